This is an optimization exercise on Yosys and OpenROAD, whose aim is small area, a short achievable clock period and few clock cycles per item, not a production implementation.
Function was checked by simulation only, so behaviour that the tests miss may differ from the original.
The runs stand in the order in which they began. Some may have run side by side, so a run need not build on the results above it, and the first need not be the original design.
Some runs may be left out. An edit can pass the tests and still lose a function that they never use.
The clock cells of runs 10 to 21 come from the design's own scripts or RTL, not from TritonCTS.
The clock input has no modelled driver; a real chip could not lean on it and would need a root buffer or a full tree.
No activity file was given, so power comes from the tool's default toggle rates.

### run.sh
#!/bin/bash
# synth_recipe.tcl (not shown) runs the flow's synth.tcl, then flattens the netlist and writes it again
# the make line also repeats each setting of config.mk as NAME=value (left out here)
make -C /OpenROAD-flow-scripts/flow DESIGN_CONFIG=/design/flow/config.mk WORK_HOME=/design/flow/orfs CLKGATE_MAP_FILE= SYNTH_SCRIPT=/design/flow/synth_recipe.tcl finish
### config.mk
export PLATFORM = sky130hd
export DESIGN_NAME = fcodec
export DESIGN_NICKNAME = fcodec
export VERILOG_FILES = /design/flow/design.v
export SDC_FILE = /design/flow/constraint.sdc
export NUM_CORES = 4
export LEC_CHECK = 0
export CAP_MARGIN = 20
export CORE_MARGIN = 2
export CORE_UTILIZATION = 40
export SLEW_MARGIN = 20
### constraint.sdc
create_clock -name core_clock -period 14.0 [get_ports {clk}]
set_input_delay 2.8000 -clock core_clock [delete_from_list [all_inputs] [get_ports {clk}]]
set_output_delay 2.8000 -clock core_clock [all_outputs]
set_load 0.01 [all_outputs]
### design.v
module fcodec (
    input  wire        clk,
    input  wire        rst,
    input  wire        in_valid,
    output wire        in_ready,
    input  wire [2:0]  op,
    input  wire [7:0]  sig,
    input  wire [63:0] opa,
    output reg         out_valid,
    output reg  [31:0] res,
    output reg         frng,
    output reg  [1:0]  err
);
    assign in_ready = 1'b1;
    wire        w24   = op[1];                  
    wire [4:0]  s     = sig[4:0];               
    wire [4:0]  e_w   = (w24 ? 5'd23 : 5'd15) - s;    
    wire signed [20:0] bias = (21'sd1 <<< (e_w - 5'd1)) - 21'sd1;
    wire [22:0] smax  = (23'd1 << s) - 23'd1;   
    reg [1:0] chk_err;
    always @(*) begin
        chk_err = 2'd0;
        case (op)
            3'd0, 3'd1: if (sig < 8'd4 || sig > 8'd12) chk_err = 2'd3;
            3'd2, 3'd3: if (sig < 8'd4 || sig > 8'd20) chk_err = 2'd3;
            3'd4, 3'd5: if (sig != 8'd0) chk_err = 2'd1;
            default:    chk_err = 2'd1;
        endcase
    end
    wire        e_sign = opa[31];
    wire [7:0]  e32    = opa[30:23];
    wire [22:0] f23    = opa[22:0];
    wire [4:0]  shift  = 5'd23 - s;
    wire [23:0] f_rnd  = {1'b0, f23} + (24'd1 << (shift - 5'd1));
    wire [23:0] sig_r  = f_rnd >> shift;
    wire [22:0] sig_c  = (sig_r >= {1'b0, smax}) ? smax : sig_r[22:0];
    wire signed [20:0] se = $signed({13'd0, e32}) - 21'sd127;
    reg  [22:0] e_mag;
    reg  [23:0] m;
    reg  signed [20:0] d;
    reg  [23:0] m_rnd;
    always @(*) begin
        m     = 24'd0;
        d     = 21'sd0;
        m_rnd = 24'd0;
        if (se <= -bias) begin
            m = {1'b0, sig_c} | (24'd1 << s);
            d = 21'sd1 - bias - se;
            if (d >= 21'sd16) begin
                e_mag = 23'd0;
            end else begin
                m_rnd = m + (24'd1 << (d[4:0] - 5'd1));
                e_mag = m_rnd[22:0] >> d[4:0];
            end
        end else if (se > bias) begin
            e_mag = ((((23'd1 << e_w) - 23'd2)) << s) | smax;
        end else begin
            e_mag = ((se + bias) << s) | sig_c;
        end
    end
    wire [31:0] enc_res = w24 ? {8'd0, e_sign, e_mag[22:0]}
                              : {16'd0, e_sign, e_mag[14:0]};
    wire        d_sign = w24 ? opa[23] : opa[15];
    wire [22:0] d_mag  = w24 ? opa[22:0] : {8'd0, opa[14:0]};
    wire [22:0] ef     = d_mag >> s;
    wire [22:0] d_sig  = d_mag & smax;
    reg  [4:0]  p;
    reg  signed [21:0] r;
    reg  [22:0] fo;
    reg  [31:0] dec_res;
    reg         dec_frng;
    integer     i;
    always @(*) begin
        p = 5'd0;
        for (i = 0; i < 23; i = i + 1)
            if (d_sig[i]) p = i[4:0];
        if (ef == 23'd0) begin
            r  = 22'sd128 - $signed({bias[20], bias}) - $signed({17'd0, s}) + $signed({17'd0, p});
            fo = d_sig << (5'd23 - p);
        end else begin
            r  = $signed({1'b0, ef[20:0]}) - $signed({bias[20], bias}) + 22'sd127;
            fo = d_sig << (5'd23 - s);
        end
        if (d_mag == 23'd0) begin
            dec_res  = 32'd0;
            dec_frng = 1'b0;
        end else if (r >= 22'sd255) begin
            dec_res  = {d_sign, 31'h7F7FFFFF};
            dec_frng = 1'b1;
        end else if (r <= 22'sd0) begin
            dec_res  = {d_sign, 31'd0};
            dec_frng = 1'b1;
        end else begin
            dec_res  = {d_sign, r[7:0], fo};
            dec_frng = 1'b0;
        end
    end
    wire val32 = !(opa[30:23] == 8'hFF || (opa[30:23] == 8'h00 && opa[22:0] != 23'd0));
    wire val64 = !(opa[62:52] == 11'h7FF || (opa[62:52] == 11'h000 && opa[51:0] != 52'd0));
    always @(posedge clk) begin
        if (rst) begin
            out_valid <= 1'b0;
            res       <= 32'd0;
            frng      <= 1'b0;
            err       <= 2'd0;
        end else begin
            out_valid <= in_valid;
            if (in_valid) begin
                err  <= chk_err;
                frng <= 1'b0;
                res  <= 32'd0;
                if (chk_err == 2'd0) begin
                    case (op)
                        3'd0, 3'd2: res <= enc_res;
                        3'd1, 3'd3: begin res <= dec_res; frng <= dec_frng; end
                        3'd4:       res <= {31'd0, val32};
                        default:    res <= {31'd0, val64};
                    endcase
                end
            end
        end
    end
endmodule
==> flow_summary.ini, run 1 <==
[hold_path]
hold_depth = 2
hp-class = reg -> reg

[die]
rows = 84
core-area_mm2 = 0.0524
fp.dieW_um = 234
die_area_mm2 = 0.0548
initial_core_util_pct = 40.4
dieHeight_um = 234
ioPinCount = 115

[status]
status = complete, no violations

[synth]
syn_area_per_cell_um2 = 6.80
synth-seq-area-share_pct = 3.40
synthCells = 3116
yosys.area.top_type = ha_1
synth.most_common_cell = nor2_1
synthesis.nets = 3457
synth_edf_count = 0
synth_top_flop_cell = dfxtp_1
netlist.area_leader.share_pct = 14.9
synth.distinct_cells = 107
synth_async_sr_flop_share_pct = 0
synthesis.area_mm2 = 0.0212
synthTopCellsByArea = ha_1, a21oi_1, o21ai_0
ys_ff_latch = 36
synth_common_cells = nor2_1, nand2_1, ha_1, a21oi_1, o21ai_0
ys_warn_count = 1

[setup_path]
cp-start-kind = input pin
reg2reg_depth = 5
critical_path_arrival_ns = 13.40
cp.required_ns = 14.16
path_buf_inv = 6
cp_max_fo = 29
cpPeakStageDelay_ns = 0.71
crit_type = in -> reg
cp_top_family = compound AO/OA/AOI/OAI gates
slowest_stage = a211oi_1
path_depth = 44
cp-end-kind = flop

[sta]
finalHoldViolations = 0
fin_crit_sh_pct = 94.5
rsz0062_at_grt = false
slew-limit-headroom_pct = 18.2
tightest_slew_ns = 1.22
finalMaxSlewViolations = 0
fin_ws_ns = 0.764
fmax_mhz = 75.6
fin_worst_skew_ns = 0
fin_crit_ns = 13.24
setup_violations = 0
setup_tns_ns = 0

[finish]
stdcell_area_mm2 = 0.0233
final_cells = 3830
nNetsFinal = 3480
syn2layout_area_growth_pct = 9.80
fin_util_pct = 44.4
fillers = 5494
multi_input_area_mm2 = 0.0192
seqCellArea_um2 = 721
drive_gt1_share_pct = 7.32

[place]
placed_area_mm2 = 0.0231
hpwl_mm = 85.5
place_ws_ns = 0.842
dp_cells = 3820
port_buffers = 112
place_congestion = 1.06

[grt]
grt_antenna_before_repair = 4
track_usage_pct = 37.8
grt_max_degree = 60
grt_pass1_vias = 24500
grt-ovfl-total = 0
grt_pass1_wl_mm = 157

[routing]
drt_iter0_drc = 3245
vias = 26500
dr.pass1.iters = 6
drt-total-wl_mm = 107
antenna_left = 0
routedWlPerCell_um = 27.9
drcViolationCount = 0
via_per_inst = 6.91

[clocking]
numCtsBuffers = 5
cts_max_level = 2
cts_tree = built
clockRootBuffer = clkbuf_16
post_cts_buffers = 0
cts_hold_buf = 0
clockBufferDepth = 2
clk_pin_slew_ns = 0.06
clk-insertion-delay-late_ns = 0.29
ctsResizeCount = 0
cts.sinks = 36

[power]
power_density_mw_per_mm2 = 89.7
power.leakage_nw = 9.65
ir_drop_uv = 48.8

[run]
maxCapViolCount = 0
## metal layers
metal	vias up	global-route usage (%)	share of wire, %
li1	11900	-	-
met1	12600	47.6	40
met2	1546	59.0	43
met3	393	6.72	9.1
met4	4	25.1	8.1
met5	-	0	0.023
## worst paths after layout
path	start	end	slack (ns)
min	res[27]	res[27]	0.47
max	sig[3]	res[5]	0.76
min reg2reg	res[27]	res[27]	0.47
max reg2reg	res[0]	res[0]	12.54
## power by group
| part | switching, mW | leakage [nW] | internal, mW | total (mW) |
|---|---|---|---|---|
| combinational | 1.22 | 9.28 | 0.631 | 1.85 |
| sequential | 0.000437 | 0.291 | 0.103 | 0.104 |
| clock | 0.0488 | 0.0798 | 0.0837 | 0.133 |
## flip-flops by register name (all words and copies together), names as in the netlist
signal / flops
res: 32
out_valid: 1
err: 2
frng: 1
## layout make-up
class | instances | area share, %
clock buffers | 5 | 0.538
well taps | 688 | 3.70
diodes | 2 | 0.0215
flip-flops and latches | 36 | 3.10
multi-input cells | 2756 | 82.4
repair buffers | 210 | 7.96
clock inverters | 3 | 0.183
inverters | 130 | 2.10
## cell families after synthesis
| family | after synthesis | share of synthesized area (%) |
|---|---|---|
| flops | 36 | 3.40 |
| compound gates | 1125 | 35.7 |
| simple gates | 1109 | 25.2 |
| fa+ha+maj | 263 | 15.9 |
| buf+inv | 324 | 6.26 |
| other cells | 1 | 0.0177 |
| mux | 152 | 8.96 |
| xor+xnor | 106 | 4.52 |
## worst register-to-register path, cell delays in order, from the launching register on
cell     delay, ns
dfxtp_1       0.31
nand2_1       0.13
nand3_1       0.14
a31oi_1       0.17
o21ai_0       0.23
o41a_1        0.37
## stage by stage
step           power [mW]  hold slack [ns]
3_5_place_dp         1.89            0.459
4_1_cts              2.03            0.468
5_1_grt              2.22            0.493
3_3_place_gp         1.87            0.456
2_1_floorplan        1.30            0.486
6_report             2.09            0.466
## layout by cell type, fill, tap and decap left out, drive strengths merged, types with 13 or more instances in the layout
cell / n
a22oi: 29
xor2: 31
nor3: 100
a211oi: 52
nor2b: 32
a31oi: 39
buf: 103
nor2: 304
a21oi: 250
o21ai: 246
o211ai: 51
o21a: 36
nand2: 279
a2111oi: 14
mux2i: 93
and2: 36
inv: 125
nand3: 120
xnor2: 73
o211a: 14
or3: 26
mux2: 32
o221ai: 22
or2: 21
clkdlybuf4s50: 107
a221oi: 17
nor4: 45
dfxtp: 36
a211o: 18
mux4: 27
nand4: 41
o22ai: 41
a21o: 74
o31ai: 30
o21bai: 18
and3: 22
nand2b: 36
o2111ai: 21
ha: 252
a22o: 13
Testbench counts, summed over its fixed seeds: cycles 32,008, items 32,000.
==> run 2: changes to the inputs <==
==> design.v (replaced) <==
module fcodec (
    input  wire        clk,
    input  wire        rst,
    input  wire        in_valid,
    output wire        in_ready,
    input  wire [2:0]  op,
    input  wire [7:0]  sig,
    input  wire [63:0] opa,
    output reg         out_valid,
    output reg  [31:0] res,
    output reg         frng,
    output reg  [1:0]  err
);
    assign in_ready = 1'b1;
    reg        a_v;
    reg [31:0] a_opa;
    reg [2:0]  a_op;
    reg [4:0]  a_S;
    reg        a_shi;                     
    reg        a_x1, a_x0, a_fhi;         
    always @(posedge clk) begin
        a_v   <= ~rst & in_valid;
        a_opa <= opa[31:0];
        a_op  <= op;
        a_S   <= sig[4:0];
        a_shi <= |sig[7:5];
        a_x1  <= &opa[62:52];
        a_x0  <= ~|opa[62:52];
        a_fhi <= |opa[51:32];
    end
    wire       w24 = a_op[1];
    wire       enc = ~a_op[0];
    wire [4:0] S   = a_S;
    wire [63:0] t_ix = 64'd1 << {w24, S};
    wire [0:0] t_e3;
    assign t_e3[0] = |(t_ix & 64'h0010000000001000);
    wire [0:0] t_e4;
    assign t_e4[0] = |(t_ix & 64'h0008000000000800);
    wire [0:0] t_e5;
    assign t_e5[0] = |(t_ix & 64'h0004000000000400);
    wire [0:0] t_e6;
    assign t_e6[0] = |(t_ix & 64'h0002000000000200);
    wire [0:0] t_e7;
    assign t_e7[0] = |(t_ix & 64'h0001000000000100);
    wire [0:0] t_e8;
    assign t_e8[0] = |(t_ix & 64'h0000800000000080);
    wire [22:0] t_lows;
    assign t_lows[0] = |(t_ix & 64'h001ffff000001ff0);
    assign t_lows[1] = |(t_ix & 64'h001ffff000001ff0);
    assign t_lows[2] = |(t_ix & 64'h001ffff000001ff0);
    assign t_lows[3] = |(t_ix & 64'h001ffff000001ff0);
    assign t_lows[4] = |(t_ix & 64'h001fffe000001fe0);
    assign t_lows[5] = |(t_ix & 64'h001fffc000001fc0);
    assign t_lows[6] = |(t_ix & 64'h001fff8000001f80);
    assign t_lows[7] = |(t_ix & 64'h001fff0000001f00);
    assign t_lows[8] = |(t_ix & 64'h001ffe0000001e00);
    assign t_lows[9] = |(t_ix & 64'h001ffc0000001c00);
    assign t_lows[10] = |(t_ix & 64'h001ff80000001800);
    assign t_lows[11] = |(t_ix & 64'h001ff00000001000);
    assign t_lows[12] = |(t_ix & 64'h001fe00000000000);
    assign t_lows[13] = |(t_ix & 64'h001fc00000000000);
    assign t_lows[14] = |(t_ix & 64'h001f800000000000);
    assign t_lows[15] = |(t_ix & 64'h001f000000000000);
    assign t_lows[16] = |(t_ix & 64'h001e000000000000);
    assign t_lows[17] = |(t_ix & 64'h001c000000000000);
    assign t_lows[18] = |(t_ix & 64'h0018000000000000);
    assign t_lows[19] = |(t_ix & 64'h0010000000000000);
    assign t_lows[20] = |(t_ix & 64'h0000000000000000);
    assign t_lows[21] = |(t_ix & 64'h0000000000000000);
    assign t_lows[22] = |(t_ix & 64'h0000000000000000);
    wire [22:0] t_below;
    assign t_below[0] = |(t_ix & 64'h001ffff000001ff0);
    assign t_below[1] = |(t_ix & 64'h001ffff000001ff0);
    assign t_below[2] = |(t_ix & 64'h001ffff000001ff0);
    assign t_below[3] = |(t_ix & 64'h000ffff000001ff0);
    assign t_below[4] = |(t_ix & 64'h0007fff000001ff0);
    assign t_below[5] = |(t_ix & 64'h0003fff000001ff0);
    assign t_below[6] = |(t_ix & 64'h0001fff000001ff0);
    assign t_below[7] = |(t_ix & 64'h0000fff000001ff0);
    assign t_below[8] = |(t_ix & 64'h00007ff000001ff0);
    assign t_below[9] = |(t_ix & 64'h00003ff000001ff0);
    assign t_below[10] = |(t_ix & 64'h00001ff000001ff0);
    assign t_below[11] = |(t_ix & 64'h00000ff000000ff0);
    assign t_below[12] = |(t_ix & 64'h000007f0000007f0);
    assign t_below[13] = |(t_ix & 64'h000003f0000003f0);
    assign t_below[14] = |(t_ix & 64'h000001f0000001f0);
    assign t_below[15] = |(t_ix & 64'h000000f0000000f0);
    assign t_below[16] = |(t_ix & 64'h0000007000000070);
    assign t_below[17] = |(t_ix & 64'h0000003000000030);
    assign t_below[18] = |(t_ix & 64'h0000001000000010);
    assign t_below[19] = |(t_ix & 64'h0000000000000000);
    assign t_below[20] = |(t_ix & 64'h0000000000000000);
    assign t_below[21] = |(t_ix & 64'h0000000000000000);
    assign t_below[22] = |(t_ix & 64'h0000000000000000);
    wire [22:0] t_rsel;
    assign t_rsel[0] = |(t_ix & 64'h0000000000000000);
    assign t_rsel[1] = |(t_ix & 64'h0000000000000000);
    assign t_rsel[2] = |(t_ix & 64'h0010000000000000);
    assign t_rsel[3] = |(t_ix & 64'h0008000000000000);
    assign t_rsel[4] = |(t_ix & 64'h0004000000000000);
    assign t_rsel[5] = |(t_ix & 64'h0002000000000000);
    assign t_rsel[6] = |(t_ix & 64'h0001000000000000);
    assign t_rsel[7] = |(t_ix & 64'h0000800000000000);
    assign t_rsel[8] = |(t_ix & 64'h0000400000000000);
    assign t_rsel[9] = |(t_ix & 64'h0000200000000000);
    assign t_rsel[10] = |(t_ix & 64'h0000100000001000);
    assign t_rsel[11] = |(t_ix & 64'h0000080000000800);
    assign t_rsel[12] = |(t_ix & 64'h0000040000000400);
    assign t_rsel[13] = |(t_ix & 64'h0000020000000200);
    assign t_rsel[14] = |(t_ix & 64'h0000010000000100);
    assign t_rsel[15] = |(t_ix & 64'h0000008000000080);
    assign t_rsel[16] = |(t_ix & 64'h0000004000000040);
    assign t_rsel[17] = |(t_ix & 64'h0000002000000020);
    assign t_rsel[18] = |(t_ix & 64'h0000001000000010);
    assign t_rsel[19] = |(t_ix & 64'h0000000000000000);
    assign t_rsel[20] = |(t_ix & 64'h0000000000000000);
    assign t_rsel[21] = |(t_ix & 64'h0000000000000000);
    assign t_rsel[22] = |(t_ix & 64'h0000000000000000);
    wire [4:0] t_amtn;
    assign t_amtn[0] = |(t_ix & 64'h000aaaa000000aa0);
    assign t_amtn[1] = |(t_ix & 64'h0019999000001990);
    assign t_amtn[2] = |(t_ix & 64'h0007878000000780);
    assign t_amtn[3] = |(t_ix & 64'h00007f8000001f80);
    assign t_amtn[4] = |(t_ix & 64'h0000007000000070);
    wire [4:0] t_kden;
    assign t_kden[0] = |(t_ix & 64'h0015000000001500);
    assign t_kden[1] = |(t_ix & 64'h0013000000001300);
    assign t_kden[2] = |(t_ix & 64'h001f000000001f00);
    assign t_kden[3] = |(t_ix & 64'h0018800000000700);
    assign t_kden[4] = |(t_ix & 64'h001c000000000480);
    wire [22:0] t_mlo;
    assign t_mlo[0] = |(t_ix & 64'h0000000000000000);
    assign t_mlo[1] = |(t_ix & 64'h0000000000000000);
    assign t_mlo[2] = |(t_ix & 64'h0000000000000000);
    assign t_mlo[3] = |(t_ix & 64'h0000000000000000);
    assign t_mlo[4] = |(t_ix & 64'h0000001000000010);
    assign t_mlo[5] = |(t_ix & 64'h0000003000000030);
    assign t_mlo[6] = |(t_ix & 64'h0000007000000070);
    assign t_mlo[7] = |(t_ix & 64'h000000f0000000f0);
    assign t_mlo[8] = |(t_ix & 64'h000001f0000001f0);
    assign t_mlo[9] = |(t_ix & 64'h000003f0000003f0);
    assign t_mlo[10] = |(t_ix & 64'h000007f0000007f0);
    assign t_mlo[11] = |(t_ix & 64'h00000fe000000fe0);
    assign t_mlo[12] = |(t_ix & 64'h00001fc000001fc0);
    assign t_mlo[13] = |(t_ix & 64'h00003f8000001f80);
    assign t_mlo[14] = |(t_ix & 64'h00007f0000000000);
    assign t_mlo[15] = |(t_ix & 64'h0000fe0000000000);
    assign t_mlo[16] = |(t_ix & 64'h0001fc0000000000);
    assign t_mlo[17] = |(t_ix & 64'h0003f80000000000);
    assign t_mlo[18] = |(t_ix & 64'h0007f00000000000);
    assign t_mlo[19] = |(t_ix & 64'h000fe00000000000);
    assign t_mlo[20] = |(t_ix & 64'h001fc00000000000);
    assign t_mlo[21] = |(t_ix & 64'h001f800000000000);
    assign t_mlo[22] = |(t_ix & 64'h0000000000000000);
    wire [22:0] t_mhi;
    assign t_mhi[0] = |(t_ix & 64'h0000000000000000);
    assign t_mhi[1] = |(t_ix & 64'h0000000000000000);
    assign t_mhi[2] = |(t_ix & 64'h0000000000000000);
    assign t_mhi[3] = |(t_ix & 64'h0000000000000000);
    assign t_mhi[4] = |(t_ix & 64'h0000000000000000);
    assign t_mhi[5] = |(t_ix & 64'h0000000000000000);
    assign t_mhi[6] = |(t_ix & 64'h0000000000000000);
    assign t_mhi[7] = |(t_ix & 64'h0000000000000000);
    assign t_mhi[8] = |(t_ix & 64'h0000000000000000);
    assign t_mhi[9] = |(t_ix & 64'h0000000000000000);
    assign t_mhi[10] = |(t_ix & 64'h0000000000000000);
    assign t_mhi[11] = |(t_ix & 64'h0000001000000010);
    assign t_mhi[12] = |(t_ix & 64'h0000003000000030);
    assign t_mhi[13] = |(t_ix & 64'h0000007000000070);
    assign t_mhi[14] = |(t_ix & 64'h000000f000000000);
    assign t_mhi[15] = |(t_ix & 64'h000001f000000000);
    assign t_mhi[16] = |(t_ix & 64'h000003f000000000);
    assign t_mhi[17] = |(t_ix & 64'h000007f000000000);
    assign t_mhi[18] = |(t_ix & 64'h00000ff000000000);
    assign t_mhi[19] = |(t_ix & 64'h00001ff000000000);
    assign t_mhi[20] = |(t_ix & 64'h00003ff000000000);
    assign t_mhi[21] = |(t_ix & 64'h00007ff000000000);
    assign t_mhi[22] = |(t_ix & 64'h0000000000000000);
    wire [0:0] t_ege9;
    assign t_ege9[0] = |(t_ix & 64'h00007ff000000070);
    wire [0:0] t_eeq8;
    assign t_eeq8[0] = |(t_ix & 64'h0000800000000080);
    wire [7:0] t_cr;
    assign t_cr[0] = |(t_ix & 64'h0015000000001500);
    assign t_cr[1] = |(t_ix & 64'h000c000000000c00);
    assign t_cr[2] = |(t_ix & 64'h000c000000000c00);
    assign t_cr[3] = |(t_ix & 64'h0014000000000b00);
    assign t_cr[4] = |(t_ix & 64'h0007000000001300);
    assign t_cr[5] = |(t_ix & 64'h0019000000001d00);
    assign t_cr[6] = |(t_ix & 64'h001e000000001e00);
    assign t_cr[7] = |(t_ix & 64'h0000000000000000);
    reg [1:0] chk;
    always @(*) begin
        case (a_op)
            3'd0, 3'd1: chk = (a_shi || S < 5'd4 || S > 5'd12) ? 2'd3 : 2'd0;
            3'd2, 3'd3: chk = (a_shi || S < 5'd4 || S > 5'd20) ? 2'd3 : 2'd0;
            3'd4, 3'd5: chk = (a_shi || S != 5'd0) ? 2'd1 : 2'd0;
            default:    chk = 2'd1;
        endcase
    end
    wire val32 = !(a_opa[30:23] == 8'hFF || (a_opa[30:23] == 8'h00 && a_opa[22:0] != 23'd0));
    wire val64 = !(a_x1 || (a_x0 && (a_fhi || a_opa != 32'd0)));
    wire [7:0]  e32 = a_opa[30:23];
    wire [22:0] f23 = a_opa[22:0];
    wire den = (t_e8 & (e32 == 8'd0))   | (t_e7 & (e32 <= 8'd64))  |
               (t_e6 & (e32 <= 8'd96))  | (t_e5 & (e32 <= 8'd112)) |
               (t_e4 & (e32 <= 8'd120)) | (t_e3 & (e32 <= 8'd124));
    wire ovf = (t_e8 & (e32 == 8'd255)) | (t_e7 & (e32 > 8'd190))  |
               (t_e6 & (e32 > 8'd158))  | (t_e5 & (e32 > 8'd142))  |
               (t_e4 & (e32 > 8'd134))  | (t_e3 & (e32 > 8'd130));
    wire dzero = (t_e7 & (e32 <= 8'd49))  | (t_e6 & (e32 <= 8'd81))  |
                 (t_e5 & (e32 <= 8'd97))  | (t_e4 & (e32 <= 8'd105)) |
                 (t_e3 & (e32 <= 8'd109));
    wire dz  = den & dzero;
    wire        top  = w24 ? a_opa[22] : a_opa[14];
    wire [22:0] mag  = w24 ? a_opa[22:0] : {8'd0, a_opa[14:0]};
    wire        dden = ~|(mag & ~t_lows);
    wire        dzer = ~|mag;
    reg  [4:0]  q;
    integer i;
    always @(*) begin
        q = 5'd0;
        for (i = 0; i < 20; i = i + 1)
            if (mag[i]) q = i[4:0];
    end
    wire lo_any = |(mag & t_mlo);
    wire lo_all = &(mag | ~t_mlo);
    wire hi_any = |(mag & t_mhi);
    wire hi_all = &(mag | ~t_mhi);
    wire d_ovf  = t_ege9 ? (top & (hi_any | lo_all)) : (t_eeq8 & top & lo_all);
    wire d_unf  = t_ege9 ? (~top & ~(hi_all & lo_any)) : (t_eeq8 & dden);
    wire [7:0] r_den = t_cr + {3'd0, q};
    wire [4:0] amt = enc ? (den ? (t_kden - e32[4:0]) : t_amtn)
                         : (dden ? q : S);
    reg [55:0] V;
    always @(*) begin
        if (enc) begin
            if (den)
                V = dzero ? 56'd0 : {32'd0, 1'b1, f23 | t_below};
            else if (ovf)
                V = {{32{1'b1}}, 1'b0, {23{1'b1}}};
            else
                V = {{25{~e32[7]}}, e32[6:0], f23};
        end else begin
            if (w24)
                V = {{10{~top}}, a_opa[21:0], 24'd0};
            else
                V = {{18{~top}}, a_opa[13:0], 24'd0};
        end
    end
    reg [55:0] v;
    reg        st;
    integer k;
    always @(*) begin
        v  = V;
        st = 1'b1;
        for (k = 0; k < 5; k = k + 1) begin
            if (amt[k]) begin
                st = st & ((v & ((56'd1 << (1 << k)) - 56'd1)) == ((56'd1 << (1 << k)) - 56'd1));
                v  = v >> (1 << k);
            end
        end
    end
    wire [31:0] Y = v[31:0];
    wire rbit = |(f23 & t_rsel);
    wire all1 = &(f23 | t_below);
    wire inc1 = rbit & ~all1;
    wire incb = den ? (~dzero & (Y[0] | (inc1 & st))) : (~ovf & Y[0] & ~all1);
    reg        b_v;
    reg [31:1] b_Y;
    reg        b_incb, b_flip, b_w24, b_sign, b_dec, b_isval, b_valbit;
    reg [1:0]  b_err;
    reg        b_dden, b_dzer, b_dovf, b_dunf;
    reg [7:0]  b_rden;
    always @(posedge clk) begin
        b_v      <= ~rst & a_v;
        b_Y      <= Y[31:1];
        b_incb   <= incb;
        b_flip   <= ~den & ~ovf;
        b_w24    <= w24;
        b_sign   <= a_op[0] ? (w24 ? a_opa[23] : a_opa[15]) : a_opa[31];
        b_dec    <= a_op[0];
        b_isval  <= a_op[2];
        b_valbit <= a_op[0] ? val64 : val32;
        b_err    <= chk;
        b_dden   <= dden;
        b_dzer   <= dzer;
        b_dovf   <= d_ovf;
        b_dunf   <= d_unf;
        b_rden   <= r_den;
    end
    wire [22:0] msum = b_Y[23:1] + {22'd0, b_incb};
    wire [22:0] topf = b_flip ? (b_w24 ? 23'h400000 : 23'h004000) : 23'd0;
    wire [22:0] emag = msum ^ topf;
    wire [31:0] enc_res = b_w24 ? {8'd0, b_sign, emag} : {16'd0, b_sign, emag[14:0]};
    wire [7:0]  r = b_dden ? b_rden : {~b_Y[31], b_Y[30:24]};
    reg  [31:0] dec_res;
    always @(*) begin
        if (b_dzer)      dec_res = 32'd0;
        else if (b_dovf) dec_res = {b_sign, 31'h7F7FFFFF};
        else if (b_dunf) dec_res = {b_sign, 31'd0};
        else             dec_res = {b_sign, r, b_Y[23:1]};
    end
    wire dec_frng = ~b_dzer & (b_dovf | b_dunf);
    always @(posedge clk) begin
        out_valid <= ~rst & b_v;
        err       <= b_err;
        frng      <= (b_err == 2'd0) & ~b_isval & b_dec & dec_frng;
        if (b_err != 2'd0) res <= 32'd0;
        else if (b_isval)  res <= {31'd0, b_valbit};
        else if (b_dec)    res <= dec_res;
        else               res <= enc_res;
    end
endmodule
--- a/config.mk
+++ b/config.mk
@@ -5,6 +5,7 @@
 export SDC_FILE = /design/flow/constraint.sdc
 export NUM_CORES = 4
 export LEC_CHECK = 0
+export ABC_AREA = 1
 export CAP_MARGIN = 20
 export CORE_MARGIN = 2
 export CORE_UTILIZATION = 40
==> flow_summary.ini, run 2 <==
[power]
power.leakage_nw = 5.25
power_density_mw_per_mm2 = 115
ir_drop_uv = 76.6

[synth]
synth_common_cells = nand2_1, nand3_1, nor2_1, inv_1, dfxtp_1
ys_warn_count = 1
synth_edf_count = 0
ys_ff_latch = 134
netlist.area_leader.share_pct = 26.8
synth.most_common_cell = nand2_1
synth.distinct_cells = 60
synth_async_sr_flop_share_pct = 0
synthTopCellsByArea = dfxtp_1, nand2_1, nand3_1
synthXorXnorAreaFrac_pct = 1.66
yosys.area.top_type = dfxtp_1
synthCells = 1632
synth_top_flop_cell = dfxtp_1
synth-simple-area-share_pct = 38.3
synth_comb_area_leader = simple AND/OR/NAND/NOR gates
muxShareOfSynthArea_pct = 1.30
synth-seq-area-share_pct = 26.8
synthesis.area_mm2 = 0.0100
synth_compound_area_share_pct = 20.2
syn_area_per_cell_um2 = 6.13
synthAdderAreaFrac_pct = 1.78
synthesis.nets = 1723

[status]
status = complete, no violations

[place]
port_buffers = 112
place_congestion = 1.03
place_ws_ns = 7.97
dp_cells = 2002
hpwl_mm = 32.6

[setup_path]
path_depth = 26
cpPeakStageDelay_ns = 0.83
cp.required_ns = 14.29
reg2reg_depth = 26
cp_top_family = simple AND/OR/NAND/NOR gates
path_buf_inv = 5
slowest_stage = inv_2
cp-end-kind = flop
critical_path_arrival_ns = 6.51
cp_max_fo = 53
crit_path_frequent_cell = nand2_1
crit_type = reg -> reg
cp-start-kind = flop

[clocking]
clk_pin_slew_ns = 0.07
post_cts_buffers = 0
clockBufferDepth = 2
cts_tree = built
cts.sinks = 134
cts_hold_buf = 0
ctsResizeCount = 0
clockRootBuffer = clkbuf_16
clk-insertion-delay-late_ns = 0.43
numCtsBuffers = 17
cts_max_level = 4

[die]
fp.dieW_um = 162
ioPinCount = 115
die_area_mm2 = 0.0263
initial_core_util_pct = 40.9
rows = 57
core-area_mm2 = 0.0245
dieHeight_um = 162

[routing]
drcViolationCount = 0
vias = 11900
via_per_inst = 5.87
drt_iter0_drc = 1411
antenna_left = 0
drt-total-wl_mm = 41.6
dr.pass1.iters = 10
routedWlPerCell_um = 20.4

[grt]
grt-ovfl-total = 0
grt_max_degree = 55
grt_pass1_wl_mm = 64.7
grt_antenna_before_repair = 1
track_usage_pct = 31.8
grt_pass1_vias = 11400

[sta]
slew-limit-headroom_pct = 27.8
fin_crit_ns = 6.22
setup_tns_ns = 0
fin_crit_sh_pct = 44.4
setup_violations = 0
fin_ws_ns = 7.78
fin_worst_skew_ns = 0.0124
rsz0062_at_grt = false
finalMaxSlewViolations = 0
fmax_mhz = 161
tightest_slew_ns = 1.08
finalHoldViolations = 0

[finish]
final_common_cell = nand2_1
drive_gt1_share_pct = 5.67
layout_common_cells = nand2_1, nand3_1, nor2_1
final_cells = 2035
reg.largest.list = a_opa (32), res (32), b_Y (31)
syn2layout_area_growth_pct = 18.2
nNetsFinal = 1788

[run]
maxCapViolCount = 0

[hold_path]
hp-class = reg -> reg
hold_depth = 0
[run 2: cell count changes after synthesis, moves of 68 or more]
cell / before / now
nand3_1: 120 / 258
ha_1: 252 / 11
a21o_1: 74 / 0
a21oi_1: 248 / 91
dfxtp_1: 36 / 134
nor2_1: 304 / 153
o21ai_0: 236 / 126
clkbuf_1: 116 / 26
nand2_1: 279 / 347
mux2i_1: 93 / 13
xnor2_1: 73 / 5
nor3_1: 99 / 24
[run 2: worst reg2reg max path, cell delays in order, from the launching register on]
cell	delay (ns)
dfxtp_1	0.30
buf_4	0.22
inv_1	0.57
nand2_1	0.19
nor2_1	0.39
inv_1	0.15
nand2_1	0.19
nor3_1	0.09
nand2_1	0.22
inv_1	0.08
ha_1	0.22
fa_1	0.49
nand2_1	0.05
nand3_1	0.15
nand2_2	0.65
inv_2	0.85
nand3_1	0.20
nand3_1	0.11
nand2_1	0.11
o21ai_1	0.33
nor2_1	0.07
nand2_1	0.08
nor2_1	0.05
nand2_1	0.05
nand2_1	0.07
nand2_1	0.10
nand2_1	0.10
[run 2: worst paths after layout]
kind | slack [ns] | startpoint | end
hold reg to reg | 0.35 | b_err[0] | err[0]
hold / removal | 0.35 | b_err[0] | err[0]
setup reg to reg | 7.78 | a_op[1] | b_incb
setup / recovery | 7.78 | a_op[1] | b_incb
[run 2: report_power, final]
part           leakage (nW)  total [mW]  switching, mW  internal, mW
registers              1.11       0.466         0.0435         0.423
logic                  3.84       0.423          0.281         0.142
clock network         0.294       0.465          0.208         0.256
total                  5.25        1.35          0.533         0.821
[run 2: metrics by stage]
| step | power [mW] | util, % | hold slack, ns | area (um2) |
|---|---|---|---|---|
| global route | 1.43 | 48.3 | 0.364 | 11800 |
| detailed placement | 0.885 | 45.8 | 0.342 | 11200 |
| finish | 1.35 | 48.3 | 0.353 | 11800 |
| global placement | 0.885 | 45.8 | 0.352 | 11200 |
| CTS | 1.35 | 48.3 | 0.355 | 11800 |
| floorplan | 0.744 | - | 0.329 | 10000 |
[run 2: final cells by class]
class / count / area [um2]
Sequential cell: 134 / 2680
Clock inverter: 15 / 179
Inverter: 158 / 593
Tap cell: 324 / 405
Timing Repair Buffer: 120 / 1180
Antenna cell: 1 / 2.50
Multi-Input combinational cell: 1266 / 6350
Fill cell: 2604 / 12600
Clock buffer: 17 / 425
[run 2: metal layers]
layer	part of all wire, %	track usage [%]
met4	3.1	10.7
met3	9.6	6.69
met2	43	50.1
met5	0	0
met1	44	43.2
[run 2: cells by family after synthesis]
logic type	count (synthesis)
and+or+nand+nor	862
AOI/OAI and AO/OA	358
buffers and inverters	232
DFF	134
xor gates and xnor gates	19
adders and majority gates	13
muxes	13
other	1
Testbench counts for the RTL of run 2, summed over its fixed seeds: cycles 32,024, items 32,000.
==> run 3: changes to the inputs <==
==> design.v (replaced) <==
module fcodec (
    input  wire        clk,
    input  wire        rst,
    input  wire        in_valid,
    output wire        in_ready,
    input  wire [2:0]  op,
    input  wire [7:0]  sig,
    input  wire [63:0] opa,
    output reg         out_valid,
    output reg  [31:0] res,
    output reg         frng,
    output reg  [1:0]  err
);
    assign in_ready = 1'b1;
    reg        a_v;
    reg [31:0] a_opa;
    reg [2:0]  a_op;
    reg [4:0]  a_S;
    reg        a_shi;                     
    reg        a_x1, a_x0, a_fhi;         
    always @(posedge clk) begin
        a_v   <= ~rst & in_valid;
        a_opa <= opa[31:0];
        a_op  <= op;
        a_S   <= sig[4:0];
        a_shi <= |sig[7:5];
        a_x1  <= &opa[62:52];
        a_x0  <= ~|opa[62:52];
        a_fhi <= |opa[51:32];
    end
    wire       w24 = a_op[1];
    wire       enc = ~a_op[0];
    wire [4:0] S   = a_S;
    wire [63:0] t_ix = 64'd1 << {w24, S};
    wire [0:0] t_e3;
    assign t_e3[0] = |(t_ix & 64'h0010000000001000);
    wire [0:0] t_e4;
    assign t_e4[0] = |(t_ix & 64'h0008000000000800);
    wire [0:0] t_e5;
    assign t_e5[0] = |(t_ix & 64'h0004000000000400);
    wire [0:0] t_e6;
    assign t_e6[0] = |(t_ix & 64'h0002000000000200);
    wire [0:0] t_e7;
    assign t_e7[0] = |(t_ix & 64'h0001000000000100);
    wire [0:0] t_e8;
    assign t_e8[0] = |(t_ix & 64'h0000800000000080);
    wire [4:0] t_amtn;
    assign t_amtn[0] = |(t_ix & 64'h000aaaa000000aa0);
    assign t_amtn[1] = |(t_ix & 64'h0019999000001990);
    assign t_amtn[2] = |(t_ix & 64'h0007878000000780);
    assign t_amtn[3] = |(t_ix & 64'h00007f8000001f80);
    assign t_amtn[4] = |(t_ix & 64'h0000007000000070);
    wire [4:0] t_kden;
    assign t_kden[0] = |(t_ix & 64'h0015000000001500);
    assign t_kden[1] = |(t_ix & 64'h0013000000001300);
    assign t_kden[2] = |(t_ix & 64'h001f000000001f00);
    assign t_kden[3] = |(t_ix & 64'h0018800000000700);
    assign t_kden[4] = |(t_ix & 64'h001c000000000480);
    wire [0:0] t_ege9;
    assign t_ege9[0] = |(t_ix & 64'h00007ff000000070);
    wire [0:0] t_eeq8;
    assign t_eeq8[0] = |(t_ix & 64'h0000800000000080);
    wire [7:0] t_cr;
    assign t_cr[0] = |(t_ix & 64'h0015000000001500);
    assign t_cr[1] = |(t_ix & 64'h000c000000000c00);
    assign t_cr[2] = |(t_ix & 64'h000c000000000c00);
    assign t_cr[3] = |(t_ix & 64'h0014000000000b00);
    assign t_cr[4] = |(t_ix & 64'h0007000000001300);
    assign t_cr[5] = |(t_ix & 64'h0019000000001d00);
    assign t_cr[6] = |(t_ix & 64'h001e000000001e00);
    assign t_cr[7] = |(t_ix & 64'h0000000000000000);
    wire [31:0] sx = 32'd1 << S;
    wire [23:0] ge;
    genvar gi;
    generate
        for (gi = 0; gi < 24; gi = gi + 1) begin : g_ge
            assign ge[gi] = |(sx >> gi);
        end
    endgenerate
    wire [22:0] lows, below, rsel, mlo, mhi;
    generate
        for (gi = 0; gi < 23; gi = gi + 1) begin : g_mask
            assign lows[gi]  = ge[gi + 1];                             
            assign below[gi] = ~ge[23 - gi];                           
            assign rsel[gi]  = ge[22 - gi] & ~ge[23 - gi];             
            assign mlo[gi]   = ~ge[gi + 1] & ((gi < 6) ? 1'b1 : ge[(gi < 6) ? 0 : gi - 6]);
            assign mhi[gi]   = ((gi < 7) ? 1'b0 : ~ge[(gi < 7) ? 0 : gi - 6]) & ((gi <= 13) | (w24 & (gi <= 21)));
        end
    endgenerate
    reg [1:0] chk;
    always @(*) begin
        case (a_op)
            3'd0, 3'd1: chk = (a_shi || S < 5'd4 || S > 5'd12) ? 2'd3 : 2'd0;
            3'd2, 3'd3: chk = (a_shi || S < 5'd4 || S > 5'd20) ? 2'd3 : 2'd0;
            3'd4, 3'd5: chk = (a_shi || S != 5'd0) ? 2'd1 : 2'd0;
            default:    chk = 2'd1;
        endcase
    end
    wire val32 = !(a_opa[30:23] == 8'hFF || (a_opa[30:23] == 8'h00 && a_opa[22:0] != 23'd0));
    wire val64 = !(a_x1 || (a_x0 && (a_fhi || a_opa != 32'd0)));
    wire [7:0]  e32 = a_opa[30:23];
    wire [22:0] f23 = a_opa[22:0];
    wire den = (t_e8 & (e32 == 8'd0))   | (t_e7 & (e32 <= 8'd64))  |
               (t_e6 & (e32 <= 8'd96))  | (t_e5 & (e32 <= 8'd112)) |
               (t_e4 & (e32 <= 8'd120)) | (t_e3 & (e32 <= 8'd124));
    wire ovf = (t_e8 & (e32 == 8'd255)) | (t_e7 & (e32 > 8'd190))  |
               (t_e6 & (e32 > 8'd158))  | (t_e5 & (e32 > 8'd142))  |
               (t_e4 & (e32 > 8'd134))  | (t_e3 & (e32 > 8'd130));
    wire dzero = (t_e7 & (e32 <= 8'd49))  | (t_e6 & (e32 <= 8'd81))  |
                 (t_e5 & (e32 <= 8'd97))  | (t_e4 & (e32 <= 8'd105)) |
                 (t_e3 & (e32 <= 8'd109));
    wire dz  = den & dzero;
    wire        top  = w24 ? a_opa[22] : a_opa[14];
    wire [22:0] mag  = w24 ? a_opa[22:0] : {8'd0, a_opa[14:0]};
    wire        dden = ~|(mag & ~lows);
    wire        dzer = ~|mag;
    reg  [4:0]  q;
    integer i;
    always @(*) begin
        q = 5'd0;
        for (i = 0; i < 20; i = i + 1)
            if (mag[i]) q = i[4:0];
    end
    wire lo_any = |(mag & mlo);
    wire lo_all = &(mag | ~mlo);
    wire hi_any = |(mag & mhi);
    wire hi_all = &(mag | ~mhi);
    wire d_ovf  = t_ege9 ? (top & (hi_any | lo_all)) : (t_eeq8 & top & lo_all);
    wire d_unf  = t_ege9 ? (~top & ~(hi_all & lo_any)) : (t_eeq8 & dden);
    wire [7:0] r_den = t_cr + {3'd0, q};
    wire [4:0] amt = enc ? (den ? (t_kden - e32[4:0]) : t_amtn)
                         : (dden ? q : S);
    wire [51:0] V;
    wire [27:0] Vd = w24 ? {{6{~top}}, a_opa[21:0]} : {{14{~top}}, a_opa[13:0]};
    assign V[22:0]  = {23{enc}} & (f23 | below | {23{ovf}});
    assign V[23]    = enc & (den | (~ovf & e32[0]));
    assign V[29:24] = enc ? ({6{~den}} & ({6{ovf}} | e32[6:1])) : Vd[5:0];
    assign V[51:30] = enc ? {22{~den & (ovf | ~e32[7])}} : Vd[27:6];
    wire [46:0] v4 = amt[4] ? V[51:16]  : V[46:0];
    wire [38:0] v3 = amt[3] ? v4[46:8]  : v4[38:0];
    wire [34:0] v2 = amt[2] ? v3[38:4]  : v3[34:0];
    wire [32:0] v1 = amt[1] ? v2[34:2]  : v2[32:0];
    wire [31:0] Y  = amt[0] ? v1[32:1]  : v1[31:0];
    wire st = (~amt[4] | &V[15:0]) & (~amt[3] | &v4[7:0]) & (~amt[2] | &v3[3:0]) &
              (~amt[1] | &v2[1:0]) & (~amt[0] | v1[0]);
    wire rbit = |(f23 & rsel);
    wire all1 = &(f23 | below);
    wire inc1 = rbit & ~all1;
    wire incb = den ? (Y[0] | (inc1 & st)) : (~ovf & inc1);
    reg        b_v;
    reg [31:1] b_Y;
    reg        b_incb, b_flip, b_ez, b_w24, b_sign, b_dec, b_isval, b_valbit;
    reg [1:0]  b_err;
    reg        b_dden, b_dzer, b_dovf, b_dunf;
    reg [7:0]  b_rden;
    always @(posedge clk) begin
        b_v      <= ~rst & a_v;
        b_Y      <= Y[31:1];
        b_incb   <= incb;
        b_flip   <= ~den & ~ovf;
        b_ez     <= dz;
        b_w24    <= w24;
        b_sign   <= a_op[0] ? (w24 ? a_opa[23] : a_opa[15]) : a_opa[31];
        b_dec    <= a_op[0];
        b_isval  <= a_op[2];
        b_valbit <= a_op[0] ? val64 : val32;
        b_err    <= chk;
        b_dden   <= dden;
        b_dzer   <= dzer;
        b_dovf   <= d_ovf;
        b_dunf   <= d_unf;
        b_rden   <= r_den;
    end
    wire [22:0] msum = b_Y[23:1] + {22'd0, b_incb};
    wire [22:0] topf = b_flip ? (b_w24 ? 23'h400000 : 23'h004000) : 23'd0;
    wire [22:0] emag = b_ez ? 23'd0 : (msum ^ topf);
    wire [31:0] enc_res = b_w24 ? {8'd0, b_sign, emag} : {16'd0, b_sign, emag[14:0]};
    wire [7:0]  r = b_dden ? b_rden : {~b_Y[31], b_Y[30:24]};
    reg  [31:0] dec_res;
    always @(*) begin
        if (b_dzer)      dec_res = 32'd0;
        else if (b_dovf) dec_res = {b_sign, 31'h7F7FFFFF};
        else if (b_dunf) dec_res = {b_sign, 31'd0};
        else             dec_res = {b_sign, r, b_Y[23:1]};
    end
    wire dec_frng = ~b_dzer & (b_dovf | b_dunf);
    always @(posedge clk) begin
        out_valid <= ~rst & b_v;
        err       <= b_err;
        frng      <= (b_err == 2'd0) & ~b_isval & b_dec & dec_frng;
        if (b_err != 2'd0) res <= 32'd0;
        else if (b_isval)  res <= {31'd0, b_valbit};
        else if (b_dec)    res <= dec_res;
        else               res <= enc_res;
    end
endmodule
--- a/config.mk
+++ b/config.mk
@@ -6,7 +6,7 @@
 export NUM_CORES = 4
 export LEC_CHECK = 0
 export ABC_AREA = 1
-export CAP_MARGIN = 20
+export CAP_MARGIN = 80
 export CORE_MARGIN = 2
 export CORE_UTILIZATION = 40
-export SLEW_MARGIN = 20
+export SLEW_MARGIN = 80
==> flow_summary.ini, run 3 <==
[clocking]
clk_pin_slew_ns = 0.07
cts_max_level = 4
clockBufferDepth = 2
cts_hold_buf = 0
clk-insertion-delay-late_ns = 0.45
clockRootBuffer = clkbuf_16
numCtsBuffers = 17
ctsResizeCount = 0
cts_tree = built
post_cts_buffers = 0
cts.sinks = 135

[sta]
setup_tns_ns = 0
fin_worst_skew_ns = 0.0224
fin_crit_sh_pct = 35.2
rsz0062_at_grt = false
finalHoldViolations = 0
setup_violations = 0
finalMaxSlewViolations = 0
fin_ws_ns = 9.08
fin_crit_ns = 4.92
fmax_mhz = 203

[synth]
synthesis.area_mm2 = 0.00986
ys_warn_count = 1
synth.distinct_cells = 68
synthTopCellsByArea = dfxtp_1, nand2_1, nand3_1
synth_async_sr_flop_share_pct = 0
synth_common_cells = nand2_1, nand3_1, nor2_1, inv_1, dfxtp_1
synth-seq-area-share_pct = 27.4
synth_top_flop_cell = dfxtp_1
ys_ff_latch = 135
synthesis.nets = 1683
synth_edf_count = 0
synth.most_common_cell = nand2_1
synthCells = 1592
syn_area_per_cell_um2 = 6.19
netlist.area_leader.share_pct = 27.4
yosys.area.top_type = dfxtp_1

[finish]
final_common_cell = nand2_1
syn2layout_area_growth_pct = 27.6
fillers = 2546
multi_input_area_mm2 = 0.00676
layout_common_cells = nand2_1, nand3_1, inv_1
drive_gt1_share_pct = 13.7
seqCellArea_mm2 = 0.00275
nNetsFinal = 1779
reg.largest.list = a_opa (32), res (32), b_Y (31)

[hold_path]
hp-class = reg -> reg
min_to = err[1]
hp-start = b_err[1]
hold_depth = 0

[routing]
drcViolationCount = 0
drt_iter0_drc = 1138
dr.pass1.iters = 5
antenna_left = 0
via_per_inst = 5.69
routedWlPerCell_um = 19.1
drt-total-wl_mm = 38.7
vias = 11500

[setup_path]
crit_type = reg -> reg
r2r_end = b_Y[31]
cp_top_family = simple AND/OR/NAND/NOR gates
ff2ff_setup_slack_ns = 9.08
timing.rr.start = a_op[1]
cp.required_ns = 14.36
cpPeakStageDelay_ns = 0.55
path_buf_inv = 6
cp_max_fo = 33
crit_path_frequent_cell = nand2_1
critical_path_arrival_ns = 5.28
cp-end-kind = flop
slowest_stage = clkdlybuf4s50_1
cp-start-kind = flop
reg2reg_depth = 26

[grt]
grt_pass1_wl_mm = 60.7
grt_antenna_before_repair = 3
grt_pass1_vias = 11000
grt-ovfl-total = 0
grt_max_degree = 41
track_usage_pct = 30.1

[place]
hpwl_mm = 30.2
port_buffers = 112
place_congestion = 1.02
place_ws_ns = 9.13

[die]
ioPinCount = 115
initial_core_util_pct = 40.6
fp.dieW_um = 161
die_area_mm2 = 0.0259
rows = 57
core-area_mm2 = 0.0242
dieHeight_um = 161

[status]
status = complete, no violations

[power]
ir_drop_uv = 72.1
power_density_mw_per_mm2 = 111
power.leakage_nw = 5.60

[run]
maxCapViolCount = 0
## run 3: metrics by stage
| stage | power [mW] | instances | utilization, % | hold slack [ns] | instance area [um2] |
|---|---|---|---|---|---|
| 6_report | 1.40 | 2026 | 51.9 | 0.362 | 12600 |
| 3_3_place_gp | 0.882 | 1967 | 45.8 | 0.339 | 11100 |
| 5_1_grt | 1.48 | 2025 | 51.9 | 0.378 | 12600 |
| 3_5_place_dp | 0.909 | 1992 | 48.4 | 0.356 | 11700 |
| 4_1_cts | 1.39 | 2024 | 50.9 | 0.366 | 12300 |
| 2_1_floorplan | 0.754 | 1592 | - | 0.326 | 9860 |
## run 3: cell type report
| cell class | instances | area share (%) |
|---|---|---|
| clock inverters | 15 | 1.42 |
| multi-input cells | 1225 | 53.8 |
| well taps | 324 | 3.22 |
| clock buffers | 17 | 3.38 |
| inverters | 162 | 5.05 |
| flip-flops and latches | 135 | 21.9 |
| diodes | 1 | 0.0199 |
| repair buffers | 147 | 11.3 |
## run 3: worst max-delay path by stage
stage	startpoint	end	slack, ns	cells past startpoint
after detailed placement	a_S[2]	b_Y[26]	9.13	28
after CTS	a_S[2]	b_Y[26]	9.09	28
after global routing	a_S[2]	b_Y[29]	8.77	28
final	a_op[1]	b_Y[31]	9.08	26
after global placement	a_S[2]	b_Y[28]	9.00	26
after floorplan	a_S[2]	b_Y[18]	10.39	29
## run 3: kinds of logic (layout without fill, tap and decap cells)
group	count (synthesis)	after routing	share of synthesized area (%)
compound gates	300	300	18.6
xor+xnor	18	18	1.60
fa+ha+maj	13	13	1.80
buf+inv	232	341	9.81
flops	135	135	27.4
mux	5	5	0.508
other cells	1	2	0.0380
simple gates	888	888	40.2
## run 3: layer usage
metal  track usage (%)  part of all wire [%]
met1              38.4                    42
met2              48.3                    45
met3              6.75                   8.9
met4              14.2                   4.0
met5                 0                 0.041
## run 3: power breakdown
| part | total [mW] | internal [mW] | leakage, nW | switching (mW) |
|---|---|---|---|---|
| sequential | 0.476 | 0.428 | 1.13 | 0.0476 |
| clock | 0.481 | 0.257 | 0.294 | 0.224 |
| combinational | 0.442 | 0.164 | 4.18 | 0.278 |
Testbench counts for the RTL of run 3, summed over its fixed seeds: cycles 32,024, items 32,000.
==> run 4: changes to the inputs <==
==> flow/run.sh (new file) <==
#!/bin/bash
set -euo pipefail
bash standard.sh SETUP_SLACK_MARGIN=10.2 finish > orfs_make.log 2>&1
==> standard.sh (new file) <==
#!/bin/bash
# synth_recipe.tcl (not shown) runs the flow's synth.tcl, then flattens the netlist and writes it again
# the make line also repeats each setting of config.mk as NAME=value (left out here)
make -C /OpenROAD-flow-scripts/flow DESIGN_CONFIG=/design/flow/config.mk WORK_HOME=/design/flow/orfs CLKGATE_MAP_FILE= SYNTH_SCRIPT=/design/flow/synth_recipe.tcl "${@:-finish}"
--- a/config.mk
+++ b/config.mk
@@ -6,7 +6,7 @@
 export NUM_CORES = 4
 export LEC_CHECK = 0
 export ABC_AREA = 1
-export CAP_MARGIN = 80
+export CAP_MARGIN = 20
 export CORE_MARGIN = 2
 export CORE_UTILIZATION = 40
-export SLEW_MARGIN = 80
+export SLEW_MARGIN = 20
removed: run.sh
==> flow_summary.ini, run 4 <==
[routing]
drt_iter0_drc = 1186
dr.pass1.iters = 8
via_per_inst = 5.76
vias = 11900
antenna_left = 0
drt-total-wl_mm = 40.7
routedWlPerCell_um = 19.8
drcViolationCount = 0

[grt]
track_usage_pct = 31.2
grt-ovfl-total = 0
grt_antenna_before_repair = 0
grt_pass1_wl_mm = 62.8
grt_pass1_vias = 11200
grt_max_degree = 41

[sta]
finalMaxSlewViolations = 0
finalHoldViolations = 0
fin_crit_sh_pct = 27.4
fmax_mhz = 260
setup_violations = 0
tightest_slew_ns = 0.964
rsz0062_at_grt = true
fin_crit_ns = 3.84
fin_ws_ns = 10.16
fin_worst_skew_ns = 0.0171
setup_tns_ns = 0
slew-limit-headroom_pct = 35.6

[finish]
syn2layout_area_growth_pct = 30.7
diodes = 0
nNetsFinal = 1813
stdcell_area_mm2 = 0.0129
fin_util_pct = 53.1
reg.largest.list = a_opa (32), res (32), b_Y (31)
layout_common_cells = nand2_1, nand3_1, nor2_1
final_cells = 2059
final_common_cell = nand2_1
fillers = 2511
drive_gt1_share_pct = 17.0

[setup_path]
cpPeakStageDelay_ns = 0.36
startpoint = a_op[1]
cp.required_ns = 14.31
cp_max_fo = 7
timing.rr.start = a_op[1]
crit_type = reg -> reg
critical_path_arrival_ns = 4.15
cp_top_family = simple AND/OR/NAND/NOR gates
cp-start-kind = flop
slowest_stage = dfxtp_4
cp-end-kind = flop
path_buf_inv = 5

[clocking]
numCtsBuffers = 17
cts_max_level = 4
clk-insertion-delay-late_ns = 0.44
cts.sinks = 135
clockBufferDepth = 2
clockRootBuffer = clkbuf_16
cts_tree = built
clk_pin_slew_ns = 0.07

[run]
maxCapViolCount = 0

[synth]
yosys.area.top_type = dfxtp_1
synthesis.nets = 1683
synth-seq-area-share_pct = 27.4
ys_ff_latch = 135
synth_top_flop_cell = dfxtp_1
synthTopCellsByArea = dfxtp_1, nand2_1, nand3_1
synthesis.area_mm2 = 0.00986
synth_common_cells = nand2_1, nand3_1, nor2_1, inv_1, dfxtp_1
syn_area_per_cell_um2 = 6.19
synth_edf_count = 0
synth_async_sr_flop_share_pct = 0
ys_warn_count = 1
synth.distinct_cells = 68
synthCells = 1592
synth.most_common_cell = nand2_1
netlist.area_leader.share_pct = 27.4

[status]
status = complete, no violations

[place]
placed_area_mm2 = 0.0111
dp_cells = 1967
place_ws_ns = 9.02
hpwl_mm = 29.8
port_buffers = 112
place_congestion = 1.02

[power]
combPwrFrac_pct = 33.1
seq_power_share_pct = 33.2
swShare_pct = 39.8
p_int_mw = 0.860
power.leakage_nw = 5.90
clkPwrFrac_pct = 33.7
power_density_mw_per_mm2 = 111
p_switching_mw = 0.569
ir_drop_uv = 60.4

[die]
core-area_mm2 = 0.0242
dieHeight_um = 161
rows = 57
fp.dieW_um = 161
initial_core_util_pct = 40.6
ioPinCount = 115
die_area_mm2 = 0.0259

[hold_path]
hp-class = reg -> reg
hp-start = b_err[0]
run 4: cell counts after synthesis:
No cell type changed its count.
run 4: power groups by stage:
stage / Clock [mW] / Combinational [mW] / Sequential [mW]
after CTS: 0.487 / 0.440 / 0.473
after global routing: 0.506 / 0.521 / 0.479
after global placement: 0 / 0.400 / 0.482
after detailed placement: 0 / 0.401 / 0.482
final: 0.482 / 0.472 / 0.475
after floorplan: 0 / 0.291 / 0.462
run 4: final cells by class:
| class | instances | area (um2) | share of cell area [%] |
|---|---|---|---|
| well taps | 324 | 405 | 3.15 |
| repair buffers | 173 | 1670 | 13.0 |
| repair inverters | 1 | 7.51 | 0.0583 |
| inverters | 162 | 653 | 5.07 |
| clock buffers | 17 | 425 | 3.30 |
| multi-input cells | 1232 | 6820 | 52.9 |
| clock inverters | 15 | 179 | 1.39 |
| flip-flops and latches | 135 | 2720 | 21.1 |
run 4: kinds of logic (layout without fill, tap and decap cells):
kind of cell               after synthesis  count (layout)  synth area share, %
AOI/OAI and AO/OA                      300             300                 18.6
muxes                                    5               5                0.508
DFF                                    135             135                 27.4
buffers and inverters                  232             368                 9.81
adders and majority gates               13              13                 1.80
and+or+nand+nor                        888             895                 40.2
other                                    1               1               0.0380
xor gates and xnor gates                18              18                 1.60
run 4: path summary, 6_finish.rpt:
| path | endpoint | cells past startpoint | slack [ns] |
|---|---|---|---|
| min reg2reg | err[0] | 0 | 0.35 |
| max | b_Y[12] | 25 | 10.16 |
| max reg2reg | b_Y[12] | 25 | 10.16 |
| min | err[0] | 0 | 0.35 |
run 4: stage by stage:
stage	power [mW]	hold WS, ns
floorplan	0.754	0.326
global placement	0.882	0.339
detailed placement	0.882	0.340
CTS	1.40	0.353
global route	1.51	0.352
finish	1.43	0.354
run 4: routing by layer:
| layer | GRT usage, % | wire length [um] | vias up |
|---|---|---|---|
| met5 | 0 | 0 | - |
| met4 | 12.7 | 1460 | 0 |
| met3 | 6.93 | 4140 | 114 |
| met2 | 50.1 | 18200 | 642 |
| met1 | 40.8 | 16900 | 5458 |
| li1 | - | - | 5654 |
run 4: what timing repair did:
action / 4_1_cts / 5_1_grt
setup buffers: 33 / 16
pin swaps: 21 / 35
hold buffers: 0 / 0
gates resized for setup: 165 / 91
endpoints found under the setup margin: 68 / 54
cloned: 9 / 1
==> run 5: changes to the inputs <==
==> design.v (replaced) <==
module fcodec (
    input  wire        clk,
    input  wire        rst,
    input  wire        in_valid,
    output wire        in_ready,
    input  wire [2:0]  op,
    input  wire [7:0]  sig,
    input  wire [63:0] opa,
    output reg         out_valid,
    output reg  [31:0] res,
    output reg         frng,
    output reg  [1:0]  err
);
    assign in_ready = 1'b1;
    wire       w24 = op[1];
    wire       enc = ~op[0];
    wire [4:0] S   = sig[4:0];
    wire [63:0] t_ix = 64'd1 << {w24, S};
    wire [0:0] t_e3;
    assign t_e3[0] = |(t_ix & 64'h0010000000001000);
    wire [0:0] t_e4;
    assign t_e4[0] = |(t_ix & 64'h0008000000000800);
    wire [0:0] t_e5;
    assign t_e5[0] = |(t_ix & 64'h0004000000000400);
    wire [0:0] t_e6;
    assign t_e6[0] = |(t_ix & 64'h0002000000000200);
    wire [0:0] t_e7;
    assign t_e7[0] = |(t_ix & 64'h0001000000000100);
    wire [0:0] t_e8;
    assign t_e8[0] = |(t_ix & 64'h0000800000000080);
    wire [4:0] t_amtn;
    assign t_amtn[0] = |(t_ix & 64'h000aaaa000000aa0);
    assign t_amtn[1] = |(t_ix & 64'h0019999000001990);
    assign t_amtn[2] = |(t_ix & 64'h0007878000000780);
    assign t_amtn[3] = |(t_ix & 64'h00007f8000001f80);
    assign t_amtn[4] = |(t_ix & 64'h0000007000000070);
    wire [31:0] sx = 32'd1 << S;
    wire [22:0] lows;
    genvar gi;
    generate
        for (gi = 0; gi < 23; gi = gi + 1) begin : g_lows
            assign lows[gi] = |(sx >> (gi + 1));
        end
    endgenerate
    reg [1:0] chk;
    always @(*) begin
        case (op)
            3'd0, 3'd1: chk = (sig < 8'd4 || sig > 8'd12) ? 2'd3 : 2'd0;
            3'd2, 3'd3: chk = (sig < 8'd4 || sig > 8'd20) ? 2'd3 : 2'd0;
            3'd4, 3'd5: chk = (sig != 8'd0) ? 2'd1 : 2'd0;
            default:    chk = 2'd1;
        endcase
    end
    wire val32 = !(opa[30:23] == 8'hFF || (opa[30:23] == 8'h00 && opa[22:0] != 23'd0));
    wire val64 = !(opa[62:52] == 11'h7FF || (opa[62:52] == 11'h000 && opa[51:0] != 52'd0));
    wire [7:0] e32 = opa[30:23];
    wire den = (t_e8 & (e32 == 8'd0))   | (t_e7 & (e32 <= 8'd64))  |
               (t_e6 & (e32 <= 8'd96))  | (t_e5 & (e32 <= 8'd112)) |
               (t_e4 & (e32 <= 8'd120)) | (t_e3 & (e32 <= 8'd124));
    wire ovf = (t_e8 & (e32 == 8'd255)) | (t_e7 & (e32 > 8'd190))  |
               (t_e6 & (e32 > 8'd158))  | (t_e5 & (e32 > 8'd142))  |
               (t_e4 & (e32 > 8'd134))  | (t_e3 & (e32 > 8'd130));
    wire dzero = (t_e7 & (e32 <= 8'd49))  | (t_e6 & (e32 <= 8'd81))  |
                 (t_e5 & (e32 <= 8'd97))  | (t_e4 & (e32 <= 8'd105)) |
                 (t_e3 & (e32 <= 8'd109));
    wire [22:0] mag  = w24 ? opa[22:0] : {8'd0, opa[14:0]};
    wire        dden = ~|(mag & ~lows);
    reg  [4:0]  q;
    integer i;
    always @(*) begin
        q = 5'd0;
        for (i = 0; i < 20; i = i + 1)
            if (mag[i]) q = i[4:0];
    end
    wire [4:0] e5 = e32[4:0];
    wire [4:0] ad = ({5{t_e3}} & (5'd31 - e5)) | ({5{t_e4}} & (5'd28 - e5)) |
                    ({5{t_e5}} & (5'd21 - e5)) | ({5{t_e6}} & (5'd6  - e5)) |
                    ({5{t_e7}} & (5'd7  - e5)) | ({5{t_e8}} & (5'd8  - e5));
    wire [4:0] amt_den = {ad[4] ^ (~w24 & ad[3]), ad[3] ^ ~w24, ad[2:0]};
    wire [4:0] amt = enc ? (den ? amt_den : t_amtn) : (dden ? q : S);
    reg        a_v;
    reg [31:0] a_opa;
    reg [4:0]  a_S, a_q, a_amt;
    reg        a_w24, a_dec, a_isval, a_valbit;
    reg [1:0]  a_err;
    reg        a_den, a_ovf, a_dz, a_dden;
    always @(posedge clk) begin
        a_v      <= ~rst & in_valid;
        a_opa    <= opa[31:0];
        a_S      <= S;
        a_q      <= q;
        a_amt    <= amt;
        a_w24    <= w24;
        a_dec    <= op[0];
        a_isval  <= op[2];
        a_valbit <= op[0] ? val64 : val32;
        a_err    <= chk;
        a_den    <= den;
        a_ovf    <= ovf;
        a_dz     <= den & dzero;
        a_dden   <= dden;
    end
    wire [63:0] u_ix = 64'd1 << {a_w24, a_S};
    wire [0:0] u_ege9;
    assign u_ege9[0] = |(u_ix & 64'h00007ff000000070);
    wire [0:0] u_eeq8;
    assign u_eeq8[0] = |(u_ix & 64'h0000800000000080);
    wire [7:0] u_cr;
    assign u_cr[0] = |(u_ix & 64'h0015000000001500);
    assign u_cr[1] = |(u_ix & 64'h000c000000000c00);
    assign u_cr[2] = |(u_ix & 64'h000c000000000c00);
    assign u_cr[3] = |(u_ix & 64'h0014000000000b00);
    assign u_cr[4] = |(u_ix & 64'h0007000000001300);
    assign u_cr[5] = |(u_ix & 64'h0019000000001d00);
    assign u_cr[6] = |(u_ix & 64'h001e000000001e00);
    assign u_cr[7] = |(u_ix & 64'h0000000000000000);
    wire [31:0] sy = 32'd1 << a_S;
    wire [23:0] ge;
    generate
        for (gi = 0; gi < 24; gi = gi + 1) begin : g_ge
            assign ge[gi] = |(sy >> gi);
        end
    endgenerate
    wire [22:0] below, rsel, mlo, mhi;
    generate
        for (gi = 0; gi < 23; gi = gi + 1) begin : g_mask
            assign below[gi] = ~ge[23 - gi];                           
            assign rsel[gi]  = ge[22 - gi] & ~ge[23 - gi];             
            assign mlo[gi]   = ~ge[gi + 1] & ((gi < 6) ? 1'b1 : ge[(gi < 6) ? 0 : gi - 6]);
            assign mhi[gi]   = ((gi < 7) ? 1'b0 : ~ge[(gi < 7) ? 0 : gi - 6]) & ((gi <= 13) | (a_w24 & (gi <= 21)));
        end
    endgenerate
    wire        encr = ~a_dec;
    wire [7:0]  e32r = a_opa[30:23];
    wire [22:0] f23r = a_opa[22:0];
    wire        top  = a_w24 ? a_opa[22] : a_opa[14];
    wire [51:0] V;
    wire [27:0] Vd = a_w24 ? {{6{~top}}, a_opa[21:0]} : {{14{~top}}, a_opa[13:0]};
    assign V[22:0]  = {23{encr}} & (f23r | below | {23{a_ovf}});
    assign V[23]    = encr & (a_den | (~a_ovf & e32r[0]));
    assign V[29:24] = encr ? ({6{~a_den}} & ({6{a_ovf}} | e32r[6:1])) : Vd[5:0];
    assign V[51:30] = encr ? {22{~a_den & (a_ovf | ~e32r[7])}} : Vd[27:6];
    wire [4:0]  amt1 = a_amt;
    wire [46:0] v4 = amt1[4] ? V[51:16]  : V[46:0];
    wire [38:0] v3 = amt1[3] ? v4[46:8]  : v4[38:0];
    wire [34:0] v2 = amt1[2] ? v3[38:4]  : v3[34:0];
    wire [32:0] v1 = amt1[1] ? v2[34:2]  : v2[32:0];
    wire [31:0] Y  = amt1[0] ? v1[32:1]  : v1[31:0];
    wire st = (~amt1[4] | &V[15:0]) & (~amt1[3] | &v4[7:0]) & (~amt1[2] | &v3[3:0]) &
              (~amt1[1] | &v2[1:0]) & (~amt1[0] | v1[0]);
    wire rbit = |(f23r & rsel);
    wire all1 = &(f23r | below);
    wire inc1 = rbit & ~all1;
    wire incb = a_den ? (Y[0] | (inc1 & st)) : (~a_ovf & inc1);
    wire [22:0] magr   = a_w24 ? a_opa[22:0] : {8'd0, a_opa[14:0]};
    wire        dzer   = ~|magr;
    wire        lo_any = |(magr & mlo);
    wire        lo_all = &(magr | ~mlo);
    wire        hi_any = |(magr & mhi);
    wire        hi_all = &(magr | ~mhi);
    wire        d_ovf  = u_ege9 ? (top & (hi_any | lo_all)) : (u_eeq8 & top & lo_all);
    wire        d_unf  = u_ege9 ? (~top & ~(hi_all & lo_any)) : (u_eeq8 & a_dden);
    wire [7:0]  r      = a_dden ? (u_cr + {3'd0, a_q}) : {~Y[31], Y[30:24]};
    reg        b_v;
    reg [23:1] b_Y;
    reg [7:0]  b_r;
    reg        b_incb, b_flip, b_ez, b_w24, b_sign, b_dec, b_isval, b_valbit;
    reg [1:0]  b_err;
    reg        b_dzer, b_dovf, b_dunf;
    always @(posedge clk) begin
        b_v      <= ~rst & a_v;
        b_Y      <= Y[23:1];
        b_r      <= r;
        b_incb   <= incb;
        b_flip   <= ~a_den & ~a_ovf;
        b_ez     <= a_dz;
        b_w24    <= a_w24;
        b_sign   <= a_dec ? (a_w24 ? a_opa[23] : a_opa[15]) : a_opa[31];
        b_dec    <= a_dec;
        b_isval  <= a_isval;
        b_valbit <= a_valbit;
        b_err    <= a_err;
        b_dzer   <= dzer;
        b_dovf   <= d_ovf;
        b_dunf   <= d_unf;
    end
    wire [22:0] msum = b_Y[23:1] + {22'd0, b_incb};
    wire [22:0] topf = b_flip ? (b_w24 ? 23'h400000 : 23'h004000) : 23'd0;
    wire [22:0] emag = b_ez ? 23'd0 : (msum ^ topf);
    wire [31:0] enc_res = b_w24 ? {8'd0, b_sign, emag} : {16'd0, b_sign, emag[14:0]};
    reg  [31:0] dec_res;
    always @(*) begin
        if (b_dzer)      dec_res = 32'd0;
        else if (b_dovf) dec_res = {b_sign, 31'h7F7FFFFF};
        else if (b_dunf) dec_res = {b_sign, 31'd0};
        else             dec_res = {b_sign, b_r, b_Y[23:1]};
    end
    wire dec_frng = ~b_dzer & (b_dovf | b_dunf);
    always @(posedge clk) begin
        out_valid <= ~rst & b_v;
        err       <= b_err;
        frng      <= (b_err == 2'd0) & ~b_isval & b_dec & dec_frng;
        if (b_err != 2'd0) res <= 32'd0;
        else if (b_isval)  res <= {31'd0, b_valbit};
        else if (b_dec)    res <= dec_res;
        else               res <= enc_res;
    end
endmodule
==> flow/run.sh (replaced) <==
#!/bin/bash
# Layout flow: the standard ORFS flow (standard.sh: unchanged synthesis
# and steps) at the design's clock period and constraints, with three
# settings changed on the make command line:
#  - SETUP_SLACK_MARGIN: ORFS's timing repair aims for this setup slack
#    instead of 0, so the layout reaches a shorter period than the clock's;
#  - BUFFER_PORTS_ARGS: the port buffers are buf_1 cells (resized by the
#    repair where timing needs it) instead of the resizer's default pick;
#  - CTS_ARGS: ORFS's default clock tree options, without dummy loads.
# The make output goes to orfs_make.log; each ORFS step also writes its own
# log under orfs/logs.
set -euo pipefail
bash standard.sh \
  SETUP_SLACK_MARGIN=10.25 \
  "BUFFER_PORTS_ARGS=-buffer_cell sky130_fd_sc_hd__buf_1" \
  "CTS_ARGS=-sink_clustering_enable -repair_clock_nets -dont_use_dummy_load" \
  finish > orfs_make.log 2>&1
--- a/config.mk
+++ b/config.mk
@@ -8,5 +8,5 @@
 export ABC_AREA = 1
 export CAP_MARGIN = 20
 export CORE_MARGIN = 2
-export CORE_UTILIZATION = 40
+export CORE_UTILIZATION = 55
 export SLEW_MARGIN = 20
==> flow_summary.ini, run 5 <==
[status]
status = complete, no violations

[routing]
dr.pass1.iters = 6
drt-total-wl_mm = 40.4
drt_iter0_drc = 1851
via_per_inst = 6.32
routedWlPerCell_um = 19.4
drcViolationCount = 0
vias = 13200
antenna_left = 0

[sta]
tightest_slew_ns = 1.01
fin_crit_ns = 4.33
fin_crit_sh_pct = 30.9
setup_violations = 0
setup_tns_ns = 0
finalMaxSlewViolations = 0
finalHoldViolations = 0
slew-limit-headroom_pct = 32.7
fin_worst_skew_ns = 0.0237
rsz0062_at_grt = true
fmax_mhz = 231

[grt]
grt_max_degree = 42
grt_pass1_wl_mm = 61.3
grt_antenna_before_repair = 0
grt_pass1_vias = 11900
grt-ovfl-total = 0
track_usage_pct = 38.6

[finish]
final_cells = 2081
reg.largest.list = a_opa (32), res (32), b_Y (23)
syn2layout_area_growth_pct = 21.8
layout_common_cells = nand2_1, nand3_1, nor2_1
nNetsFinal = 1948
diodes = 0
drive_gt1_share_pct = 15.6
final_common_cell = nand2_1
fillers = 1638

[synth]
muxShareOfSynthArea_pct = 0.480
synth_comb_area_leader = simple AND/OR/NAND/NOR gates
syn_area_per_cell_um2 = 6.07
synthAdderAreaFrac_pct = 2.59
synth.most_common_cell = nand2_1
synth_async_sr_flop_share_pct = 0
synthXorXnorAreaFrac_pct = 0.756
ys_ff_latch = 139
synthTopCellsByArea = dfxtp_1, nand2_1, nand3_1
synth_edf_count = 0
synth.distinct_cells = 60
netlist.area_leader.share_pct = 26.7
ys_warn_count = 1
synth-simple-area-share_pct = 37.5
synth-seq-area-share_pct = 26.7
synthesis.area_mm2 = 0.0104
synthCells = 1717
yosys.area.top_type = dfxtp_1
synth_top_flop_cell = dfxtp_1
synth_compound_area_share_pct = 22.3
synthesis.nets = 1816
synth_common_cells = nand2_1, nor2_1, nand3_1, inv_1, dfxtp_1

[setup_path]
crit_type = in -> reg
critical_path_arrival_ns = 4.63
cp.required_ns = 14.30
cp-start-kind = input pin
cp_max_fo = 15
cp-end-kind = flop
ff2ff_setup_slack_ns = 10.50

[clocking]
cts.sinks = 139
clk-insertion-delay-late_ns = 0.43
cts_max_level = 4
clockRootBuffer = clkbuf_16
cts_hold_buf = 0
clk_pin_slew_ns = 0.06
numCtsBuffers = 17
cts_tree = built
clockBufferDepth = 2

[die]
die_area_mm2 = 0.0201
initial_core_util_pct = 55.9
fp.dieW_um = 142
core-area_mm2 = 0.0186
ioPinCount = 115
rows = 50
dieHeight_um = 142

[place]
dp_cells = 2003
hpwl_mm = 29.8
port_buffers = 112
place_congestion = 1.06

[power]
ir_drop_uv = 83.4
power_density_mw_per_mm2 = 103
power.leakage_nw = 5.69

[hold_path]
hp-class = reg -> reg

[run]
maxCapViolCount = 0
==> run 5: cell count changes after synthesis, moves of 14 or more <==
cell,previous run,this run
a21oi_1,74,98
clkbuf_1,31,45
inv_1,137,177
nand2_1,424,393
nor2_1,144,190
o21ai_0,67,124
o21ai_1,55,18
o22ai_1,16,42
==> run 5: final timing paths <==
check	cells after the start	startpoint	end
worst max-delay path	10	opa[25]	a_amt[4]
worst min-delay path	0	a_valbit	b_valbit
worst max register to register	21	a_S[2]	b_r[6]
worst min register to register	0	a_valbit	b_valbit
==> run 5: metal layers <==
layer	part of all wire (%)	global-route usage, %
met1	39	50.1
met2	46	62.5
met3	11	9.01
met4	4.0	14.8
met5	0	0
==> run 5: kinds of logic (layout without fill, tap and decap cells) <==
logic type      count (synthesis)  in the layout
fa+ha+maj                      21             21
simple gates                  892            893
xor+xnor                        9              9
buf+inv                       261            390
compound gates                389            389
mux                             5              5
flops                         139            139
other cells                     1              1
==> run 5: stage by stage <==
stage          power, mW  setup slack (ns)  area, um2  hold slack, ns  utilization, %
3_5_place_dp       0.893              8.48      11100           0.312            59.3
6_report            1.30              9.67      12700           0.325            68.1
3_3_place_gp       0.886              8.53      11100           0.311            59.3
2_1_floorplan      0.777              9.55      10600           0.310               -
4_1_cts             1.27              9.78      12200           0.325            65.5
5_1_grt             1.37              9.63      12700           0.333            68.1
==> run 5: cell type report <==
class	count	area, um2	area share, %
Inverter	194	795	6.26
Clock buffer	17	425	3.35
Multi-Input combinational cell	1318	7260	57.2
Tap cell	234	293	2.31
Timing Repair Buffer	179	1130	8.91
Sequential cell	139	2800	22.0
==> run 5: critical path: stages <==
cell and delay [ns]:
buf_4 0.21, ha_1 0.29, a21boi_2 0.24, nor2_2 0.07, nor4_2 0.27, a21oi_1 0.13
ha_2 0.19, xor2_1 0.17, o21bai_1 0.17, nand2_1 0.08
==> run 5: where the power goes <==
group	switching (mW)	internal [mW]	leakage, nW
clock network	0.154	0.210	0.209
logic	0.296	0.153	4.33
registers	0.0483	0.441	1.16
==> run 5: what timing repair did <==
action / in CTS / in global routing
cloned: 1 / 0
endpoints found under the hold margin: 0 / 0
pin swaps: 48 / 42
endpoints found under the setup margin: 17 / 17
gates resized for setup: 148 / 87
setup buffers: 36 / 22
Testbench counts for the RTL of run 5, summed over its fixed seeds: cycles 32,024, items 32,000.
==> run 6: changes to the inputs <==
==> design.v (replaced) <==
module fcodec (
    input  wire        clk,
    input  wire        rst,
    input  wire        in_valid,
    output wire        in_ready,
    input  wire [2:0]  op,
    input  wire [7:0]  sig,
    input  wire [63:0] opa,
    output reg         out_valid,
    output reg  [31:0] res,
    output reg         frng,
    output reg  [1:0]  err
);
    assign in_ready = 1'b1;
    reg        a_v;
    reg [31:0] a_opa;
    reg [2:0]  a_op;
    reg [4:0]  a_S;
    reg        a_shi;                     
    reg        a_x1, a_x0, a_fhi;         
    always @(posedge clk) begin
        a_v   <= ~rst & in_valid;
        a_opa <= opa[31:0];
        a_op  <= op;
        a_S   <= sig[4:0];
        a_shi <= |sig[7:5];
        a_x1  <= &opa[62:52];
        a_x0  <= ~|opa[62:52];
        a_fhi <= |opa[51:32];
    end
    wire       w24 = a_op[1];
    wire       enc = ~a_op[0];
    wire [4:0] S   = a_S;
    wire [63:0] t_ix = 64'd1 << {w24, S};
    wire [0:0] t_e3;
    assign t_e3[0] = |(t_ix & 64'h0010000000001000);
    wire [0:0] t_e4;
    assign t_e4[0] = |(t_ix & 64'h0008000000000800);
    wire [0:0] t_e5;
    assign t_e5[0] = |(t_ix & 64'h0004000000000400);
    wire [0:0] t_e6;
    assign t_e6[0] = |(t_ix & 64'h0002000000000200);
    wire [0:0] t_e7;
    assign t_e7[0] = |(t_ix & 64'h0001000000000100);
    wire [0:0] t_e8;
    assign t_e8[0] = |(t_ix & 64'h0000800000000080);
    wire [4:0] t_amtn;
    assign t_amtn[0] = |(t_ix & 64'h000aaaa000000aa0);
    assign t_amtn[1] = |(t_ix & 64'h0019999000001990);
    assign t_amtn[2] = |(t_ix & 64'h0007878000000780);
    assign t_amtn[3] = |(t_ix & 64'h00007f8000001f80);
    assign t_amtn[4] = |(t_ix & 64'h0000007000000070);
    wire [0:0] t_ege9;
    assign t_ege9[0] = |(t_ix & 64'h00007ff000000070);
    wire [0:0] t_eeq8;
    assign t_eeq8[0] = |(t_ix & 64'h0000800000000080);
    wire [7:0] t_cr;
    assign t_cr[0] = |(t_ix & 64'h0015000000001500);
    assign t_cr[1] = |(t_ix & 64'h000c000000000c00);
    assign t_cr[2] = |(t_ix & 64'h000c000000000c00);
    assign t_cr[3] = |(t_ix & 64'h0014000000000b00);
    assign t_cr[4] = |(t_ix & 64'h0007000000001300);
    assign t_cr[5] = |(t_ix & 64'h0019000000001d00);
    assign t_cr[6] = |(t_ix & 64'h001e000000001e00);
    assign t_cr[7] = |(t_ix & 64'h0000000000000000);
    wire [31:0] sx = 32'd1 << S;
    wire [23:0] ge;
    genvar gi;
    generate
        for (gi = 0; gi < 24; gi = gi + 1) begin : g_ge
            assign ge[gi] = |(sx >> gi);
        end
    endgenerate
    wire [22:0] lows, below, rsel, mlo, mhi;
    generate
        for (gi = 0; gi < 23; gi = gi + 1) begin : g_mask
            assign lows[gi]  = ge[gi + 1];                             
            assign below[gi] = ~ge[23 - gi];                           
            assign rsel[gi]  = ge[22 - gi] & ~ge[23 - gi];             
            assign mlo[gi]   = ~ge[gi + 1] & ((gi < 6) ? 1'b1 : ge[(gi < 6) ? 0 : gi - 6]);
            assign mhi[gi]   = ((gi < 7) ? 1'b0 : ~ge[(gi < 7) ? 0 : gi - 6]) & ((gi <= 13) | (w24 & (gi <= 21)));
        end
    endgenerate
    reg [1:0] chk;
    always @(*) begin
        case (a_op)
            3'd0, 3'd1: chk = (a_shi || S < 5'd4 || S > 5'd12) ? 2'd3 : 2'd0;
            3'd2, 3'd3: chk = (a_shi || S < 5'd4 || S > 5'd20) ? 2'd3 : 2'd0;
            3'd4, 3'd5: chk = (a_shi || S != 5'd0) ? 2'd1 : 2'd0;
            default:    chk = 2'd1;
        endcase
    end
    wire val32 = !(a_opa[30:23] == 8'hFF || (a_opa[30:23] == 8'h00 && a_opa[22:0] != 23'd0));
    wire val64 = !(a_x1 || (a_x0 && (a_fhi || a_opa != 32'd0)));
    wire [7:0]  e32 = a_opa[30:23];
    wire [22:0] f23 = a_opa[22:0];
    wire den = (t_e8 & (e32 == 8'd0))   | (t_e7 & (e32 <= 8'd64))  |
               (t_e6 & (e32 <= 8'd96))  | (t_e5 & (e32 <= 8'd112)) |
               (t_e4 & (e32 <= 8'd120)) | (t_e3 & (e32 <= 8'd124));
    wire ovf = (t_e8 & (e32 == 8'd255)) | (t_e7 & (e32 > 8'd190))  |
               (t_e6 & (e32 > 8'd158))  | (t_e5 & (e32 > 8'd142))  |
               (t_e4 & (e32 > 8'd134))  | (t_e3 & (e32 > 8'd130));
    wire dzero = (t_e7 & (e32 <= 8'd49))  | (t_e6 & (e32 <= 8'd81))  |
                 (t_e5 & (e32 <= 8'd97))  | (t_e4 & (e32 <= 8'd105)) |
                 (t_e3 & (e32 <= 8'd109));
    wire dz  = den & dzero;
    wire        top  = w24 ? a_opa[22] : a_opa[14];
    wire [22:0] mag  = w24 ? a_opa[22:0] : {8'd0, a_opa[14:0]};
    wire        dden = ~|(mag & ~lows);
    wire        dzer = ~|mag;
    reg  [4:0]  q;
    integer i;
    always @(*) begin
        q = 5'd0;
        for (i = 0; i < 20; i = i + 1)
            if (mag[i]) q = i[4:0];
    end
    wire lo_any = |(mag & mlo);
    wire lo_all = &(mag | ~mlo);
    wire hi_any = |(mag & mhi);
    wire hi_all = &(mag | ~mhi);
    wire d_ovf  = t_ege9 ? (top & (hi_any | lo_all)) : (t_eeq8 & top & lo_all);
    wire d_unf  = t_ege9 ? (~top & ~(hi_all & lo_any)) : (t_eeq8 & dden);
    wire [7:0] r_den = t_cr + {3'd0, q};
    wire [4:0] e5 = e32[4:0];
    wire [4:0] ad = ({5{t_e3}} & (5'd31 - e5)) | ({5{t_e4}} & (5'd28 - e5)) |
                    ({5{t_e5}} & (5'd21 - e5)) | ({5{t_e6}} & (5'd6  - e5)) |
                    ({5{t_e7}} & (5'd7  - e5)) | ({5{t_e8}} & (5'd8  - e5));
    wire [4:0] amt_den = {ad[4] ^ (~w24 & ad[3]), ad[3] ^ ~w24, ad[2:0]};
    wire [4:0] amt = enc ? (den ? amt_den : t_amtn) : (dden ? q : S);
    wire [51:0] V;
    wire [27:0] Vd = w24 ? {{6{~top}}, a_opa[21:0]} : {{14{~top}}, a_opa[13:0]};
    assign V[22:0]  = {23{enc}} & (f23 | below | {23{ovf}});
    assign V[23]    = enc & (den | (~ovf & e32[0]));
    assign V[29:24] = enc ? ({6{~den}} & ({6{ovf}} | e32[6:1])) : Vd[5:0];
    assign V[51:30] = enc ? {22{~den & (ovf | ~e32[7])}} : Vd[27:6];
    wire [46:0] v4 = amt[4] ? V[51:16]  : V[46:0];
    wire [38:0] v3 = amt[3] ? v4[46:8]  : v4[38:0];
    wire [34:0] v2 = amt[2] ? v3[38:4]  : v3[34:0];
    wire [32:0] v1 = amt[1] ? v2[34:2]  : v2[32:0];
    wire [31:0] Y  = amt[0] ? v1[32:1]  : v1[31:0];
    wire st = (~amt[4] | &V[15:0]) & (~amt[3] | &v4[7:0]) & (~amt[2] | &v3[3:0]) &
              (~amt[1] | &v2[1:0]) & (~amt[0] | v1[0]);
    wire rbit = |(f23 & rsel);
    wire all1 = &(f23 | below);
    wire inc1 = rbit & ~all1;
    wire incb = den ? (Y[0] | (inc1 & st)) : (~ovf & inc1);
    reg        b_v;
    reg [31:1] b_Y;
    reg        b_incb, b_flip, b_ez, b_w24, b_sign, b_dec, b_isval, b_valbit;
    reg [1:0]  b_err;
    reg        b_dden, b_dzer, b_dovf, b_dunf;
    reg [7:0]  b_rden;
    always @(posedge clk) begin
        b_v      <= ~rst & a_v;
        b_Y      <= Y[31:1];
        b_incb   <= incb;
        b_flip   <= ~den & ~ovf;
        b_ez     <= dz;
        b_w24    <= w24;
        b_sign   <= a_op[0] ? (w24 ? a_opa[23] : a_opa[15]) : a_opa[31];
        b_dec    <= a_op[0];
        b_isval  <= a_op[2];
        b_valbit <= a_op[0] ? val64 : val32;
        b_err    <= chk;
        b_dden   <= dden;
        b_dzer   <= dzer;
        b_dovf   <= d_ovf;
        b_dunf   <= d_unf;
        b_rden   <= r_den;
    end
    wire [22:0] msum = b_Y[23:1] + {22'd0, b_incb};
    wire [22:0] topf = b_flip ? (b_w24 ? 23'h400000 : 23'h004000) : 23'd0;
    wire [22:0] emag = b_ez ? 23'd0 : (msum ^ topf);
    wire [31:0] enc_res = b_w24 ? {8'd0, b_sign, emag} : {16'd0, b_sign, emag[14:0]};
    wire [7:0]  r = b_dden ? b_rden : {~b_Y[31], b_Y[30:24]};
    reg  [31:0] dec_res;
    always @(*) begin
        if (b_dzer)      dec_res = 32'd0;
        else if (b_dovf) dec_res = {b_sign, 31'h7F7FFFFF};
        else if (b_dunf) dec_res = {b_sign, 31'd0};
        else             dec_res = {b_sign, r, b_Y[23:1]};
    end
    wire dec_frng = ~b_dzer & (b_dovf | b_dunf);
    always @(posedge clk) begin
        out_valid <= ~rst & b_v;
        err       <= b_err;
        frng      <= (b_err == 2'd0) & ~b_isval & b_dec & dec_frng;
        if (b_err != 2'd0) res <= 32'd0;
        else if (b_isval)  res <= {31'd0, b_valbit};
        else if (b_dec)    res <= dec_res;
        else               res <= enc_res;
    end
endmodule
--- a/config.mk
+++ b/config.mk
@@ -8,5 +8,5 @@
 export ABC_AREA = 1
 export CAP_MARGIN = 20
 export CORE_MARGIN = 2
-export CORE_UTILIZATION = 55
+export CORE_UTILIZATION = 40
 export SLEW_MARGIN = 20
==> flow_summary.ini, run 6 <==
[place]
port_buffers = 112
place_congestion = 1.03
hpwl_mm = 31.3

[routing]
dr.pass1.iters = 6
routedWlPerCell_um = 20.1
drt_iter0_drc = 1527
vias = 12200
antenna_left = 0
drcViolationCount = 0
drt-total-wl_mm = 42.5
via_per_inst = 5.80

[finish]
diodes = 0
final_common_cell = nand2_1
syn2layout_area_growth_pct = 19.1
nNetsFinal = 1883
drive_gt1_share_pct = 12.4
layout_common_cells = nand2_1, nand3_1, nor2_1
fillers = 2662
reg.largest.list = a_opa (32), res (32), b_Y (31)

[die]
rows = 58
fp.dieW_um = 164
core-area_mm2 = 0.0251
die_area_mm2 = 0.0269
ioPinCount = 115
dieHeight_um = 164
initial_core_util_pct = 40.7

[synth]
synthesis.area_mm2 = 0.0102
synth_async_sr_flop_share_pct = 0
syn_area_per_cell_um2 = 6.23
netlist.area_leader.share_pct = 26.4
ys_warn_count = 1
synth.most_common_cell = nand2_1
synth-seq-area-share_pct = 26.4
synth_common_cells = nand2_1, nand3_1, nor2_1, inv_1, dfxtp_1
ys_ff_latch = 135
synthTopCellsByArea = dfxtp_1, nand2_1, nand3_1
synth.distinct_cells = 63
synth_top_flop_cell = dfxtp_1
synthCells = 1642
yosys.area.top_type = dfxtp_1
synthesis.nets = 1741
synth_edf_count = 0

[power]
power_density_mw_per_mm2 = 103
total_power_mw = 1.26
power.leakage_nw = 5.49
ir_drop_uv = 62.9

[setup_path]
cp_cell_sequence = buf_1
cp-end-kind = primary output
cpPeakStageDelay_ns = 0.32
critical_path_arrival_ns = 0.91
path_buf_inv = 1
cp-start-kind = flop
cp_top_family = flip-flops
slowest_stage = dfxtp_1
crit_type = reg -> out
cp.required_ns = 11.20
cp_max_fo = 1

[grt]
grt_pass1_vias = 10900
track_usage_pct = 30.8
grt-ovfl-total = 0
grt_pass1_wl_mm = 62.9
grt_antenna_before_repair = 0
grt_max_degree = 44

[sta]
fin_crit_ns = 3.71
setup_tns_ns = 0
rsz0062_at_grt = true
fin_worst_skew_ns = 0.0275
slew-limit-headroom_pct = 27.1
fmax_mhz = 269
setup_violations = 0
finalMaxSlewViolations = 0
tightest_slew_ns = 1.07
fin_crit_sh_pct = 26.5
finalHoldViolations = 0

[clocking]
numCtsBuffers = 17
clk_pin_slew_ns = 0.06
clockBufferDepth = 2
clockRootBuffer = clkbuf_16
cts_max_level = 4
cts_hold_buf = 0
clk-insertion-delay-late_ns = 0.45
cts_tree = built
cts.sinks = 135

[run]
maxCapViolCount = 0

[status]
status = complete, no violations

[hold_path]
hp-class = reg -> reg
run 6: cell types whose count changed after synthesis, moves of 16 or more:
cell / before / now
nor2_1: 190 / 147
inv_1: 177 / 146
o22ai_1: 42 / 15
o21ai_0: 124 / 99
o21ai_1: 18 / 43
a21oi_1: 98 / 80
buf_2: 7 / 24
nand2_1: 393 / 409
run 6: cells by family after synthesis:
family                     synth area share, %
xor gates and xnor gates                 0.942
and+or+nand+nor                           39.6
other                                   0.0367
muxes                                    0.685
DFF                                       26.4
buffers and inverters                     9.92
adders and majority gates                 2.64
AOI/OAI and AO/OA                         19.8
run 6: cell type report:
class | count | area [um2] | area share [%]
multi-input combinational | 1273 | 6810 | 55.9
sequential | 135 | 2740 | 22.5
timing repair buffer | 192 | 1130 | 9.28
inverter | 163 | 656 | 5.38
clock buffer | 17 | 425 | 3.49
tap | 330 | 413 | 3.39
timing repair inverter | 2 | 12.5 | 0.103
run 6: power breakdown:
group / switching (mW) / total [mW] / internal (mW) / leakage (nW)
sequential: 0.0463 / 0.473 / 0.427 / 1.13
clock: 0.160 / 0.369 / 0.210 / 0.209
combinational: 0.273 / 0.417 / 0.145 / 4.16
run 6: per-stage QoR:
stage / utilization [%] / hold slack [ns] / setup slack (ns) / std cells / cell area (um2)
2_1_floorplan: - / 0.326 / 10.60 / 1642 / 10200
3_3_place_gp: 42.8 / 0.337 / 8.60 / 2018 / 10800
3_5_place_dp: 42.8 / 0.340 / 8.59 / 2018 / 10800
4_1_cts: 45.7 / 0.351 / 10.24 / 2057 / 11500
5_1_grt: 48.5 / 0.356 / 10.20 / 2112 / 12200
6_report: 48.5 / 0.350 / 10.29 / 2112 / 12200
run 6: what timing repair did:
item                       4_1_cts  5_1_grt
pin swaps                        4       12
setup buffers                   16       53
cloned                           6        2
setup endpoints to repair       41       37
resized for setup               43       67
run 6: layer usage:
| metal | GRT usage (%) | part of all wire [%] |
|---|---|---|
| met1 | 40.9 | 42 |
| met2 | 49.9 | 46 |
| met3 | 5.98 | 8.9 |
| met4 | 11.0 | 3.3 |
| met5 | 0 | 0 |
run 6: path summary, 6_finish.rpt:
check	cells past startpoint	from	endpoint	slack, ns
setup / recovery	1	err[0]	err[0]	10.29
hold reg to reg	0	b_err[0]	err[0]	0.35
setup reg to reg	23	a_S[3]	b_Y[3]	10.31
hold / removal	0	b_err[0]	err[0]	0.35
Testbench counts for the RTL of run 6, summed over its fixed seeds: cycles 32,024, items 32,000.
==> run 7: changes to the inputs <==
--- a/design.v
+++ b/design.v
@@ -17,16 +17,16 @@
     reg [2:0]  a_op;
     reg [4:0]  a_S;
     reg        a_shi;                     
-    reg        a_x1, a_x0, a_fhi;         
+    reg        a_valbit;                  
+    wire val32 = !(opa[30:23] == 8'hFF || (opa[30:23] == 8'h00 && opa[22:0] != 23'd0));
+    wire val64 = !(opa[62:52] == 11'h7FF || (opa[62:52] == 11'h000 && opa[51:0] != 52'd0));
     always @(posedge clk) begin
         a_v   <= ~rst & in_valid;
         a_opa <= opa[31:0];
         a_op  <= op;
         a_S   <= sig[4:0];
         a_shi <= |sig[7:5];
-        a_x1  <= &opa[62:52];
-        a_x0  <= ~|opa[62:52];
-        a_fhi <= |opa[51:32];
+        a_valbit <= op[0] ? val64 : val32;
     end
     wire       w24 = a_op[1];
     wire       enc = ~a_op[0];
@@ -90,8 +90,6 @@
             default:    chk = 2'd1;
         endcase
     end
-    wire val32 = !(a_opa[30:23] == 8'hFF || (a_opa[30:23] == 8'h00 && a_opa[22:0] != 23'd0));
-    wire val64 = !(a_x1 || (a_x0 && (a_fhi || a_opa != 32'd0)));
     wire [7:0]  e32 = a_opa[30:23];
     wire [22:0] f23 = a_opa[22:0];
     wire den = (t_e8 & (e32 == 8'd0))   | (t_e7 & (e32 <= 8'd64))  |
@@ -145,50 +143,51 @@
     wire all1 = &(f23 | below);
     wire inc1 = rbit & ~all1;
     wire incb = den ? (Y[0] | (inc1 & st)) : (~ovf & inc1);
+    wire [7:0] r = dden ? r_den : {~Y[31], Y[30:24]};
+    wire ok   = (chk == 2'd0);
+    wire dspc = dzer | d_ovf | d_unf;
+    wire kill = ~ok | a_op[2] | (a_op[0] & dspc) | (enc & dz);
+    wire fill = ok & ~a_op[2] & a_op[0] & ~dzer & d_ovf;
+    wire one  = ok & a_op[2] & a_valbit;
+    wire sgn  = ok & ~a_op[2] & ~(a_op[0] & dzer) &
+                (a_op[0] ? (w24 ? a_opa[23] : a_opa[15]) : a_opa[31]);
     reg        b_v;
-    reg [31:1] b_Y;
-    reg        b_incb, b_flip, b_ez, b_w24, b_sign, b_dec, b_isval, b_valbit;
+    reg [23:1] b_Y;
+    reg [7:0]  b_r;
+    reg        b_incb, b_flip, b_w24, b_sgn, b_dec;
+    reg        b_kill, b_fill, b_one, b_frng;
     reg [1:0]  b_err;
-    reg        b_dden, b_dzer, b_dovf, b_dunf;
-    reg [7:0]  b_rden;
     always @(posedge clk) begin
         b_v      <= ~rst & a_v;
-        b_Y      <= Y[31:1];
+        b_Y      <= Y[23:1];
+        b_r      <= r;
         b_incb   <= incb;
         b_flip   <= ~den & ~ovf;
-        b_ez     <= dz;
         b_w24    <= w24;
-        b_sign   <= a_op[0] ? (w24 ? a_opa[23] : a_opa[15]) : a_opa[31];
+        b_sgn    <= sgn;
         b_dec    <= a_op[0];
-        b_isval  <= a_op[2];
-        b_valbit <= a_op[0] ? val64 : val32;
+        b_kill   <= kill;
+        b_fill   <= fill;
+        b_one    <= one;
+        b_frng   <= ok & ~a_op[2] & a_op[0] & ~dzer & (d_ovf | d_unf);
         b_err    <= chk;
-        b_dden   <= dden;
-        b_dzer   <= dzer;
-        b_dovf   <= d_ovf;
-        b_dunf   <= d_unf;
-        b_rden   <= r_den;
     end
     wire [22:0] msum = b_Y[23:1] + {22'd0, b_incb};
     wire [22:0] topf = b_flip ? (b_w24 ? 23'h400000 : 23'h004000) : 23'd0;
-    wire [22:0] emag = b_ez ? 23'd0 : (msum ^ topf);
-    wire [31:0] enc_res = b_w24 ? {8'd0, b_sign, emag} : {16'd0, b_sign, emag[14:0]};
-    wire [7:0]  r = b_dden ? b_rden : {~b_Y[31], b_Y[30:24]};
-    reg  [31:0] dec_res;
+    wire [22:0] emag = msum ^ topf;
+    reg  [31:0] dat;
     always @(*) begin
-        if (b_dzer)      dec_res = 32'd0;
-        else if (b_dovf) dec_res = {b_sign, 31'h7F7FFFFF};
-        else if (b_dunf) dec_res = {b_sign, 31'd0};
-        else             dec_res = {b_sign, r, b_Y[23:1]};
+        if (b_dec)      dat = {1'b0, b_r, b_Y[23:1]};
+        else if (b_w24) dat = {9'd0, emag};
+        else            dat = {17'd0, emag[14:0]};
     end
-    wire dec_frng = ~b_dzer & (b_dovf | b_dunf);
+    wire [31:0] sbit = b_dec ? 32'h80000000 : (b_w24 ? 32'h00800000 : 32'h00008000);
+    wire [31:0] nres = ({32{~b_kill}} & dat) | ({32{b_fill}} & 32'h7F7FFFFF) |
+                       ({32{b_sgn}} & sbit) | {31'd0, b_one};
     always @(posedge clk) begin
         out_valid <= ~rst & b_v;
         err       <= b_err;
-        frng      <= (b_err == 2'd0) & ~b_isval & b_dec & dec_frng;
-        if (b_err != 2'd0) res <= 32'd0;
-        else if (b_isval)  res <= {31'd0, b_valbit};
-        else if (b_dec)    res <= dec_res;
-        else               res <= enc_res;
+        frng      <= b_frng;
+        res       <= nres;
     end
 endmodule
==> flow_summary.ini, run 7 <==
[status]
status = complete, no violations

[grt]
met2_usage_pct = 50.0
track_usage_pct = 29.9
use_met1_pct = 37.8
grt_antenna_before_repair = 0
grt_pass1_vias = 11000
grt-ovfl-total = 0
grt_max_degree = 45
top_usage_layer = met2
use_met3_pct = 4.26
grt_pass1_wl_mm = 61.0

[synth]
synth_comb_area_leader = simple AND/OR/NAND/NOR gates
synth_async_sr_flop_share_pct = 0
ys_warn_count = 1
netlist.area_leader.share_pct = 24.5
synth_top_flop_cell = dfxtp_1
synthTopCellsByArea = dfxtp_1, nand2_1, nand3_1
synth.distinct_cells = 58
synth-seq-area-share_pct = 24.5
yosys.area.top_type = dfxtp_1
synth-simple-area-share_pct = 43.8
synthesis.nets = 1748
synthAdderAreaFrac_pct = 2.71
synth_compound_area_share_pct = 18.2
synthesis.area_mm2 = 0.00997
muxShareOfSynthArea_pct = 0
synth.most_common_cell = nand2_1
synth_edf_count = 0
ys_ff_latch = 122
synthXorXnorAreaFrac_pct = 0.791
syn_area_per_cell_um2 = 6.05
synth_common_cells = nand2_1, nand3_1, inv_1, nor2_1, dfxtp_1
synthCells = 1649

[die]
die_area_mm2 = 0.0262
dieHeight_um = 162
fp.dieW_um = 162
rows = 57
ioPinCount = 115
initial_core_util_pct = 40.9
core-area_mm2 = 0.0244

[clocking]
numCtsBuffers = 17
clockBufferDepth = 2
cts.sinks = 122
clk-insertion-delay-late_ns = 0.43
cts_max_level = 4
clockRootBuffer = clkbuf_16
clk_pin_slew_ns = 0.06
cts_tree = built

[finish]
reg.largest.list = a_opa (32), res (32), b_Y (23)
fin_util_pct = 52.4
diodes = 0
syn2layout_area_growth_pct = 28.2
nNetsFinal = 1934
fillers = 2500
stdcell_area_mm2 = 0.0128
layout_common_cells = nand2_1, nand3_1, inv_1
final_common_cell = nand2_1
drive_gt1_share_pct = 16.3
multi_input_area_mm2 = 0.00715
seqCellArea_mm2 = 0.00247

[routing]
vias = 12600
routedWlPerCell_um = 19.4
via_per_inst = 5.86
antenna_left = 0
drt-total-wl_mm = 41.8
drt_iter0_drc = 1506
dr.pass1.iters = 7
drcViolationCount = 0

[setup_path]
crit_type = in -> reg
cp_cell_sequence = buf_6, nor4_4, nand4_1, nand3b_1, o311ai_2, a31o_2
path_buf_inv = 1
cp_top_family = simple AND/OR/NAND/NOR gates
cpPeakStageDelay_ns = 0.33
cp-end-kind = flop
cp_max_fo = 2
cp.required_ns = 14.37
critical_path_arrival_ns = 4.15
slowest_stage = nor4_4
cp-start-kind = input pin

[power]
power_density_mw_per_mm2 = 94.9
ir_drop_uv = 48.3
power.leakage_nw = 5.83

[hold_path]
hp-class = reg -> reg

[sta]
setup_tns_ns = 0
slew-limit-headroom_pct = 39.6
finalMaxSlewViolations = 0
fin_crit_ns = 3.77
fin_worst_skew_ns = 0.0194
rsz0062_at_grt = true
holdWs_ns = 0.318
tightest_slew_ns = 0.906
finalHoldViolations = 0
setup_violations = 0
fmax_mhz = 265
fin_crit_sh_pct = 27.0

[place]
hpwl_mm = 30.1
place_congestion = 1.03
placed_area_mm2 = 0.0105
port_buffers = 112

[run]
maxCapViolCount = 0
run 7: cell types whose count changed after synthesis, sizes merged, moves of 9 or more:
cell    previous run  this run
nand3            196       258
o21ai            145       108
a21oi             80        49
o211ai            24        48
dfxtp            135       122
nor2             163       153
nor3              26        35
run 7: worst reg2reg max path, delay by kind of cell (launching register included):
family	cells	cell delay, ns
DFF	1	0.36
AOI/OAI and AO/OA	2	0.26
buffers and inverters	8	1.27
and+or+nand+nor	15	1.61
run 7: final cells by class:
| type | count | area share (%) |
|---|---|---|
| clock buffers | 17 | 3.33 |
| inverters | 168 | 5.59 |
| multi-input cells | 1293 | 55.9 |
| flip-flops and latches | 122 | 19.3 |
| well taps | 324 | 3.17 |
| repair buffers | 228 | 12.3 |
| repair inverters | 5 | 0.372 |
run 7: where the power goes:
group	switching, mW	internal (mW)	total [mW]	leakage, nW
sequential	0.0355	0.384	0.419	1.02
clock	0.155	0.210	0.365	0.209
combinational	0.277	0.152	0.429	4.61
run 7: kinds of logic (layout without fill, tap and decap cells):
| logic type | count (synthesis) | count (layout) |
|---|---|---|
| and+or+nand+nor | 968 | 976 |
| xor gates and xnor gates | 9 | 9 |
| buffers and inverters | 242 | 418 |
| AOI/OAI and AO/OA | 286 | 286 |
| other | 1 | 1 |
| adders and majority gates | 21 | 21 |
| DFF | 122 | 122 |
run 7: through the flow:
step                worst slack, ns  instances  power (mW)
finish                        10.23       2157        1.21
detailed placement             8.53       2020       0.771
floorplan                     10.23       1649       0.675
global placement               8.49       2020       0.771
CTS                           10.09       2068        1.16
global route                  10.06       2157        1.28
run 7: what timing repair did:
item / in CTS / in global routing
hold buffers: 0 / 0
setup buffers: 24 / 79
cloned: 7 / 10
resized for setup: 75 / 128
setup endpoints to repair: 36 / 35
pin swaps: 13 / 50
endpoints found under the hold margin: 0 / 0
run 7: path summary, 6_finish.rpt:
check / from / endpoint / slack, ns / depth (start not counted)
min: b_err[1] / err[1] / 0.32 / 0
max: opa[6] / a_valbit / 10.23 / 6
max reg2reg: a_S[4] / b_r[7] / 10.38 / 25
min reg2reg: b_err[1] / err[1] / 0.32 / 0
run 7: layer usage:
metal	up-vias	share of wire [%]	wire, um
met4	0	5.7	2380
met1	5734	40	16700
met5	-	0	0
met2	713	47	19400
met3	168	7.7	3210
li1	6019	-	-
Testbench counts for the RTL of run 7, summed over its fixed seeds: cycles 32,024, items 32,000.
==> run 8: changes to the inputs <==
--- a/design.v
+++ b/design.v
@@ -17,16 +17,16 @@
     reg [2:0]  a_op;
     reg [4:0]  a_S;
     reg        a_shi;                     
-    reg        a_valbit;                  
-    wire val32 = !(opa[30:23] == 8'hFF || (opa[30:23] == 8'h00 && opa[22:0] != 23'd0));
-    wire val64 = !(opa[62:52] == 11'h7FF || (opa[62:52] == 11'h000 && opa[51:0] != 52'd0));
+    reg        a_x1, a_x0, a_fhi;         
     always @(posedge clk) begin
         a_v   <= ~rst & in_valid;
         a_opa <= opa[31:0];
         a_op  <= op;
         a_S   <= sig[4:0];
         a_shi <= |sig[7:5];
-        a_valbit <= op[0] ? val64 : val32;
+        a_x1  <= &opa[62:52];
+        a_x0  <= ~|opa[62:52];
+        a_fhi <= |opa[51:32];
     end
     wire       w24 = a_op[1];
     wire       enc = ~a_op[0];
@@ -148,7 +148,9 @@
     wire dspc = dzer | d_ovf | d_unf;
     wire kill = ~ok | a_op[2] | (a_op[0] & dspc) | (enc & dz);
     wire fill = ok & ~a_op[2] & a_op[0] & ~dzer & d_ovf;
-    wire one  = ok & a_op[2] & a_valbit;
+    wire val32 = !(a_opa[30:23] == 8'hFF || (a_opa[30:23] == 8'h00 && a_opa[22:0] != 23'd0));
+    wire val64 = !(a_x1 || (a_x0 && (a_fhi || a_opa != 32'd0)));
+    wire one  = ok & a_op[2] & (a_op[0] ? val64 : val32);
     wire sgn  = ok & ~a_op[2] & ~(a_op[0] & dzer) &
                 (a_op[0] ? (w24 ? a_opa[23] : a_opa[15]) : a_opa[31]);
     reg        b_v;
--- a/flow/run.sh
+++ b/flow/run.sh
@@ -6,12 +6,12 @@
 #    instead of 0, so the layout reaches a shorter period than the clock's;
 #  - BUFFER_PORTS_ARGS: the port buffers are buf_1 cells (resized by the
 #    repair where timing needs it) instead of the resizer's default pick;
-#  - CTS_ARGS: ORFS's default clock tree options, without dummy loads.
+#  - CTS_ARGS: ORFS's default clock tree options, without dummy loads, with larger sink clusters.
 # The make output goes to orfs_make.log; each ORFS step also writes its own
 # log under orfs/logs.
 set -euo pipefail
 bash standard.sh \
-  SETUP_SLACK_MARGIN=10.25 \
+  SETUP_SLACK_MARGIN=10.2 \
   "BUFFER_PORTS_ARGS=-buffer_cell sky130_fd_sc_hd__buf_1" \
-  "CTS_ARGS=-sink_clustering_enable -repair_clock_nets -dont_use_dummy_load" \
+  "CTS_ARGS=-sink_clustering_enable -repair_clock_nets -dont_use_dummy_load -sink_clustering_size 40 -sink_clustering_max_diameter 120" \
   finish > orfs_make.log 2>&1
==> flow_summary.ini, run 8 <==
[setup_path]
slowest_stage = dfxtp_1
cpPeakStageDelay_ns = 0.32
cp_top_family = flip-flops
cp_max_fo = 1
cp_cell_sequence = buf_1
cp.required_ns = 11.20
crit_type = reg -> out
ff2ff_setup_slack_ns = 10.32
cp-end-kind = primary output
cp-start-kind = flop
critical_path_arrival_ns = 0.90
path_buf_inv = 1

[power]
ir_drop_uv = 56.8
power_density_mw_per_mm2 = 101
power.leakage_nw = 5.45
total_power_mw = 1.22

[grt]
grt_pass1_wl_mm = 63.7
grt_antenna_before_repair = 1
grt-ovfl-total = 0
grt_max_degree = 45
grt_pass1_vias = 11200
track_usage_pct = 31.6

[clocking]
clockBufferDepth = 2
cts_tree = built
clockRootBuffer = clkbuf_16
cts_hold_buf = 0
cts.sinks = 124
clk-insertion-delay-late_ns = 0.43
clk_pin_slew_ns = 0.06
cts_max_level = 4
numCtsBuffers = 17

[die]
ioPinCount = 115
fp.dieW_um = 161
dieHeight_um = 161
die_area_mm2 = 0.0258
rows = 57
core-area_mm2 = 0.0242
initial_core_util_pct = 40.5

[status]
status = complete, no violations

[sta]
slew-limit-headroom_pct = 41.8
rsz0062_at_grt = false
setup_tns_ns = 0
fin_crit_ns = 3.70
fin_crit_sh_pct = 26.4
tightest_slew_ns = 0.871
fin_worst_skew_ns = 0.0213
fmax_mhz = 271
fin_ws_ns = 10.30
finalHoldViolations = 0
setup_violations = 0
finalMaxSlewViolations = 0

[finish]
diodes = 0
drive_gt1_share_pct = 14.5
nNetsFinal = 1850
syn2layout_area_growth_pct = 22.7
final_common_cell = nand2_1
layout_common_cells = nand2_1, nand3_1, inv_1
reg.largest.list = a_opa (32), res (32), b_Y (23)

[synth]
synth.distinct_cells = 62
synthesis.area_mm2 = 0.00982
synth_edf_count = 0
syn_area_per_cell_um2 = 6.09
yosys.area.top_type = dfxtp_1
netlist.area_leader.share_pct = 25.3
synth_common_cells = nand2_1, nand3_1, inv_1, nor2_1, dfxtp_1
synthTopCellsByArea = dfxtp_1, nand2_1, nand3_1
synthesis.nets = 1712
synth.most_common_cell = nand2_1
synth_top_flop_cell = dfxtp_1
synth-seq-area-share_pct = 25.3
ys_ff_latch = 124
ys_warn_count = 1
synthCells = 1613
synth_async_sr_flop_share_pct = 0

[routing]
drt-total-wl_mm = 41.9
antenna_left = 0
drt_iter0_drc = 1078
drcViolationCount = 0
vias = 12200
dr.pass1.iters = 8
via_per_inst = 5.89
routedWlPerCell_um = 20.2

[place]
place_ws_ns = 8.79
hpwl_mm = 31.1
place_congestion = 1.06
port_buffers = 112

[hold_path]
hp-class = reg -> reg

[run]
maxCapViolCount = 0
## run 8: stage by stage
stage,hold slack [ns],cells,utilization (%),cell area [um2]
global route,0.342,2073,49.7,12100
finish,0.326,2073,49.7,12100
global placement,0.313,1983,42.7,10400
detailed placement,0.315,1983,42.7,10400
floorplan,0.310,1613,-,9820
CTS,0.328,2024,46.4,11300
## run 8: repair_timing
action,4_1_cts,5_1_grt
gates cloned,6,2
endpoints found under the setup margin,35,33
resized for setup,82,102
pin swaps,9,37
setup buffers,18,47
## run 8: power by group
group | leakage, nW | internal [mW] | switching (mW)
clock network | 0.209 | 0.210 | 0.153
registers | 1.04 | 0.398 | 0.0404
logic | 4.21 | 0.142 | 0.280
total | 5.45 | 0.749 | 0.474
## run 8: logic make-up (layout without fill, tap and decap cells)
logic type               count (synthesis)  after routing  synth area share, %
adder cells (fa/ha/maj)                 21             21                 2.75
flip-flops                             124            124                 25.3
multiplexers                             3              3                0.306
XOR/XNOR                                 9              9                0.802
AND/OR/NAND/NOR                        924            929                 42.4
AO/OA/AOI/OAI                          288            288                 18.2
other                                    1              1               0.0382
buffers and inverters                  243            374                 10.2
## run 8: path summary, 6_finish.rpt
path / start / end / depth (start not counted)
worst max-delay path: res[1] / res[1] / 1
worst min-delay path: b_frng / frng / 0
worst max register to register: a_S[1] / b_Y[14] / 20
worst min register to register: b_frng / frng / 0
## run 8: metal layers
layer	track usage, %	part of all wire (%)	routed length [um]	up-vias
li1	-	-	-	5794
met1	40.6	41	17200	5663
met2	52.7	46	19300	629
met3	5.97	8.5	3550	127
met4	12.2	4.3	1800	2
met5	0	0.033	14	-
## run 8: cell type report
class	instances	area (um2)
Clock buffer	17	425
Fill cell	2601	12200
Inverter	167	708
Multi-Input combinational cell	1251	6850
Sequential cell	124	2510
Tap cell	324	405
Timing Repair Buffer	189	1150
Timing Repair inverter	1	7.51
Testbench counts for the RTL of run 8, summed over its fixed seeds: cycles 32,024, items 32,000.
==> run 9: changes to the inputs <==
==> design.v: back to that of run 6 <==
==> flow_summary.ini, run 9 <==
[grt]
grt_max_degree = 44
grt-ovfl-total = 0
track_usage_pct = 30.8
grt_pass1_wl_mm = 62.7
grt_pass1_vias = 10900
grt_antenna_before_repair = 0

[synth]
synth.distinct_cells = 63
yosys.area.top_type = dfxtp_1
synth_edf_count = 0
synthesis.nets = 1741
synthTopCellsByArea = dfxtp_1, nand2_1, nand3_1
synth.most_common_cell = nand2_1
syn_area_per_cell_um2 = 6.23
synth_top_flop_cell = dfxtp_1
ys_warn_count = 1
synthCells = 1642
synth_async_sr_flop_share_pct = 0
netlist.area_leader.share_pct = 26.4
synthesis.area_mm2 = 0.0102
synth_common_cells = nand2_1, nand3_1, nor2_1, inv_1, dfxtp_1
synth-seq-area-share_pct = 26.4
ys_ff_latch = 135

[setup_path]
cp.required_ns = 14.38
cp-end-kind = flop
cpPeakStageDelay_ns = 0.44
crit_path_frequent_cell = nand2_1
critical_path_arrival_ns = 4.11
path_buf_inv = 3
cp_cell_sequence = inv_2, nor2_4, buf_4, nand2_1, nand4_1, inv_2, nand2_1, nand3_2, nor2_4, nand4_1, nand3_4, nand2_8, o21ai_0, mux2i_1, or2_1, o211ai_1, nand3_1, nand2_1
cp_max_fo = 9
cp_top_family = simple AND/OR/NAND/NOR gates
slowest_stage = dfxtp_4
crit_type = reg -> reg
cp-start-kind = flop

[run]
maxCapViolCount = 0

[clocking]
clockBufferDepth = 2
cts.sinks = 135
cts_tree = built
cts_max_level = 4
numCtsBuffers = 17
clockRootBuffer = clkbuf_16
clk_pin_slew_ns = 0.07
clk-insertion-delay-late_ns = 0.44

[finish]
stdcell_area_mm2 = 0.0121
nNetsFinal = 1872
drive_gt1_share_pct = 11.6
multi_input_area_mm2 = 0.00679
diodes = 0
syn2layout_area_growth_pct = 17.8
final_common_cell = nand2_1
seqCellArea_mm2 = 0.00274
reg.largest.list = a_opa (32), res (32), b_Y (31)
layout_common_cells = nand2_1, nand3_1, nor2_1
fillers = 2680

[place]
place_ws_ns = 8.59
hpwl_mm = 31.3
placed_area_mm2 = 0.0108
place_congestion = 1.03
port_buffers = 112

[die]
dieHeight_um = 164
initial_core_util_pct = 40.7
ioPinCount = 115
fp.dieW_um = 164
rows = 58
die_area_mm2 = 0.0269
core-area_mm2 = 0.0251

[sta]
setup_violations = 0
fin_worst_skew_ns = 0.0282
rsz0062_at_grt = true
fin_ws_ns = 10.27
fmax_mhz = 268
fin_crit_ns = 3.73
finalHoldViolations = 0
slew-limit-headroom_pct = 28.9
tightest_slew_ns = 1.04
fin_crit_sh_pct = 26.6
finalMaxSlewViolations = 0
setup_tns_ns = 0

[power]
swShare_pct = 38.1
combPwrFrac_pct = 32.9
ir_drop_uv = 62.4
seq_power_share_pct = 37.6
power.leakage_nw = 5.42
p_int_mw = 0.779
power_density_mw_per_mm2 = 104
p_switching_mw = 0.480
total_power_mw = 1.26
clkPwrFrac_pct = 29.4

[routing]
vias = 12100
drt_iter0_drc = 1551
via_per_inst = 5.77
antenna_left = 0
drt-total-wl_mm = 42.6
routedWlPerCell_um = 20.3
dr.pass1.iters = 6
drcViolationCount = 0

[status]
status = complete, no violations

[hold_path]
hp-class = reg -> reg
-- run 9: changes by cell type after synthesis, moves of 9 or more --
cell / previous run / this run
a21oi_1: 49 / 80
dfxtp_1: 124 / 135
inv_1: 137 / 146
inv_2: 26 / 13
nand2_1: 383 / 409
nand3_1: 259 / 191
nor2_1: 133 / 147
nor3_1: 39 / 25
o211ai_1: 33 / 24
o21ai_0: 87 / 99
o21ai_1: 31 / 43
-- run 9: worst register-to-register path, stage by stage, from the launching register on --
cell and delay [ns]:
dfxtp_4 0.44, inv_2 0.11, nor2_4 0.23, buf_4 0.19, nand2_1 0.08, nand4_1 0.30, inv_2 0.13, nand2_1 0.12
nand3_2 0.10, nor2_4 0.14, nand4_1 0.29, nand3_4 0.29, nand2_8 0.13, o21ai_0 0.42, mux2i_1 0.17, or2_1 0.25
o211ai_1 0.11, nand3_1 0.10, nand2_1 0.08
-- run 9: repair_timing --
| action | 4_1_cts | 5_1_grt |
|---|---|---|
| gates cloned | 6 | 5 |
| endpoints found under the setup margin | 40 | 35 |
| pin swaps | 4 | 11 |
| resized for setup | 36 | 62 |
| setup buffers | 11 | 44 |
| hold buffers | 0 | 0 |
-- run 9: cell families after synthesis --
kind of cell	Yosys count	synth area share [%]
AO/OA/AOI/OAI	335	19.8
XOR/XNOR	11	0.942
adder cells (fa/ha/maj)	21	2.64
buffers and inverters	239	9.92
flip-flops	135	26.4
multiplexers	7	0.685
other	1	0.0367
AND/OR/NAND/NOR	893	39.6
-- run 9: worst paths after layout --
path / endpoint / cells past startpoint / start / slack [ns]
setup / recovery: b_Y[14] / 18 / a_S[3] / 10.27
hold / removal: err[0] / 0 / b_err[0] / 0.35
setup reg to reg: b_Y[14] / 18 / a_S[3] / 10.27
hold reg to reg: err[0] / 0 / b_err[0] / 0.35
-- run 9: power by group through the flow --
stage | clock [mW] | combinational, mW | sequential, mW
floorplan | 0 | 0.278 | 0.462
global placement | 0 | 0.367 | 0.482
detailed placement | 0 | 0.367 | 0.481
CTS | 0.377 | 0.379 | 0.473
global route | 0.394 | 0.457 | 0.478
finish | 0.371 | 0.414 | 0.474
-- run 9: cell type report --
class                           count  share of cell area [%]
Clock buffer                       17                    3.53
Multi-Input combinational cell   1275                    56.4
Timing Repair inverter              2                   0.104
Sequential cell                   135                    22.7
Timing Repair Buffer              179                    8.47
Tap cell                          330                    3.43
Inverter                          163                    5.42
-- run 9: per-layer routing --
layer  vias up  share of wire (%)  GRT usage [%]  wire length (um)
met4         0                2.9           10.2              1230
met1      5551                 43           40.8             18200
li1       5846                  -              -                 -
met5         -                  0              0                 0
met3        93                8.6           6.34              3670
met2       638                 46           49.8             19500
-- run 9: through the flow --
step / util (%) / cells / hold WS, ns
floorplan: - / 1642 / 0.326
global placement: 42.8 / 2018 / 0.337
detailed placement: 42.8 / 2018 / 0.340
CTS: 45.4 / 2052 / 0.351
global route: 48.0 / 2101 / 0.356
finish: 48.0 / 2101 / 0.350
Testbench counts for the RTL of run 9, summed over its fixed seeds: cycles 32,024, items 32,000.
==> run 10: changes to the inputs <==
==> design.v: back to that of run 8 <==
==> flow/run.sh (replaced) <==
#!/bin/bash
# Layout flow: the standard ORFS flow (standard.sh: unchanged synthesis
# and steps) at the design's clock period and constraints, with these
# settings changed on the make command line:
#  - SETUP_SLACK_MARGIN: ORFS's timing repair aims for this setup slack
#    instead of 0, so the layout reaches a shorter period than the clock's;
#  - BUFFER_PORTS_ARGS: the port buffers are buf_1 cells (resized by the
#    repair where timing needs it) instead of the resizer's default pick;
#  - PRE_CTS_TCL: flow/clock_tree.tcl builds a balanced two-level clock tree
#    (4 + 8 clkbuf_16) in place of clock_tree_synthesis; the rest of ORFS's
#    CTS step (legalisation, timing repair) runs unchanged.
# The make output goes to orfs_make.log; each ORFS step also writes its own
# log under orfs/logs.
set -euo pipefail
bash standard.sh \
  SETUP_SLACK_MARGIN=10.4 \
  "BUFFER_PORTS_ARGS=-buffer_cell sky130_fd_sc_hd__buf_1" \
  "PRE_CTS_TCL=$PWD/flow/clock_tree.tcl" \
  finish > orfs_make.log 2>&1
==> flow/clock_tree.tcl (new file) <==
# Clock tree: the clock port drives four clkbuf_16 buffers, one per quarter
# of the flip-flops (split at the median x, then at the median y of each
# half); each drives two clkbuf_16 leaf buffers, one per half of its quarter
# (split at the median of its longer side), placed at the centre of the
# flip-flops they clock, the quarter's buffer between its two leaves. This
# replaces clock_tree_synthesis in ORFS's cts.tcl (through the PRE_CTS_TCL
# hook); the rest of that step (legalisation, timing repair) runs as usual.
rename clock_tree_synthesis orfs_clock_tree_synthesis

proc mcts_split { sinks idx } {
  set s [lsort -integer -index $idx $sinks]
  set h [expr {[llength $s] / 2}]
  return [list [lrange $s 0 [expr {$h - 1}]] [lrange $s $h end]]
}

proc mcts_centre { sinks } {
  set cx 0; set cy 0
  foreach s $sinks { set cx [expr {$cx + [lindex $s 1]}]; set cy [expr {$cy + [lindex $s 2]}] }
  set n [llength $sinks]
  return [list [expr {$cx / $n}] [expr {$cy / $n}]]
}

proc mcts_span { sinks idx } {
  set v [lsort -integer -index $idx $sinks]
  return [expr {[lindex [lindex $v end] $idx] - [lindex [lindex $v 0] $idx]}]
}

proc mcts_buffer { block master name in_net pt } {
  set inst [odb::dbInst_create $block $master $name]
  set net [odb::dbNet_create $block "${name}_net"]
  $net setSigType CLOCK
  [$inst findITerm A] connect $in_net
  [$inst findITerm X] connect $net
  lassign $pt x y
  $inst setLocation [expr {$x - [$master getWidth] / 2}] [expr {$y - [$master getHeight] / 2}]
  $inst setPlacementStatus PLACED
  return $net
}

proc clock_tree_synthesis { args } {
  set block [ord::get_db_block]
  set master [[ord::get_db] findMaster sky130_fd_sc_hd__clkbuf_16]
  set clk_net [[[ord::get_db_block] findBTerm clk] getNet]
  set sinks {}
  foreach it [$clk_net getITerms] {
    set inst [$it getInst]
    lassign [$inst getLocation] x y
    set m [$inst getMaster]
    lappend sinks [list $it [expr {$x + [$m getWidth] / 2}] [expr {$y + [$m getHeight] / 2}]]
  }
  set quarters {}
  foreach half [mcts_split $sinks 1] {
    lappend quarters {*}[mcts_split $half 2]
  }
  set i 0
  foreach qs $quarters {
    set idx [expr {[mcts_span $qs 1] >= [mcts_span $qs 2] ? 1 : 2}]
    set leaves [mcts_split $qs $idx]
    set net1 [mcts_buffer $block $master "clkbuf_q$i" $clk_net [mcts_centre $qs]]
    set j 0
    foreach lg $leaves {
      set net2 [mcts_buffer $block $master "clkbuf_q${i}_$j" $net1 [mcts_centre $lg]]
      foreach s $lg {
        set it [lindex $s 0]
        $it disconnect
        $it connect $net2
      }
      puts "clock leaf buffer clkbuf_q${i}_$j: [llength $lg] flip-flops"
      incr j
    }
    incr i
  }
  set_propagated_clock [all_clocks]
}
==> flow_summary.ini, run 10 <==
[synth]
synth_top_flop_cell = dfxtp_1
syn_area_per_cell_um2 = 6.09
synthesis.nets = 1712
ys_ff_latch = 124
synth_common_cells = nand2_1, nand3_1, inv_1, nor2_1, dfxtp_1
synth_edf_count = 0
ys_warn_count = 1
netlist.area_leader.share_pct = 25.3
synth.distinct_cells = 62
synthesis.area_mm2 = 0.00982
synth-seq-area-share_pct = 25.3
synthTopCellsByArea = dfxtp_1, nand2_1, nand3_1
synth_async_sr_flop_share_pct = 0
synth.most_common_cell = nand2_1
yosys.area.top_type = dfxtp_1
synthCells = 1613

[setup_path]
critical_path_arrival_ns = 3.84
cp-start-kind = flop
reg2reg_depth = 22
r2r_end = b_Y[14]
crit_type = reg -> reg
ff2ff_setup_slack_ns = 10.37
cp_max_fo = 24
cp.required_ns = 14.21
cp-end-kind = flop
timing.rr.start = a_S[3]

[grt]
grt_pass1_vias = 11300
grt-ovfl-total = 0
grt_antenna_before_repair = 1
grt_pass1_wl_mm = 63.7
track_usage_pct = 30.9
grt_max_degree = 45

[sta]
fin_crit_ns = 3.63
finalMaxSlewViolations = 0
finalHoldViolations = 0
slew-limit-headroom_pct = 39.5
fmax_mhz = 276
tightest_slew_ns = 0.906
holdWs_ns = 0.331
rsz0062_at_grt = true
setup_tns_ns = 0
fin_crit_sh_pct = 25.9
fin_worst_skew_ns = 0.0214
fin_ws_ns = 10.37
setup_violations = 0

[finish]
reg.largest.list = a_opa (32), res (32), b_Y (23)
layout_common_cells = nand2_1, nand3_1, inv_1
diodes = 0
final_common_cell = nand2_1
syn2layout_area_growth_pct = 30.9
nNetsFinal = 1894
drive_gt1_share_pct = 20.8

[die]
dieHeight_um = 161
rows = 57
core-area_mm2 = 0.0242
ioPinCount = 115
initial_core_util_pct = 40.5
die_area_mm2 = 0.0258
fp.dieW_um = 161

[status]
status = complete, no violations

[place]
hpwl_mm = 31.1
place_congestion = 1.06
place_ws_ns = 8.79
port_buffers = 112

[routing]
antenna_left = 0
routedWlPerCell_um = 20.3
drt_iter0_drc = 1119
drt-total-wl_mm = 42.9
via_per_inst = 5.88
drcViolationCount = 0
vias = 12500
dr.pass1.iters = 6

[hold_path]
min_to = frng
hp-start = b_frng
hp-class = reg -> reg
hold_depth = 0

[power]
power_density_mw_per_mm2 = 90.7
power.leakage_nw = 5.78
ir_drop_uv = 109

[run]
maxCapViolCount = 0

[clocking]
clk-insertion-delay-late_ns = 0.28
clk_pin_slew_ns = 0.07
cts_hold_buf = 0
[run 10: logic make-up (layout without fill, tap and decap cells)]
| group | count (synthesis) | after routing | synth area share (%) |
|---|---|---|---|
| simple gates | 924 | 930 | 42.4 |
| compound gates | 288 | 289 | 18.2 |
| buf+inv | 243 | 416 | 10.2 |
| flops | 124 | 124 | 25.3 |
| fa+ha+maj | 21 | 21 | 2.75 |
| xor+xnor | 9 | 9 | 0.802 |
| mux | 3 | 3 | 0.306 |
| other cells | 1 | 1 | 0.0382 |
[run 10: worst max-delay path by stage]
stage,endpoint,from,slack [ns],depth (start not counted)
3_5_place_dp,b_Y[17],a_S[3],8.79,24
6_report,b_Y[14],a_S[3],10.37,22
4_1_cts,b_incb,a_S[1],10.41,25
3_3_place_gp,b_Y[18],a_S[3],8.75,24
5_1_grt,b_Y[13],a_S[3],10.24,20
2_1_floorplan,a_fhi,opa[41],10.60,3
[run 10: report_power, final]
group	switching [mW]	total [mW]	internal [mW]
Sequential	0.0412	0.437	0.396
Combinational	0.301	0.463	0.163
Clock	0.113	0.265	0.152
Total	0.455	1.17	0.711
[run 10: worst max-delay path, stage by stage (launching register included)]
cell,delay (ns)
dfxtp_4,0.42
clkinv_8,0.09
nor2_4,0.26
nand2_4,0.11
nor2_4,0.14
nand2_2,0.09
nand2_4,0.13
inv_6,0.05
o22ai_4,0.09
a21oi_2,0.06
o311ai_2,0.08
ha_2,0.23
a21o_1,0.10
nand2_2,0.09
a21oi_4,0.15
buf_12,0.18
nand2_8,0.15
o21ai_0,0.43
mux2i_1,0.16
or2_1,0.25
nand3_1,0.10
nand3_1,0.09
nand2_1,0.09
[run 10: per-layer routing]
metal	up-vias	GRT usage, %	wire length [um]
li1	5914	-	-
met4	0	9.58	1950
met3	142	4.39	3610
met5	-	0	0
met1	5751	40.4	17500
met2	643	52.6	19800
[run 10: area by class of cell]
class	count	area, um2
Multi-Input combinational cell	1253	7250
Timing Repair Buffer	234	1570
Fill cell	2496	11400
Inverter	167	764
Sequential cell	124	2530
Timing Repair inverter	3	30.0
Buffer	12	300
Tap cell	324	405
[run 10: per-stage QoR]
step / power [mW] / utilization (%) / cells / cell area (um2)
final: 1.17 / 53.0 / 2117 / 12900
after global routing: 1.24 / 53.0 / 2117 / 12900
after CTS: 1.11 / 47.2 / 2035 / 11400
after detailed placement: 0.810 / 42.7 / 1983 / 10400
after global placement: 0.810 / 42.7 / 1983 / 10400
after floorplan: 0.699 / - / 1613 / 9820
[run 10: timing repair]
item                                    in CTS  in global routing
pin swaps                                   14                 81
resized for setup                          121                195
setup buffers                               33                 75
cloned                                       7                  7
endpoints found under the setup margin      35                 34
Testbench counts for the RTL of run 10, summed over its fixed seeds: cycles 32,024, items 32,000.
==> run 11: changes to the inputs <==
--- a/flow/run.sh
+++ b/flow/run.sh
@@ -13,7 +13,7 @@
 # log under orfs/logs.
 set -euo pipefail
 bash standard.sh \
-  SETUP_SLACK_MARGIN=10.4 \
+  SETUP_SLACK_MARGIN=10.3 \
   "BUFFER_PORTS_ARGS=-buffer_cell sky130_fd_sc_hd__buf_1" \
   "PRE_CTS_TCL=$PWD/flow/clock_tree.tcl" \
   finish > orfs_make.log 2>&1
==> flow_summary.ini, run 11 <==
[finish]
diodes = 0
fillers = 2573
final_cells = 2079
drive_gt1_share_pct = 16.5
syn2layout_area_growth_pct = 24.6
reg.largest.list = a_opa (32), res (32), b_Y (23)
nNetsFinal = 1856
final_common_cell = nand2_1
layout_common_cells = nand2_1, nand3_1, inv_1

[grt]
grt-ovfl-total = 0
grt_max_degree = 45
grt_pass1_vias = 11200
track_usage_pct = 30.7
grt_antenna_before_repair = 2
grt_pass1_wl_mm = 63.4

[status]
status = complete, no violations

[synth]
synth-seq-area-share_pct = 25.3
syn_area_per_cell_um2 = 6.09
synth_top_flop_cell = dfxtp_1
synthesis.nets = 1712
synthesis.area_mm2 = 0.00982
ys_warn_count = 1
synth.distinct_cells = 62
yosys.area.top_type = dfxtp_1
synth_edf_count = 0
ys_ff_latch = 124
synthTopCellsByArea = dfxtp_1, nand2_1, nand3_1
synth_common_cells = nand2_1, nand3_1, inv_1, nor2_1, dfxtp_1
synth_async_sr_flop_share_pct = 0
netlist.area_leader.share_pct = 25.3
synthCells = 1613
synth.most_common_cell = nand2_1

[power]
power_density_mw_per_mm2 = 93.4
ir_drop_uv = 108
power.leakage_nw = 5.50

[setup_path]
cp_max_fo = 25
r2r_end = b_incb
cp.required_ns = 14.21
cp-start-kind = flop
crit_type = reg -> reg
ff2ff_setup_slack_ns = 10.38
critical_path_arrival_ns = 3.83
timing.rr.start = a_S[4]
reg2reg_depth = 24
cp-end-kind = flop

[sta]
fin_worst_skew_ns = 0.0201
finalMaxSlewViolations = 0
rsz0062_at_grt = true
fmax_mhz = 276
fin_crit_sh_pct = 25.8
fin_crit_ns = 3.62
tightest_slew_ns = 0.946
setup_tns_ns = 0
setup_violations = 0
finalHoldViolations = 0
slew-limit-headroom_pct = 36.9

[run]
maxCapViolCount = 0

[die]
die_area_mm2 = 0.0258
ioPinCount = 115
initial_core_util_pct = 40.5
rows = 57
fp.dieW_um = 161
dieHeight_um = 161
core-area_mm2 = 0.0242

[routing]
vias = 12300
drt_iter0_drc = 1062
dr.pass1.iters = 6
routedWlPerCell_um = 20.1
via_per_inst = 5.90
drcViolationCount = 0
drt-total-wl_mm = 41.9
antenna_left = 0

[place]
dp_cells = 1983
port_buffers = 112
place_congestion = 1.06
hpwl_mm = 31.1

[clocking]
cts_hold_buf = 0
clk-insertion-delay-late_ns = 0.28
clk_pin_slew_ns = 0.07

[hold_path]
hp-start = b_frng
min_to = frng
hold_depth = 0
hp-class = reg -> reg
-- run 11: report_power, final --
| part | switching [mW] | leakage (nW) | total, mW | internal (mW) |
|---|---|---|---|---|
| Combinational | 0.289 | 4.31 | 0.442 | 0.153 |
| Sequential | 0.0407 | 1.04 | 0.437 | 0.397 |
| Clock | 0.113 | 0.148 | 0.265 | 0.152 |
-- run 11: worst max-delay path by stage --
stage / startpoint / end / cells past startpoint
after detailed placement: a_S[3] / b_Y[17] / 24
after CTS: a_S[4] / b_incb / 26
final: a_S[4] / b_incb / 24
after global routing: a_S[1] / b_incb / 28
after global placement: a_S[3] / b_Y[18] / 24
after floorplan: opa[41] / a_fhi / 3
-- run 11: kinds of logic (layout without fill, tap and decap cells) --
family | Yosys count | in the layout | synth area share, %
and+or+nand+nor | 924 | 930 | 42.4
xor gates and xnor gates | 9 | 9 | 0.802
buffers and inverters | 243 | 378 | 10.2
DFF | 124 | 124 | 25.3
other | 1 | 1 | 0.0382
AOI/OAI and AO/OA | 288 | 289 | 18.2
adders and majority gates | 21 | 21 | 2.75
muxes | 3 | 3 | 0.306
-- run 11: critical path: stages, from the launching register on --
cell and delay [ns]:
dfxtp_2 0.38, buf_12 0.19, inv_12 0.09, o21ai_2 0.12
nand2_2 0.16, inv_4 0.14, nor2_1 0.06, a21oi_1 0.13
nand3_1 0.19, nor3_4 0.27, nand3_4 0.19, nand2_4 0.13
nand3_4 0.19, buf_6 0.22, nand2_4 0.10, nand2_2 0.09
o211ai_1 0.14, nand3_1 0.15, nand2_1 0.12, nand2_1 0.09
nand3_2 0.06, nand2_1 0.06, nand2_2 0.09, nand2_1 0.08
nand2_2 0.09
-- run 11: repair_timing --
| item | 4_1_cts | 5_1_grt |
|---|---|---|
| gates resized for setup | 99 | 134 |
| setup buffers | 27 | 45 |
| setup endpoints to repair | 35 | 34 |
| cloned | 6 | 6 |
| pin swaps | 12 | 40 |
| hold endpoints to repair | 0 | 0 |
-- run 11: through the flow --
stage | utilization (%) | hold slack, ns | cell area [um2] | setup slack (ns) | power (mW)
2_1_floorplan | - | 0.310 | 9820 | 10.60 | 0.699
3_3_place_gp | 42.7 | 0.313 | 10400 | 8.75 | 0.810
3_5_place_dp | 42.7 | 0.315 | 10400 | 8.79 | 0.810
4_1_cts | 46.5 | 0.333 | 11300 | 10.31 | 1.10
5_1_grt | 50.5 | 0.348 | 12200 | 10.21 | 1.22
6_report | 50.5 | 0.331 | 12200 | 10.38 | 1.14
-- run 11: area by class of cell --
class	count	area, um2	share of cell area, %
multi-input cells	1253	7000	57.2
repair inverters	1	7.51	0.0613
repair buffers	198	1270	10.4
flip-flops and latches	124	2520	20.6
inverters	167	734	6.00
plain buffers	12	300	2.45
well taps	324	405	3.31
-- run 11: metal layers --
layer,global-route usage (%),part of all wire (%)
met2,51.8,46
met4,10.0,4.4
met1,40.4,41
met3,4.34,8.7
met5,0,0.036
==> run 12: changes to the inputs <==
--- a/design.v
+++ b/design.v
@@ -12,10 +12,24 @@
     output reg  [1:0]  err
 );
     assign in_ready = 1'b1;
+    wire [63:0] i_ix = 64'd1 << {op[1], sig[4:0]};
+    wire [0:0] i_e3;
+    assign i_e3[0] = |(i_ix & 64'h0010000000001000);
+    wire [0:0] i_e4;
+    assign i_e4[0] = |(i_ix & 64'h0008000000000800);
+    wire [0:0] i_e5;
+    assign i_e5[0] = |(i_ix & 64'h0004000000000400);
+    wire [0:0] i_e6;
+    assign i_e6[0] = |(i_ix & 64'h0002000000000200);
+    wire [0:0] i_e7;
+    assign i_e7[0] = |(i_ix & 64'h0001000000000100);
+    wire [0:0] i_e8;
+    assign i_e8[0] = |(i_ix & 64'h0000800000000080);
     reg        a_v;
     reg [31:0] a_opa;
     reg [2:0]  a_op;
     reg [4:0]  a_S;
+    reg [8:3]  a_E;                       
     reg        a_shi;                     
     reg        a_x1, a_x0, a_fhi;         
     always @(posedge clk) begin
@@ -23,6 +37,7 @@
         a_opa <= opa[31:0];
         a_op  <= op;
         a_S   <= sig[4:0];
+        a_E   <= {i_e8, i_e7, i_e6, i_e5, i_e4, i_e3};
         a_shi <= |sig[7:5];
         a_x1  <= &opa[62:52];
         a_x0  <= ~|opa[62:52];
@@ -32,18 +47,6 @@
     wire       enc = ~a_op[0];
     wire [4:0] S   = a_S;
     wire [63:0] t_ix = 64'd1 << {w24, S};
-    wire [0:0] t_e3;
-    assign t_e3[0] = |(t_ix & 64'h0010000000001000);
-    wire [0:0] t_e4;
-    assign t_e4[0] = |(t_ix & 64'h0008000000000800);
-    wire [0:0] t_e5;
-    assign t_e5[0] = |(t_ix & 64'h0004000000000400);
-    wire [0:0] t_e6;
-    assign t_e6[0] = |(t_ix & 64'h0002000000000200);
-    wire [0:0] t_e7;
-    assign t_e7[0] = |(t_ix & 64'h0001000000000100);
-    wire [0:0] t_e8;
-    assign t_e8[0] = |(t_ix & 64'h0000800000000080);
     wire [4:0] t_amtn;
     assign t_amtn[0] = |(t_ix & 64'h000aaaa000000aa0);
     assign t_amtn[1] = |(t_ix & 64'h0019999000001990);
@@ -63,6 +66,7 @@
     assign t_cr[5] = |(t_ix & 64'h0019000000001d00);
     assign t_cr[6] = |(t_ix & 64'h001e000000001e00);
     assign t_cr[7] = |(t_ix & 64'h0000000000000000);
+    wire t_e3 = a_E[3], t_e4 = a_E[4], t_e5 = a_E[5], t_e6 = a_E[6], t_e7 = a_E[7], t_e8 = a_E[8];
     wire [31:0] sx = 32'd1 << S;
     wire [23:0] ge;
     genvar gi;
--- a/flow/run.sh
+++ b/flow/run.sh
@@ -13,7 +13,7 @@
 # log under orfs/logs.
 set -euo pipefail
 bash standard.sh \
-  SETUP_SLACK_MARGIN=10.3 \
+  SETUP_SLACK_MARGIN=10.35 \
   "BUFFER_PORTS_ARGS=-buffer_cell sky130_fd_sc_hd__buf_1" \
   "PRE_CTS_TCL=$PWD/flow/clock_tree.tcl" \
   finish > orfs_make.log 2>&1
==> flow_summary.ini, run 12 <==
[synth]
synthAdderAreaFrac_pct = 2.71
synthesis.nets = 1734
synthXorXnorAreaFrac_pct = 0.439
muxShareOfSynthArea_pct = 0.301
ys_ff_latch = 130
ys_warn_count = 1
synth.most_common_cell = nand2_1
synth.distinct_cells = 65
synthesis.area_mm2 = 0.00997
synth-seq-area-share_pct = 26.1
synth_comb_area_leader = simple AND/OR/NAND/NOR gates
synth_common_cells = nand2_1, nand3_1, inv_1, nor2_1, dfxtp_1
synth_compound_area_share_pct = 18.0
synthTopCellsByArea = dfxtp_1, nand2_1, nand3_1
synth_edf_count = 0
synth_top_flop_cell = dfxtp_1
synthCells = 1635
synth-simple-area-share_pct = 41.4
synth_async_sr_flop_share_pct = 0
syn_area_per_cell_um2 = 6.10
yosys.area.top_type = dfxtp_1
netlist.area_leader.share_pct = 26.1

[sta]
finalHoldViolations = 0
fmax_mhz = 282
fin_crit_ns = 3.55
tightest_slew_ns = 0.803
rsz0062_at_grt = true
setup_violations = 0
fin_crit_sh_pct = 25.3
finalMaxSlewViolations = 0
slew-limit-headroom_pct = 45.9
fin_worst_skew_ns = 0.0228
setup_tns_ns = 0

[routing]
drt-total-wl_mm = 37.9
drcViolationCount = 0
antenna_left = 0
dr.pass1.iters = 8
drt_iter0_drc = 1187
vias = 11700
routedWlPerCell_um = 18.3
via_per_inst = 5.65

[die]
fp.dieW_um = 162
die_area_mm2 = 0.0262
initial_core_util_pct = 40.9
rows = 57
core-area_mm2 = 0.0244
dieHeight_um = 162
ioPinCount = 115

[setup_path]
crit_type = reg -> out
cp_cell_sequence = buf_1
cp_max_fo = 1
critical_path_arrival_ns = 0.75
path_buf_inv = 1
slowest_stage = dfxtp_1
cp_top_family = flip-flops
cp-end-kind = primary output
cp-start-kind = flop
cp.required_ns = 11.20
cpPeakStageDelay_ns = 0.32

[clocking]
cts_hold_buf = 0
clk_pin_slew_ns = 0.07
clk-insertion-delay-late_ns = 0.29

[finish]
multi_input_area_mm2 = 0.00651
diodes = 0
reg.largest.list = a_opa (32), res (32), b_Y (23)
nNetsFinal = 1841
layout_common_cells = nand2_1, nand3_1, inv_1
drive_gt1_share_pct = 9.54
final_common_cell = nand2_1
fillers = 2686
syn2layout_area_growth_pct = 15.0
seqCellArea_mm2 = 0.00264

[power]
ir_drop_uv = 93.0
total_power_mw = 1.12
power_density_mw_per_mm2 = 98.0
power.leakage_nw = 5.21

[grt]
grt_pass1_vias = 10700
grt_max_degree = 44
grt_antenna_before_repair = 0
grt_pass1_wl_mm = 58.4
grt-ovfl-total = 0
track_usage_pct = 27.7

[place]
place_congestion = 0.995
hpwl_mm = 29.1
port_buffers = 112

[status]
status = complete, no violations

[hold_path]
hp-class = reg -> reg

[run]
maxCapViolCount = 0
-- run 12: area by class of cell --
type,instances,area share (%)
sequential,130,23.0
timing repair buffer,158,7.25
timing repair inverter,1,0.0654
buffer,12,2.62
multi-input combinational,1250,56.8
tap,324,3.53
inverter,189,6.75
-- run 12: where the power goes --
part | internal [mW] | switching [mW] | total (mW)
sequential | 0.415 | 0.0376 | 0.453
clock | 0.152 | 0.118 | 0.270
combinational | 0.135 | 0.267 | 0.402
-- run 12: final timing paths --
| path | start | end | slack, ns | depth (start not counted) |
|---|---|---|---|---|
| setup / recovery | err[0] | err[0] | 10.45 | 1 |
| hold / removal | b_err[1] | err[1] | 0.34 | 0 |
| setup reg to reg | a_opa[25] | b_Y[23] | 10.56 | 15 |
| hold reg to reg | b_err[1] | err[1] | 0.34 | 0 |
-- run 12: repair_timing --
item,in CTS,in global routing
pin swaps,4,12
hold endpoints to repair,0,0
setup buffers,6,30
gates cloned,3,4
gates resized for setup,37,67
setup endpoints to repair,32,32
-- run 12: stage by stage --
step | cell area (um2) | hold slack, ns | setup WS [ns] | util [%] | cells
after floorplan | 9970 | 0.310 | 10.57 | - | 1635
after global placement | 10500 | 0.316 | 9.12 | 43.0 | 2009
after detailed placement | 10500 | 0.312 | 9.16 | 43.0 | 2009
after CTS | 11000 | 0.336 | 10.36 | 45.0 | 2030
after global routing | 11500 | 0.354 | 10.30 | 47.0 | 2064
final | 11500 | 0.337 | 10.45 | 47.0 | 2064
-- run 12: metal layers --
metal,up-vias,global-route usage [%],share of wire [%]
li1,5728,-,-
met1,5336,37.0,43
met2,512,47.9,46
met3,95,2.83,7.7
met4,0,6.88,3.2
met5,-,0,0
-- run 12: cells by family (layout without fill, tap and decap cells) --
group | Yosys count | after routing
multiplexers | 3 | 3
XOR/XNOR | 5 | 5
AO/OA/AOI/OAI | 293 | 293
flip-flops | 130 | 130
buffers and inverters | 260 | 360
AND/OR/NAND/NOR | 922 | 927
other | 1 | 1
adder cells (fa/ha/maj) | 21 | 21
Testbench counts for the RTL of run 12, summed over its fixed seeds: cycles 32,024, items 32,000.
==> run 13: changes to the inputs <==
--- a/config.mk
+++ b/config.mk
@@ -8,5 +8,6 @@
 export ABC_AREA = 1
 export CAP_MARGIN = 20
 export CORE_MARGIN = 2
-export CORE_UTILIZATION = 40
+export CORE_UTILIZATION = 55
+export PLACE_DENSITY = 0.7
 export SLEW_MARGIN = 20
==> flow_summary.ini, run 13 <==
[synth]
synth_comb_area_leader = simple AND/OR/NAND/NOR gates
synth_common_cells = nand2_1, nand3_1, inv_1, nor2_1, dfxtp_1
synth_compound_area_share_pct = 18.0
netlist.area_leader.share_pct = 26.1
synthXorXnorAreaFrac_pct = 0.439
synth-simple-area-share_pct = 41.4
synthTopCellsByArea = dfxtp_1, nand2_1, nand3_1
synth_async_sr_flop_share_pct = 0
ys_ff_latch = 130
synth_edf_count = 0
synth_top_flop_cell = dfxtp_1
syn_area_per_cell_um2 = 6.10
synth.most_common_cell = nand2_1
synth.distinct_cells = 65
synthCells = 1635
synthesis.area_mm2 = 0.00997
ys_warn_count = 1
synthesis.nets = 1734
yosys.area.top_type = dfxtp_1
muxShareOfSynthArea_pct = 0.301
synthAdderAreaFrac_pct = 2.71
synth-seq-area-share_pct = 26.1

[clocking]
clk-insertion-delay-late_ns = 0.29
clk_pin_slew_ns = 0.07
cts_hold_buf = 0

[grt]
grt-ovfl-total = 0
track_usage_pct = 36.6
grt_antenna_before_repair = 0
grt_pass1_vias = 10700
grt_max_degree = 44
grt_pass1_wl_mm = 57.4

[sta]
rsz0062_at_grt = false
fmax_mhz = 279
fin_ws_ns = 10.41
fin_worst_skew_ns = 0.0282
setup_violations = 0
finalMaxSlewViolations = 0
holdWs_ns = 0.332
slew-limit-headroom_pct = 27.9
finalHoldViolations = 0
setup_tns_ns = 0
fin_crit_sh_pct = 25.6
tightest_slew_ns = 1.05
fin_crit_ns = 3.59

[finish]
fin_util_pct = 63.9
multi_input_area_mm2 = 0.00648
final_cells = 1971
diodes = 0
stdcell_area_mm2 = 0.0114
drive_gt1_share_pct = 9.70
seqCellArea_mm2 = 0.00264
syn2layout_area_growth_pct = 14.6
layout_common_cells = nand2_1, nand3_1, inv_1
nNetsFinal = 1843
final_common_cell = nand2_1
reg.largest.list = a_opa (32), res (32), b_Y (23)
fillers = 1708

[routing]
via_per_inst = 6.18
dr.pass1.iters = 7
drt-total-wl_mm = 38.1
vias = 12200
route.top_layer_used = met4
wl_met2_mm = 17.5
drt_iter0_drc = 1386
met3RoutedLength_mm = 3.86
wl_met1_mm = 14.8
antenna_left = 0
drcViolationCount = 0
routedWlPerCell_um = 19.3

[setup_path]
critical_path_arrival_ns = 3.73
crit_type = reg -> reg
cp_max_fo = 43
cp-end-kind = flop
cp.required_ns = 14.14
cp-start-kind = flop

[run]
maxCapViolCount = 0

[power]
swShare_pct = 38.7
p_int_mw = 0.703
combPwrFrac_pct = 36.6
p_switching_mw = 0.444
clkPwrFrac_pct = 23.9
seq_power_share_pct = 39.5
power_density_mw_per_mm2 = 100
power.leakage_nw = 5.24
total_power_mw = 1.15
ir_drop_uv = 124

[die]
ioPinCount = 115
initial_core_util_pct = 55.7
rows = 49
core-area_mm2 = 0.0179
dieHeight_um = 139
die_area_mm2 = 0.0192
fp.dieW_um = 139

[hold_path]
hp-class = reg -> reg

[place]
place_congestion = 1.01
hpwl_mm = 28.1
dp_cells = 1915
place_ws_ns = 8.95
port_buffers = 112
placed_area_mm2 = 0.0104

[status]
status = complete, no violations
[run 13: what timing repair did]
action / 4_1_cts / 5_1_grt
pin swaps: 3 / 10
setup buffers: 3 / 36
gates cloned: 3 / 2
resized for setup: 44 / 66
endpoints found under the setup margin: 34 / 34
endpoints found under the hold margin: 0 / 0
[run 13: final timing paths]
kind	start	end	slack [ns]	depth (start not counted)
setup / recovery	a_S[2]	b_incb	10.41	22
hold / removal	b_err[0]	err[0]	0.33	0
setup reg to reg	a_S[2]	b_incb	10.41	22
hold reg to reg	b_err[0]	err[0]	0.33	0
[run 13: layer usage]
metal  global-route usage (%)  up-vias
met3                     5.94      152
met1                     46.9     5524
met5                        0        -
met4                     14.4        0
met2                     62.0      772
li1                         -     5739
[run 13: cell families (layout without fill, tap and decap cells)]
| kind of cell | count (synthesis) | in the layout |
|---|---|---|
| muxes | 3 | 3 |
| buffers and inverters | 260 | 365 |
| and+or+nand+nor | 922 | 924 |
| other | 1 | 1 |
| AOI/OAI and AO/OA | 293 | 293 |
| DFF | 130 | 130 |
| xor gates and xnor gates | 5 | 5 |
| adders and majority gates | 21 | 21 |
[run 13: cell type report]
| cell class | count | share of cell area [%] |
|---|---|---|
| tap | 229 | 2.51 |
| timing repair buffer | 163 | 8.03 |
| inverter | 189 | 6.97 |
| sequential | 130 | 23.1 |
| buffer | 12 | 2.63 |
| timing repair inverter | 1 | 0.0657 |
| multi-input combinational | 1247 | 56.7 |
[run 13: power groups by stage]
stage | Clock (mW) | Combinational (mW) | Sequential, mW
after floorplan | 0 | 0.273 | 0.450
after global placement | 0 | 0.368 | 0.459
after detailed placement | 0 | 0.371 | 0.460
after CTS | 0.276 | 0.381 | 0.453
after global routing | 0.288 | 0.458 | 0.457
final | 0.274 | 0.419 | 0.454
[run 13: critical path, cell delays in order (launching register included)]
cell and delay, ns:
dfxtp_4 0.39, inv_4 0.14, nand2_1 0.15, nor2_4 0.28
nand2_1 0.22, inv_2 0.21, nand2_1 0.09, nand3_1 0.14
nor2_2 0.08, nand3_4 0.13, buf_12 0.13, inv_6 0.05
nand2_1 0.15, a31oi_4 0.13, buf_12 0.18, inv_12 0.15
nand3_1 0.13, nand3_1 0.12, nand3_1 0.11, nand3_1 0.11
nand2_1 0.08, nand2_1 0.12, nand2_2 0.10
==> run 14: changes to the inputs <==
--- a/design.v
+++ b/design.v
@@ -146,7 +146,6 @@
     wire rbit = |(f23 & rsel);
     wire all1 = &(f23 | below);
     wire inc1 = rbit & ~all1;
-    wire incb = den ? (Y[0] | (inc1 & st)) : (~ovf & inc1);
     wire [7:0] r = dden ? r_den : {~Y[31], Y[30:24]};
     wire ok   = (chk == 2'd0);
     wire dspc = dzer | d_ovf | d_unf;
@@ -160,14 +159,17 @@
     reg        b_v;
     reg [23:1] b_Y;
     reg [7:0]  b_r;
-    reg        b_incb, b_flip, b_w24, b_sgn, b_dec;
+    reg        b_Y0, b_st, b_den, b_inc1, b_flip, b_w24, b_sgn, b_dec;
     reg        b_kill, b_fill, b_one, b_frng;
     reg [1:0]  b_err;
     always @(posedge clk) begin
         b_v      <= ~rst & a_v;
         b_Y      <= Y[23:1];
         b_r      <= r;
-        b_incb   <= incb;
+        b_Y0     <= Y[0];
+        b_st     <= st;
+        b_den    <= den;
+        b_inc1   <= inc1;
         b_flip   <= ~den & ~ovf;
         b_w24    <= w24;
         b_sgn    <= sgn;
@@ -178,7 +180,8 @@
         b_frng   <= ok & ~a_op[2] & a_op[0] & ~dzer & (d_ovf | d_unf);
         b_err    <= chk;
     end
-    wire [22:0] msum = b_Y[23:1] + {22'd0, b_incb};
+    wire        incb = b_den ? (b_Y0 | (b_inc1 & b_st)) : (b_flip & b_inc1);
+    wire [22:0] msum = b_Y[23:1] + {22'd0, incb};
     wire [22:0] topf = b_flip ? (b_w24 ? 23'h400000 : 23'h004000) : 23'd0;
     wire [22:0] emag = msum ^ topf;
     reg  [31:0] dat;
--- a/flow/run.sh
+++ b/flow/run.sh
@@ -13,7 +13,7 @@
 # log under orfs/logs.
 set -euo pipefail
 bash standard.sh \
-  SETUP_SLACK_MARGIN=10.35 \
+  SETUP_SLACK_MARGIN=10.45 \
   "BUFFER_PORTS_ARGS=-buffer_cell sky130_fd_sc_hd__buf_1" \
   "PRE_CTS_TCL=$PWD/flow/clock_tree.tcl" \
   finish > orfs_make.log 2>&1
--- a/config.mk
+++ b/config.mk
@@ -8,6 +8,5 @@
 export ABC_AREA = 1
 export CAP_MARGIN = 20
 export CORE_MARGIN = 2
-export CORE_UTILIZATION = 55
-export PLACE_DENSITY = 0.7
+export CORE_UTILIZATION = 40
 export SLEW_MARGIN = 20
==> flow_summary.ini, run 14 <==
[status]
status = complete, no violations

[synth]
synth_edf_count = 0
muxShareOfSynthArea_pct = 0
synth_compound_area_share_pct = 15.3
synthTopCellsByArea = dfxtp_1, nand2_1, nand3_1
synthXorXnorAreaFrac_pct = 0.960
netlist.area_leader.share_pct = 26.5
synth_comb_area_leader = simple AND/OR/NAND/NOR gates
synth.distinct_cells = 62
synth_top_flop_cell = dfxtp_1
synthesis.nets = 1727
synthAdderAreaFrac_pct = 2.69
syn_area_per_cell_um2 = 6.16
synth.most_common_cell = nand2_1
synthesis.area_mm2 = 0.0100
synthCells = 1628
ys_warn_count = 1
ys_ff_latch = 133
yosys.area.top_type = dfxtp_1
synth-seq-area-share_pct = 26.5
synth_async_sr_flop_share_pct = 0
synth_common_cells = nand2_1, nand3_1, inv_1, nor2_1, dfxtp_1
synth-simple-area-share_pct = 44.1

[clocking]
cts_hold_buf = 0
clk-insertion-delay-late_ns = 0.30
clk_pin_slew_ns = 0.08

[routing]
via_per_inst = 5.76
routedWlPerCell_um = 18.9
dr.pass1.iters = 6
drt-total-wl_mm = 38.8
vias = 11800
drcViolationCount = 0
drt_iter0_drc = 1249
antenna_left = 0

[sta]
rsz0062_at_grt = true
setup_violations = 0
fmax_mhz = 284
finalHoldViolations = 0
setup_tns_ns = 0
fin_worst_skew_ns = 0.0347
slew-limit-headroom_pct = 43.5
fin_crit_ns = 3.52
fin_ws_ns = 10.48
tightest_slew_ns = 0.839
finalMaxSlewViolations = 0
fin_crit_sh_pct = 25.2

[setup_path]
crit_type = reg -> out
cp.required_ns = 11.20
cp_cell_sequence = buf_2
cp_max_fo = 1
critical_path_arrival_ns = 0.72
reg2reg_depth = 21
endpoint = res[27]
slowest_stage = dfxtp_1
path_depth = 1
timing.rr.start = a_S[3]
cp_top_family = flip-flops
cp-end-kind = primary output
path_buf_inv = 1
cpPeakStageDelay_ns = 0.31
cp-start-kind = flop
r2r_end = b_Y[4]
startpoint = res[27]
ff2ff_setup_slack_ns = 10.60

[finish]
reg.largest.list = a_opa (32), res (32), b_Y (23)
syn2layout_area_growth_pct = 15.4
final_cells = 2053
fin_util_pct = 47.3
final_common_cell = nand2_1
diodes = 0
nNetsFinal = 1830
fillers = 2649
layout_common_cells = nand2_1, nand3_1, inv_1
drive_gt1_share_pct = 10.9

[grt]
track_usage_pct = 28.2
grt_pass1_wl_mm = 59.3
grt-ovfl-total = 0
grt_pass1_vias = 10800
grt_max_degree = 57
grt_antenna_before_repair = 0

[die]
core-area_mm2 = 0.0245
fp.dieW_um = 162
initial_core_util_pct = 41.0
rows = 57
ioPinCount = 115
dieHeight_um = 162
die_area_mm2 = 0.0264

[power]
p_switching_mw = 0.430
power.leakage_nw = 5.30
ir_drop_uv = 69.1
seq_power_share_pct = 40.9
clkPwrFrac_pct = 24.3
swShare_pct = 37.6
p_int_mw = 0.713
combPwrFrac_pct = 34.9
power_density_mw_per_mm2 = 98.8

[run]
maxCapViolCount = 0

[place]
place_congestion = 1.01
place_ws_ns = 9.46
hpwl_mm = 29.6
dp_cells = 1997
port_buffers = 112

[hold_path]
hp-class = reg -> reg
-- run 14: cell types whose count changed in the layout (fill, tap and decap cells not counted), sizes merged, moves of 5 or more --
| cell | delta |
|---|---|
| nor2 | +17 |
| buf | -26 |
| or2 | -5 |
| o211ai | +16 |
| inv | -12 |
| o21ai | -61 |
| nand4 | +8 |
| clkbuf | +24 |
| xor2 | +5 |
| nand3 | +69 |
| nand3b | +6 |
| a22oi | -9 |
| nand2 | -47 |
-- run 14: what timing repair did --
action | CTS | global route
endpoints found under the setup margin | 42 | 59
cloned | 4 | 3
pin swaps | 1 | 10
setup buffers | 5 | 32
gates resized for setup | 43 | 74
-- run 14: worst min path at each step --
stage | depth (start not counted) | end | start
finish | 0 | frng | b_frng
global route | 0 | err[0] | b_err[0]
CTS | 0 | frng | b_frng
detailed placement | 0 | frng | b_frng
global placement | 0 | err[1] | b_err[1]
floorplan | 0 | err[0] | b_err[0]
-- run 14: layer usage --
layer / GRT usage, % / vias to the layer above / wire length, um
li1: - / 5743 / -
met2: 46.5 / 522 / 17400
met5: 0 / - / 0
met3: 1.83 / 122 / 2440
met4: 14.2 / 0 / 2330
met1: 37.4 / 5447 / 16600
-- run 14: area by class of cell --
class | instances | area, um2 | area share, %
multi-input cells | 1248 | 6530 | 56.4
flip-flops and latches | 133 | 2700 | 23.3
repair buffers | 161 | 932 | 8.05
inverters | 174 | 704 | 6.09
well taps | 324 | 405 | 3.50
plain buffers | 12 | 300 | 2.59
repair inverters | 1 | 7.51 | 0.0649
-- run 14: stage by stage --
| stage | cell area, um2 | hold WS (ns) | power [mW] |
|---|---|---|---|
| 2_1_floorplan | 10000 | 0.310 | 0.735 |
| 3_5_place_dp | 10500 | 0.318 | 0.837 |
| 3_3_place_gp | 10500 | 0.313 | 0.837 |
| 6_report | 11600 | 0.332 | 1.14 |
| 4_1_cts | 11000 | 0.335 | 1.12 |
| 5_1_grt | 11600 | 0.340 | 1.21 |
-- run 14: kinds of logic after synthesis --
group                    count (synthesis)
AO/OA/AOI/OAI                          241
XOR/XNOR                                11
adder cells (fa/ha/maj)                 21
buffers and inverters                  250
flip-flops                             133
other                                    1
AND/OR/NAND/NOR                        971
-- run 14: power groups by stage --
stage	clock network [mW]	logic, mW	registers [mW]
final	0.278	0.399	0.467
after global routing	0.298	0.445	0.471
after CTS	0.283	0.372	0.467
after detailed placement	0	0.361	0.476
after global placement	0	0.361	0.476
after floorplan	0	0.274	0.461
Testbench counts for the RTL of run 14, summed over its fixed seeds: cycles 32,024, items 32,000.
==> run 15: changes to the inputs <==
==> flow/run.sh (replaced) <==
#!/bin/bash
# Layout flow: the standard ORFS flow (standard.sh) at the design's
# clock period and constraints, with these settings changed on the make
# command line:
#  - SYNTH_SCRIPT: flow/mysynth.tcl, the standard synthesis with ABC's
#    combinational mapping run with flow/map.abc (an area-oriented script)
#    instead of ORFS's abc_area.script; registers are unchanged;
#  - SETUP_SLACK_MARGIN: ORFS's timing repair aims for this setup slack
#    instead of 0, so the layout reaches a shorter period than the clock's;
#  - BUFFER_PORTS_ARGS: the port buffers are buf_1 cells (resized by the
#    repair where timing needs it) instead of the resizer's default pick;
#  - PRE_CTS_TCL: flow/clock_tree.tcl builds a balanced two-level clock tree
#    (4 + 8 clkbuf_16) in place of clock_tree_synthesis; the rest of ORFS's
#    CTS step (legalisation, timing repair) runs unchanged.
# The make output goes to orfs_make.log; each ORFS step also writes its own
# log under orfs/logs (synthesis: orfs/logs/.../1_2_yosys.log).
set -euo pipefail
export MAP_ABC="$PWD/flow/map.abc"
export MAP_ABC_DELAY_PS=3000
bash standard.sh \
  "SYNTH_SCRIPT=$PWD/flow/mysynth.tcl" \
  SETUP_SLACK_MARGIN=10.45 \
  "BUFFER_PORTS_ARGS=-buffer_cell sky130_fd_sc_hd__buf_1" \
  "PRE_CTS_TCL=$PWD/flow/clock_tree.tcl" \
  finish > orfs_make.log 2>&1
==> flow/map.abc (new file) <==
strash; &get -n; &fraig -x; &put; scorr; dc2; dretime; strash; dch -f; map -a; topo; stime -c; upsize -c {D}; dnsize -c {D}
==> flow/mysynth.tcl (new file) <==
# Synthesis: the standard synthesis script (the contents of
# synth_recipe.tcl, which runs ORFS's synth.tcl), with ABC's technology
# mapping of the combinational logic run with the script $MAP_ABC
# (flow/map.abc) instead of ORFS's abc_area.script. Yosys maps the registers
# before ABC runs, so they are the standard synthesis's.
proc synth {args} { yosys synth -nofsm -noshare {*}$args }
proc abc {args} {
  set out {}
  set skip 0
  foreach a $args {
    if { $skip } { set skip 0; continue }
    if { $a eq "-script" || $a eq "-D" } { set skip 1; continue }
    lappend out $a
  }
  yosys abc {*}$out -script $::env(MAP_ABC) -D $::env(MAP_ABC_DELAY_PS)
}
source $::env(SCRIPTS_DIR)/synth.tcl
# left out here: clear keep_hierarchy, flatten, clean up, hide names made inside functions, write 1_2_yosys.v
==> flow_summary.ini, run 15 <==
[die]
fp.dieW_um = 156
die_area_mm2 = 0.0242
core-area_mm2 = 0.0226
initial_core_util_pct = 40.6
ioPinCount = 115
rows = 55
dieHeight_um = 156

[synth]
synth_top_flop_cell = dfxtp_1
yosys.area.top_type = dfxtp_1
synth_async_sr_flop_share_pct = 0
netlist.area_leader.share_pct = 28.9
synthCells = 1376
ys_ff_latch = 133
synth_common_cells = nand2_1, nor2_1, clkinv_1, dfxtp_1, o21ai_0
syn_area_per_cell_um2 = 6.69
synth.distinct_cells = 65
synthesis.nets = 1475
synth.most_common_cell = nand2_1
synth_edf_count = 0
synth-seq-area-share_pct = 28.9
ys_warn_count = 1
synthTopCellsByArea = dfxtp_1, nand2_1, nor2_1
synthesis.area_mm2 = 0.00920

[routing]
antenna_left = 0
dr.pass1.iters = 7
routedWlPerCell_um = 20.3
drt_iter0_drc = 1244
vias = 11300
via_per_inst = 5.93
drt-total-wl_mm = 38.6
drcViolationCount = 0

[run]
maxCapViolCount = 0

[place]
hpwl_mm = 28.9
placed_area_mm2 = 0.0101
port_buffers = 112
place_congestion = 1.04

[finish]
stdcell_area_mm2 = 0.0121
fin_util_pct = 53.4
syn2layout_area_growth_pct = 31.3
drive_gt1_share_pct = 23.2
diodes = 0
nNetsFinal = 1714
layout_common_cells = nand2_1, nor2_1, clkinv_1
final_common_cell = nand2_1
reg.largest.list = a_opa (32), res (32), b_Y (23)
fillers = 2307

[grt]
grt_max_degree = 34
grt_antenna_before_repair = 0
grt_pass1_vias = 10400
grt-ovfl-total = 0
grt_pass1_wl_mm = 57.4
track_usage_pct = 30.0

[setup_path]
startpoint = a_S[1]
cp-end-kind = flop
cp.required_ns = 14.17
critical_path_arrival_ns = 4.46
timing.rr.start = a_S[1]
crit_path_frequent_cell = nor2_4
crit_type = reg -> reg
ff2ff_setup_slack_ns = 9.71
cp-start-kind = flop
slowest_stage = dfxtp_4
cp_max_fo = 8
cpPeakStageDelay_ns = 0.38

[power]
power_density_mw_per_mm2 = 100
seq_power_share_pct = 38.3
power.leakage_nw = 4.84
p_int_mw = 0.752
swShare_pct = 38.0
p_switching_mw = 0.461
combPwrFrac_pct = 39.6
clkPwrFrac_pct = 22.1
ir_drop_uv = 86.6

[clocking]
clk_pin_slew_ns = 0.07
clk-insertion-delay-late_ns = 0.28

[sta]
rsz0062_at_grt = true
finalMaxSlewViolations = 0
finalHoldViolations = 0
setup_violations = 0
setup_tns_ns = 0
fin_crit_ns = 4.29
slew-limit-headroom_pct = 27.9
holdWs_ns = 0.328
fmax_mhz = 233
tightest_slew_ns = 1.05
fin_crit_sh_pct = 30.7
fin_worst_skew_ns = 0.0132

[hold_path]
hp-start = b_err[1]
hp-class = reg -> reg

[status]
status = complete, no violations
==> run 15: routing by layer <==
layer	vias to the layer above	share of wire [%]	wire (um)	GRT usage, %
li1	5275	-	-	-
met1	5166	40	15500	38.9
met2	662	45	17500	49.6
met3	151	9.3	3600	5.56
met4	0	5.2	2010	11.5
met5	-	0	0	0
==> run 15: timing repair <==
item / 4_1_cts / 5_1_grt
cloned: 7 / 3
endpoints found under the hold margin: 0 / 0
setup endpoints to repair: 36 / 72
hold buffers: 0 / 0
gates resized for setup: 123 / 144
pin swaps: 40 / 23
setup buffers: 60 / 39
==> run 15: logic make-up after synthesis <==
family | after synthesis | synth area share, %
xor+xnor | 8 | 0.762
other cells | 1 | 0.0408
compound gates | 382 | 24.9
simple gates | 588 | 28.4
flops | 133 | 28.9
buf+inv | 195 | 8.76
fa+ha+maj | 21 | 2.94
mux | 48 | 5.22
==> run 15: critical path: cells and delay by family (launching register included) <==
kind	cells	cell delay (ns)
flops	1	0.38
compound gates	7	1.21
buf+inv	11	0.95
mux	1	0.28
simple gates	13	1.29
==> run 15: final timing paths <==
kind	end	cells after the start
worst min-delay path	err[1]	0
worst max register to register	b_r[5]	32
worst min register to register	err[1]	0
worst max-delay path	b_r[5]	32
==> run 15: power by group through the flow <==
stage	combinational [mW]	sequential, mW	clock [mW]
6_report	0.480	0.465	0.268
5_1_grt	0.521	0.470	0.293
4_1_cts	0.422	0.463	0.277
3_5_place_dp	0.374	0.473	0
3_3_place_gp	0.374	0.473	0
2_1_floorplan	0.272	0.460	0
==> run 15: through the flow <==
stage / setup slack [ns] / power, mW / instances
2_1_floorplan: 10.20 / 0.732 / 1376
3_3_place_gp: 8.44 / 0.847 / 1777
3_5_place_dp: 8.56 / 0.848 / 1777
4_1_cts: 9.89 / 1.16 / 1856
5_1_grt: 9.53 / 1.28 / 1898
6_report: 9.71 / 1.21 / 1898
==> run 15: final cells by class <==
cell class                      instances  area [um2]  area share [%]
Buffer                                 12         300            2.49
Sequential cell                       133        2700            22.3
Timing Repair Buffer                  217        1350            11.2
Tap cell                              285         357            2.95
Timing Repair inverter                  3        28.8           0.238
Inverter                              194         891            7.37
Multi-Input combinational cell       1054        6460            53.5
==> run 16: changes to the inputs <==
==> flow/run.sh (replaced) <==
#!/bin/bash
# Layout flow: the standard ORFS flow (standard.sh: unchanged synthesis
# and steps) at the design's clock period and constraints, with these
# settings changed on the make command line:
#  - SETUP_SLACK_MARGIN: ORFS's timing repair aims for this setup slack
#    instead of 0, so the layout reaches a shorter period than the clock's;
#  - BUFFER_PORTS_ARGS: the port buffers are buf_1 cells (resized by the
#    repair where timing needs it) instead of the resizer's default pick;
#  - PRE_CTS_TCL: flow/clock_tree.tcl builds a balanced two-level clock tree
#    (4 + 8 clkbuf_16) in place of clock_tree_synthesis; the rest of ORFS's
#    CTS step (legalisation, timing repair) runs unchanged.
# The make output goes to orfs_make.log; each ORFS step also writes its own
# log under orfs/logs.
set -euo pipefail
bash standard.sh \
  SETUP_SLACK_MARGIN=10.45 \
  "BUFFER_PORTS_ARGS=-buffer_cell sky130_fd_sc_hd__buf_1" \
  "PRE_CTS_TCL=$PWD/flow/clock_tree.tcl" \
  finish > orfs_make.log 2>&1
--- a/config.mk
+++ b/config.mk
@@ -5,7 +5,7 @@
 export SDC_FILE = /design/flow/constraint.sdc
 export NUM_CORES = 4
 export LEC_CHECK = 0
-export ABC_AREA = 1
+export ABC_AREA = 0
 export CAP_MARGIN = 20
 export CORE_MARGIN = 2
 export CORE_UTILIZATION = 40
removed: flow/map.abc
removed: flow/mysynth.tcl
==> flow_summary.ini, run 16 <==
[synth]
synth.distinct_cells = 95
ys_ff_latch = 133
synth_edf_count = 0
yosys.area.top_type = dfxtp_1
synthesis.nets = 1375
ys_warn_count = 1
synth_async_sr_flop_share_pct = 0
synth.most_common_cell = dfxtp_1
syn_area_per_cell_um2 = 7.77
netlist.area_leader.share_pct = 26.9
synth-seq-area-share_pct = 26.9
synth_common_cells = dfxtp_1, nand2_1, a21oi_1, nor2_1, mux2i_1
synth_top_flop_cell = dfxtp_1
synthTopCellsByArea = dfxtp_1, mux2i_1, a21oi_1
synthCells = 1276
synthesis.area_mm2 = 0.00991

[power]
clkPwrFrac_pct = 22.4
p_switching_mw = 0.423
total_power_mw = 1.21
swShare_pct = 35.0
power.leakage_nw = 4.93
p_int_mw = 0.787
ir_drop_uv = 106
seq_power_share_pct = 38.1
combPwrFrac_pct = 39.5
power_density_mw_per_mm2 = 93.7

[hold_path]
hp-class = reg -> reg

[finish]
reg.largest.list = a_opa (32), res (32), b_Y (23)
final_common_cell = dfxtp_1
diodes = 0
fin_util_pct = 53.1
nNetsFinal = 1516
syn2layout_area_growth_pct = 30.2
drive_gt1_share_pct = 24.0
layout_common_cells = dfxtp_1, nand2_1, buf_1

[setup_path]
cp_cell_sequence = ha_4, nor2b_4, a2111o_1, a31oi_1, a21oi_1, a21o_1, ha_4, inv_2, nand4_1, a31oi_4, buf_12, and3_4, mux2_4, mux4_2, a222oi_1
crit_type = reg -> reg
slowest_stage = mux4_2
cpPeakStageDelay_ns = 0.51
cp-end-kind = flop
cp.required_ns = 14.15
path_buf_inv = 2
critical_path_arrival_ns = 4.01
ff2ff_setup_slack_ns = 10.14
cp_top_family = compound AO/OA/AOI/OAI gates
crit_path_frequent_cell = ha_4
cp_max_fo = 6
cp-start-kind = flop

[sta]
rsz0062_at_grt = true
holdWs_ns = 0.331
fin_ws_ns = 10.14
tightest_slew_ns = 0.990
setup_violations = 0
finalMaxSlewViolations = 0
fmax_mhz = 259
finalHoldViolations = 0
fin_crit_sh_pct = 27.6
fin_crit_ns = 3.86
fin_worst_skew_ns = 0.0269
setup_tns_ns = 0
slew-limit-headroom_pct = 33.3

[grt]
grt_pass1_vias = 10400
track_usage_pct = 29.1
grt_pass1_wl_mm = 60.6
grt_max_degree = 56
grt_antenna_before_repair = 0
grt-ovfl-total = 0

[routing]
drt-total-wl_mm = 40.4
vias = 11200
antenna_left = 0
via_per_inst = 6.43
dr.pass1.iters = 6
routedWlPerCell_um = 23.2
drcViolationCount = 0
drt_iter0_drc = 1073

[clocking]
clk_pin_slew_ns = 0.07
cts_hold_buf = 0
clk-insertion-delay-late_ns = 0.29

[die]
dieHeight_um = 161
die_area_mm2 = 0.0261
initial_core_util_pct = 40.8
core-area_mm2 = 0.0243
ioPinCount = 115
rows = 57
fp.dieW_um = 161

[place]
hpwl_mm = 26.4
place_ws_ns = 9.10
port_buffers = 112
place_congestion = 0.985

[status]
status = complete, no violations

[run]
maxCapViolCount = 0
-- run 16: cell count changes after synthesis, moves of 21 or more --
cell	delta
buf_2	+26
clkinv_1	-151
inv_1	+28
mux2i_1	+27
nor2b_1	+21
inv_2	-28
o21bai_1	+25
o21ai_0	-63
nor2_1	-83
clkbuf_1	+61
nand2_1	-127
-- run 16: path summary, 6_finish.rpt --
path              startpoint  endpoint  cells after the start
setup reg to reg   a_opa[25]    b_Y[7]                     15
setup / recovery   a_opa[25]    b_Y[7]                     15
hold reg to reg       b_frng      frng                      0
hold / removal        b_frng      frng                      0
-- run 16: kinds of logic after synthesis --
group | synth area share (%)
DFF | 26.9
xor gates and xnor gates | 2.92
other | 0.0378
buffers and inverters | 6.27
muxes | 9.98
and+or+nand+nor | 21.7
adders and majority gates | 2.83
AOI/OAI and AO/OA | 29.4
-- run 16: final cells by class --
cell class / instances / area (um2)
fill: 2305 / 11400
sequential: 133 / 2690
timing repair buffer: 229 / 1740
buffer: 12 / 300
multi-input combinational: 1007 / 7610
tap: 324 / 405
inverter: 34 / 158
-- run 16: timing repair --
item / CTS / global route
setup buffers: 50 / 37
gates cloned: 14 / 1
setup endpoints to repair: 38 / 50
pin swaps: 36 / 37
gates resized for setup: 179 / 97
hold endpoints to repair: 0 / 0
-- run 16: through the flow --
stage | instance area, um2 | cells
CTS | 12200 | 1701
finish | 12900 | 1739
global route | 12900 | 1739
detailed placement | 10500 | 1625
floorplan | 9960 | 1276
global placement | 10500 | 1625
-- run 16: per-layer routing --
metal | vias up | part of all wire (%) | track usage [%]
met5 | - | 0 | 0
met4 | 0 | 6.2 | 14.4
li1 | 5046 | - | -
met1 | 5268 | 40 | 37.8
met3 | 177 | 8.4 | 3.57
met2 | 690 | 45 | 47.7
-- run 16: power groups by stage --
stage | logic, mW | registers (mW) | clock network [mW]
detailed placement | 0.334 | 0.468 | 0
finish | 0.478 | 0.461 | 0.271
global placement | 0.333 | 0.467 | 0
floorplan | 0.261 | 0.449 | 0
CTS | 0.418 | 0.459 | 0.279
global route | 0.506 | 0.465 | 0.292
==> run 17: changes to the inputs <==
--- a/config.mk
+++ b/config.mk
@@ -5,8 +5,9 @@
 export SDC_FILE = /design/flow/constraint.sdc
 export NUM_CORES = 4
 export LEC_CHECK = 0
-export ABC_AREA = 0
+export ABC_AREA = 1
 export CAP_MARGIN = 20
 export CORE_MARGIN = 2
 export CORE_UTILIZATION = 40
+export PLACE_DENSITY = 0.75
 export SLEW_MARGIN = 20
==> flow_summary.ini, run 17 <==
[status]
status = complete, no violations

[power]
p_int_mw = 0.711
clkPwrFrac_pct = 23.8
power_density_mw_per_mm2 = 98.0
power.leakage_nw = 5.22
p_switching_mw = 0.414
combPwrFrac_pct = 34.8
swShare_pct = 36.8
seq_power_share_pct = 41.4
ir_drop_uv = 85.2

[synth]
synth.most_common_cell = nand2_1
synth_comb_area_leader = simple AND/OR/NAND/NOR gates
synthTopCellsByArea = dfxtp_1, nand2_1, nand3_1
synthesis.nets = 1727
ys_warn_count = 1
syn_area_per_cell_um2 = 6.16
synth.distinct_cells = 62
yosys.area.top_type = dfxtp_1
synth-simple-area-share_pct = 44.1
synthCells = 1628
synth_compound_area_share_pct = 15.3
synth_common_cells = nand2_1, nand3_1, inv_1, nor2_1, dfxtp_1
ys_ff_latch = 133
synthAdderAreaFrac_pct = 2.69
synth-seq-area-share_pct = 26.5
synth_top_flop_cell = dfxtp_1
muxShareOfSynthArea_pct = 0
synth_async_sr_flop_share_pct = 0
netlist.area_leader.share_pct = 26.5
synthXorXnorAreaFrac_pct = 0.960
synth_edf_count = 0
synthesis.area_mm2 = 0.0100

[sta]
slew-limit-headroom_pct = 47.0
setup_violations = 0
holdWs_ns = 0.323
fin_crit_sh_pct = 25.2
fin_worst_skew_ns = 0.0161
setup_tns_ns = 0
finalMaxSlewViolations = 0
tightest_slew_ns = 0.793
finalHoldViolations = 0
fmax_mhz = 284
rsz0062_at_grt = true
fin_crit_ns = 3.52

[setup_path]
slowest_stage = dfxtp_1
cp-start-kind = flop
path_buf_inv = 1
cp-end-kind = primary output
cp_cell_sequence = buf_1
cp_max_fo = 1
crit_type = reg -> out
ff2ff_setup_slack_ns = 10.62
cp.required_ns = 11.20
critical_path_arrival_ns = 0.72
cp_top_family = flip-flops
cpPeakStageDelay_ns = 0.31

[place]
place_congestion = 1.03
hpwl_mm = 27.4
port_buffers = 112

[finish]
final_common_cell = nand2_1
nNetsFinal = 1823
seqCellArea_mm2 = 0.00270
drive_gt1_share_pct = 10.3
layout_common_cells = nand2_1, nand3_1, nor2_1
fillers = 2659
syn2layout_area_growth_pct = 14.4
reg.largest.list = a_opa (32), res (32), b_Y (23)
diodes = 0
multi_input_area_mm2 = 0.00654

[routing]
drcViolationCount = 0
drt-total-wl_mm = 36.2
drt_iter0_drc = 1662
antenna_left = 0
routedWlPerCell_um = 17.7
vias = 11800
via_per_inst = 5.79
dr.pass1.iters = 7

[grt]
grt_pass1_wl_mm = 56.0
track_usage_pct = 26.2
grt-ovfl-total = 0
grt_max_degree = 57
grt_antenna_before_repair = 0
grt_pass1_vias = 10500

[die]
ioPinCount = 115
rows = 57
fp.dieW_um = 162
core-area_mm2 = 0.0245
dieHeight_um = 162
initial_core_util_pct = 41.0
die_area_mm2 = 0.0264

[clocking]
clk_pin_slew_ns = 0.07
clk-insertion-delay-late_ns = 0.28

[hold_path]
hp-class = reg -> reg

[run]
maxCapViolCount = 0
## run 17: cell count changes after synthesis, sizes merged, moves of 23 or more
| cell | previous run | this run |
|---|---|---|
| a21oi | 104 | 53 |
| clkbuf | 61 | 37 |
| inv | 32 | 170 |
| mux2i | 76 | 0 |
| nand2 | 108 | 401 |
| nand3 | 47 | 294 |
| nor2 | 98 | 160 |
| o211ai | 19 | 42 |
| o21bai | 25 | 2 |
## run 17: stage by stage
stage	power [mW]	utilization (%)	cell area (um2)	worst slack, ns	cells
after global routing	1.20	46.9	11500	10.45	2046
after CTS	1.10	45.0	11000	10.45	2019
final	1.12	46.9	11500	10.48	2046
after detailed placement	0.828	43.1	10500	9.24	1997
after global placement	0.823	43.1	10500	9.26	1997
after floorplan	0.735	-	10000	10.57	1628
## run 17: cell type report
class	count	share of cell area, %
Timing Repair inverter	2	0.109
Sequential cell	133	23.5
Tap cell	324	3.53
Multi-Input combinational cell	1250	57.0
Timing Repair Buffer	151	7.13
Inverter	174	6.10
Buffer	12	2.62
## run 17: timing repair
action / 4_1_cts / 5_1_grt
setup endpoints to repair: 41 / 55
hold endpoints to repair: 0 / 0
setup buffers: 6 / 23
hold buffers: 0 / 0
gates cloned: 4 / 4
pin swaps: 2 / 7
gates resized for setup: 27 / 83
## run 17: path summary, 6_finish.rpt
kind,cells after the start,start,to
worst max register to register,23,a_S[3],b_r[7]
worst min register to register,0,b_err[1],err[1]
worst min-delay path,0,b_err[1],err[1]
worst max-delay path,1,res[23],res[23]
## run 17: power by group through the flow
stage               registers [mW]  clock network [mW]  logic [mW]
floorplan                    0.461                   0       0.274
global placement             0.472                   0       0.351
detailed placement           0.474                   0       0.354
CTS                          0.465               0.275       0.364
global route                 0.470               0.292       0.436
finish                       0.465               0.268       0.391
## run 17: layer usage
layer	track usage (%)	wire (um)	up-vias
met1	35.8	15400	5362
met5	0	0	-
met3	2.32	2950	102
li1	-	-	5727
met2	42.9	16300	647
met4	9.90	1550	0
## run 17: cells by family after synthesis
logic type      Yosys count
other cells               1
compound gates          241
flops                   133
xor+xnor                 11
simple gates            971
fa+ha+maj                21
buf+inv                 250
==> run 18: changes to the inputs <==
--- a/config.mk
+++ b/config.mk
@@ -9,5 +9,5 @@
 export CAP_MARGIN = 20
 export CORE_MARGIN = 2
 export CORE_UTILIZATION = 40
-export PLACE_DENSITY = 0.75
+export PLACE_DENSITY = 0.85
 export SLEW_MARGIN = 20
==> flow_summary.ini, run 18 <==
[status]
status = complete, no violations

[synth]
synth_edf_count = 0
synthesis.area_mm2 = 0.0100
ys_ff_latch = 133
yosys.area.top_type = dfxtp_1
netlist.area_leader.share_pct = 26.5
synth-seq-area-share_pct = 26.5
syn_area_per_cell_um2 = 6.16
synth.distinct_cells = 62
synth_async_sr_flop_share_pct = 0
synthTopCellsByArea = dfxtp_1, nand2_1, nand3_1
synthesis.nets = 1727
ys_warn_count = 1
synthCells = 1628
synth_top_flop_cell = dfxtp_1
synth_common_cells = nand2_1, nand3_1, inv_1, nor2_1, dfxtp_1
synth.most_common_cell = nand2_1

[setup_path]
cp_max_fo = 1
cpPeakStageDelay_ns = 0.31
reg2reg_depth = 16
endpoint = res[1]
slowest_stage = dfxtp_1
cp.required_ns = 11.20
crit_type = reg -> out
startpoint = res[1]
cp-end-kind = primary output
timing.rr.start = a_S[3]
cp_cell_sequence = buf_1
ff2ff_setup_slack_ns = 10.54
cp-start-kind = flop
critical_path_arrival_ns = 0.73
cp_top_family = flip-flops
r2r_end = b_kill
path_depth = 1
path_buf_inv = 1

[clocking]
clk_pin_slew_ns = 0.07
clk-insertion-delay-late_ns = 0.29

[sta]
fin_crit_ns = 3.53
fin_crit_sh_pct = 25.2
setup_tns_ns = 0
fmax_mhz = 284
fin_worst_skew_ns = 0.0276
finalMaxSlewViolations = 0
slew-limit-headroom_pct = 34.9
setup_violations = 0
finalHoldViolations = 0
tightest_slew_ns = 0.976
rsz0062_at_grt = true

[routing]
dr.pass1.iters = 6
vias = 11900
drt-total-wl_mm = 39.0
drcViolationCount = 0
antenna_left = 0
routedWlPerCell_um = 19.1
drt_iter0_drc = 1494
via_per_inst = 5.83

[die]
die_area_mm2 = 0.0264
core-area_mm2 = 0.0245
rows = 57
ioPinCount = 115
fp.dieW_um = 162
dieHeight_um = 162
initial_core_util_pct = 41.0

[finish]
reg.largest.list = a_opa (32), res (32), b_Y (23)
stdcell_area_mm2 = 0.0116
layout_common_cells = nand2_1, nand3_1, inv_1
syn2layout_area_growth_pct = 15.5
final_common_cell = nand2_1
diodes = 0
drive_gt1_share_pct = 10.5
nNetsFinal = 1819
final_cells = 2042

[grt]
grt_max_degree = 57
grt_pass1_wl_mm = 58.9
track_usage_pct = 28.0
grt_pass1_vias = 11000
grt-ovfl-total = 0
grt_antenna_before_repair = 0

[power]
ir_drop_uv = 65.7
power.leakage_nw = 5.27
power_density_mw_per_mm2 = 98.9

[hold_path]
hp-class = reg -> reg
hp-start = b_err[1]

[run]
maxCapViolCount = 0

[place]
hpwl_mm = 29.1
place_congestion = 1.04
placed_area_mm2 = 0.0106
dp_cells = 1998
port_buffers = 112
[run 18: per-stage QoR]
step	utilization [%]	setup slack, ns	hold WS, ns	power [mW]
after floorplan	-	10.57	0.310	0.735
after global placement	43.1	9.24	0.313	0.829
after detailed placement	43.1	9.32	0.316	0.832
after CTS	45.2	10.46	0.333	1.12
after global routing	47.4	10.41	0.346	1.21
final	47.4	10.47	0.332	1.15
[run 18: cell type report]
type                            instances  area [um2]
Fill cell                            2569       12900
Multi-Input combinational cell       1250        6600
Sequential cell                       133        2700
Timing Repair Buffer                  148         878
Inverter                              174         689
Tap cell                              324         405
Buffer                                 12         300
Timing Repair inverter                  1        7.51
[run 18: worst min-delay path by stage]
stage,to,cells after the start,slack (ns)
CTS,err[0],0,0.33
finish,err[1],0,0.33
global placement,err[1],0,0.31
detailed placement,err[0],0,0.32
global route,err[0],0,0.35
floorplan,err[0],0,0.31
[run 18: cell families (layout without fill, tap and decap cells)]
logic type	count (synthesis)	count (layout)	share of synthesized area (%)
other	1	1	0.0374
and+or+nand+nor	971	976	44.1
AOI/OAI and AO/OA	241	241	15.3
DFF	133	133	26.5
buffers and inverters	250	335	10.4
xor gates and xnor gates	11	11	0.961
adders and majority gates	21	21	2.69
[run 18: where the power goes]
| group | switching, mW | total [mW] | leakage, nW | internal (mW) |
|---|---|---|---|---|
| clock network | 0.123 | 0.276 | 0.148 | 0.153 |
| logic | 0.266 | 0.405 | 4.01 | 0.138 |
| registers | 0.0406 | 0.465 | 1.11 | 0.425 |
[run 18: metal layers]
layer / routed length, um / vias up / global-route usage [%] / part of all wire (%)
li1: - / 5714 / - / -
met1: 16400 / 5422 / 36.6 / 42
met2: 17400 / 640 / 45.5 / 45
met3: 2970 / 131 / 3.18 / 7.6
met4: 2200 / 0 / 14.4 / 5.6
met5: 0 / - / 0 / 0
[run 18: what timing repair did]
action	4_1_cts	5_1_grt
gates resized for setup	34	93
gates cloned	3	7
setup buffers	11	11
hold buffers	0	0
setup endpoints to repair	38	62
pin swaps	2	11
==> run 19: changes to the inputs <==
--- a/flow/run.sh
+++ b/flow/run.sh
@@ -13,7 +13,7 @@
 # log under orfs/logs.
 set -euo pipefail
 bash standard.sh \
-  SETUP_SLACK_MARGIN=10.45 \
+  SETUP_SLACK_MARGIN=10.55 \
   "BUFFER_PORTS_ARGS=-buffer_cell sky130_fd_sc_hd__buf_1" \
   "PRE_CTS_TCL=$PWD/flow/clock_tree.tcl" \
   finish > orfs_make.log 2>&1
--- a/config.mk
+++ b/config.mk
@@ -9,5 +9,5 @@
 export CAP_MARGIN = 20
 export CORE_MARGIN = 2
 export CORE_UTILIZATION = 40
-export PLACE_DENSITY = 0.85
+export PLACE_DENSITY = 0.75
 export SLEW_MARGIN = 20
==> flow_summary.ini, run 19 <==
[synth]
synth.most_common_cell = nand2_1
ys_warn_count = 1
synth_async_sr_flop_share_pct = 0
netlist.area_leader.share_pct = 26.5
synthesis.area_mm2 = 0.0100
synthCells = 1628
synth.distinct_cells = 62
yosys.area.top_type = dfxtp_1
synthTopCellsByArea = dfxtp_1, nand2_1, nand3_1
synth_top_flop_cell = dfxtp_1
synth-seq-area-share_pct = 26.5
synth_common_cells = nand2_1, nand3_1, inv_1, nor2_1, dfxtp_1
ys_ff_latch = 133
syn_area_per_cell_um2 = 6.16
synthesis.nets = 1727
synth_edf_count = 0

[finish]
syn2layout_area_growth_pct = 16.8
diodes = 0
reg.largest.list = a_opa (32), res (32), b_Y (23)
layout_common_cells = nand2_1, nand3_1, inv_1
nNetsFinal = 1829
final_common_cell = nand2_1
fin_util_pct = 47.9
drive_gt1_share_pct = 12.4
stdcell_area_mm2 = 0.0117

[power]
total_power_mw = 1.13
ir_drop_uv = 82.7
power_density_mw_per_mm2 = 96.8
power.leakage_nw = 5.37

[sta]
finalMaxSlewViolations = 0
finalHoldViolations = 0
setup_violations = 0
tightest_slew_ns = 0.795
slew-limit-headroom_pct = 46.9
fin_crit_ns = 3.52
fmax_mhz = 284
rsz0062_at_grt = true
setup_tns_ns = 0
fin_worst_skew_ns = 0.0160
fin_crit_sh_pct = 25.1

[setup_path]
cp_cell_sequence = buf_6
cp-start-kind = flop
cp_max_fo = 1
crit_type = reg -> out
critical_path_arrival_ns = 0.72
path_depth = 1
reg2reg_depth = 22
cp.required_ns = 11.20
slowest_stage = dfxtp_2
cp_top_family = flip-flops
cp-end-kind = primary output
cpPeakStageDelay_ns = 0.33
path_buf_inv = 1

[run]
maxCapViolCount = 0

[routing]
drt_iter0_drc = 1631
drcViolationCount = 0
dr.pass1.iters = 6
vias = 12000
drt-total-wl_mm = 36.6
via_per_inst = 5.83
routedWlPerCell_um = 17.8
antenna_left = 0

[grt]
grt_max_degree = 57
grt-ovfl-total = 0
use_met1_pct = 35.8
grt_pass1_wl_mm = 56.2
track_usage_pct = 26.3
met2_usage_pct = 43.0
top_usage_layer = met2
grt_antenna_before_repair = 0
grt_pass1_vias = 10600
use_met3_pct = 2.34

[place]
place_congestion = 1.03
port_buffers = 112
placed_area_mm2 = 0.0105
hpwl_mm = 27.4

[die]
die_area_mm2 = 0.0264
rows = 57
core-area_mm2 = 0.0245
ioPinCount = 115
fp.dieW_um = 162
initial_core_util_pct = 41.0
dieHeight_um = 162

[status]
status = complete, no violations

[clocking]
clk_pin_slew_ns = 0.07
clk-insertion-delay-late_ns = 0.28

[hold_path]
hp-class = reg -> reg
hold_depth = 0
[run 19: timing repair]
item,CTS,global route
hold endpoints to repair,0,0
pin swaps,2,11
setup buffers,11,22
setup endpoints to repair,73,77
gates cloned,4,6
resized for setup,75,84
hold buffers,0,0
[run 19: report_power, final]
group	internal, mW	switching, mW
sequential	0.425	0.0404
combinational	0.141	0.262
clock	0.152	0.115
[run 19: cells by family after synthesis]
kind of cell	Yosys count	share of synthesized area (%)
adders and majority gates	21	2.69
and+or+nand+nor	971	44.1
xor gates and xnor gates	11	0.961
buffers and inverters	250	10.4
other	1	0.0374
DFF	133	26.5
AOI/OAI and AO/OA	241	15.3
[run 19: area by class of cell]
| type | count | area [um2] |
|---|---|---|
| Buffer | 12 | 300 |
| Timing Repair Buffer | 156 | 962 |
| Fill cell | 2622 | 12700 |
| Inverter | 174 | 706 |
| Multi-Input combinational cell | 1251 | 6620 |
| Timing Repair inverter | 2 | 15.0 |
| Tap cell | 324 | 405 |
| Sequential cell | 133 | 2710 |
[run 19: per-layer routing]
| layer | vias to the layer above | share of wire (%) |
|---|---|---|
| li1 | 5756 | - |
| met1 | 5468 | 43 |
| met2 | 612 | 45 |
| met3 | 120 | 7.9 |
| met4 | 0 | 4.7 |
| met5 | - | 0 |
[run 19: worst paths after layout]
| path | from | to | slack [ns] |
|---|---|---|---|
| max reg2reg | a_S[3] | b_Y0 | 10.72 |
| min | b_err[1] | err[1] | 0.33 |
| max | err[0] | err[0] | 10.48 |
| min reg2reg | b_err[1] | err[1] | 0.33 |
[run 19: worst register-to-register path, cell delays in order, from the launching register on]
cell	delay [ns]
dfxtp_4	0.39
nor2_4	0.20
nand2_1	0.14
inv_2	0.09
nand2_1	0.16
nor3b_1	0.20
nand2_1	0.08
nor2_2	0.06
nand2_1	0.08
nand2_1	0.11
nor2_4	0.20
buf_4	0.15
nand3_2	0.14
nand3_4	0.21
buf_12	0.14
nand2_8	0.08
nand2_1	0.10
nand3_1	0.11
nand3_1	0.10
o21ai_1	0.07
or2_1	0.24
nand3_1	0.08
nand2_1	0.05
[run 19: through the flow]
| step | instances | hold slack (ns) | setup slack [ns] |
|---|---|---|---|
| after floorplan | 1628 | 0.310 | 10.57 |
| after global placement | 1997 | 0.314 | 9.26 |
| final | 2052 | 0.325 | 10.48 |
| after CTS | 2024 | 0.326 | 10.47 |
| after detailed placement | 1997 | 0.315 | 9.24 |
| after global routing | 2052 | 0.340 | 10.45 |
==> run 20: changes to the inputs <==
--- a/flow/run.sh
+++ b/flow/run.sh
@@ -13,7 +13,7 @@
 # log under orfs/logs.
 set -euo pipefail
 bash standard.sh \
-  SETUP_SLACK_MARGIN=10.55 \
+  SETUP_SLACK_MARGIN=10.45 \
   "BUFFER_PORTS_ARGS=-buffer_cell sky130_fd_sc_hd__buf_1" \
   "PRE_CTS_TCL=$PWD/flow/clock_tree.tcl" \
   finish > orfs_make.log 2>&1
--- a/config.mk
+++ b/config.mk
@@ -8,6 +8,6 @@
 export ABC_AREA = 1
 export CAP_MARGIN = 20
 export CORE_MARGIN = 2
-export CORE_UTILIZATION = 40
+export CORE_UTILIZATION = 45
 export PLACE_DENSITY = 0.75
 export SLEW_MARGIN = 20
==> flow_summary.ini, run 20 <==
[synth]
synth_edf_count = 0
netlist.area_leader.share_pct = 26.5
ys_warn_count = 1
synth_top_flop_cell = dfxtp_1
synth_async_sr_flop_share_pct = 0
synth.most_common_cell = nand2_1
synthTopCellsByArea = dfxtp_1, nand2_1, nand3_1
synthCells = 1628
synthesis.nets = 1727
ys_ff_latch = 133
synth.distinct_cells = 62
synthesis.area_mm2 = 0.0100
syn_area_per_cell_um2 = 6.16
synth_common_cells = nand2_1, nand3_1, inv_1, nor2_1, dfxtp_1
synth-seq-area-share_pct = 26.5
yosys.area.top_type = dfxtp_1

[clocking]
clk_pin_slew_ns = 0.09
clk-insertion-delay-late_ns = 0.29

[grt]
grt_pass1_wl_mm = 57.1
grt_antenna_before_repair = 0
grt_max_degree = 57
grt_pass1_vias = 10800
track_usage_pct = 29.8
grt-ovfl-total = 0

[setup_path]
startpoint = res[25]
cp-end-kind = primary output
cp_max_fo = 1
crit_type = reg -> out
critical_path_arrival_ns = 0.72
path_buf_inv = 1
slowest_stage = dfxtp_2
timing.rr.start = a_S[3]
cpPeakStageDelay_ns = 0.33
cp_cell_sequence = buf_6
cp-start-kind = flop
cp_top_family = flip-flops
cp.required_ns = 11.20

[power]
ir_drop_uv = 99.4
total_power_mw = 1.13
power_density_mw_per_mm2 = 99.2
power.leakage_nw = 5.20

[finish]
fin_util_pct = 52.3
final_common_cell = nand2_1
stdcell_area_mm2 = 0.0114
fillers = 2300
final_cells = 1996
nNetsFinal = 1817
drive_gt1_share_pct = 9.67
diodes = 0
reg.largest.list = a_opa (32), res (32), b_Y (23)
layout_common_cells = nand2_1, nand3_1, inv_1
syn2layout_area_growth_pct = 13.7

[place]
hpwl_mm = 28.1
placed_area_mm2 = 0.0105
dp_cells = 1953
port_buffers = 112
place_ws_ns = 9.57
place_congestion = 1.08

[die]
initial_core_util_pct = 46.0
ioPinCount = 115
rows = 54
dieHeight_um = 153
fp.dieW_um = 153
core-area_mm2 = 0.0218
die_area_mm2 = 0.0235

[hold_path]
hp-class = reg -> reg
hp-start = b_err[0]

[sta]
fin_ws_ns = 10.48
tightest_slew_ns = 0.924
holdWs_ns = 0.328
setup_tns_ns = 0
fmax_mhz = 284
fin_crit_ns = 3.52
finalMaxSlewViolations = 0
finalHoldViolations = 0
setup_violations = 0
slew-limit-headroom_pct = 38.4
rsz0062_at_grt = true
fin_worst_skew_ns = 0.0256
fin_crit_sh_pct = 25.2

[routing]
dr.pass1.iters = 6
met3RoutedLength_mm = 3.03
wl_met2_mm = 16.7
routedWlPerCell_um = 18.6
drt-total-wl_mm = 37.1
route.top_layer_used = met4
via_per_inst = 5.95
vias = 11900
drcViolationCount = 0
antenna_left = 0
wl_met1_mm = 15.3
drt_iter0_drc = 1340

[status]
status = complete, no violations

[run]
maxCapViolCount = 0
run 20: worst paths after layout:
check / endpoint / slack, ns / cells after the start
setup / recovery: res[25] / 10.48 / 1
hold / removal: err[0] / 0.33 / 0
setup reg to reg: b_Y[8] / 10.59 / 20
hold reg to reg: err[0] / 0.33 / 0
run 20: layer usage:
metal  up-vias  track usage [%]
met3       121             2.95
li1       5709                -
met2       665             48.4
met4         0             14.5
met1      5390             39.7
met5         -                0
run 20: cells by family (layout without fill, tap and decap cells):
| group | Yosys count | after routing | share of synthesized area [%] |
|---|---|---|---|
| AND/OR/NAND/NOR | 971 | 975 | 44.1 |
| buffers and inverters | 250 | 334 | 10.4 |
| AO/OA/AOI/OAI | 241 | 241 | 15.3 |
| flip-flops | 133 | 133 | 26.5 |
| adder cells (fa/ha/maj) | 21 | 21 | 2.69 |
| XOR/XNOR | 11 | 11 | 0.961 |
| other | 1 | 1 | 0.0374 |
run 20: what timing repair did:
item                                    4_1_cts  5_1_grt
endpoints found under the setup margin       44       50
pin swaps                                     1        6
hold buffers                                  0        0
gates cloned                                  3        5
setup buffers                                 5       18
endpoints found under the hold margin         0        0
resized for setup                            35       72
run 20: area by class of cell:
type / instances / area, um2 / share of cell area, %
buffer: 12 / 300 / 2.63
inverter: 174 / 689 / 6.04
multi-input combinational: 1249 / 6550 / 57.5
sequential: 133 / 2700 / 23.6
tap: 280 / 350 / 3.07
timing repair buffer: 147 / 808 / 7.09
timing repair inverter: 1 / 7.51 / 0.0658
run 20: where the power goes:
part	switching (mW)	leakage, nW	internal (mW)	total, mW
clock network	0.119	0.148	0.152	0.271
registers	0.0404	1.11	0.425	0.465
logic	0.262	3.94	0.134	0.395
==> run 21: changes to the inputs <==
--- a/config.mk
+++ b/config.mk
@@ -8,6 +8,6 @@
 export ABC_AREA = 1
 export CAP_MARGIN = 20
 export CORE_MARGIN = 2
-export CORE_UTILIZATION = 45
+export CORE_UTILIZATION = 35
 export PLACE_DENSITY = 0.75
 export SLEW_MARGIN = 20
==> flow_summary.ini, run 21 <==
[setup_path]
cp_top_family = flip-flops
r2r_end = b_Y[1]
slowest_stage = dfxtp_1
cp_max_fo = 1
cpPeakStageDelay_ns = 0.31
cp-end-kind = primary output
cp_cell_sequence = buf_1
reg2reg_depth = 21
path_buf_inv = 1
timing.rr.start = a_S[3]
cp-start-kind = flop
ff2ff_setup_slack_ns = 10.60
critical_path_arrival_ns = 0.72
cp.required_ns = 11.20
crit_type = reg -> out

[sta]
setup_tns_ns = 0
setup_violations = 0
fin_crit_sh_pct = 25.1
fin_ws_ns = 10.48
fmax_mhz = 284
finalHoldViolations = 0
tightest_slew_ns = 0.841
fin_crit_ns = 3.52
rsz0062_at_grt = true
slew-limit-headroom_pct = 43.9
finalMaxSlewViolations = 0
fin_worst_skew_ns = 0.0311

[grt]
grt_antenna_before_repair = 0
grt-ovfl-total = 0
grt_pass1_vias = 10600
grt_max_degree = 57
track_usage_pct = 22.9
grt_pass1_wl_mm = 56.6

[routing]
drcViolationCount = 0
antenna_left = 0
drt-total-wl_mm = 36.8
dr.pass1.iters = 8
vias = 11900
routedWlPerCell_um = 17.6
drt_iter0_drc = 1355
via_per_inst = 5.68

[finish]
reg.largest.list = a_opa (32), res (32), b_Y (23)
fillers = 3065
seqCellArea_mm2 = 0.00270
multi_input_area_mm2 = 0.00657
layout_common_cells = nand2_1, nand3_1, nor2_1, inv_1, dfxtp_1
drive_gt1_share_pct = 9.90
nNetsFinal = 1818
final_common_cell = nand2_1
diodes = 0
syn2layout_area_growth_pct = 14.9

[hold_path]
min_to = err[0]
hold_depth = 0
hp-start = b_err[0]
hp-class = reg -> reg

[clocking]
cts_hold_buf = 0
clk_pin_slew_ns = 0.07
clk-insertion-delay-late_ns = 0.29

[synth]
synth-seq-area-share_pct = 26.5
synthTopCellsByArea = dfxtp_1, nand2_1, nand3_1
yosys.area.top_type = dfxtp_1
ys_ff_latch = 133
synthCells = 1628
synth_async_sr_flop_share_pct = 0
synthesis.nets = 1727
synthesis.area_mm2 = 0.0100
ys_warn_count = 1
netlist.area_leader.share_pct = 26.5
syn_area_per_cell_um2 = 6.16
synth_common_cells = nand2_1, nand3_1, inv_1, nor2_1, dfxtp_1
synth_edf_count = 0
synth.distinct_cells = 62
synth_top_flop_cell = dfxtp_1
synth.most_common_cell = nand2_1

[die]
initial_core_util_pct = 35.8
core-area_mm2 = 0.0280
dieHeight_um = 173
fp.dieW_um = 173
die_area_mm2 = 0.0300
ioPinCount = 115
rows = 61

[place]
hpwl_mm = 27.5
port_buffers = 112
place_congestion = 1.02
place_ws_ns = 9.52

[power]
power.leakage_nw = 5.20
ir_drop_uv = 58.2
power_density_mw_per_mm2 = 98.1

[run]
maxCapViolCount = 0

[status]
status = complete, no violations
[run 21: layout make-up]
type / instances / area share, %
buffer: 12 / 2.61
sequential: 133 / 23.4
inverter: 174 / 6.02
timing repair buffer: 147 / 6.82
timing repair inverter: 1 / 0.0651
tap: 378 / 4.10
multi-input combinational: 1250 / 57.0
[run 21: where the power goes]
group / switching [mW] / leakage, nW / internal, mW
logic: 0.260 / 3.94 / 0.133
clock network: 0.122 / 0.148 / 0.152
registers: 0.0404 / 1.11 / 0.425
[run 21: worst max path at each step]
stage          startpoint      end  depth (start not counted)
2_1_floorplan       op[1]   a_E[4]                          4
3_3_place_gp       a_S[4]   b_Y[1]                         21
3_5_place_dp       a_S[4]   b_Y[1]                         21
4_1_cts            err[0]   err[0]                          1
5_1_grt            a_S[2]     b_st                         25
6_report          res[31]  res[31]                          1
[run 21: per-layer routing]
layer | vias up | GRT usage, % | part of all wire [%]
met5 | - | 0 | 0
met4 | 0 | 9.22 | 4.7
met3 | 125 | 2.96 | 9.8
met2 | 696 | 36.4 | 43
met1 | 5369 | 31.4 | 42
li1 | 5709 | - | -
[run 21: metrics by stage]
step                hold slack, ns  cell area, um2  utilization (%)  power (mW)  instances
floorplan                    0.310           10000                -       0.735       1628
global placement             0.315           10600             37.9       0.824       2051
detailed placement           0.317           10600             37.9       0.828       2051
CTS                          0.335           11100             39.5        1.11       2072
global route                 0.352           11500             41.2        1.21       2095
finish                       0.330           11500             41.2        1.13       2095
[run 21: repair_timing]
item,CTS,global route
setup buffers,5,19
gates resized for setup,33,78
cloned,4,4
endpoints found under the setup margin,40,51
pin swaps,1,9
[run 21: logic make-up after synthesis]
kind of cell | share of synthesized area (%)
AOI/OAI and AO/OA | 15.3
xor gates and xnor gates | 0.961
adders and majority gates | 2.69
buffers and inverters | 10.4
DFF | 26.5
other | 0.0374
and+or+nand+nor | 44.1

## what the ideal ports hide
The flow's constraints put no driver on any port. The routed layouts listed below were extracted and timed again, unchanged, in two steps. Step 1 assumes that a clkbuf_16 drives the clock port and a buf_2 every other input. Step 2, shift: input delay + t, output delay - t, t = (earliest + latest rising clock arrival at the registers) / 2. This alone moves slack from input paths to output paths. a / b / c = no drivers / after step 1 / after step 2; a / b = the first two.
| run | shift t [ns] | setup slack, ns | hold slack, ns | slew at the worst register clock pin (ns) |
|---|---|---|---|---|
| run 1 | 0.336 | 0.764 / 0.777 / 0.441 | 0.466 / 0.466 / 0.466 | 0.06 / 0.06 |
| run 2 | 0.483 | 7.783 / 7.783 / 7.783 | 0.353 / 0.353 / 0.353 | 0.07 / 0.07 |
| run 3 | 0.487 | 9.078 / 9.078 / 9.078 | 0.362 / 0.362 / 0.362 | 0.09 / 0.09 |
| run 4 | 0.477 | 10.160 / 10.160 / 10.111 | 0.354 / 0.354 / 0.354 | 0.08 / 0.08 |
| run 5 | 0.474 | 9.671 / 9.677 / 9.203 | 0.325 / 0.325 / 0.325 | 0.07 / 0.07 |
| run 6 | 0.480 | 10.289 / 10.241 / 10.313 | 0.350 / 0.350 / 0.350 | 0.07 / 0.07 |
| run 7 | 0.467 | 10.226 / 10.242 / 9.775 | 0.318 / 0.318 / 0.318 | 0.06 / 0.06 |
| run 8 | 0.462 | 10.304 / 10.257 / 10.319 | 0.326 / 0.326 / 0.326 | 0.06 / 0.06 |
| run 9 | 0.476 | 10.273 / 10.231 / 10.273 | 0.350 / 0.350 / 0.350 | 0.07 / 0.07 |
| run 10 | 0.372 | 10.370 / 10.347 / 10.370 | 0.331 / 0.331 / 0.331 | 0.07 / 0.07 |
| run 11 | 0.371 | 10.381 / 10.346 / 10.381 | 0.331 / 0.331 / 0.331 | 0.07 / 0.07 |
| run 12 | 0.384 | 10.452 / 10.343 / 10.315 | 0.337 / 0.337 / 0.337 | 0.08 / 0.08 |
| run 13 | 0.381 | 10.414 / 10.337 / 10.232 | 0.332 / 0.332 / 0.332 | 0.09 / 0.09 |
| run 14 | 0.397 | 10.476 / 10.357 / 10.296 | 0.332 / 0.332 / 0.332 | 0.09 / 0.09 |
| run 15 | 0.371 | 9.709 / 9.709 / 9.709 | 0.328 / 0.328 / 0.328 | 0.07 / 0.07 |
| run 16 | 0.384 | 10.141 / 10.141 / 10.141 | 0.331 / 0.331 / 0.331 | 0.08 / 0.08 |
| run 17 | 0.375 | 10.478 / 10.376 / 10.273 | 0.323 / 0.323 / 0.323 | 0.08 / 0.08 |
| run 18 | 0.385 | 10.474 / 10.367 / 10.392 | 0.332 / 0.332 / 0.332 | 0.09 / 0.09 |
| run 19 | 0.377 | 10.484 / 10.378 / 10.383 | 0.325 / 0.325 / 0.325 | 0.08 / 0.08 |
| run 20 | 0.383 | 10.476 / 10.369 / 10.399 | 0.328 / 0.328 / 0.328 | 0.09 / 0.09 |
| run 21 | 0.388 | 10.481 / 10.371 / 10.291 | 0.330 / 0.330 / 0.330 | 0.09 / 0.09 |
After both steps every run listed still meets setup and hold. The setup slack of run 5, which loses most, moves by +0.006 ns with the drivers and by -0.468 ns with both steps.
